Background: an optimization exercise with open tools, aiming at small area, a short achievable clock period and few clock cycles per item. Do not read the settings as production practice. RTL that was checked went through simulation tests only; none was proved equivalent to the original. The runs stand in the order in which they began. Some may have run side by side, so a run need not build on the results above it, and the first need not be the original design. Some runs may be left out. An edit can pass the tests and still lose a function that they never use. The RTL of runs 3, 4 and 15 to 17 was laid out without a check of its function.

==> design.v <==
module modbus_master #(
    parameter COUNT_MAX = 125
) (
    input  wire        clk,
    input  wire        rst,           
    input  wire        req_valid,
    output wire        req_ready,
    input  wire [7:0]  req_slave,
    input  wire [15:0] req_addr,
    input  wire [15:0] req_count,
    output wire        tx_valid,
    input  wire        tx_ready,
    output wire [7:0]  tx_data,
    input  wire        rx_valid,
    output wire        rx_ready,
    input  wire [7:0]  rx_data,
    input  wire        tmo,
    output wire        res_valid,
    input  wire        res_ready,
    output wire [15:0] res_data,
    output wire [2:0]  res_status,
    output wire        res_last
);
    localparam [2:0] ST_OK        = 3'd0,
                     ST_TIMEOUT   = 3'd1,
                     ST_CRC16     = 3'd2,
                     ST_ADDR_FUNC = 3'd3,
                     ST_LENGTH    = 3'd4,
                     ST_REFUSED   = 3'd5;
    localparam [2:0] S_IDLE   = 3'd0,
                     S_TX     = 3'd1,
                     S_RECV   = 3'd2,
                     S_WORDS  = 3'd3,
                     S_STATUS = 3'd4;
    reg [2:0]  state;
    reg [7:0]  slave;
    reg [15:0] addr;
    reg [6:0]  count;
    reg [8:0]  need;              
    reg [8:0]  cnt;               
    reg [15:0] crc;
    reg        bad_addr_func;
    reg        bad_len;
    reg        bad_crc;
    reg [2:0]  status;
    reg [6:0]  word_idx;
    reg [7:0]  rx_buf [0:249];    
    reg [7:0]  crc_in;
    reg [15:0] crc_next;
    integer k;
    always @(*) begin
        crc_next = crc ^ {8'h00, crc_in};
        for (k = 0; k < 8; k = k + 1)
            crc_next = crc_next[0] ? ((crc_next >> 1) ^ 16'hA001) : (crc_next >> 1);
    end
    reg [7:0] tx_byte;
    always @(*) begin
        case (cnt[2:0])
            3'd0: tx_byte = slave;
            3'd1: tx_byte = 8'h03;
            3'd2: tx_byte = addr[15:8];
            3'd3: tx_byte = addr[7:0];
            3'd4: tx_byte = 8'h00;
            3'd5: tx_byte = {1'b0, count};
            3'd6: tx_byte = crc[7:0];
            default: tx_byte = crc[15:8];
        endcase
    end
    always @(*) crc_in = (state == S_TX) ? tx_byte : rx_data;
    wire req_hs = req_valid && req_ready;
    wire tx_hs  = tx_valid && tx_ready;
    wire rx_hs  = rx_valid && rx_ready;
    wire res_hs = res_valid && res_ready;
    always @(posedge clk) begin
        if (rst) begin
            state <= S_IDLE;
        end else begin
            case (state)
                S_IDLE: if (req_hs) begin
                    if (req_count > COUNT_MAX) begin
                        status <= ST_REFUSED;
                        state  <= S_STATUS;
                    end else begin
                        slave <= req_slave;
                        addr  <= req_addr;
                        count <= req_count[6:0];
                        need  <= 9'd5 + {1'b0, req_count[6:0], 1'b0};
                        cnt   <= 9'd0;
                        crc   <= 16'hFFFF;
                        state <= S_TX;
                    end
                end
                S_TX: if (tx_hs) begin
                    if (cnt < 9'd6)
                        crc <= crc_next;
                    if (cnt == 9'd7) begin
                        cnt           <= 9'd0;
                        crc           <= 16'hFFFF;
                        bad_addr_func <= 1'b0;
                        bad_len       <= 1'b0;
                        bad_crc       <= 1'b0;
                        state         <= S_RECV;
                    end else begin
                        cnt <= cnt + 1'b1;
                    end
                end
                S_RECV: begin
                    if (rx_hs) begin
                        cnt <= cnt + 1'b1;
                        if (cnt < need - 9'd2)
                            crc <= crc_next;
                        if (cnt == 9'd0 && rx_data != slave)
                            bad_addr_func <= 1'b1;
                        if (cnt == 9'd1 && rx_data != 8'h03)
                            bad_addr_func <= 1'b1;
                        if (cnt == 9'd2 && rx_data != {count, 1'b0})
                            bad_len <= 1'b1;
                        if (cnt >= 9'd3 && cnt < need - 9'd2)
                            rx_buf[cnt - 9'd3] <= rx_data;
                        if (cnt == need - 9'd2 && rx_data != crc[7:0])
                            bad_crc <= 1'b1;
                        if (cnt == need - 9'd1 && rx_data != crc[15:8])
                            bad_crc <= 1'b1;
                    end
                    if (tmo && !(rx_hs && cnt == need - 9'd1)) begin
                        status <= ST_TIMEOUT;
                        state  <= S_STATUS;
                    end else if (rx_hs && cnt == need - 9'd1) begin
                        word_idx <= 7'd0;
                        if (bad_crc || rx_data != crc[15:8]) begin
                            status <= ST_CRC16;
                            state  <= S_STATUS;
                        end else if (bad_addr_func) begin
                            status <= ST_ADDR_FUNC;
                            state  <= S_STATUS;
                        end else if (bad_len) begin
                            status <= ST_LENGTH;
                            state  <= S_STATUS;
                        end else begin
                            status <= ST_OK;
                            state  <= (count == 7'd0) ? S_STATUS : S_WORDS;
                        end
                    end
                end
                S_WORDS: if (res_hs) begin
                    if (word_idx == count - 1'b1)
                        state <= S_STATUS;
                    word_idx <= word_idx + 1'b1;
                end
                S_STATUS: if (res_hs)
                    state <= S_IDLE;
                default: state <= S_IDLE;
            endcase
        end
    end
    assign req_ready  = (state == S_IDLE);
    assign tx_valid   = (state == S_TX);
    assign tx_data    = tx_byte;
    assign rx_ready   = (state == S_RECV);
    assign res_valid  = (state == S_WORDS) || (state == S_STATUS);
    assign res_last   = (state == S_STATUS);
    assign res_status = (state == S_STATUS) ? status : ST_OK;
    assign res_data   = (state == S_WORDS) ? {rx_buf[{word_idx, 1'b0}], rx_buf[{word_idx, 1'b1}]} : 16'h0000;
endmodule
==> run.sh <==
#!/bin/bash
# synth_recipe.tcl (not shown) runs the flow's synth.tcl, then flattens the netlist and writes it again
# the make line also repeats each setting of config.mk as NAME=value (left out here)
make -C /OpenROAD-flow-scripts/flow DESIGN_CONFIG=/design/flow/config.mk WORK_HOME=/design/flow/orfs CLKGATE_MAP_FILE= SYNTH_SCRIPT=/design/flow/synth_recipe.tcl finish
==> config.mk <==
export PLATFORM = sky130hd
export DESIGN_NAME = modbus_master
export DESIGN_NICKNAME = modbus_master
export VERILOG_FILES = /design/flow/design.v
export SDC_FILE = /design/flow/constraint.sdc
export NUM_CORES = 4
export LEC_CHECK = 0
export CAP_MARGIN = 20
export CORE_MARGIN = 2
export CORE_UTILIZATION = 40
export PLACE_DENSITY = 0.6
export SLEW_MARGIN = 20
==> constraint.sdc <==
create_clock -name core_clock -period 9.0 [get_ports {clk}]
set_input_delay 1.8000 -clock core_clock [delete_from_list [all_inputs] [get_ports {clk}]]
set_output_delay 1.8000 -clock core_clock [all_outputs]
set_load 0.01 [all_outputs]
==> flow_summary.ini, run 1 <==
[hold_path]
hp-start = word_idx[1]$_DFFE_PP_
hold_class = reg -> reg
worstHoldPathCells = 1

[timing]
fmax_mhz = 140
report.final.slew_viol_count = 0
finalSetupViolations = 0
finalCritPeriodShare_pct = 79.6
max_slew.worst_pin.slew_ns = 1.13
totalNegativeSetupSlack_ns = 0
grt_setup_unrepaired = no
clock_skew_ns = 0.0486
hold_violations = 0
period_minus_slack_ns = 7.16
relSlewSlack_pct = 22.6

[critical_path]
worst-path-buf-inv = 3
rrSetupSlack_ns = 4.34
critPathMaxFanout = 38
ff2ff_path_depth = 11
arrival_ns = 5.36
crit_path_end_kind = primary output
crit_type = reg -> out
cp-start-kind = flop
r2r-end = rx_buf[152][3]$_DFFE_PP_
path_depth = 9
timing.rr.start = count[0]$_DFFE_PP_
worstPathCellList = buf_12 > buf_12 > mux4_2 > mux4_2 > mux2i_1 > a21oi_1 > mux2i_1 > nor2_1 > clkdlybuf4s50_1
critical-path-max-stage-delay_ns = 0.90
critPathTopFamily = multiplexers
slowest_stage = dfxtp_4
worstPathRequired_ns = 7.20

[finish]
nets = 4217
n_antenna_cell = 0
layout-area-overhead-vs-synth_pct = 14.9
final_layout_size_suffix_gt1_share_pct = 30.5
stdcell_count = 7105

[logic_synthesis]
synth_top_flop_cell = edfxtp_1
synth_area_mm2 = 0.0835
syn-mean-instance-area_um2 = 21.6
synth-edff-count = 2076
ys_ff_latch = 2086
ys_seq_area_share_pct = 74.9
postSynthCellCount = 3872
yosys_warnings = 1
synth_nets = 3945
synth_cell_type_count = 65
async_flop_share_pct = 0

[clocking]
clock_path_buffers = 3
postCtsSetupBuffers = 0
post_cts_resized = 0
cts_tree = done
clk_pin_slew_ns = 0.07
clk_latency_ns = 0.84
cts_root_buf = clkbuf_16
cts_inserted_buffers = 202
ctsHoldBuffers = 0
htree_levels = 4
cts_sinks = 2086

[die]
start_util_pct = 40.3
core_mm2 = 0.207
die_w_um = 461
io_pins = 87
dieHeight_um = 461
rows = 167
die_area_mm2 = 0.212

[global_routing]
grt_use_total_pct = 18.9
grt_first_pass_wirelength_mm = 291
grt_overflow = 0
grt_pass1_vias = 40500
antenna_found_initial = 11
grt_max_degree = 180

[routing]
routedWlPerCell_um = 28.1
routed_wl_mm = 199
vias = 40100
drt-pass1-iter-count = 5
drc = 0
via_per_inst = 5.65
final_antenna_net_count = 0
drt-initial-drc-count = 4462

[placement]
hpwl_mm = 122
routabilityCongestion = 0.805
dp.cells = 6728
port_buffers = 86

[run_status]
status = complete, no violations

[flow_run]
drv_cap = 0
[registers in the layout, summed over array words and instances (netlist names), named ones only]
name and count:
need 7, slave 8, bad_crc 1, status 3
cnt 9, state 3, bad_len 1, rx_buf 2000
addr 16, word_idx 7, count 7, crc 16
bad_addr_func 1
[area by class of cell]
| class | count | area [um^2] |
|---|---|---|
| Multi-Input combinational cell | 1505 | 20400 |
| Sequential cell | 2086 | 62600 |
| Clock inverter | 139 | 1260 |
| Inverter | 18 | 72.6 |
| Fill cell | 17200 | 111000 |
| Tap cell | 2788 | 3490 |
| Timing Repair Buffer | 331 | 2890 |
| Clock buffer | 238 | 5230 |
[cells by family after synthesis]
group                    synth area share (%)
AO/OA/AOI/OAI                           0.963
adder cells (fa/ha/maj)                 0.270
buffers and inverters                    1.34
XOR/XNOR                                0.905
flip-flops                               74.9
AND/OR/NAND/NOR                          3.73
multiplexers                             17.9
[routing by layer]
metal / up-vias / part of all wire, % / GRT usage, %
met3: 258 / 6.2 / 2.96
met4: 12 / 2.0 / 4.50
met1: 21600 / 44 / 27.7
li1: 16900 / - / -
met5: - / 0.039 / 0
met2: 1375 / 48 / 29.8
[metrics by stage]
stage          util (%)  cell area (um^2)  hold slack [ns]  setup slack [ns]
2_1_floorplan         -             83500            0.521              3.29
3_3_place_gp       43.1             89400            0.588              2.60
3_5_place_dp       43.1             89400            0.568              2.63
4_1_cts            46.3             95900            0.598              1.74
5_1_grt            46.3             95900            0.624              1.55
6_report           46.3             95900            0.588              1.84
[Yosys cell counts, drive strengths merged, types with 4 or more instances]
cell,n,area (um^2)
mux2,13,146
inv,17,63.8
nand2,62,233
a211oi,16,120
nand4,9,56.3
o211ai,6,45.0
xor2,34,298
a21o,4,30.0
or4,7,52.6
nor3,231,1160
o21ai,13,65.1
nor2b,29,181
nor4,22,144
nor3b,33,248
a221o,4,40.0
a22oi,4,30.0
clkbuf,171,642
buf,92,405
nor2,83,312
or3,47,294
a31oi,11,68.8
a222oi,4,40.0
and3,8,50.1
ha,18,225
mux4,640,14400
dfxtp,10,200
edfxtp,2076,62300
a21oi,39,195
nand2b,19,119
mux2i,39,390
xnor2,47,412
nand3,20,105
or2,10,62.6
[worst max-delay path by stage]
stage | from | endpoint | slack [ns]
3_5_place_dp | flop | res_data[9] | 2.63
5_1_grt | flop | res_data[6] | 1.55
3_3_place_gp | flop | res_data[13] | 2.60
4_1_cts | flop | res_data[9] | 1.74
2_1_floorplan | req_count[10] | addr[0]$_DFFE_PP_ | 3.29
6_report | flop | res_data[1] | 1.84
[cell usage in the layout (no fill, tap or decap), types with 20 or more instances in the layout]
cell,synthesis,routed
or3_1,47,47
clkinv_1,0,52
clkdlybuf4s50_1,0,78
edfxtp_1,2076,2076
xnor2_1,47,46
clkbuf_1,171,34
nor3_1,230,161
mux4_2,640,640
nor3b_1,33,20
xor2_1,34,33
nor2b_1,29,29
mux2i_1,39,39
clkbuf_16,0,204
nand2_1,62,61
clkinv_2,0,42
nor3_2,1,69
nor2_1,83,83
a21oi_1,39,37
buf_4,0,233
Testbench counts, summed over its fixed seeds: cycles 22,326, transactions 320.
Power of run 1 is not shown: the default activity estimate is doubtful for this run.
==> run 2: changes to the inputs <==
==> design.v (replaced) <==
module modbus_master #(
    parameter COUNT_MAX = 125
) (
    input  wire        clk,
    input  wire        rst,           
    input  wire        req_valid,
    output wire        req_ready,
    input  wire [7:0]  req_slave,
    input  wire [15:0] req_addr,
    input  wire [15:0] req_count,
    output wire        tx_valid,
    input  wire        tx_ready,
    output wire [7:0]  tx_data,
    input  wire        rx_valid,
    output wire        rx_ready,
    input  wire [7:0]  rx_data,
    input  wire        tmo,
    output wire        res_valid,
    input  wire        res_ready,
    output wire [15:0] res_data,
    output wire [2:0]  res_status,
    output wire        res_last
);
    localparam [2:0] ST_OK        = 3'd0,
                     ST_TIMEOUT   = 3'd1,
                     ST_CRC16     = 3'd2,
                     ST_ADDR_FUNC = 3'd3,
                     ST_LENGTH    = 3'd4,
                     ST_REFUSED   = 3'd5;
    localparam NW = 125;            
    localparam QD = 4;              
    localparam QB = 2;              
    reg [7:0] g;                    
    reg [6:0] p;                    
    always @(posedge clk) begin
        if (rst) begin
            g <= 8'd0;
            p <= 7'd0;
        end else begin
            g <= (g == 8'd249) ? 8'd0 : g + 8'd1;
            p <= (p == 7'd124) ? 7'd0 : p + 7'd1;
        end
    end
    reg        idle;                
    reg        frz;                 
    reg [7:0]  slave;
    reg [15:0] addr;
    reg [6:0]  count;
    reg        big;                 
    reg [6:0]  acount;              
    reg [2:0]  owed;                
    reg        rdy_q;
    wire req_hs = req_valid && rdy_q;
    assign req_ready = rdy_q;
    reg        txv;
    reg [7:0]  txd;
    reg [2:0]  txc;
    reg [15:0] crc;
    wire tx_hs = txv && tx_ready;
    reg        inwin;
    reg        rxr;
    reg [1:0]  hdr;                 
    reg [8:0]  left;                
    reg        par;                 
    reg [7:0]  rxd_q;
    reg        vq;
    reg        qb0, qb1, qb2, qhi, qlo, qc0, qc1;
    reg        tq;                  
    reg        bad_af, bad_len, bad_crc;
    reg [7:0]  hb;
    reg        w0;                  
    reg [7:0]  tgtm;                
    reg [6:0]  s0m;                 
    reg [8:0]  iage;                
    wire rx_hs = rx_valid && rxr;
    reg [2:0]  q_st  [0:QD-1];
    reg [6:0]  q_cnt [0:QD-1];
    reg [6:0]  q_s0  [0:QD-1];
    reg [QB-1:0] qwp, qrp;
    reg [QB:0] qn;
    reg        rd_act;
    reg [2:0]  rd_st;
    reg [6:0]  rd_rem;
    reg [6:0]  x;                   
    reg [8:0]  dage;                
    reg        dsat;
    reg        rv;
    reg [15:0] rdat;
    reg [2:0]  rst_st;
    reg        rlast;
    reg  [16*NW-1:0] ring;
    wire [15:0] rword = ring[x*16 +: 16];
    wire        we = vq && qlo;
    always @(posedge clk)
        ring <= {ring[16*(NW-1)-1:0], we ? {hb, rxd_q} : ring[16*NW-1 -: 16]};
    wire [7:0] crc_in = inwin ? rxd_q : txd;
    reg [15:0] crc_next;
    integer k;
    always @(*) begin
        crc_next = crc ^ {8'h00, crc_in};
        for (k = 0; k < 8; k = k + 1)
            crc_next = crc_next[0] ? ((crc_next >> 1) ^ 16'hA001) : (crc_next >> 1);
    end
    wire       fin = vq && qc1;
    wire [2:0] fin_st = (bad_crc || rxd_q != crc[15:8]) ? ST_CRC16 :
                        bad_af  ? ST_ADDR_FUNC :
                        bad_len ? ST_LENGTH : ST_OK;
    reg        refp;                
    wire       push = fin || tq || refp;
    wire [2:0] push_st = refp ? ST_REFUSED : tq ? ST_TIMEOUT : fin_st;
    wire [6:0] push_cnt = (fin && fin_st == ST_OK) ? acount : 7'd0;
    wire [QD-1:0] q_has;
    genvar gi;
    generate for (gi = 0; gi < QD; gi = gi + 1) begin : g_has
        wire [QB-1:0] off = gi[QB-1:0] - qrp;
        assign q_has[gi] = ({1'b0, off} < qn) && (q_cnt[gi] != 7'd0);
    end endgenerate
    wire dv = (rd_act && rd_rem != 7'd0) || (|q_has);
    wire cur_lo = (hdr == 2'd3) && (left > 9'd2) && par;
    wire cur_hi = (hdr == 2'd3) && (left > 9'd2) && !par;
    wire al     = (vq && qlo) || (w0 ? g[0] : (g == tgtm));
    wire guard  = dv && (dsat || dage >= 9'd240);
    wire lo_blk = !al || guard;
    wire last_now = (left == 9'd1);
    wire tmo_hit = inwin && tmo && !(rx_hs && last_now);
    wire win_end = inwin && (tmo_hit || (rx_hs && last_now));
    wire free = !rv || res_ready;
    wire rd_word = free && rd_act && rd_rem != 7'd0;
    wire rd_stat = free && rd_act && rd_rem == 7'd0;
    wire qne = (qn != 0);
    wire pop = qne && (rd_stat || (free && !rd_act));
    wire [7:0] xs = {1'b0, p} - {1'b0, q_s0[qrp]};
    wire [6:0] xl = xs[7] ? xs[6:0] + 7'd125 : xs[6:0];
    always @(posedge clk) begin
        if (rst) begin
            idle <= 1'b1; frz <= 1'b0; rdy_q <= 1'b0;
            owed <= 3'd0;
            txv <= 1'b0; txc <= 3'd0;
            inwin <= 1'b0; rxr <= 1'b0; vq <= 1'b0; tq <= 1'b0; refp <= 1'b0;
            qwp <= 0; qrp <= 0; qn <= 0;
            rd_act <= 1'b0; rv <= 1'b0;
            dsat <= 1'b0; dage <= 9'd0;
            w0 <= 1'b1;
        end else begin
            if (!frz) begin
                slave <= req_slave;
                addr  <= req_addr;
                count <= req_count[6:0];
                big   <= (req_count > COUNT_MAX);
                txd   <= req_slave;
            end
            rdy_q <= ((idle && !(req_hs && !big)) || win_end) &&
                     req_valid && !frz && !req_hs &&
                     (owed < QD || (rv && res_ready && rlast));
            refp <= req_hs && big;
            if (req_hs && !big) begin
                idle   <= 1'b0;
                frz    <= 1'b1;
                acount <= count;
                txv    <= 1'b1;
                txc    <= 3'd0;
                crc    <= 16'hFFFF;
            end
            owed <= owed + (req_hs ? 3'd1 : 3'd0) - ((rv && res_ready && rlast) ? 3'd1 : 3'd0);
            if (tx_hs) begin
                txc <= txc + 3'd1;
                if (txc < 3'd6) crc <= crc_next;
                case (txc)
                    3'd0: txd <= 8'h03;
                    3'd1: txd <= addr[15:8];
                    3'd2: txd <= addr[7:0];
                    3'd3: txd <= 8'h00;
                    3'd4: txd <= {1'b0, count};
                    3'd5: txd <= crc_next[7:0];
                    3'd6: txd <= crc[15:8];
                    default: ;
                endcase
                if (txc == 3'd7) begin
                    txv    <= 1'b0;
                    inwin  <= 1'b1;
                    rxr    <= 1'b1;
                    crc    <= 16'hFFFF;
                    hdr    <= 2'd0;
                    left   <= 9'd5 + {1'b0, acount, 1'b0};
                    par    <= 1'b0;
                    bad_af <= 1'b0; bad_len <= 1'b0; bad_crc <= 1'b0;
                    w0     <= 1'b1;
                end
            end
            rxd_q <= rx_data;
            vq    <= rx_hs;
            qb0 <= (hdr == 2'd0);
            qb1 <= (hdr == 2'd1);
            qb2 <= (hdr == 2'd2);
            qhi <= cur_hi;
            qlo <= cur_lo;
            qc0 <= (hdr == 2'd3) && (left == 9'd2);
            qc1 <= (hdr == 2'd3) && (left == 9'd1);
            if (rx_hs) begin
                left <= left - 9'd1;
                if (hdr != 2'd3) hdr <= hdr + 2'd1;
                else par <= !par;
            end
            if (inwin) begin
                if (win_end) begin
                    inwin <= 1'b0;
                    rxr   <= 1'b0;
                    idle  <= 1'b1;
                    tq    <= tmo_hit;
                end else begin
                    rxr <= !((rx_hs ? cur_hi : cur_lo) && lo_blk);
                end
            end
            if (tq) tq <= 1'b0;
            if (vq) begin
                if (!qc0 && !qc1) crc <= crc_next;
                if (qb0) begin
                    if (rxd_q != slave) bad_af <= 1'b1;
                    frz <= 1'b0;
                end
                if (qb1 && rxd_q != 8'h03) bad_af <= 1'b1;
                if (qb2 && rxd_q != {acount, 1'b0}) bad_len <= 1'b1;
                if (qc0 && rxd_q != crc[7:0]) bad_crc <= 1'b1;
                if (qhi) hb <= rxd_q;
                if (qlo) begin
                    w0   <= 1'b0;
                    tgtm <= g;
                    if (w0) begin
                        s0m  <= p;
                        iage <= 9'd0;
                    end
                end
            end
            if (!(vq && qlo && w0) && iage != 9'h1FF) iage <= iage + 9'd1;
            if (win_end && tmo_hit) frz <= 1'b0;
            if (req_hs && !big) crc <= 16'hFFFF;
            if (push) begin
                q_st[qwp]  <= push_st;
                q_cnt[qwp] <= push_cnt;
                q_s0[qwp]  <= s0m;
                qwp <= qwp + 1'b1;
            end
            if (pop) qrp <= qrp + 1'b1;
            qn <= qn + (push ? 1'b1 : 1'b0) - (pop ? 1'b1 : 1'b0);
            if (free) begin
                if (rd_word) begin
                    rv     <= 1'b1;
                    rdat   <= rword;
                    rst_st <= ST_OK;
                    rlast  <= 1'b0;
                    rd_rem <= rd_rem - 7'd1;
                end else if (rd_stat) begin
                    rv     <= 1'b1;
                    rst_st <= rd_st;
                    rlast  <= 1'b1;
                    rd_act <= 1'b0;
                end else begin
                    rv <= 1'b0;
                end
            end
            if (pop) begin
                rd_act <= 1'b1;
                rd_st  <= q_st[qrp];
                rd_rem <= q_cnt[qrp];
                x      <= xl;
            end else if (rd_word) begin
                x <= (x == 7'd0) ? 7'd124 : x - 7'd1;
            end else begin
                x <= (x == 7'd124) ? 7'd0 : x + 7'd1;
            end
            if (!dv && !(push && push_cnt != 7'd0)) begin
                dsat <= 1'b0;
                dage <= 9'd0;
            end else if (!dv) begin
                dage <= iage + 9'd1;
                dsat <= (iage == 9'h1FF);
            end else begin
                if (dage == 9'h1FF) dsat <= 1'b1;
                if (rd_word && !dsat) dage <= (dage < 9'd2) ? 9'd0 : dage - 9'd1;
                else if (dage != 9'h1FF) dage <= dage + 9'd1;
            end
        end
    end
    assign tx_valid   = txv;
    assign tx_data    = txd;
    assign rx_ready   = rxr;
    assign res_valid  = rv;
    assign res_data   = rdat;
    assign res_status = rst_st;
    assign res_last   = rlast;
endmodule
==> run 2 against run 1 <==
Effect of this change: sequential cell count increased by 196; fmax rose by 74%; clock skew is 0.0010 ns higher; cell count fell by 2.7%; cell area fell by 16%; area after synthesis is 16% lower; utilization shrank 0.19 points; non-clock buffer count decreased by 198.
==> flow_summary.ini, run 2 <==
[run_status]
status = complete, no violations

[die]
core_mm2 = 0.174
start_util_pct = 40.2
die_w_um = 422
die_area_mm2 = 0.178
rows = 153
io_pins = 87
dieHeight_um = 422

[routing]
via_per_inst = 4.96
drt-pass1-iter-count = 5
routedWlPerCell_um = 19.4
final_antenna_net_count = 0
drc = 0
drt-initial-drc-count = 2186
routed_wl_mm = 134
vias = 34300

[critical_path]
timing.rr.start = x[0]$_DFFE_PN_
r2r-end = rdat[11]$_DFFE_PP_
crit_path_end_kind = flop
arrival_ns = 4.82
critPathMaxFanout = 24
ff2ff_path_depth = 7
rrSetupSlack_ns = 4.92
cp-start-kind = input pin
worstPathRequired_ns = 9.70
crit_type = in -> reg

[placement]
hpwl_mm = 77.8
port_buffers = 86
routabilityCongestion = 0.769

[timing]
clock_skew_ns = 0.0496
max_slew.worst_pin.slew_ns = 1.11
grt_setup_unrepaired = no
relSlewSlack_pct = 26.0
fmax_mhz = 243
report.final.slew_viol_count = 0
hold_violations = 0
finalCritPeriodShare_pct = 45.8
period_minus_slack_ns = 4.12
finalSetupViolations = 0
totalNegativeSetupSlack_ns = 0

[clocking]
cts_inserted_buffers = 211
post_cts_resized = 0
clk_pin_slew_ns = 0.06
cts_root_buf = clkbuf_16
clock_path_buffers = 3
htree_levels = 4
cts_tree = done
clk_latency_ns = 0.83
ctsHoldBuffers = 0
postCtsSetupBuffers = 0
cts_sinks = 2282

[logic_synthesis]
syn-mean-instance-area_um2 = 16.3
postSynthCellCount = 4285
yosys-top-cells-area = dfxtp_1 (59%), mux4_2 (18%), edfxtp_1 (9.9%)
ys_seq_area_share_pct = 68.5
yosys_warnings = 1
synth_nets = 4390
ys_ff_latch = 2282
synth_common_cells = dfxtp_1 (2052), mux4_2 (575), edfxtp_1 (230)
async_flop_share_pct = 0
yosysMostFrequentCell = dfxtp_1
yosysTopAreaCell = dfxtp_1
synth_top_area_share_pct = 58.7
synth_cell_type_count = 77
synth-edff-count = 230
synth_top_flop_cell = dfxtp_1
synth_area_mm2 = 0.0700

[finish]
nets = 4510
largest_register_ffs = 2000
fillers = 14900
top_regs = ring: 2000 flops, q_cnt: 28 flops, q_s0: 28 flops
final_common_cell = dfxtp_1
layout-area-overhead-vs-synth_pct = 14.5
regMostFlops = ring
final_cell_mix = dfxtp_1 (2052), mux4_2 (575), edfxtp_1 (230)
final_layout_size_suffix_gt1_share_pct = 22.5

[global_routing]
grt_first_pass_wirelength_mm = 214
grt_max_degree = 149
grt_pass1_vias = 37000
grt_use_total_pct = 15.2
grt_overflow = 0
antenna_found_initial = 4

[hold_path]
worstHoldPathCells = 0
min_to = ring[397]$_DFF_P_
hp-start = ring[381]$_DFF_P_
hold_class = reg -> reg

[flow_run]
drv_cap = 0
==> run 2: how the worst max path moves through the flow <==
stage / startpoint / to / slack (ns) / cells after the start
after floorplan: rst / hb[0]$_DFFE_PP_ / 5.15 / 3
after global placement: res_ready / qn[2]$_SDFF_PP0_ / 4.02 / 12
after detailed placement: res_ready / qn[2]$_SDFF_PP0_ / 4.05 / 12
after CTS: x[0]$_DFFE_PN_ / rdat[6]$_DFFE_PP_ / 4.78 / 7
after global routing: x[0]$_DFFE_PN_ / rdat[11]$_DFFE_PP_ / 4.55 / 7
final: res_ready / qn[2]$_SDFF_PP0_ / 4.88 / 12
==> run 2: through the flow <==
stage / hold slack [ns] / worst slack [ns] / utilization, % / cell area (um^2) / cells
2_1_floorplan: 0.326 / 5.15 / - / 70000 / 4285
3_3_place_gp: 0.328 / 4.02 / 42.0 / 73100 / 6515
3_5_place_dp: 0.331 / 4.05 / 42.0 / 73100 / 6515
4_1_cts: 0.316 / 4.78 / 46.1 / 80200 / 6907
5_1_grt: 0.327 / 4.55 / 46.1 / 80200 / 6909
6_report: 0.320 / 4.88 / 46.1 / 80200 / 6911
==> run 2: logic make-up (layout without fill, tap and decap cells) <==
family,after synthesis,in the layout,synth area share [%]
multiplexers,714,714,20.6
AO/OA/AOI/OAI,356,356,3.21
AND/OR/NAND/NOR,495,495,3.32
adder cells (fa/ha/maj),50,50,0.925
buffers and inverters,277,576,1.98
flip-flops,2282,2282,68.5
other,0,2,0
XOR/XNOR,111,111,1.49
==> run 2: layout make-up <==
type / count / area, um^2 / area share [%]
multi-input cells: 1726 / 20700 / 25.8
diodes: 2 / 5.00 / 0.00624
clock inverters: 75 / 928 / 1.16
inverters: 51 / 199 / 0.248
well taps: 2325 / 2910 / 3.63
repair buffers: 133 / 1300 / 1.62
clock buffers: 317 / 6200 / 7.73
flip-flops and latches: 2282 / 48000 / 59.8
==> run 2: critical path: stages <==
cell and delay [ns]:
clkdlybuf4s50_1 0.49, nand2b_1 0.19, nand3_1 0.62, inv_1 0.39, ha_1 0.28, inv_1 0.06, ha_1 0.14, inv_1 0.06
fa_1 0.40, xnor2_1 0.18, xnor2_1 0.14, nor2_1 0.05
==> run 2: metal layers <==
layer  GRT usage (%)  vias to the layer above  wire length (um)
met5               0                        -                15
met4            4.54                        2              2780
met3            2.73                      221              5220
met2            24.0                      567             62200
met1            21.3                    17400             63800
li1                -                    16100                 -
Testbench counts for the RTL of run 2, summed over its fixed seeds: cycles 17,125, transactions 320.
Power of run 2 is not shown: the default activity estimate is doubtful for this run.
==> run 3: changes to the inputs <==
==> design.v (replaced) <==
module modbus_master #(
    parameter COUNT_MAX = 125
) (
    input  wire        clk,
    input  wire        rst,           
    input  wire        req_valid,
    output wire        req_ready,
    input  wire [7:0]  req_slave,
    input  wire [15:0] req_addr,
    input  wire [15:0] req_count,
    output wire        tx_valid,
    input  wire        tx_ready,
    output wire [7:0]  tx_data,
    input  wire        rx_valid,
    output wire        rx_ready,
    input  wire [7:0]  rx_data,
    input  wire        tmo,
    output wire        res_valid,
    input  wire        res_ready,
    output wire [15:0] res_data,
    output wire [2:0]  res_status,
    output wire        res_last
);
    localparam [2:0] ST_OK        = 3'd0,
                     ST_TIMEOUT   = 3'd1,
                     ST_CRC16     = 3'd2,
                     ST_ADDR_FUNC = 3'd3,
                     ST_LENGTH    = 3'd4,
                     ST_REFUSED   = 3'd5;
    localparam NW = 125;            
    localparam QD = 4;              
    localparam QB = 2;              
    reg  [7:0]  g;                  
    reg  [6:0]  p;                  
    reg         idle;               
    reg         frz;                
    reg  [7:0]  slave;
    reg  [15:0] addr;
    reg  [6:0]  count;
    reg         big;                
    reg  [6:0]  acount;             
    reg  [QB:0] owed;               
    reg         rdy_q;
    reg         refp;               
    reg         txv;
    reg  [7:0]  txd;
    reg  [2:0]  txc;
    reg  [15:0] crc;
    reg         inwin;              
    reg         rxr;
    reg  [1:0]  hdr;                
    reg  [8:0]  left;               
    reg         par;                
    reg  [7:0]  rxd_q;              
    reg         vq;
    reg         qb0, qb1, qb2, qhi, qlo, qc0, qc1;
    reg         tq;                 
    reg         bad_af, bad_len, bad_crc;
    reg  [7:0]  hb;                 
    reg         w0;                 
    reg  [7:0]  tgtm;               
    reg  [6:0]  s0m;                
    reg  [8:0]  iage;               
    reg  [2:0]  q_st  [0:QD-1];
    reg  [6:0]  q_cnt [0:QD-1];
    reg  [6:0]  q_s0  [0:QD-1];
    reg  [QB-1:0] qwp, qrp;
    reg  [QB:0] qn;
    reg         rd_act;             
    reg  [2:0]  rd_st;
    reg  [6:0]  rd_rem;             
    reg  [6:0]  x;                  
    reg  [8:0]  dage;               
    reg         dsat;
    reg         rv;
    reg  [15:0] rdat;
    reg  [2:0]  rstat;
    reg         rlast;
    wire req_hs = req_valid && rdy_q;
    wire tx_hs  = txv && tx_ready;
    wire rx_hs  = rx_valid && rxr;
    reg  [16*NW-1:0] ring;
    wire [15:0] rword = ring[x*16 +: 16];
    wire        we = vq && qlo;
    always @(posedge clk)
        ring <= {ring[16*(NW-1)-1:0], we ? {hb, rxd_q} : ring[16*NW-1 -: 16]};
    wire [7:0] crc_in = inwin ? rxd_q : txd;
    reg [15:0] crc_next;
    integer k;
    always @(*) begin
        crc_next = crc ^ {8'h00, crc_in};
        for (k = 0; k < 8; k = k + 1)
            crc_next = crc_next[0] ? ((crc_next >> 1) ^ 16'hA001) : (crc_next >> 1);
    end
    wire       fin = vq && qc1;
    wire [2:0] fin_st = (bad_crc || rxd_q != crc[15:8]) ? ST_CRC16 :
                        bad_af  ? ST_ADDR_FUNC :
                        bad_len ? ST_LENGTH : ST_OK;
    wire       push = fin || tq || refp;
    wire [2:0] push_st = refp ? ST_REFUSED : tq ? ST_TIMEOUT : fin_st;
    wire [6:0] push_cnt = (fin && fin_st == ST_OK) ? acount : 7'd0;
    wire [QD-1:0] q_has;
    genvar gi;
    generate for (gi = 0; gi < QD; gi = gi + 1) begin : g_has
        wire [QB-1:0] off = gi[QB-1:0] - qrp;
        assign q_has[gi] = ({1'b0, off} < qn) && (q_cnt[gi] != 7'd0);
    end endgenerate
    wire dv = (rd_act && rd_rem != 7'd0) || (|q_has);
    wire cur_lo  = (hdr == 2'd3) && (left > 9'd2) && par;
    wire cur_hi  = (hdr == 2'd3) && (left > 9'd2) && !par;
    wire al      = (vq && qlo) || (w0 ? g[0] : (g == tgtm));
    wire guard   = dv && (dsat || dage >= 2*NW - 10);
    wire lo_blk  = !al || guard;
    wire last_now = (left == 9'd1);
    wire tmo_hit = inwin && tmo && !(rx_hs && last_now);
    wire win_end = inwin && (tmo_hit || (rx_hs && last_now));
    wire rdw_c = rd_act && rd_rem != 7'd0;        
    wire rds_c = rd_act && rd_rem == 7'd0;        
    wire free  = !rv || res_ready;
    wire rd_word = free && rdw_c;
    wire qne   = (qn != 0);
    wire pop   = qne && (!rd_act || (rds_c && free));
    wire [7:0] xs = {1'b0, p} - {1'b0, q_s0[qrp]};
    wire [6:0] xl = xs[7] ? xs[6:0] + NW : xs[6:0];
    wire [6:0] x_m1 = (x == 7'd0) ? NW - 1 : x - 7'd1;
    wire [6:0] x_p1 = (x == NW - 1) ? 7'd0 : x + 7'd1;
    wire res_done = rv && res_ready && rlast;
    always @(posedge clk) begin
        if (rst) begin
            g <= 8'd0; p <= 7'd0;
            idle <= 1'b1; frz <= 1'b0; rdy_q <= 1'b0; refp <= 1'b0;
            owed <= 0;
            txv <= 1'b0;
            inwin <= 1'b0; rxr <= 1'b0; tq <= 1'b0;
            w0 <= 1'b1;
            qwp <= 0; qrp <= 0; qn <= 0;
            rd_act <= 1'b0; rv <= 1'b0;
        end else begin
            g <= (g == 2*NW - 1) ? 8'd0 : g + 8'd1;
            p <= (p == NW - 1) ? 7'd0 : p + 7'd1;
            rdy_q <= ((idle && !(req_hs && !big)) || win_end) &&
                     req_valid && !frz && !req_hs && (owed < QD || res_done);
            refp <= req_hs && big;
            if (req_hs && !big) begin
                idle <= 1'b0;
                frz  <= 1'b1;
                txv  <= 1'b1;
            end
            if (vq && qb0) frz <= 1'b0;
            if (win_end && tmo_hit) frz <= 1'b0;
            case ({req_hs, res_done})
                2'b10: owed <= owed + 1'b1;
                2'b01: owed <= owed - 1'b1;
                default: ;
            endcase
            if (tx_hs && txc == 3'd7) begin
                txv   <= 1'b0;
                inwin <= 1'b1;
                rxr   <= 1'b1;
                w0    <= 1'b1;
            end
            if (inwin) begin
                if (win_end) begin
                    inwin <= 1'b0;
                    rxr   <= 1'b0;
                    idle  <= 1'b1;
                    tq    <= tmo_hit;
                end else begin
                    rxr <= !((rx_hs ? cur_hi : cur_lo) && lo_blk);
                end
            end
            if (tq) tq <= 1'b0;
            if (we) w0 <= 1'b0;
            if (push) qwp <= qwp + 1'b1;
            if (pop) qrp <= qrp + 1'b1;
            case ({push, pop})
                2'b10: qn <= qn + 1'b1;
                2'b01: qn <= qn - 1'b1;
                default: ;
            endcase
            if (pop)
                rd_act <= 1'b1;
            else if (rds_c && free)
                rd_act <= 1'b0;
            if (free)
                rv <= rd_act;
        end
    end
    always @(posedge clk) begin
        if (!frz) begin
            slave <= req_slave;
            addr  <= req_addr;
            count <= req_count[6:0];
            big   <= (req_count > COUNT_MAX);
        end
        if (req_hs && !big)
            acount <= count;
        if (!frz)
            txd <= req_slave;
        else if (tx_hs) begin
            case (txc)
                3'd0: txd <= 8'h03;
                3'd1: txd <= addr[15:8];
                3'd2: txd <= addr[7:0];
                3'd3: txd <= 8'h00;
                3'd4: txd <= {1'b0, count};
                3'd5: txd <= crc_next[7:0];
                3'd6: txd <= crc[15:8];
                default: ;
            endcase
        end
        if (req_hs)
            txc <= 3'd0;
        else if (tx_hs)
            txc <= txc + 3'd1;
        if ((req_hs && !big) || (tx_hs && txc == 3'd7))
            crc <= 16'hFFFF;
        else if ((tx_hs && txc < 3'd6) || (vq && !qc0 && !qc1))
            crc <= crc_next;
        if (tx_hs && txc == 3'd7) begin
            hdr  <= 2'd0;
            left <= 9'd5 + {1'b0, acount, 1'b0};
            par  <= 1'b0;
        end else if (rx_hs) begin
            left <= left - 9'd1;
            if (hdr != 2'd3) hdr <= hdr + 2'd1;
            else par <= !par;
        end
        rxd_q <= rx_data;
        vq    <= rx_hs;
        qb0 <= (hdr == 2'd0);
        qb1 <= (hdr == 2'd1);
        qb2 <= (hdr == 2'd2);
        qhi <= cur_hi;
        qlo <= cur_lo;
        qc0 <= (hdr == 2'd3) && (left == 9'd2);
        qc1 <= (hdr == 2'd3) && (left == 9'd1);
        if (tx_hs && txc == 3'd7) begin
            bad_af <= 1'b0; bad_len <= 1'b0; bad_crc <= 1'b0;
        end else if (vq) begin
            if (qb0 && rxd_q != slave) bad_af <= 1'b1;
            if (qb1 && rxd_q != 8'h03) bad_af <= 1'b1;
            if (qb2 && rxd_q != {acount, 1'b0}) bad_len <= 1'b1;
            if (qc0 && rxd_q != crc[7:0]) bad_crc <= 1'b1;
        end
        if (vq && qhi) hb <= rxd_q;
        if (we) tgtm <= g;
        if (we && w0) s0m <= p;
        iage <= (we && w0) ? 9'd0 : (iage == 9'h1FF) ? iage : iage + 9'd1;
        if (push) begin
            q_st[qwp]  <= push_st;
            q_cnt[qwp] <= push_cnt;
            q_s0[qwp]  <= s0m;
        end
        if (pop) begin
            rd_st  <= q_st[qrp];
            rd_rem <= q_cnt[qrp];
        end else if (rd_word)
            rd_rem <= rd_rem - 7'd1;
        x <= pop ? xl : rd_word ? x_m1 : x_p1;
        if (free) begin
            rdat  <= rword;
            rstat <= rdw_c ? ST_OK : rd_st;
            rlast <= !rdw_c;
        end
        if (!dv) begin
            dage <= iage + 9'd1;
            dsat <= (iage == 9'h1FF);
        end else begin
            if (dage == 9'h1FF) dsat <= 1'b1;
            if (rd_word && !dsat) dage <= (dage == 9'd0) ? 9'd0 : dage - 9'd1;
            else if (dage != 9'h1FF) dage <= dage + 9'd1;
        end
    end
    assign req_ready  = rdy_q;
    assign tx_valid   = txv;
    assign tx_data    = txd;
    assign rx_ready   = rxr;
    assign res_valid  = rv;
    assign res_data   = rdat;
    assign res_status = rstat;
    assign res_last   = rlast;
endmodule
--- a/config.mk
+++ b/config.mk
@@ -7,6 +7,7 @@
 export LEC_CHECK = 0
 export CAP_MARGIN = 20
 export CORE_MARGIN = 2
-export CORE_UTILIZATION = 40
-export PLACE_DENSITY = 0.6
+export CORE_UTILIZATION = 55
+export PLACE_DENSITY = 0.7
+export SETUP_SLACK_MARGIN = 5
 export SLEW_MARGIN = 20
==> run 3 against run 2 <==
Effect of this change: clock skew down 0.023 ns; wire length down 3.0%; critical endpoint is now rdat[3]$_DFFE_PN_; fmax up 8.2%; highest routed layer unchanged; first-iteration DRC count up 14%; worst hold slack better by 0.011 ns; sequential cell count unchanged; sequential share of layout area up 0.50 points; still clean; area after synthesis down 1.0%; via count up 0.52%.
==> flow_summary.ini, run 3 <==
[logic_synthesis]
synth_common_cells = dfxtp_1 (2095), mux4_2 (575), edfxtp_1 (187)
postSynthCellCount = 4252
synth_area_mm2 = 0.0693
synth_fa_ha_area_share_pct = 0.881
synth_comb_area_leader = multiplexers
synth_nets = 4354
synth_simple_gate_area_share_pct = 3.51
synth_top_area_share_pct = 60.5
yosys-top-cells-area = dfxtp_1 (60%), mux4_2 (19%), edfxtp_1 (8.1%)
synth-edff-count = 187
yosysMostFrequentCell = dfxtp_1
synth_top_flop_cell = dfxtp_1
async_flop_share_pct = 0
synth_compound_area_share_pct = 3.48
synthMuxAreaShare_pct = 19.9
yosys_warnings = 1
ys_seq_area_share_pct = 68.6
ys_ff_latch = 2282
synth-xor-area-share_pct = 1.62
yosysTopAreaCell = dfxtp_1
synth_cell_type_count = 80
syn-mean-instance-area_um2 = 16.3

[global_routing]
antenna_found_initial = 4
grt_overflow = 0
grt_first_pass_wirelength_mm = 208
grt_use_total_pct = 20.4
grt_max_degree = 116
grt_pass1_vias = 36600

[clocking]
cts_sinks = 2282
cts_tree = done
cts_root_buf = clkbuf_16
htree_levels = 4
cts_inserted_buffers = 208
clock_path_buffers = 3
ctsHoldBuffers = 0
clk_latency_ns = 0.81
clk_pin_slew_ns = 0.06

[routing]
routedWlPerCell_um = 20.9
drt-initial-drc-count = 2499
drc = 0
final_antenna_net_count = 0
drt-pass1-iter-count = 7
via_per_inst = 5.55
vias = 34400
routed_wl_mm = 130

[placement]
routabilityCongestion = 0.834
hpwl_mm = 75.8
port_buffers = 86

[die]
rows = 130
core_mm2 = 0.125
start_util_pct = 55.3
die_area_mm2 = 0.129
dieHeight_um = 359
die_w_um = 359
io_pins = 87

[timing]
finalSetupViolations = 0
max_slew.worst_pin.slew_ns = 1.13
grt_setup_unrepaired = no
finalCritPeriodShare_pct = 42.3
clock_skew_ns = 0.0269
totalNegativeSetupSlack_ns = 0
hold_violations = 0
report.final.slew_viol_count = 0
period_minus_slack_ns = 3.81
relSlewSlack_pct = 24.3
fmax_mhz = 262

[critical_path]
rrSetupSlack_ns = 5.19
crit_path_end_kind = flop
crit_type = reg -> reg
crit_path_start = x[2]$_DFF_P_
timing.rr.start = x[2]$_DFF_P_
cp-start-kind = flop
critPathMaxFanout = 45
worstPathRequired_ns = 9.62
arrival_ns = 4.43

[finish]
layout-area-overhead-vs-synth_pct = 13.8
finish.utilization_pct = 62.9
nets = 4477
final_cell_mix = dfxtp_1 (2088), mux4_2 (575), clkbuf_16 (215)
largest_register_ffs = 2000
final_common_cell = dfxtp_1
top_regs = ring: 2000 flops, q_cnt: 28 flops, q_s0: 28 flops
regMostFlops = ring
final_layout_size_suffix_gt1_share_pct = 22.8

[run_status]
status = complete, no violations

[flow_run]
drv_cap = 0

[hold_path]
hold_class = reg -> reg
hp-start = ring[1732]$_DFF_P_
## run 3: cell families after synthesis
kind of cell / after synthesis
compound gates: 351
xor+xnor: 117
fa+ha+maj: 47
flops: 2282
buf+inv: 276
mux: 654
simple gates: 525
## run 3: stage by stage
stage                     cells  hold slack (ns)  area (um^2)  setup WS, ns
after global placement     5811            0.327        71500          4.00
final                      6207            0.331        78900          5.19
after CTS                  6204            0.334        78800          5.03
after floorplan            4252            0.326        69300          5.13
after global routing       6207            0.338        78900          5.00
after detailed placement   5811            0.331        71500          3.98
## run 3: path summary, 6_finish.rpt
kind                   endpoint  depth (start not counted)
max reg2reg   rdat[3]$_DFFE_PN_                          7
max           rdat[3]$_DFFE_PN_                          7
min reg2reg  ring[1748]$_DFF_P_                          0
min          ring[1748]$_DFF_P_                          0
## run 3: layout make-up
cell class / instances / area (um^2)
diodes: 1 / 2.50
repair buffers: 132 / 1370
well taps: 1650 / 2060
clock inverters: 95 / 1130
multi-input cells: 1694 / 20400
flip-flops and latches: 2282 / 47600
fillers: 8884 / 46500
repair inverters: 1 / 5.00
clock buffers: 296 / 6100
inverters: 56 / 221
## run 3: critical path: stages, from the launching register on
cell       delay [ns]
dfxtp_4          0.72
buf_4            0.73
buf_6            0.56
mux4_2           0.30
mux2i_1          0.06
a2111oi_0        0.86
nor4_1           0.10
a311oi_1         0.22
## run 3: layer usage
layer / part of all wire [%] / GRT usage [%] / up-vias
li1: - / - / 16000
met1: 47 / 29.2 / 17500
met2: 45 / 31.4 / 768
met3: 5.1 / 4.20 / 239
met4: 2.8 / 6.90 / 4
met5: 0.022 / 0 / -
## run 3: repair_timing
| action | 4_1_cts | 5_1_grt |
|---|---|---|
| resized for setup | 9 | 5 |
| setup endpoints to repair | 16 | 10 |
| setup buffers | 1 | 0 |
| cloned | 1 | 2 |
Power of run 3 is not shown: the default activity estimate is doubtful for this run.
==> run 4: changes to the inputs <==
--- a/config.mk
+++ b/config.mk
@@ -8,6 +8,8 @@
 export CAP_MARGIN = 20
 export CORE_MARGIN = 2
 export CORE_UTILIZATION = 55
+export CTS_BUF_LIST = sky130_fd_sc_hd__clkbuf_8
+export CTS_CLUSTER_SIZE = 30
 export PLACE_DENSITY = 0.7
 export SETUP_SLACK_MARGIN = 5
 export SLEW_MARGIN = 20
==> run 4 against run 3 <==
Effect of this change: sequential cell count is the same; critical path depth shrank 6; register-to-register slack gained 0.05 ns; largest cell class unchanged; setup slack lost 0.069 ns; fmax shrank 1.8%; non-clock buffer count is the same; cell count grew 3.4%; die area is the same; sequential share of layout area grew 0.33 points; area after synthesis is the same; utilization shrank 0.34 points; wire length grew 0.96%.
==> flow_summary.ini, run 4 <==
[critical_path]
critPathMaxFanout = 1
slowest_stage = clkdlybuf4s50_1
ff2ff_path_depth = 7
arrival_ns = 2.08
rrSetupSlack_ns = 5.24
crit_path_end_kind = primary output
crit_end = res_data[12]
path_depth = 1
worstPathCellList = clkdlybuf4s50_1
worstPathRequired_ns = 7.20
cp-start-kind = flop
critical-path-max-stage-delay_ns = 0.60
timing.rr.start = x[1]$_DFF_P_
crit_type = reg -> out
worst-path-buf-inv = 1
critPathTopFamily = buffers and inverters
crit_path_start = rdat[12]$_DFFE_PN_
r2r-end = rdat[10]$_DFFE_PN_

[die]
die_w_um = 359
rows = 130
io_pins = 87
core_mm2 = 0.125
start_util_pct = 55.3
die_area_mm2 = 0.129
dieHeight_um = 359

[clocking]
ctsHoldBuffers = 0
clk_latency_ns = 0.99
cts_root_buf = clkbuf_8
htree_levels = 5
clock_path_buffers = 4
clk_pin_slew_ns = 0.06
cts_inserted_buffers = 354
cts_sinks = 2282
cts_tree = done

[finish]
final_area_mm2 = 0.0784
layout-area-overhead-vs-synth_pct = 13.1
nets = 4622
final_common_cell = dfxtp_1
fillers = 9023
final_cell_mix = dfxtp_1 (2088), mux4_2 (575), clkbuf_8 (448)
final_layout_size_suffix_gt1_share_pct = 24.6
regMostFlops = ring
top_regs = ring: 2000 flops, q_cnt: 28 flops, q_s0: 28 flops
largest_register_ffs = 2000

[logic_synthesis]
synth-edff-count = 187
synth_cell_type_count = 80
yosys_warnings = 1
syn-mean-instance-area_um2 = 16.3
synth_area_mm2 = 0.0693
async_flop_share_pct = 0
postSynthCellCount = 4252
ys_ff_latch = 2282
ys_seq_area_share_pct = 68.6
synth_top_flop_cell = dfxtp_1
synth_top_area_share_pct = 60.5
yosys-top-cells-area = dfxtp_1 (60%), mux4_2 (19%), edfxtp_1 (8.1%)
synth_nets = 4354
yosysTopAreaCell = dfxtp_1
synth_common_cells = dfxtp_1 (2095), mux4_2 (575), edfxtp_1 (187)
yosysMostFrequentCell = dfxtp_1

[placement]
routabilityCongestion = 0.834
hpwl_mm = 75.8
port_buffers = 86
dpl-instance-area_mm2 = 0.0715

[global_routing]
grt_pass1_vias = 37900
grt_use_total_pct = 20.6
antenna_found_initial = 5
top_usage_layer = met2
met1_usage_pct = 29.0
grt_overflow = 0
grt_max_degree = 116
grtUsageMet2_pct = 31.7
grtUsageMet3_pct = 4.26
grt_first_pass_wirelength_mm = 210

[routing]
drc = 0
vias = 35200
routedWlPerCell_um = 20.5
final_antenna_net_count = 0
via_per_inst = 5.49
routed_wl_mm = 131
drt-pass1-iter-count = 5
drt-initial-drc-count = 2327

[flow_run]
drv_cap = 0

[hold_path]
hp-start = ring[1206]$_DFF_P_
hold_class = reg -> reg

[timing]
finalSetupViolations = 0
grt_setup_unrepaired = no
clock_skew_ns = 0.0409
max_slew.worst_pin.slew_ns = 1.12
fmax_mhz = 258
period_minus_slack_ns = 3.88
fin_hold_ws_ns = 0.308
finalCritPeriodShare_pct = 43.1
relSlewSlack_pct = 25.2
hold_violations = 0
totalNegativeSetupSlack_ns = 0
report.final.slew_viol_count = 0

[run_status]
status = complete, no violations
-- run 4: cell types whose count changed in the layout (fill, tap and decap cells not counted), moves of 17 or more --
cell       delta
clkinv_2     -20
clkbuf_1     -38
bufinv_16    -17
clkbuf_16   -213
inv_1       +112
clkbuf_8    +404
-- run 4: what timing repair did --
item,CTS,global route
setup buffers,1,0
gates cloned,0,2
endpoints found under the setup margin,14,13
resized for setup,6,10
-- run 4: area by class of cell --
class                      instances  area (um^2)  area share (%)
sequential                      2282        47600            60.7
multi-input combinational       1694        20400            26.0
clock buffer                     448         6170            7.86
tap                             1650         2060            2.63
timing repair buffer             132         1370            1.74
clock inverter                   149          641           0.817
inverter                          56          221           0.282
antenna                            5         12.5          0.0160
-- run 4: per-layer routing --
metal,vias up,share of wire (%)
li1,16300,-
met1,17800,47
met2,891,45
met3,274,5.2
met4,2,2.8
met5,-,0.0084
-- run 4: cells by family after synthesis --
kind of cell | synth area share, %
flip-flops | 68.6
AO/OA/AOI/OAI | 3.48
adder cells (fa/ha/maj) | 0.881
AND/OR/NAND/NOR | 3.51
XOR/XNOR | 1.62
multiplexers | 19.9
buffers and inverters | 2.04
-- run 4: worst min-delay path by stage --
stage / cells past startpoint / to
detailed placement: 0 / ring[435]$_DFF_P_
finish: 0 / ring[1222]$_DFF_P_
floorplan: 0 / ring[1008]$_DFF_P_
CTS: 0 / ring[1158]$_DFF_P_
global placement: 0 / ring[1973]$_DFF_P_
global route: 0 / ring[1222]$_DFF_P_
-- run 4: through the flow --
stage / util [%] / setup slack, ns / cells
after floorplan: - / 5.13 / 4252
after global placement: 57.0 / 4.00 / 5811
after detailed placement: 57.0 / 3.98 / 5811
after CTS: 62.5 / 4.96 / 6409
after global routing: 62.5 / 5.00 / 6414
final: 62.5 / 5.12 / 6416
Power of run 4 is not shown: the default activity estimate is doubtful for this run.
==> run 5: changes to the inputs <==
--- a/design.v
+++ b/design.v
@@ -39,7 +39,6 @@
     reg  [6:0]  count;
     reg         big;                
     reg  [6:0]  acount;             
-    reg  [QB:0] owed;               
     reg         rdy_q;
     reg         refp;               
     reg         txv;
@@ -96,8 +95,9 @@
     wire [2:0] fin_st = (bad_crc || rxd_q != crc[15:8]) ? ST_CRC16 :
                         bad_af  ? ST_ADDR_FUNC :
                         bad_len ? ST_LENGTH : ST_OK;
-    wire       push = fin || tq || refp;
-    wire [2:0] push_st = refp ? ST_REFUSED : tq ? ST_TIMEOUT : fin_st;
+    wire       room = (qn != QD);
+    wire       push = fin || ((tq || refp) && room);
+    wire [2:0] push_st = tq ? ST_TIMEOUT : refp ? ST_REFUSED : fin_st;
     wire [6:0] push_cnt = (fin && fin_st == ST_OK) ? acount : 7'd0;
     wire [QD-1:0] q_has;
     genvar gi;
@@ -112,6 +112,8 @@
     wire guard   = dv && (dsat || dage >= 2*NW - 10);
     wire lo_blk  = !al || guard;
     wire last_now = (left == 9'd1);
+    wire last_nxt = rx_hs ? (left == 9'd2) : last_now;
+    wire fin_blk  = !room || tq || refp;
     wire tmo_hit = inwin && tmo && !(rx_hs && last_now);
     wire win_end = inwin && (tmo_hit || (rx_hs && last_now));
     wire rdw_c = rd_act && rd_rem != 7'd0;        
@@ -129,7 +131,6 @@
         if (rst) begin
             g <= 8'd0; p <= 7'd0;
             idle <= 1'b1; frz <= 1'b0; rdy_q <= 1'b0; refp <= 1'b0;
-            owed <= 0;
             txv <= 1'b0;
             inwin <= 1'b0; rxr <= 1'b0; tq <= 1'b0;
             w0 <= 1'b1;
@@ -139,8 +140,12 @@
             g <= (g == 2*NW - 1) ? 8'd0 : g + 8'd1;
             p <= (p == NW - 1) ? 7'd0 : p + 7'd1;
             rdy_q <= ((idle && !(req_hs && !big)) || win_end) &&
-                     req_valid && !frz && !req_hs && (owed < QD || res_done);
-            refp <= req_hs && big;
+                     req_valid && !frz && !req_hs && !(refp && !(room && !tq)) &&
+                     !(tq && !room) && !(win_end && tmo_hit);
+            if (req_hs && big)
+                refp <= 1'b1;
+            else if (refp && room && !tq)
+                refp <= 1'b0;
             if (req_hs && !big) begin
                 idle <= 1'b0;
                 frz  <= 1'b1;
@@ -148,11 +153,6 @@
             end
             if (vq && qb0) frz <= 1'b0;
             if (win_end && tmo_hit) frz <= 1'b0;
-            case ({req_hs, res_done})
-                2'b10: owed <= owed + 1'b1;
-                2'b01: owed <= owed - 1'b1;
-                default: ;
-            endcase
             if (tx_hs && txc == 3'd7) begin
                 txv   <= 1'b0;
                 inwin <= 1'b1;
@@ -166,10 +166,10 @@
                     idle  <= 1'b1;
                     tq    <= tmo_hit;
                 end else begin
-                    rxr <= !((rx_hs ? cur_hi : cur_lo) && lo_blk);
+                    rxr <= !(((rx_hs ? cur_hi : cur_lo) && lo_blk) || (last_nxt && fin_blk));
                 end
             end
-            if (tq) tq <= 1'b0;
+            if (tq && room) tq <= 1'b0;
             if (we) w0 <= 1'b0;
             if (push) qwp <= qwp + 1'b1;
             if (pop) qrp <= qrp + 1'b1;
--- a/config.mk
+++ b/config.mk
@@ -8,8 +8,8 @@
 export CAP_MARGIN = 20
 export CORE_MARGIN = 2
 export CORE_UTILIZATION = 55
-export CTS_BUF_LIST = sky130_fd_sc_hd__clkbuf_8
-export CTS_CLUSTER_SIZE = 30
+export CTS_CLUSTER_DIAMETER = 45
+export CTS_CLUSTER_SIZE = 32
 export PLACE_DENSITY = 0.7
 export SETUP_SLACK_MARGIN = 5
 export SLEW_MARGIN = 20
==> run 5 against run 4 <==
Effect of this change: still clean on timing, DRC and antenna; global-route usage is 1.3 points lower; non-clock buffer count is 4 lower; setup slack better by 0.11 ns; register-to-register slack better by 0.04 ns; die area is 0.60% lower.
==> flow_summary.ini, run 5 <==
[timing]
totalNegativeSetupSlack_ns = 0
finalSetupViolations = 0
grt_setup_unrepaired = no
relSlewSlack_pct = 34.9
period_minus_slack_ns = 3.77
finalCritPeriodShare_pct = 41.9
clock_skew_ns = 0.0324
fmax_mhz = 265
max_slew.worst_pin.slew_ns = 0.977
hold_violations = 0
report.final.slew_viol_count = 0

[finish]
nets = 4306
final_cell_mix = dfxtp_1 (2085), mux4_2 (618), edfxtp_1 (187)
top_regs = ring: 2000 flops, q_cnt: 28 flops, q_s0: 28 flops
final_common_cell = dfxtp_1
n_antenna_cell = 0
largest_register_ffs = 2000
regMostFlops = ring
layout-area-overhead-vs-synth_pct = 11.7
final_layout_size_suffix_gt1_share_pct = 23.0

[logic_synthesis]
synth_nets = 4217
synth_common_cells = dfxtp_1 (2092), mux4_2 (618), edfxtp_1 (187)
postSynthCellCount = 4116
ys_seq_area_share_pct = 68.9
ys_ff_latch = 2279
async_flop_share_pct = 0
yosysMostFrequentCell = dfxtp_1
synth_top_area_share_pct = 60.8
synth_area_mm2 = 0.0689
synth_top_flop_cell = dfxtp_1
yosys_warnings = 1
synth-edff-count = 187
synth_cell_type_count = 65
yosys-top-cells-area = dfxtp_1 (61%), mux4_2 (20%), edfxtp_1 (8.1%)
syn-mean-instance-area_um2 = 16.7
yosysTopAreaCell = dfxtp_1

[clocking]
clock_path_buffers = 3
cts_inserted_buffers = 164
htree_levels = 4
cts_root_buf = clkbuf_16
clk_pin_slew_ns = 0.09
cts_tree = done
clk_latency_ns = 0.80
cts_sinks = 2279

[placement]
port_buffers = 86
routabilityCongestion = 0.803
hpwl_mm = 71.7

[global_routing]
grt_pass1_vias = 34300
grt_use_total_pct = 19.3
grt_overflow = 0
antenna_found_initial = 7
grt_max_degree = 122
grt_first_pass_wirelength_mm = 194

[critical_path]
critPathTopFamily = buffers and inverters
crit_path_start = res_ready
slowest_stage = clkdlybuf4s50_1
crit_type = in -> reg
critPathMaxFanout = 15
rrSetupSlack_ns = 5.28
arrival_ns = 4.46
critical-path-max-stage-delay_ns = 0.40
r2r-end = qn[2]$_SDFFE_PP0P_
worstPathRequired_ns = 9.69
cp-start-kind = input pin
worst-path-buf-inv = 4
crit_end = qn[2]$_SDFFE_PP0P_
ff2ff_path_depth = 14
worstPathCellList = clkdlybuf4s50_1 > nor2b_1 > o21ai_0 > o31ai_1 > buf_4 > clkinvlp_4 > ha_1 > inv_1 > fa_1 > xor2_1 > or3_1 > a21oi_1
timing.rr.start = rd_rem[0]$_DFFE_PP_
crit_path_end_kind = flop
path_depth = 12

[die]
die_area_mm2 = 0.128
dieHeight_um = 358
io_pins = 87
core_mm2 = 0.124
rows = 129
die_w_um = 358
start_util_pct = 55.6

[flow_run]
drv_cap = 0

[routing]
vias = 32900
routedWlPerCell_um = 20.4
via_per_inst = 5.51
final_antenna_net_count = 0
drt-pass1-iter-count = 5
drt-initial-drc-count = 2316
routed_wl_mm = 122
drc = 0

[hold_path]
hold_class = reg -> reg

[run_status]
status = complete, no violations
run 5: cell count changes in the layout (fill, tap and decap cells not counted), sizes merged, moves of 7 or more:
| cell | previous run | this run |
|---|---|---|
| a22oi | 31 | 11 |
| o21ai | 67 | 89 |
| o22ai | 6 | 14 |
| a311oi | 14 | 2 |
| nand4 | 14 | 7 |
| nand2 | 183 | 119 |
| and2 | 28 | 18 |
| inv | 167 | 117 |
| mux2i | 55 | 65 |
| clkbuf | 450 | 182 |
| mux4 | 575 | 618 |
| a221oi | 28 | 12 |
| a31oi | 21 | 13 |
| clkinv | 31 | 40 |
run 5: worst min path at each step:
stage / depth (start not counted) / from / to / slack (ns)
2_1_floorplan: 0 / ring[992]$_DFF_P_ / ring[1008]$_DFF_P_ / 0.33
3_3_place_gp: 0 / ring[1973]$_DFF_P_ / ring[1989]$_DFF_P_ / 0.33
3_5_place_dp: 0 / ring[1126]$_DFF_P_ / ring[1142]$_DFF_P_ / 0.33
4_1_cts: 0 / ring[562]$_DFF_P_ / ring[578]$_DFF_P_ / 0.32
5_1_grt: 0 / ring[1478]$_DFF_P_ / ring[1494]$_DFF_P_ / 0.32
6_report: 0 / ring[1478]$_DFF_P_ / ring[1494]$_DFF_P_ / 0.32
run 5: logic make-up (layout without fill, tap and decap cells):
logic type / count (synthesis) / after routing / share of synthesized area [%]
adder cells (fa/ha/maj): 47 / 47 / 0.872
buffers and inverters: 260 / 482 / 1.75
flip-flops: 2279 / 2279 / 68.9
AO/OA/AOI/OAI: 284 / 284 / 2.59
multiplexers: 705 / 705 / 21.5
XOR/XNOR: 116 / 116 / 1.49
AND/OR/NAND/NOR: 425 / 425 / 2.87
run 5: final cells by class:
type                            instances  area [um^2]
Multi-Input combinational cell       1577        20200
Tap cell                             1637         2050
Clock inverter                        118         1410
Clock buffer                          181         4270
Sequential cell                      2279        47500
Timing Repair inverter                  1         5.00
Timing Repair Buffer                  128         1310
Inverter                               54          206
Fill cell                            8920        47000
run 5: metrics by stage:
stage | hold slack (ns) | setup WS, ns | instance area (um^2) | util [%] | instances
floorplan | 0.326 | 5.06 | 68900 | - | 4116
global placement | 0.327 | 4.12 | 71200 | 57.5 | 5673
detailed placement | 0.331 | 4.10 | 71200 | 57.5 | 5673
CTS | 0.322 | 5.07 | 76900 | 62.1 | 5972
global route | 0.324 | 5.02 | 77000 | 62.1 | 5975
finish | 0.319 | 5.23 | 77000 | 62.1 | 5975
run 5: timing repair:
item | in CTS | in global routing
endpoints found under the setup margin | 1 | 9
endpoints found under the hold margin | 0 | 0
hold buffers | 0 | 0
setup buffers | 0 | 1
resized for setup | 1 | 4
gates cloned | 0 | 2
run 5: layer usage:
layer  wire length, um  GRT usage, %  vias to the layer above
met5                27             0                        -
met4              2450          5.43                        4
met3              5360          3.63                      180
met2             55900          29.7                      590
met1             58000          28.2                    16700
li1                  -             -                    15400
Testbench counts for the RTL of run 5, summed over its fixed seeds: cycles 16,705, transactions 320.
Power of run 5 is not shown: the default activity estimate is doubtful for this run.
==> run 6: changes to the inputs <==
--- a/config.mk
+++ b/config.mk
@@ -8,8 +8,8 @@
 export CAP_MARGIN = 20
 export CORE_MARGIN = 2
 export CORE_UTILIZATION = 55
-export CTS_CLUSTER_DIAMETER = 45
-export CTS_CLUSTER_SIZE = 32
+export CTS_CLUSTER_DIAMETER = 60
+export CTS_CLUSTER_SIZE = 24
 export PLACE_DENSITY = 0.7
 export SETUP_SLACK_MARGIN = 5
 export SLEW_MARGIN = 20
==> run 6 against run 5 <==
Effect of this change: still clean; wire length fell by 1.0%; sequential cell count did not move; cell count fell by 1.1%; clock-buffer cell count fell by 3; non-clock buffer count did not move; critical path type unchanged; critical endpoint unchanged; largest cell class unchanged.
==> flow_summary.ini, run 6 <==
[routing]
via_per_inst = 5.52
routed_wl_mm = 121
vias = 32600
final_antenna_net_count = 0
drc = 0
routedWlPerCell_um = 20.4
drt-initial-drc-count = 2209
drt-pass1-iter-count = 5

[logic_synthesis]
synth_nets = 4217
ys_seq_area_share_pct = 68.9
yosys-top-cells-area = dfxtp_1 (61%), mux4_2 (20%), edfxtp_1 (8.1%)
synth_cell_type_count = 65
yosysMostFrequentCell = dfxtp_1
postSynthCellCount = 4116
synth_area_mm2 = 0.0689
synth_common_cells = dfxtp_1 (2092), mux4_2 (618), edfxtp_1 (187)
yosysTopAreaCell = dfxtp_1
yosys_warnings = 1
async_flop_share_pct = 0
synth-edff-count = 187
synth_top_area_share_pct = 60.8
synth_top_flop_cell = dfxtp_1
ys_ff_latch = 2279
syn-mean-instance-area_um2 = 16.7

[timing]
totalNegativeSetupSlack_ns = 0
clock_skew_ns = 0.0278
hold_violations = 0
relSlewSlack_pct = 33.1
grt_setup_unrepaired = no
fmax_mhz = 264
report.final.slew_viol_count = 0
finalSetupViolations = 0
finalCritPeriodShare_pct = 42.1
period_minus_slack_ns = 3.79
max_slew.worst_pin.slew_ns = 1.00

[clocking]
cts_inserted_buffers = 134
clk_latency_ns = 0.76
cts_tree = done
clock_path_buffers = 3
clk_pin_slew_ns = 0.09
cts_sinks = 2279
htree_levels = 4
cts_root_buf = clkbuf_16
ctsHoldBuffers = 0

[placement]
hpwl_mm = 71.7
routabilityCongestion = 0.803
port_buffers = 86

[finish]
regMostFlops = ring
final_common_cell = dfxtp_1
nets = 4276
fillers = 9089
largest_register_ffs = 2000
top_regs = ring: 2000 flops, q_cnt: 28 flops, q_s0: 28 flops
layout-area-overhead-vs-synth_pct = 9.97
final_layout_size_suffix_gt1_share_pct = 21.4
final_cell_mix = dfxtp_1 (2085), mux4_2 (618), edfxtp_1 (187)

[critical_path]
worstPathRequired_ns = 9.68
r2r-end = qn[2]$_SDFFE_PP0P_
timing.rr.start = rd_rem[0]$_DFFE_PP_
critPathMaxFanout = 15
ff2ff_path_depth = 14
cp-start-kind = input pin
crit_path_end_kind = flop
crit_type = in -> reg
rrSetupSlack_ns = 5.27
arrival_ns = 4.47

[run_status]
status = complete, no violations

[die]
io_pins = 87
die_w_um = 358
dieHeight_um = 358
start_util_pct = 55.6
core_mm2 = 0.124
rows = 129
die_area_mm2 = 0.128

[hold_path]
hp-start = ring[1470]$_DFF_P_
worstHoldPathCells = 0
min_to = ring[1486]$_DFF_P_
hold_class = reg -> reg

[global_routing]
antenna_found_initial = 8
grt_pass1_vias = 34000
grt_first_pass_wirelength_mm = 192
grt_max_degree = 122
grt_use_total_pct = 19.0
grt_overflow = 0

[flow_run]
drv_cap = 0
run 6: cell count changes in the layout (fill, tap and decap cells not counted), sizes merged:
| cell | before | now |
|---|---|---|
| clkinvlp | 11 | 3 |
| bufinv | 5 | 7 |
| clkinv | 40 | 23 |
| inv | 117 | 75 |
| clkbuf | 182 | 179 |
| diode | 0 | 1 |
run 6: cell type report:
type	count	area (um^2)	share of cell area, %
antenna	1	2.50	0.00330
clock inverter	53	672	0.887
inverter	54	206	0.272
timing repair inverter	1	5.00	0.00660
multi-input combinational	1577	20200	26.7
clock buffer	178	3780	4.98
tap	1637	2050	2.70
sequential	2279	47500	62.7
timing repair buffer	128	1310	1.73
run 6: stage by stage:
stage                     hold slack, ns  instance area [um^2]  util (%)  std cells  setup slack, ns
after floorplan                    0.326                 68900         -       4116             5.06
after global placement             0.327                 71200      57.5       5673             4.12
after detailed placement           0.331                 71200      57.5       5673             4.10
after CTS                          0.328                 75700      61.1       5904             5.07
after global routing               0.332                 75800      61.1       5907             5.01
final                              0.327                 75800      61.1       5908             5.21
run 6: worst max-delay path by stage:
stage            startpoint                 end  slack, ns  depth (start not counted)
3_3_place_gp      res_ready  qn[2]$_SDFFE_PP0P_       4.12                         12
3_5_place_dp      res_ready  qn[2]$_SDFFE_PP0P_       4.10                         12
5_1_grt        x[0]$_DFF_P_   rdat[1]$_DFFE_PN_       5.01                          8
4_1_cts           res_ready  qn[2]$_SDFFE_PP0P_       5.07                         12
2_1_floorplan     res_ready  qn[2]$_SDFFE_PP0P_       5.06                         12
6_report          res_ready  qn[2]$_SDFFE_PP0P_       5.21                         12
run 6: repair_timing:
| item | 4_1_cts | 5_1_grt |
|---|---|---|
| resized for setup | 1 | 4 |
| pin swaps | 0 | 0 |
| endpoints found under the setup margin | 1 | 9 |
| setup buffers | 0 | 1 |
| endpoints found under the hold margin | 0 | 0 |
| cloned | 0 | 2 |
run 6: cells by family after synthesis:
| family | count (synthesis) | synth area share (%) |
|---|---|---|
| adders and majority gates | 47 | 0.872 |
| muxes | 705 | 21.5 |
| buffers and inverters | 260 | 1.75 |
| and+or+nand+nor | 425 | 2.87 |
| DFF | 2279 | 68.9 |
| AOI/OAI and AO/OA | 284 | 2.59 |
| xor gates and xnor gates | 116 | 1.49 |
run 6: routing by layer:
| metal | track usage (%) | share of wire [%] | vias up |
|---|---|---|---|
| li1 | - | - | 15300 |
| met1 | 28.1 | 48 | 16600 |
| met4 | 5.08 | 1.9 | 4 |
| met5 | 0 | 0.021 | - |
| met3 | 3.23 | 4.0 | 161 |
| met2 | 29.4 | 46 | 587 |
run 6: critical path: stages:
cell and delay [ns]:
clkdlybuf4s50_1 0.40, nor2b_1 0.40, o21ai_0 0.18, o31ai_1 0.11, buf_4 0.26, clkinvlp_4 0.26, ha_1 0.30, inv_1 0.07
fa_1 0.17, xor2_1 0.07, or3_1 0.30, a21oi_1 0.14
Power of run 6 is not shown: the default activity estimate is doubtful for this run.
==> run 7: changes to the inputs <==
--- a/config.mk
+++ b/config.mk
@@ -8,8 +8,8 @@
 export CAP_MARGIN = 20
 export CORE_MARGIN = 2
 export CORE_UTILIZATION = 55
-export CTS_CLUSTER_DIAMETER = 60
-export CTS_CLUSTER_SIZE = 24
+export CTS_CLUSTER_DIAMETER = 75
+export CTS_CLUSTER_SIZE = 30
 export PLACE_DENSITY = 0.7
 export SETUP_SLACK_MARGIN = 5
 export SLEW_MARGIN = 20
==> run 7 against run 6 <==
Effect of this change: critical path depth is the same; first-iteration DRC count grew 10%; cell count shrank 1.4%; non-clock buffer count unchanged; register-to-register slack about the same; sequential cell count is the same; clock-buffer cell count is 63 lower; utilization decreased by 1.2 points; die area unchanged; wire length shrank 1.1%; via count is 1.3% lower; cell area shrank 2.0%.
==> flow_summary.ini, run 7 <==
[logic_synthesis]
synth_top_flop_cell = dfxtp_1
yosysMostFrequentCell = dfxtp_1
synth_nets = 4217
syn-mean-instance-area_um2 = 16.7
ys_ff_latch = 2279
synth_area_mm2 = 0.0689
yosysTopAreaCell = dfxtp_1
synth-xor-area-share_pct = 1.49
yosys-top-cells-area = dfxtp_1 (61%), mux4_2 (20%), edfxtp_1 (8.1%)
ys_seq_area_share_pct = 68.9
synth_top_area_share_pct = 60.8
synthMuxAreaShare_pct = 21.5
postSynthCellCount = 4116
synth_cell_type_count = 65
async_flop_share_pct = 0
synth_fa_ha_area_share_pct = 0.872
yosys_warnings = 1
synth_simple_gate_area_share_pct = 2.87
synth_common_cells = dfxtp_1 (2092), mux4_2 (618), edfxtp_1 (187)
synth-edff-count = 187
synth_comb_area_leader = multiplexers
synth_compound_area_share_pct = 2.59

[routing]
met3WireLength_mm = 4.81
drc = 0
vias = 32200
routed_wl_mm = 119
met2_length_mm = 54.5
final_antenna_net_count = 0
drt-initial-drc-count = 2431
drt-pass1-iter-count = 5
routedWlPerCell_um = 20.5
highest_layer = met5
via_per_inst = 5.53
wl_met1_mm = 57.3

[clocking]
clk_latency_ns = 0.71
cts_root_buf = clkbuf_16
cts_inserted_buffers = 94
cts_sinks = 2279
clock_path_buffers = 3
htree_levels = 3
clk_pin_slew_ns = 0.10
cts_tree = done

[timing]
relSlewSlack_pct = 34.5
setup_slack_ns = 5.19
clock_skew_ns = 0.0401
finalCritPeriodShare_pct = 42.4
hold_violations = 0
totalNegativeSetupSlack_ns = 0
report.final.slew_viol_count = 0
finalSetupViolations = 0
period_minus_slack_ns = 3.81
max_slew.worst_pin.slew_ns = 0.980
grt_setup_unrepaired = yes
fmax_mhz = 262

[finish]
nets = 4236
final_common_cell = dfxtp_1
regMostFlops = ring
seq_area_mm2 = 0.0475
top_regs = ring: 2000 flops, q_cnt: 28 flops, q_s0: 28 flops
layout-area-overhead-vs-synth_pct = 7.81
final_layout_size_suffix_gt1_share_pct = 20.1
multi_input_area_mm2 = 0.0202
final_cell_mix = dfxtp_1 (2085), mux4_2 (618), edfxtp_1 (187)
fillers = 9222
largest_register_ffs = 2000

[global_routing]
grt_use_total_pct = 18.7
grt_max_degree = 122
grt_pass1_vias = 33500
grt_overflow = 0
antenna_found_initial = 8
grt_first_pass_wirelength_mm = 190

[critical_path]
cp-start-kind = input pin
crit_path_end_kind = flop
critPathMaxFanout = 15
worstPathRequired_ns = 9.64
crit_type = in -> reg
timing.rr.start = rd_rem[0]$_DFFE_PP_
crit_path_start = res_ready
arrival_ns = 4.45

[die]
dieHeight_um = 358
rows = 129
core_mm2 = 0.124
io_pins = 87
die_area_mm2 = 0.128
start_util_pct = 55.6
die_w_um = 358

[placement]
routabilityCongestion = 0.803
port_buffers = 86
pre_cts_ws_ns = 4.10
hpwl_mm = 71.7

[run_status]
status = complete, no violations

[hold_path]
hp-start = ring[1342]$_DFF_P_
hold_class = reg -> reg

[flow_run]
drv_cap = 0
==> run 7: cell counts after synthesis <==
Identical to the previous run, type by type.
==> run 7: layer usage <==
metal / track usage [%] / vias up
met3: 3.02 / 151
met2: 29.3 / 514
met4: 4.08 / 4
met5: 0 / -
met1: 27.8 / 16400
li1: - / 15100
==> run 7: critical path, cell delays in order <==
cell,delay (ns)
clkdlybuf4s50_1,0.40
nor2b_1,0.39
o21ai_0,0.18
o31ai_1,0.11
buf_4,0.26
clkinvlp_4,0.26
ha_1,0.29
inv_1,0.07
fa_1,0.17
xor2_1,0.07
or3_1,0.30
a21oi_1,0.14
==> run 7: metrics by stage <==
stage	utilization (%)	cell area, um^2	instances	hold slack [ns]
after global placement	57.5	71200	5673	0.327
after global routing	59.9	74300	5823	0.331
after floorplan	-	68900	4116	0.326
after CTS	59.9	74200	5820	0.332
final	59.9	74300	5824	0.329
after detailed placement	57.5	71200	5673	0.331
==> run 7: area by class of cell <==
cell class | instances | share of cell area (%)
Timing Repair inverter | 1 | 0.00674
Clock buffer | 115 | 3.39
Inverter | 54 | 0.278
Multi-Input combinational cell | 1577 | 27.2
Antenna cell | 1 | 0.00337
Sequential cell | 2279 | 64.0
Tap cell | 1637 | 2.76
Timing Repair Buffer | 128 | 1.77
Clock inverter | 32 | 0.589
==> run 7: worst paths after layout <==
path,endpoint,slack (ns),cells past startpoint
min reg2reg,ring[1358]$_DFF_P_,0.33,0
max,qn[2]$_SDFFE_PP0P_,5.19,12
min,ring[1358]$_DFF_P_,0.33,0
max reg2reg,qn[2]$_SDFFE_PP0P_,5.27,14
==> run 7: timing repair <==
item	in CTS	in global routing
setup endpoints to repair	1	13
gates resized for setup	1	5
setup buffers	0	1
gates cloned	0	2
pin swaps	0	0
hold buffers	0	0
hold endpoints to repair	0	0
==> run 7: cell families (layout without fill, tap and decap cells) <==
logic type | after synthesis | in the layout
AO/OA/AOI/OAI | 284 | 284
XOR/XNOR | 116 | 116
adder cells (fa/ha/maj) | 47 | 47
buffers and inverters | 260 | 330
flip-flops | 2279 | 2279
multiplexers | 705 | 705
other | 0 | 1
AND/OR/NAND/NOR | 425 | 425
Power of run 7 is not shown: the default activity estimate is doubtful for this run.
==> run 8: changes to the inputs <==
--- a/design.v
+++ b/design.v
@@ -64,7 +64,7 @@
     reg  [6:0]  q_cnt [0:QD-1];
     reg  [6:0]  q_s0  [0:QD-1];
     reg  [QB-1:0] qwp, qrp;
-    reg  [QB:0] qn;
+    reg  [QD-1:0] q_v;              
     reg         rd_act;             
     reg  [2:0]  rd_st;
     reg  [6:0]  rd_rem;             
@@ -85,7 +85,7 @@
         ring <= {ring[16*(NW-1)-1:0], we ? {hb, rxd_q} : ring[16*NW-1 -: 16]};
     wire [7:0] crc_in = inwin ? rxd_q : txd;
     reg [15:0] crc_next;
-    integer k;
+    integer k, qi;
     always @(*) begin
         crc_next = crc ^ {8'h00, crc_in};
         for (k = 0; k < 8; k = k + 1)
@@ -95,15 +95,14 @@
     wire [2:0] fin_st = (bad_crc || rxd_q != crc[15:8]) ? ST_CRC16 :
                         bad_af  ? ST_ADDR_FUNC :
                         bad_len ? ST_LENGTH : ST_OK;
-    wire       room = (qn != QD);
+    wire       room = !(&q_v);
     wire       push = fin || ((tq || refp) && room);
     wire [2:0] push_st = tq ? ST_TIMEOUT : refp ? ST_REFUSED : fin_st;
     wire [6:0] push_cnt = (fin && fin_st == ST_OK) ? acount : 7'd0;
     wire [QD-1:0] q_has;
     genvar gi;
     generate for (gi = 0; gi < QD; gi = gi + 1) begin : g_has
-        wire [QB-1:0] off = gi[QB-1:0] - qrp;
-        assign q_has[gi] = ({1'b0, off} < qn) && (q_cnt[gi] != 7'd0);
+        assign q_has[gi] = q_v[gi] && (q_cnt[gi] != 7'd0);
     end endgenerate
     wire dv = (rd_act && rd_rem != 7'd0) || (|q_has);
     wire cur_lo  = (hdr == 2'd3) && (left > 9'd2) && par;
@@ -120,7 +119,7 @@
     wire rds_c = rd_act && rd_rem == 7'd0;        
     wire free  = !rv || res_ready;
     wire rd_word = free && rdw_c;
-    wire qne   = (qn != 0);
+    wire qne   = |q_v;
     wire pop   = qne && (!rd_act || (rds_c && free));
     wire [7:0] xs = {1'b0, p} - {1'b0, q_s0[qrp]};
     wire [6:0] xl = xs[7] ? xs[6:0] + NW : xs[6:0];
@@ -134,7 +133,7 @@
             txv <= 1'b0;
             inwin <= 1'b0; rxr <= 1'b0; tq <= 1'b0;
             w0 <= 1'b1;
-            qwp <= 0; qrp <= 0; qn <= 0;
+            qwp <= 0; qrp <= 0; q_v <= 0;
             rd_act <= 1'b0; rv <= 1'b0;
         end else begin
             g <= (g == 2*NW - 1) ? 8'd0 : g + 8'd1;
@@ -173,11 +172,10 @@
             if (we) w0 <= 1'b0;
             if (push) qwp <= qwp + 1'b1;
             if (pop) qrp <= qrp + 1'b1;
-            case ({push, pop})
-                2'b10: qn <= qn + 1'b1;
-                2'b01: qn <= qn - 1'b1;
-                default: ;
-            endcase
+            for (qi = 0; qi < QD; qi = qi + 1) begin
+                if (push && qwp == qi) q_v[qi] <= 1'b1;
+                else if (pop && qrp == qi) q_v[qi] <= 1'b0;
+            end
             if (pop)
                 rd_act <= 1'b1;
             else if (rds_c && free)
==> run 8 against run 7 <==
Effect of this change: via count rose by 2.1%; clock skew fell by 0.014 ns; critical path depth fell by 4; non-clock buffer count rose by 6.
==> flow_summary.ini, run 8 <==
[timing]
finalSetupViolations = 0
report.final.slew_viol_count = 0
clock_skew_ns = 0.0264
hold_violations = 0
fmax_mhz = 254
totalNegativeSetupSlack_ns = 0
grt_setup_unrepaired = yes
finalCritPeriodShare_pct = 43.8
period_minus_slack_ns = 3.94
max_slew.worst_pin.slew_ns = 1.08
relSlewSlack_pct = 27.8

[clocking]
clk_latency_ns = 0.71
cts_inserted_buffers = 91
cts_root_buf = clkbuf_16
cts_tree = done
ctsHoldBuffers = 0
cts_sinks = 2280
clock_path_buffers = 3
clk_pin_slew_ns = 0.11
htree_levels = 3

[critical_path]
critPathMaxFanout = 111
worstPathRequired_ns = 9.43
worstPathCellList = buf_16 > clkbuf_8 > mux4_2 > mux4_2 > and2_1 > a211o_1 > o211ai_1 > a22oi_1
rrSetupSlack_ns = 5.06
path_depth = 8
r2r-end = rdat[7]$_DFFE_PN_
crit_type = reg -> reg
worst-path-buf-inv = 2
cp-start-kind = flop
timing.rr.start = x[1]$_DFF_P_
ff2ff_path_depth = 8
slowest_stage = dfxtp_4
cpMostUsedCell = mux4_2
arrival_ns = 4.37
crit_path_end_kind = flop
critical-path-max-stage-delay_ns = 0.80
critPathTopFamily = buffers and inverters

[logic_synthesis]
postSynthCellCount = 4146
syn-mean-instance-area_um2 = 16.7
async_flop_share_pct = 0
synth_top_area_share_pct = 60.6
ys_ff_latch = 2280
synth_area_mm2 = 0.0691
yosys_warnings = 1
synth_top_flop_cell = dfxtp_1
synth_common_cells = dfxtp_1 (2093), mux4_2 (585), edfxtp_1 (187)
ys_seq_area_share_pct = 68.8
synth_cell_type_count = 75
yosysTopAreaCell = dfxtp_1
yosysMostFrequentCell = dfxtp_1
synth-edff-count = 187
yosys-top-cells-area = dfxtp_1 (61%), mux4_2 (19%), edfxtp_1 (8.1%)
synth_nets = 4246

[routing]
vias = 32900
routedWlPerCell_um = 21.4
drt-pass1-iter-count = 5
via_per_inst = 5.61
final_antenna_net_count = 0
drt-initial-drc-count = 2577
routed_wl_mm = 126
drc = 0

[finish]
final_layout_size_suffix_gt1_share_pct = 19.4
layout-area-overhead-vs-synth_pct = 7.48
largest_register_ffs = 2000
regMostFlops = ring
nets = 4261
fillers = 9389
final_common_cell = dfxtp_1
top_regs = ring: 2000 flops, q_cnt: 28 flops, q_s0: 28 flops
seq_area_mm2 = 0.0475
multi_input_area_mm2 = 0.0203
final_cell_mix = dfxtp_1 (2085), mux4_2 (585), edfxtp_1 (187)

[global_routing]
grt_use_total_pct = 19.8
top_usage_layer = met2
grtUsageMet2_pct = 30.5
met1_usage_pct = 29.9
antenna_found_initial = 4
grtUsageMet3_pct = 2.86
grt_max_degree = 124
grt_overflow = 0
grt_pass1_vias = 33900
grt_first_pass_wirelength_mm = 197

[flow_run]
drv_cap = 0

[hold_path]
hp-start = ring[1481]$_DFF_P_
min_to = ring[1497]$_DFF_P_
hold_class = reg -> reg
worstHoldPathCells = 0

[die]
core_mm2 = 0.125
die_w_um = 358
rows = 130
dieHeight_um = 358
die_area_mm2 = 0.128
io_pins = 87
start_util_pct = 55.2

[placement]
hpwl_mm = 76.3
port_buffers = 86
routabilityCongestion = 0.800

[run_status]
status = complete, no violations
[run 8: cell types whose count changed after synthesis, moves of 9 or more]
cell,delta
mux2i_1,+9
o21ai_0,-12
buf_6,+20
nor2_1,-13
a22o_1,+11
mux4_2,-33
clkbuf_1,-18
a21oi_1,+9
buf_4,-9
buf_2,+13
a22oi_1,+20
[run 8: metrics by stage]
stage	setup WS, ns	cells	instance area [um^2]	hold WS (ns)	util [%]
after floorplan	5.31	4146	69100	0.323	-
after global placement	4.03	5717	71300	0.325	57.0
after detailed placement	3.95	5717	71300	0.329	57.0
after CTS	5.00	5862	74200	0.333	59.3
after global routing	4.88	5862	74200	0.333	59.4
final	5.06	5866	74300	0.331	59.4
[run 8: per-layer routing]
metal  vias to the layer above  part of all wire [%]
li1                      15300                     -
met1                     16900                    48
met2                       627                    45
met3                       145                   4.5
met4                         0                   1.9
met5                         -                     0
[run 8: worst max-delay path by stage]
stage	start	end	slack [ns]
floorplan	flop	x[5]$_DFF_P_	5.31
global placement	res_ready	dage[3]$_DFFE_PP_	4.03
detailed placement	res_ready	dage[4]$_DFFE_PP_	3.95
CTS	flop	x[5]$_DFF_P_	5.00
global route	x[1]$_DFF_P_	rdat[3]$_DFFE_PN_	4.88
finish	x[1]$_DFF_P_	rdat[7]$_DFFE_PN_	5.06
[run 8: repair_timing]
action                                 CTS  global route
endpoints found under the hold margin    0             0
gates resized for setup                  5             4
setup endpoints to repair               24            10
setup buffers                            1             0
[run 8: cells by family after synthesis]
kind of cell | share of synthesized area (%)
compound gates | 3.18
xor+xnor | 1.58
fa+ha+maj | 0.840
buf+inv | 1.96
flops | 68.8
mux | 20.8
simple gates | 2.86
[run 8: cell type report]
| class | count | share of cell area [%] |
|---|---|---|
| Timing Repair Buffer | 134 | 1.82 |
| Clock inverter | 26 | 0.393 |
| Inverter | 48 | 0.246 |
| Sequential cell | 2280 | 64.0 |
| Tap cell | 1650 | 2.78 |
| Clock buffer | 118 | 3.43 |
| Multi-Input combinational cell | 1606 | 27.3 |
| Antenna cell | 4 | 0.0135 |
Testbench counts for the RTL of run 8, summed over its fixed seeds: cycles 16,705, transactions 320.
Power of run 8 is not shown: the default activity estimate is doubtful for this run.
==> run 9: changes to the inputs <==
==> flow/run.sh (new file) <==
#!/bin/bash
set -euo pipefail
bash standard.sh SETUP_SLACK_MARGIN=5.6 finish > orfs_make.log 2>&1
==> standard.sh (new file) <==
#!/bin/bash
# synth_recipe.tcl (not shown) runs the flow's synth.tcl, then flattens the netlist and writes it again
# the make line also repeats each setting of config.mk as NAME=value (left out here)
make -C /OpenROAD-flow-scripts/flow DESIGN_CONFIG=/design/flow/config.mk WORK_HOME=/design/flow/orfs CLKGATE_MAP_FILE= SYNTH_SCRIPT=/design/flow/synth_recipe.tcl "${@:-finish}"
--- a/config.mk
+++ b/config.mk
@@ -11,5 +11,4 @@
 export CTS_CLUSTER_DIAMETER = 75
 export CTS_CLUSTER_SIZE = 30
 export PLACE_DENSITY = 0.7
-export SETUP_SLACK_MARGIN = 5
 export SLEW_MARGIN = 20
removed: run.sh
==> run 9 against run 8 <==
Effect of this change: clock skew up 0.0027 ns; via count down 0.30%; setup slack better by 0.62 ns; highest routed layer unchanged.
==> flow_summary.ini, run 9 <==
[logic_synthesis]
yosysMostFrequentCell = dfxtp_1
syn-mean-instance-area_um2 = 16.7
yosysTopAreaCell = dfxtp_1
synth_common_cells = dfxtp_1 (2093), mux4_2 (585), edfxtp_1 (187)
postSynthCellCount = 4146
ys_seq_area_share_pct = 68.8
synth_top_area_share_pct = 60.6
synth_area_mm2 = 0.0691
ys_ff_latch = 2280
synth_top_flop_cell = dfxtp_1
synth_nets = 4246
yosys_warnings = 1
synth_cell_type_count = 75
async_flop_share_pct = 0
yosys-top-cells-area = dfxtp_1 (61%), mux4_2 (19%), edfxtp_1 (8.1%)
synth-edff-count = 187

[timing]
grt_setup_unrepaired = yes
period_minus_slack_ns = 3.32
fmax_mhz = 301
max_slew.worst_pin.slew_ns = 1.15
clock_skew_ns = 0.0291
finalCritPeriodShare_pct = 36.9
totalNegativeSetupSlack_ns = 0
report.final.slew_viol_count = 0
hold_violations = 0
finalSetupViolations = 0
relSlewSlack_pct = 22.7

[finish]
regMostFlops = ring
top_regs = ring: 2000 flops, q_cnt: 28 flops, q_s0: 28 flops
layout-area-overhead-vs-synth_pct = 8.25
largest_register_ffs = 2000
final_layout_size_suffix_gt1_share_pct = 20.2
nets = 4276
final_common_cell = dfxtp_1
final_cell_mix = dfxtp_1 (2082), mux4_2 (585), edfxtp_1 (187)

[hold_path]
min_to = ring[559]$_DFF_P_
hp-start = ring[543]$_DFF_P_
worstHoldPathCells = 0
hold_class = reg -> reg

[die]
core_mm2 = 0.125
die_area_mm2 = 0.128
die_w_um = 358
start_util_pct = 55.2
rows = 130
io_pins = 87
dieHeight_um = 358

[routing]
final_antenna_net_count = 0
via_per_inst = 5.58
drt-pass1-iter-count = 5
vias = 32800
routed_wl_mm = 126
routedWlPerCell_um = 21.4
drt-initial-drc-count = 2408
drc = 0

[critical_path]
slowest_stage = edfxtp_1
rrSetupSlack_ns = 5.70
crit_path_end_kind = primary output
arrival_ns = 1.52
crit_type = reg -> out
r2r-end = rdat[12]$_DFFE_PN_
worstPathRequired_ns = 7.20
ff2ff_path_depth = 7
cp-start-kind = flop
critPathTopFamily = flip-flops
critPathMaxFanout = 1
worst-path-buf-inv = 1
worstPathCellList = dlygate4sd2_1
critical-path-max-stage-delay_ns = 0.49
timing.rr.start = x[0]$_DFF_P_

[clocking]
cts_root_buf = clkbuf_16
cts_sinks = 2280
cts_inserted_buffers = 95
clk_pin_slew_ns = 0.11
htree_levels = 3
cts_tree = done
ctsHoldBuffers = 0
clk_latency_ns = 0.70
clock_path_buffers = 3

[global_routing]
grt_overflow = 0
grt_max_degree = 139
grt_pass1_vias = 34000
antenna_found_initial = 2
grt_use_total_pct = 19.7
grt_first_pass_wirelength_mm = 197

[placement]
routabilityCongestion = 0.805
port_buffers = 86
hpwl_mm = 75.8

[run_status]
status = complete, no violations

[flow_run]
drv_cap = 0
run 9: changes by cell type in the layout (fill, tap and decap cells not counted), sizes merged, moves of 4 or more:
cell,change
buf,+10
bufinv,+5
clkdlybuf4s50,-32
clkinvlp,+4
dlygate4sd2,+25
inv,+5
run 9: how the worst max path moves through the flow:
stage                            from           endpoint  depth (start not counted)
global route                     flop       x[5]$_DFF_P_                         11
finish              rdat[9]$_DFFE_PN_        res_data[9]                          1
global placement            res_ready  dage[3]$_DFFE_PP_                          7
CTS                      x[1]$_DFF_P_  rdat[8]$_DFFE_PN_                          7
detailed placement          res_ready  dage[4]$_DFFE_PP_                          9
floorplan                        flop       x[5]$_DFF_P_                         12
run 9: what timing repair did:
item,4_1_cts,5_1_grt
pin swaps,1,2
setup buffers,7,1
hold endpoints to repair,0,0
endpoints found under the setup margin,86,24
gates cloned,3,2
gates resized for setup,72,22
run 9: cell families (layout without fill, tap and decap cells):
group	Yosys count	in the layout	share of synthesized area [%]
flops	2280	2280	68.8
buf+inv	260	348	1.96
fa+ha+maj	46	46	0.840
simple gates	418	419	2.86
xor+xnor	117	117	1.58
compound gates	332	332	3.18
mux	693	693	20.8
other cells	0	1	0
run 9: cell type report:
type	count	area, um^2
flip-flops and latches	2280	47500
repair buffers	144	1570
well taps	1650	2060
clock inverters	40	557
multi-input cells	1607	20300
diodes	1	2.50
fillers	9231	50300
clock buffers	116	2550
inverters	48	188
run 9: routing by layer:
| metal | share of wire, % | routed length (um) | track usage (%) | up-vias |
|---|---|---|---|---|
| met5 | 0 | 0 | 0 | - |
| met2 | 46 | 58100 | 31.2 | 548 |
| met4 | 1.7 | 2200 | 3.94 | 0 |
| met3 | 4.3 | 5400 | 3.15 | 133 |
| met1 | 48 | 60300 | 29.0 | 16800 |
| li1 | - | - | - | 15300 |
run 9: stage by stage:
stage	util (%)	std cells	hold WS (ns)	setup WS, ns	area [um^2]
3_5_place_dp	57.0	5716	0.330	4.37	71300
6_report	59.8	5886	0.320	5.68	74800
2_1_floorplan	-	4146	0.323	5.54	69100
4_1_cts	59.7	5882	0.333	5.59	74700
5_1_grt	59.8	5885	0.339	5.54	74800
3_3_place_gp	57.0	5716	0.325	4.42	71300
Power of run 9 is not shown: the default activity estimate is doubtful for this run.
==> run 10: changes to the inputs <==
==> flow/run.sh (replaced) <==
#!/bin/bash
set -euo pipefail
bash standard.sh SETUP_SLACK_MARGIN=6.3 finish > orfs_make.log 2>&1
==> run 10 against run 9 <==
Effect of this change: worst hold slack lost 0.0018 ns; first-iteration DRC count grew 17%; sequential share of layout area shrank 2.4 points; largest cell class unchanged.
==> flow_summary.ini, run 10 <==
[logic_synthesis]
yosysTopAreaCell = dfxtp_1
synth_cell_type_count = 75
yosysMostFrequentCell = dfxtp_1
synth_top_area_share_pct = 60.6
synth_area_mm2 = 0.0691
yosys_warnings = 1
postSynthCellCount = 4146
ys_seq_area_share_pct = 68.8
ys_ff_latch = 2280
synth_top_flop_cell = dfxtp_1
syn-mean-instance-area_um2 = 16.7
synth_common_cells = dfxtp_1 (2093), mux4_2 (585), edfxtp_1 (187)
synth-edff-count = 187
synth_nets = 4246
async_flop_share_pct = 0
yosys-top-cells-area = dfxtp_1 (61%), mux4_2 (19%), edfxtp_1 (8.1%)

[critical_path]
worstPathRequired_ns = 7.20
critPathMaxFanout = 1
worst-path-buf-inv = 1
worstPathCellList = buf_6
ff2ff_path_depth = 11
arrival_ns = 1.46
crit_type = reg -> out
path_depth = 1
crit_path_end_kind = primary output
cp-start-kind = flop
critical-path-max-stage-delay_ns = 0.55
slowest_stage = edfxtp_1
critPathTopFamily = flip-flops

[finish]
final_common_cell = dfxtp_1
nets = 4443
regMostFlops = ring
final_cell_mix = dfxtp_1 (2078), mux4_2 (586), edfxtp_1 (187)
largest_register_ffs = 2000
layout-area-overhead-vs-synth_pct = 12.6
final_layout_size_suffix_gt1_share_pct = 25.6
final_area_mm2 = 0.0778
top_regs = ring: 2000 flops, q_cnt: 28 flops, q_s0: 28 flops
stdcell_count = 6046

[timing]
finalCritPeriodShare_pct = 36.2
max_slew.worst_pin.slew_ns = 1.09
period_minus_slack_ns = 3.26
hold_violations = 0
report.final.slew_viol_count = 0
fin_hold_ws_ns = 0.318
finalSetupViolations = 0
grt_setup_unrepaired = yes
clock_skew_ns = 0.0319
fmax_mhz = 307
relSlewSlack_pct = 27.3
totalNegativeSetupSlack_ns = 0

[placement]
dpl-instance-area_mm2 = 0.0714
routabilityCongestion = 0.806
dp.cells = 5711
hpwl_mm = 75.1
port_buffers = 86

[routing]
routed_wl_mm = 141
final_antenna_net_count = 0
drc = 0
via_per_inst = 5.69
drt-pass1-iter-count = 7
vias = 34400
drt-initial-drc-count = 2815
routedWlPerCell_um = 23.4

[die]
rows = 130
start_util_pct = 55.2
io_pins = 87
die_w_um = 358
dieHeight_um = 358
die_area_mm2 = 0.128
core_mm2 = 0.125

[clocking]
clock_path_buffers = 3
htree_levels = 3
cts_root_buf = clkbuf_16
cts_tree = done
clk_pin_slew_ns = 0.11
clk_latency_ns = 0.71
cts_sinks = 2280
cts_inserted_buffers = 93

[global_routing]
antenna_found_initial = 1
grt_pass1_vias = 35000
grt_first_pass_wirelength_mm = 212
grt_overflow = 0
grt_max_degree = 82
grt_use_total_pct = 21.6

[hold_path]
hold_class = reg -> reg
worstHoldPathCells = 0

[run_status]
status = complete, no violations

[flow_run]
drv_cap = 0
run 10: cell counts after synthesis:
No cell type changed its count.
run 10: timing repair:
item                                   in CTS  in global routing
endpoints found under the hold margin       0                  0
setup buffers                              70                 59
resized for setup                         282                 85
setup endpoints to repair                 150                 97
gates cloned                               39                 19
pin swaps                                  24                 43
hold buffers                                0                  0
run 10: worst paths after layout:
path | start | slack (ns) | to
worst max-delay path | rdat[4]$_DFFE_PN_ | 5.74 | res_data[4]
worst min-delay path | ring[1559]$_DFF_P_ | 0.32 | ring[1575]$_DFF_P_
worst max register to register | flop | 6.02 | x[5]$_DFF_P_
worst min register to register | ring[1559]$_DFF_P_ | 0.32 | ring[1575]$_DFF_P_
run 10: cells by family after synthesis:
| family | synth area share, % |
|---|---|
| DFF | 68.8 |
| buffers and inverters | 1.96 |
| xor gates and xnor gates | 1.58 |
| muxes | 20.8 |
| AOI/OAI and AO/OA | 3.18 |
| and+or+nand+nor | 2.86 |
| adders and majority gates | 0.840 |
run 10: metrics by stage:
step           utilization [%]  setup WS (ns)
4_1_cts                   61.1           5.70
5_1_grt                   62.2           5.69
2_1_floorplan                -           5.92
3_5_place_dp              57.1           4.85
6_report                  62.2           5.74
3_3_place_gp              57.1           4.71
run 10: per-layer routing:
layer / up-vias / share of wire [%] / global-route usage, %
met2: 687 / 46 / 33.7
met4: 0 / 2.1 / 4.42
li1: 15700 / - / -
met3: 163 / 4.2 / 2.54
met5: - / 0 / 0
met1: 17800 / 48 / 32.8
run 10: layout make-up:
cell class                      instances  area [um^2]
Antenna cell                            1         2.50
Tap cell                             1650         2060
Inverter                               48          203
Sequential cell                      2280        47600
Fill cell                            8954        47300
Timing Repair Buffer                  310         4220
Clock inverter                         27          342
Timing Repair inverter                  1         8.76
Clock buffer                          120         2530
Multi-Input combinational cell       1609        20900
Power of run 10 is not shown: the default activity estimate is doubtful for this run.
==> run 11: changes to the inputs <==
==> flow/run.sh (replaced) <==
#!/bin/bash
set -euo pipefail
bash standard.sh SETUP_SLACK_MARGIN=5.9 finish > orfs_make.log 2>&1
==> run 11 against run 10 <==
Effect of this change: wire length shrank 5.6%; worst hold slack lost 0.0011 ns; largest cell class unchanged; synthesized cell count is the same.
==> flow_summary.ini, run 11 <==
[clocking]
cts_inserted_buffers = 97
clock_path_buffers = 3
cts_tree = done
htree_levels = 3
clk_latency_ns = 0.72
cts_sinks = 2280
ctsHoldBuffers = 0
clk_pin_slew_ns = 0.11
cts_root_buf = clkbuf_16

[critical_path]
critPathTopFamily = flip-flops
critPathMaxFanout = 1
worstPathRequired_ns = 7.20
rrSetupSlack_ns = 5.99
worst-path-buf-inv = 1
cp-start-kind = flop
slowest_stage = edfxtp_1
critical-path-max-stage-delay_ns = 0.55
worstPathCellList = buf_6
crit_type = reg -> out
crit_path_end_kind = primary output
arrival_ns = 1.47

[timing]
grt_setup_unrepaired = yes
period_minus_slack_ns = 3.27
max_slew.worst_pin.slew_ns = 0.974
clock_skew_ns = 0.0376
finalCritPeriodShare_pct = 36.3
finalSetupViolations = 0
report.final.slew_viol_count = 0
fmax_mhz = 306
hold_violations = 0
relSlewSlack_pct = 35.0
totalNegativeSetupSlack_ns = 0

[logic_synthesis]
ys_seq_area_share_pct = 68.8
ys_ff_latch = 2280
synth_area_mm2 = 0.0691
yosysMostFrequentCell = dfxtp_1
synth_common_cells = dfxtp_1 (2093), mux4_2 (585), edfxtp_1 (187)
async_flop_share_pct = 0
syn-mean-instance-area_um2 = 16.7
yosys_warnings = 1
synth_cell_type_count = 75
synth_top_flop_cell = dfxtp_1
synth_nets = 4246
yosys-top-cells-area = dfxtp_1 (61%), mux4_2 (19%), edfxtp_1 (8.1%)
synth_top_area_share_pct = 60.6
yosysTopAreaCell = dfxtp_1
postSynthCellCount = 4146
synth-edff-count = 187

[finish]
largest_register_ffs = 2000
nets = 4340
top_regs = ring: 2000 flops, q_cnt: 28 flops, q_s0: 28 flops
final_layout_size_suffix_gt1_share_pct = 22.5
final_cell_mix = dfxtp_1 (2078), mux4_2 (585), edfxtp_1 (187)
stdcell_count = 5949
regMostFlops = ring
layout-area-overhead-vs-synth_pct = 9.53
final_common_cell = dfxtp_1

[die]
rows = 130
die_area_mm2 = 0.128
start_util_pct = 55.2
io_pins = 87
dieHeight_um = 358
core_mm2 = 0.125
die_w_um = 358

[flow_run]
drv_cap = 0

[placement]
hpwl_mm = 76.5
routabilityCongestion = 0.785
dp.cells = 5716
port_buffers = 86

[run_status]
status = complete, no violations

[global_routing]
grt_use_total_pct = 20.4
grt_first_pass_wirelength_mm = 202
grt_pass1_vias = 34200
grt_overflow = 0
antenna_found_initial = 4
grt_max_degree = 90

[routing]
drt-initial-drc-count = 2571
final_antenna_net_count = 0
routed_wl_mm = 133
via_per_inst = 5.66
drt-pass1-iter-count = 5
routedWlPerCell_um = 22.4
vias = 33700
drc = 0

[hold_path]
hold_class = reg -> reg
[run 11: cell counts after synthesis]
Identical to the previous run, type by type.
[run 11: through the flow]
| step | util (%) | area (um^2) | setup slack [ns] | hold WS [ns] |
|---|---|---|---|---|
| 2_1_floorplan | - | 69200 | 5.81 | 0.323 |
| 3_3_place_gp | 57.0 | 71300 | 4.87 | 0.325 |
| 3_5_place_dp | 57.0 | 71400 | 4.85 | 0.328 |
| 4_1_cts | 60.1 | 75100 | 5.69 | 0.317 |
| 5_1_grt | 60.5 | 75700 | 5.65 | 0.309 |
| 6_report | 60.5 | 75700 | 5.73 | 0.317 |
[run 11: repair_timing]
item | 4_1_cts | 5_1_grt
gates resized for setup | 203 | 30
pin swaps | 2 | 4
setup buffers | 33 | 26
setup endpoints to repair | 109 | 62
gates cloned | 6 | 10
[run 11: logic make-up after synthesis]
group | after synthesis | share of synthesized area [%]
AOI/OAI and AO/OA | 332 | 3.18
xor gates and xnor gates | 117 | 1.58
adders and majority gates | 46 | 0.840
buffers and inverters | 260 | 1.96
DFF | 2280 | 68.8
muxes | 693 | 20.8
and+or+nand+nor | 418 | 2.86
[run 11: worst paths after layout]
kind / from / to / depth (start not counted)
setup / recovery: rdat[3]$_DFFE_PN_ / res_data[3] / 1
hold reg to reg: ring[1393]$_DFF_P_ / ring[1409]$_DFF_P_ / 0
setup reg to reg: flop / x[6]$_DFF_P_ / 11
hold / removal: ring[1393]$_DFF_P_ / ring[1409]$_DFF_P_ / 0
[run 11: final cells by class]
cell class,count,area (um^2)
inverter,48,196
clock inverter,34,433
antenna,1,2.50
sequential,2280,47500
fill,9142,49400
tap,1650,2060
multi-input combinational,1607,20400
timing repair buffer,205,2280
clock buffer,123,2740
timing repair inverter,1,8.76
[run 11: layer usage]
metal	wire, um	global-route usage [%]
met1	63400	30.4
met2	60200	31.2
met3	6240	3.42
met4	3470	5.31
met5	0	0
Power of run 11 is not shown: the default activity estimate is doubtful for this run.
==> run 12: changes to the inputs <==
--- a/config.mk
+++ b/config.mk
@@ -7,8 +7,8 @@
 export LEC_CHECK = 0
 export CAP_MARGIN = 20
 export CORE_MARGIN = 2
-export CORE_UTILIZATION = 55
+export CORE_UTILIZATION = 68
 export CTS_CLUSTER_DIAMETER = 75
 export CTS_CLUSTER_SIZE = 30
-export PLACE_DENSITY = 0.7
+export PLACE_DENSITY = 0.8
 export SLEW_MARGIN = 20
==> run 12 against run 11 <==
Effect of this change: sequential cell count did not move; worst hold slack improved by 0.011 ns; sequential share of layout area rose by 1.1 points; cell count fell by 5.9%; utilization rose by 14 points; area after synthesis did not move; cell area fell by 1.7%; clock skew fell by 0.017 ns; via count rose by 0.30%; register-to-register slack barely moved; non-clock buffer count fell by 31; wire length fell by 0.83%; critical endpoint is now res_data[15]; highest routed layer is now met5.
==> flow_summary.ini, run 12 <==
[die]
start_util_pct = 68.8
rows = 116
core_mm2 = 0.100
die_area_mm2 = 0.104
die_w_um = 323
dieHeight_um = 323
io_pins = 87

[critical_path]
cp-start-kind = flop
worstPathRequired_ns = 7.20
critPathMaxFanout = 1
critical-path-max-stage-delay_ns = 0.57
worstPathCellList = buf_6
crit_path_end_kind = primary output
arrival_ns = 1.47
critPathTopFamily = flip-flops
slowest_stage = edfxtp_1
crit_type = reg -> out
worst-path-buf-inv = 1

[finish]
seq_area_mm2 = 0.0476
nets = 4299
multi_input_area_mm2 = 0.0204
largest_register_ffs = 2000
regMostFlops = ring
final_layout_size_suffix_gt1_share_pct = 21.1
top_regs = ring: 2000 flops, q_cnt: 28 flops, q_s0: 28 flops
finish.utilization_pct = 74.0
final_common_cell = dfxtp_1
fillers = 5943
layout-area-overhead-vs-synth_pct = 7.62
final_cell_mix = dfxtp_1 (2078), mux4_2 (585), edfxtp_1 (187)

[routing]
routedWlPerCell_um = 23.6
routed_wl_mm = 132
final_antenna_net_count = 0
drt-initial-drc-count = 2820
vias = 33800
drt-pass1-iter-count = 8
via_per_inst = 6.03
drc = 0

[timing]
relSlewSlack_pct = 33.2
clock_skew_ns = 0.0209
period_minus_slack_ns = 3.27
report.final.slew_viol_count = 0
fmax_mhz = 306
totalNegativeSetupSlack_ns = 0
hold_violations = 0
max_slew.worst_pin.slew_ns = 1.00
finalSetupViolations = 0
grt_setup_unrepaired = yes
finalCritPeriodShare_pct = 36.3

[placement]
port_buffers = 86
hpwl_mm = 75.4
routabilityCongestion = 0.807

[clocking]
clk_pin_slew_ns = 0.11
htree_levels = 3
cts_sinks = 2280
clock_path_buffers = 3
clk_latency_ns = 0.70
cts_root_buf = clkbuf_16
cts_inserted_buffers = 87
cts_tree = done

[logic_synthesis]
postSynthCellCount = 4146
synth_top_area_share_pct = 60.6
synth_nets = 4246
synth-edff-count = 187
syn-mean-instance-area_um2 = 16.7
synth_area_mm2 = 0.0691
synth_cell_type_count = 75
ys_ff_latch = 2280
yosysTopAreaCell = dfxtp_1
ys_seq_area_share_pct = 68.8
synth_common_cells = dfxtp_1 (2093), mux4_2 (585), edfxtp_1 (187)
synth_top_flop_cell = dfxtp_1
yosysMostFrequentCell = dfxtp_1
yosys-top-cells-area = dfxtp_1 (61%), mux4_2 (19%), edfxtp_1 (8.1%)
yosys_warnings = 1
async_flop_share_pct = 0

[global_routing]
antenna_found_initial = 2
grt_max_degree = 119
grt_use_total_pct = 25.6
grt_overflow = 0
grt_first_pass_wirelength_mm = 205
grt_pass1_vias = 34800

[flow_run]
drv_cap = 0

[run_status]
status = complete, no violations

[hold_path]
hold_class = reg -> reg
run 12: changes by cell type in the layout (fill, tap and decap cells not counted), sizes merged, moves of 6 or more:
cell	previous run	this run
clkbuf	132	123
inv	67	52
buf	139	110
clkinv	15	9
run 12: kinds of logic (layout without fill, tap and decap cells):
logic type,count (synthesis),in the layout,share of synthesized area (%)
other,0,1,0
multiplexers,693,693,20.8
buffers and inverters,260,352,1.96
AO/OA/AOI/OAI,332,332,3.18
AND/OR/NAND/NOR,418,419,2.86
XOR/XNOR,117,117,1.58
adder cells (fa/ha/maj),46,46,0.840
flip-flops,2280,2280,68.8
run 12: path summary, 6_finish.rpt:
path	start	endpoint	slack (ns)	depth (start not counted)
worst max-delay path	rdat[15]$_DFFE_PN_	res_data[15]	5.73	1
worst min-delay path	ring[329]$_DFF_P_	ring[345]$_DFF_P_	0.33	0
worst max register to register	x[0]$_DFF_P_	rdat[6]$_DFFE_PN_	5.99	7
worst min register to register	ring[329]$_DFF_P_	ring[345]$_DFF_P_	0.33	0
run 12: what timing repair did:
| action | in CTS | in global routing |
|---|---|---|
| pin swaps | 3 | 4 |
| setup buffers | 29 | 12 |
| resized for setup | 177 | 34 |
| cloned | 9 | 5 |
| setup endpoints to repair | 112 | 77 |
| hold buffers | 0 | 0 |
run 12: final cells by class:
class | count | area share [%]
Sequential cell | 2280 | 64.0
Multi-Input combinational cell | 1607 | 27.4
Clock buffer | 117 | 3.15
Timing Repair Buffer | 174 | 2.74
Tap cell | 1357 | 2.28
Inverter | 48 | 0.261
Clock inverter | 12 | 0.153
Timing Repair inverter | 1 | 0.0118
Antenna cell | 1 | 0.00337
run 12: worst reg2reg max path, stage by stage (launching register included):
cell      delay, ns
dfxtp_4        0.44
buf_12         0.23
buf_16         0.29
mux4_1         0.59
mux4_2         0.48
a22o_1         0.23
a221oi_1       0.34
o21ai_0        0.15
run 12: through the flow:
step	worst slack (ns)	area, um^2	hold slack [ns]	cells
2_1_floorplan	5.81	69200	0.323	4146
3_3_place_gp	4.62	70900	0.326	5411
3_5_place_dp	4.68	70900	0.331	5411
4_1_cts	5.71	74000	0.326	5578
5_1_grt	5.66	74400	0.336	5596
6_report	5.73	74400	0.328	5597
run 12: routing by layer:
metal | share of wire (%) | up-vias | global-route usage, %
met1 | 45 | 17400 | 37.4
met5 | 0.011 | - | 0
met3 | 5.1 | 195 | 4.01
met2 | 47 | 882 | 40.8
li1 | - | 15300 | -
met4 | 2.7 | 2 | 6.74
Power of run 12 is not shown: the default activity estimate is doubtful for this run.
==> run 13: changes to the inputs <==
--- a/config.mk
+++ b/config.mk
@@ -7,8 +7,8 @@
 export LEC_CHECK = 0
 export CAP_MARGIN = 20
 export CORE_MARGIN = 2
-export CORE_UTILIZATION = 68
+export CORE_UTILIZATION = 80
 export CTS_CLUSTER_DIAMETER = 75
 export CTS_CLUSTER_SIZE = 30
-export PLACE_DENSITY = 0.8
+export PLACE_DENSITY = 0.88
 export SLEW_MARGIN = 20
==> run 13 against run 12 <==
Effect of this change: critical path depth is the same; cell count shrank 3.6%; non-clock buffer count grew 17; register-to-register slack lost 0.26 ns; cell area is essentially flat; sequential share of layout area grew 0.055 points; largest cell class unchanged; highest routed layer unchanged.
==> flow_summary.ini, run 13 <==
[finish]
final_cell_mix = dfxtp_1 (2077), mux4_2 (585), edfxtp_1 (187)
regMostFlops = ring
stdcell_count = 5398
final_layout_size_suffix_gt1_share_pct = 21.5
multi_input_area_mm2 = 0.0205
nets = 4315
fillers = 3343
top_regs = ring: 2000 flops, q_cnt: 28 flops, q_s0: 28 flops
seq_area_mm2 = 0.0476
layout-area-overhead-vs-synth_pct = 7.52
largest_register_ffs = 2000
final_common_cell = dfxtp_1

[logic_synthesis]
async_flop_share_pct = 0
ys_seq_area_share_pct = 68.8
synth_nets = 4246
yosysTopAreaCell = dfxtp_1
synth_cell_type_count = 75
yosysMostFrequentCell = dfxtp_1
yosys-top-cells-area = dfxtp_1 (61%), mux4_2 (19%), edfxtp_1 (8.1%)
synth_top_flop_cell = dfxtp_1
ys_ff_latch = 2280
yosys_warnings = 1
syn-mean-instance-area_um2 = 16.7
synth-edff-count = 187
synth_area_mm2 = 0.0691
synth_common_cells = dfxtp_1 (2093), mux4_2 (585), edfxtp_1 (187)
synth_top_area_share_pct = 60.6
postSynthCellCount = 4146

[timing]
hold_violations = 0
period_minus_slack_ns = 3.34
fmax_mhz = 300
grt_setup_unrepaired = yes
finalCritPeriodShare_pct = 37.1
clock_skew_ns = 0.0335
finalSetupViolations = 0
max_slew.worst_pin.slew_ns = 1.22
totalNegativeSetupSlack_ns = 0
report.final.slew_viol_count = 0
relSlewSlack_pct = 18.4

[placement]
dp.cells = 5202
hpwl_mm = 81.5
routabilityCongestion = 0.887
port_buffers = 86

[global_routing]
grt_use_total_pct = 38.1
grt_first_pass_wirelength_mm = 253
antenna_found_initial = 5
grt_pass1_vias = 39500
grt_overflow = 0
grt_max_degree = 74

[routing]
final_antenna_net_count = 0
routed_wl_mm = 174
drt-initial-drc-count = 4346
drt-pass1-iter-count = 8
vias = 37700
routedWlPerCell_um = 32.3
via_per_inst = 6.99
drc = 0

[critical_path]
worst-path-buf-inv = 1
crit_path_start = rdat[10]$_DFFE_PN_
critPathTopFamily = flip-flops
crit_path_end_kind = primary output
arrival_ns = 1.54
critical-path-max-stage-delay_ns = 0.62
worstPathRequired_ns = 7.20
worstPathCellList = buf_6
crit_type = reg -> out
cp-start-kind = flop
critPathMaxFanout = 2
slowest_stage = edfxtp_1

[clocking]
ctsHoldBuffers = 0
cts_tree = done
cts_inserted_buffers = 86
htree_levels = 3
cts_root_buf = clkbuf_16
clk_pin_slew_ns = 0.12
clk_latency_ns = 0.71
cts_sinks = 2280
clock_path_buffers = 3

[die]
core_mm2 = 0.0854
die_area_mm2 = 0.0887
dieHeight_um = 298
io_pins = 87
die_w_um = 298
start_util_pct = 80.9
rows = 107

[hold_path]
hold_class = reg -> reg
hp-start = ring[565]$_DFF_P_

[flow_run]
drv_cap = 0

[run_status]
status = complete, no violations
==> run 13: cell counts after synthesis <==
Identical to the previous run, type by type.
==> run 13: through the flow <==
step / utilization, % / instance area, um^2 / hold slack, ns / setup WS [ns]
3_5_place_dp: 82.7 / 70700 / 0.331 / 4.64
5_1_grt: 87.0 / 74300 / 0.344 / 5.67
4_1_cts: 86.5 / 73900 / 0.325 / 5.68
6_report: 87.0 / 74300 / 0.340 / 5.66
2_1_floorplan: - / 69200 / 0.323 / 5.81
3_3_place_gp: 82.7 / 70700 / 0.326 / 4.78
==> run 13: final cells by class <==
class                           instances  share of cell area, %
Multi-Input combinational cell       1607                   27.5
Timing Repair Buffer                  191                   2.93
Clock inverter                         10                  0.212
Tap cell                             1144                   1.93
Antenna cell                            2                0.00674
Sequential cell                      2280                   64.0
Timing Repair inverter                  1                 0.0118
Clock buffer                          115                   3.10
Inverter                               48                  0.263
==> run 13: cells by family (layout without fill, tap and decap cells) <==
group	count (synthesis)	after routing	share of synthesized area, %
AO/OA/AOI/OAI	332	332	3.18
XOR/XNOR	117	117	1.58
adder cells (fa/ha/maj)	46	46	0.840
buffers and inverters	260	365	1.96
flip-flops	2280	2280	68.8
multiplexers	693	693	20.8
other	0	2	0
AND/OR/NAND/NOR	418	419	2.86
==> run 13: final timing paths <==
path,end,slack (ns),cells after the start
setup / recovery,res_data[10],5.66,1
hold / removal,ring[581]$_DFF_P_,0.34,0
setup reg to reg,x[5]$_DFF_P_,5.73,11
hold reg to reg,ring[581]$_DFF_P_,0.34,0
==> run 13: metal layers <==
| layer | track usage (%) | part of all wire (%) |
|---|---|---|
| met1 | 48.6 | 35 |
| met2 | 63.5 | 50 |
| met3 | 5.95 | 7.9 |
| met4 | 20.8 | 6.8 |
| met5 | 0 | 0.033 |
==> run 13: repair_timing <==
| item | 4_1_cts | 5_1_grt |
|---|---|---|
| gates resized for setup | 194 | 38 |
| setup buffers | 36 | 20 |
| pin swaps | 4 | 12 |
| cloned | 9 | 3 |
| endpoints found under the setup margin | 113 | 69 |
Power of run 13 is not shown: the default activity estimate is doubtful for this run.
==> run 14: changes to the inputs <==
==> flow/run.sh (replaced) <==
#!/bin/bash
set -euo pipefail
bash standard.sh SETUP_SLACK_MARGIN=6.05 finish > orfs_make.log 2>&1
--- a/config.mk
+++ b/config.mk
@@ -7,8 +7,8 @@
 export LEC_CHECK = 0
 export CAP_MARGIN = 20
 export CORE_MARGIN = 2
-export CORE_UTILIZATION = 80
+export CORE_UTILIZATION = 68
 export CTS_CLUSTER_DIAMETER = 75
 export CTS_CLUSTER_SIZE = 30
-export PLACE_DENSITY = 0.88
+export PLACE_DENSITY = 0.8
 export SLEW_MARGIN = 20
==> run 14 against run 13 <==
Effect of this change: setup slack better by 0.069 ns; first-iteration DRC count is 24% lower; utilization is 12 points lower; cell count is 4.4% higher; sequential share of layout area is 0.67 points lower; clock skew hardly changed; synthesized cell count stayed put; area after synthesis stayed put; via count is 9.7% lower; register-to-register slack better by 0.22 ns; fmax is 2.1% higher; non-clock buffer count is 24 higher; critical path type unchanged; critical endpoint is now res_data[3]; largest cell class unchanged.
==> flow_summary.ini, run 14 <==
[run_status]
status = complete, no violations

[logic_synthesis]
ys_seq_area_share_pct = 68.8
async_flop_share_pct = 0
syn-mean-instance-area_um2 = 16.7
synth_cell_type_count = 75
synth-edff-count = 187
synth_nets = 4246
synth_simple_gate_area_share_pct = 2.86
synth_top_flop_cell = dfxtp_1
synth_compound_area_share_pct = 3.18
synth_common_cells = dfxtp_1 (2093), mux4_2 (585), edfxtp_1 (187)
synth_fa_ha_area_share_pct = 0.840
yosysTopAreaCell = dfxtp_1
yosysMostFrequentCell = dfxtp_1
synth_top_area_share_pct = 60.6
ys_ff_latch = 2280
yosys-top-cells-area = dfxtp_1 (61%), mux4_2 (19%), edfxtp_1 (8.1%)
synth-xor-area-share_pct = 1.58
synth_comb_area_leader = multiplexers
yosys_warnings = 1
postSynthCellCount = 4146
synthMuxAreaShare_pct = 20.8
synth_area_mm2 = 0.0691

[timing]
clock_skew_ns = 0.0334
finalSetupViolations = 0
finalCritPeriodShare_pct = 36.3
report.final.slew_viol_count = 0
max_slew.worst_pin.slew_ns = 1.08
fmax_mhz = 306
period_minus_slack_ns = 3.27
hold_violations = 0
grt_setup_unrepaired = yes
totalNegativeSetupSlack_ns = 0
relSlewSlack_pct = 28.0

[clocking]
clk_pin_slew_ns = 0.11
cts_sinks = 2280
clock_path_buffers = 3
htree_levels = 3
clk_latency_ns = 0.71
cts_root_buf = clkbuf_16
cts_tree = done
cts_inserted_buffers = 87

[die]
rows = 116
start_util_pct = 68.8
core_mm2 = 0.100
dieHeight_um = 323
io_pins = 87
die_area_mm2 = 0.104
die_w_um = 323

[global_routing]
grt_first_pass_wirelength_mm = 205
grt_pass1_vias = 34500
grt_use_total_pct = 25.5
grt_overflow = 0
grt_max_degree = 94
antenna_found_initial = 5

[finish]
regMostFlops = ring
layout-area-overhead-vs-synth_pct = 8.67
n_antenna_cell = 0
largest_register_ffs = 2000
final_layout_size_suffix_gt1_share_pct = 22.2
top_regs = ring: 2000 flops, q_cnt: 28 flops, q_s0: 28 flops
fillers = 5893
final_cell_mix = dfxtp_1 (2077), mux4_2 (585), edfxtp_1 (187)
nets = 4341
final_common_cell = dfxtp_1

[routing]
met3WireLength_mm = 6.57
final_antenna_net_count = 0
highest_layer = met5
drc = 0
routedWlPerCell_um = 23.8
met2_length_mm = 63.9
vias = 34100
routed_wl_mm = 134
via_per_inst = 6.04
drt-initial-drc-count = 3316
wl_met1_mm = 61.1
drt-pass1-iter-count = 6

[critical_path]
worst-path-buf-inv = 1
rrSetupSlack_ns = 5.95
critical-path-max-stage-delay_ns = 0.56
worstPathCellList = buf_6
crit_type = reg -> out
slowest_stage = edfxtp_1
ff2ff_path_depth = 11
r2r-end = x[5]$_DFF_P_
crit_path_end_kind = primary output
path_depth = 1
cp-start-kind = flop
arrival_ns = 1.47
worstPathRequired_ns = 7.20
critPathMaxFanout = 1
critPathTopFamily = flip-flops

[hold_path]
min_to = ring[1217]$_DFF_P_
hold_class = reg -> reg
hp-start = ring[1201]$_DFF_P_
worstHoldPathCells = 0

[placement]
port_buffers = 86
routabilityCongestion = 0.814
hpwl_mm = 74.8

[flow_run]
drv_cap = 0
## run 14: cell counts after synthesis
No cell type changed its count.
## run 14: logic make-up (layout without fill, tap and decap cells)
family	Yosys count	after routing
compound gates	332	333
xor+xnor	117	117
fa+ha+maj	46	46
buf+inv	260	393
flops	2280	2280
mux	693	693
simple gates	418	419
## run 14: worst max path at each step
stage                            from                end
floorplan                        flop       x[5]$_DFF_P_
global placement            res_ready       x[5]$_DFF_P_
detailed placement       x[0]$_DFF_P_  rdat[8]$_DFFE_PN_
CTS                 rdat[3]$_DFFE_PN_        res_data[3]
global route        rdat[3]$_DFFE_PN_        res_data[3]
finish              rdat[3]$_DFFE_PN_        res_data[3]
## run 14: layer usage
layer | vias to the layer above | track usage (%)
met5 | - | 0
met4 | 2 | 6.17
met3 | 194 | 3.45
met2 | 829 | 40.0
met1 | 17600 | 38.6
li1 | 15400 | -
## run 14: timing repair
item,CTS,global route
hold buffers,0,0
gates resized for setup,211,37
cloned,16,12
pin swaps,7,12
setup buffers,47,18
endpoints found under the setup margin,111,90
## run 14: per-stage QoR
stage	cell area (um^2)	hold slack [ns]	util [%]	std cells	worst slack [ns]
final	75100	0.335	74.8	5638	5.73
after floorplan	69200	0.323	-	4146	5.87
after global placement	71000	0.326	70.7	5416	4.79
after global routing	75100	0.346	74.8	5638	5.71
after CTS	74500	0.334	74.2	5608	5.72
after detailed placement	71000	0.331	70.7	5416	4.83
## run 14: layout make-up
cell class	count	area (um^2)	area share, %
inverter	48	198	0.263
clock buffer	117	2330	3.10
multi-input combinational	1608	20500	27.3
timing repair buffer	215	2670	3.55
clock inverter	12	128	0.170
tap	1357	1700	2.26
timing repair inverter	1	8.76	0.0117
sequential	2280	47600	63.3
Power of run 14 is not shown: the default activity estimate is doubtful for this run.
==> run 15: changes to the inputs <==
--- a/design.v
+++ b/design.v
@@ -72,7 +72,8 @@
     reg  [8:0]  dage;               
     reg         dsat;
     reg         rv;
-    reg  [15:0] rdat;
+    reg  [15:0] rdat;               
+    reg  [15:0] rhold;              
     reg  [2:0]  rstat;
     reg         rlast;
     wire req_hs = req_valid && rdy_q;
@@ -257,7 +258,7 @@
             rd_rem <= rd_rem - 7'd1;
         x <= pop ? xl : rd_word ? x_m1 : x_p1;
         if (free) begin
-            rdat  <= rword;
+            rhold <= rword;
             rstat <= rdw_c ? ST_OK : rd_st;
             rlast <= !rdw_c;
         end
@@ -275,6 +276,8 @@
     assign tx_data    = txd;
     assign rx_ready   = rxr;
     assign res_valid  = rv;
+    always @(posedge clk)
+        rdat <= rst ? 16'h0000 : free ? rword : rhold;
     assign res_data   = rdat;
     assign res_status = rstat;
     assign res_last   = rlast;
==> flow/run.sh (replaced) <==
#!/bin/bash
set -euo pipefail
bash standard.sh SETUP_SLACK_MARGIN=5.9 finish > orfs_make.log 2>&1
==> run 15 against run 14 <==
Effect of this change: non-clock buffer count decreased by 14; area after synthesis up 0.53%; sequential cell count is 16 higher; global-route usage increased by 1.0 points; die area grew 0.52%; critical path depth up 11; fmax is 2.0% lower; clock-buffer cell count shrank 12.
==> flow_summary.ini, run 15 <==
[timing]
grt_setup_unrepaired = yes
report.final.slew_viol_count = 0
hold_violations = 0
relSlewSlack_pct = 31.0
clock_skew_ns = 0.0270
fmax_mhz = 300
finalSetupViolations = 0
totalNegativeSetupSlack_ns = 0
period_minus_slack_ns = 3.33
max_slew.worst_pin.slew_ns = 1.03
finalCritPeriodShare_pct = 37.1

[logic_synthesis]
synth_common_cells = dfxtp_1 (2125), mux4_2 (564), nand2_1 (193)
ys_seq_area_share_pct = 68.6
yosysMostFrequentCell = dfxtp_1
synth_nets = 4408
synth_area_mm2 = 0.0695
postSynthCellCount = 4308
yosys_warnings = 1
ys_ff_latch = 2296
synth_cell_type_count = 76
synth_top_flop_cell = dfxtp_1
yosys-top-cells-area = dfxtp_1 (61%), mux4_2 (18%), edfxtp_1 (7.4%)
synth-edff-count = 171
yosysTopAreaCell = dfxtp_1
synth_top_area_share_pct = 61.2
async_flop_share_pct = 0
syn-mean-instance-area_um2 = 16.1

[global_routing]
grt_use_total_pct = 26.6
grt_overflow = 0
grt_max_degree = 82
antenna_found_initial = 4
grt_first_pass_wirelength_mm = 213
grt_pass1_vias = 35800

[die]
dieHeight_um = 324
core_mm2 = 0.102
rows = 117
die_w_um = 324
start_util_pct = 68.4
io_pins = 87
die_area_mm2 = 0.105

[critical_path]
crit_end = x[6]$_DFF_P_
arrival_ns = 3.99
crit_type = reg -> reg
critPathMaxFanout = 5
rrSetupSlack_ns = 5.67
r2r-end = x[6]$_DFF_P_
ff2ff_path_depth = 12
crit_path_end_kind = flop
cp-start-kind = flop
worstPathRequired_ns = 9.66

[clocking]
cts_sinks = 2296
clock_path_buffers = 3
cts_inserted_buffers = 88
cts_tree = done
clk_pin_slew_ns = 0.12
cts_root_buf = clkbuf_16
htree_levels = 3
clk_latency_ns = 0.72

[routing]
drt-initial-drc-count = 2893
via_per_inst = 6.07
routed_wl_mm = 139
vias = 35200
final_antenna_net_count = 0
drc = 0
drt-pass1-iter-count = 9
routedWlPerCell_um = 24.0

[finish]
nets = 4488
fillers = 6020
final_cell_mix = dfxtp_1 (2093), mux4_2 (564), nand2_1 (184)
regMostFlops = ring
layout-area-overhead-vs-synth_pct = 8.33
final_layout_size_suffix_gt1_share_pct = 21.2
top_regs = ring: 2000 flops, q_cnt: 28 flops, q_s0: 28 flops
final_common_cell = dfxtp_1
largest_register_ffs = 2000

[run_status]
status = complete, no violations

[hold_path]
hold_class = reg -> reg

[flow_run]
drv_cap = 0

[placement]
port_buffers = 86
hpwl_mm = 82.0
routabilityCongestion = 0.865
[run 15: cell count changes after synthesis, moves of 8 or more]
cell,delta
nand2_1,+70
o22ai_1,+8
edfxtp_1,-16
buf_4,+21
mux4_2,-21
clkbuf_1,-10
nor3_1,+14
mux2i_1,+25
buf_6,-9
and2_1,+11
nor2_1,+36
dfxtp_1,+32
[run 15: cell type report]
cell class	count	area [um^2]	share of cell area [%]
diodes	2	5.00	0.00665
clock buffers	105	2330	3.09
clock inverters	15	236	0.314
inverters	50	215	0.286
multi-input cells	1751	20700	27.5
flip-flops and latches	2296	47800	63.5
well taps	1368	1710	2.27
repair buffers	201	2300	3.05
[run 15: routing by layer]
metal	global-route usage, %	up-vias	share of wire, %
met3	3.55	193	5.8
met4	7.15	2	2.1
li1	-	15900	-
met5	0	-	0.0094
met1	39.5	18000	45
met2	41.9	1072	47
[run 15: worst max-delay path, stage by stage (launching register included)]
cell	delay, ns
dfxtp_2	0.36
buf_12	0.11
mux4_2	0.52
inv_2	0.10
ha_4	0.19
nor2b_1	0.12
o21a_1	0.17
o21a_1	0.19
o31a_1	0.27
o31a_4	0.28
or4_4	0.43
or3_4	0.38
a31oi_2	0.16
[run 15: worst min-delay path by stage]
stage,start,to,slack [ns],cells past startpoint
after floorplan,ring[988]$_DFF_P_,ring[1004]$_DFF_P_,0.33,0
after global placement,ring[609]$_DFF_P_,ring[625]$_DFF_P_,0.33,0
after detailed placement,ring[993]$_DFF_P_,ring[1009]$_DFF_P_,0.33,0
after CTS,ring[1069]$_DFF_P_,ring[1085]$_DFF_P_,0.34,0
after global routing,ring[1069]$_DFF_P_,ring[1085]$_DFF_P_,0.34,0
final,ring[928]$_DFF_P_,ring[944]$_DFF_P_,0.33,0
[run 15: timing repair]
item	in CTS	in global routing
setup buffers	40	14
resized for setup	241	46
hold buffers	0	0
pin swaps	5	7
endpoints found under the setup margin	142	82
gates cloned	9	4
[run 15: per-stage QoR]
stage | util, % | cell area (um^2) | hold slack [ns] | cells | setup WS (ns)
finish | 74.1 | 75200 | 0.333 | 5788 | 5.67
global route | 74.1 | 75200 | 0.341 | 5786 | 5.59
CTS | 73.7 | 74900 | 0.341 | 5768 | 5.70
detailed placement | 70.3 | 71400 | 0.331 | 5599 | 4.36
global placement | 70.3 | 71400 | 0.327 | 5599 | 4.21
floorplan | - | 69500 | 0.326 | 4308 | 5.50
[run 15: cell families (layout without fill, tap and decap cells)]
logic type | after synthesis | count (layout) | share of synthesized area [%]
multiplexers | 687 | 687 | 20.1
AO/OA/AOI/OAI | 347 | 347 | 3.30
AND/OR/NAND/NOR | 554 | 556 | 3.67
XOR/XNOR | 115 | 115 | 1.49
flip-flops | 2296 | 2296 | 68.6
other | 0 | 2 | 0
buffers and inverters | 263 | 371 | 1.96
adder cells (fa/ha/maj) | 46 | 46 | 0.836
Power of run 15 is not shown: the default activity estimate is doubtful for this run.
==> run 16: changes to the inputs <==
--- a/design.v
+++ b/design.v
@@ -72,8 +72,7 @@
     reg  [8:0]  dage;               
     reg         dsat;
     reg         rv;
-    reg  [15:0] rdat;               
-    reg  [15:0] rhold;              
+    reg  [15:0] rdat;
     reg  [2:0]  rstat;
     reg         rlast;
     wire req_hs = req_valid && rdy_q;
@@ -122,8 +121,15 @@
     wire rd_word = free && rdw_c;
     wire qne   = |q_v;
     wire pop   = qne && (!rd_act || (rds_c && free));
-    wire [7:0] xs = {1'b0, p} - {1'b0, q_s0[qrp]};
-    wire [6:0] xl = xs[7] ? xs[6:0] + NW : xs[6:0];
+    wire [6:0] p1 = (p == NW - 1) ? 7'd0 : p + 7'd1;
+    wire [QB-1:0] qrp1 = qrp + 1'b1;
+    wire [6:0] s_cur = (push && qwp == qrp) ? s0m : q_s0[qrp];
+    wire [6:0] s_nxt = (push && qwp == qrp1) ? s0m : q_s0[qrp1];
+    wire [7:0] xs_cur = {1'b0, p1} - {1'b0, s_cur};
+    wire [7:0] xs_nxt = {1'b0, p1} - {1'b0, s_nxt};
+    wire [6:0] xl_cur = xs_cur[7] ? xs_cur[6:0] + NW : xs_cur[6:0];
+    wire [6:0] xl_nxt = xs_nxt[7] ? xs_nxt[6:0] + NW : xs_nxt[6:0];
+    reg  [6:0] xlr;
     wire [6:0] x_m1 = (x == 7'd0) ? NW - 1 : x - 7'd1;
     wire [6:0] x_p1 = (x == NW - 1) ? 7'd0 : x + 7'd1;
     wire res_done = rv && res_ready && rlast;
@@ -256,9 +262,10 @@
             rd_rem <= q_cnt[qrp];
         end else if (rd_word)
             rd_rem <= rd_rem - 7'd1;
-        x <= pop ? xl : rd_word ? x_m1 : x_p1;
+        x <= pop ? xlr : rd_word ? x_m1 : x_p1;
+        xlr <= pop ? xl_nxt : xl_cur;
         if (free) begin
-            rhold <= rword;
+            rdat  <= rword;
             rstat <= rdw_c ? ST_OK : rd_st;
             rlast <= !rdw_c;
         end
@@ -276,8 +283,6 @@
     assign tx_data    = txd;
     assign rx_ready   = rxr;
     assign res_valid  = rv;
-    always @(posedge clk)
-        rdat <= rst ? 16'h0000 : free ? rword : rhold;
     assign res_data   = rdat;
     assign res_status = rstat;
     assign res_last   = rlast;
==> run 16 against run 15 <==
Effect of this change: critical path depth unchanged; setup slack lost 0.0057 ns; cell count up 0.41%; highest routed layer unchanged; die area is 0.99% higher; still clean on timing, DRC and antenna; clock-buffer cell count increased by 10; area after synthesis is 1.0% higher; sequential cell count shrank 9; largest cell class unchanged.
==> flow_summary.ini, run 16 <==
[logic_synthesis]
synth-edff-count = 187
yosys_warnings = 1
yosysTopAreaCell = dfxtp_1
synth_top_area_share_pct = 59.9
async_flop_share_pct = 0
synth_area_mm2 = 0.0702
syn-mean-instance-area_um2 = 16.2
synth_top_flop_cell = dfxtp_1
synth_cell_type_count = 77
ys_seq_area_share_pct = 67.9
ys_ff_latch = 2287
postSynthCellCount = 4332
yosysMostFrequentCell = dfxtp_1
synth_common_cells = dfxtp_1 (2100), mux4_2 (570), edfxtp_1 (187)
yosys-top-cells-area = dfxtp_1 (60%), mux4_2 (18%), edfxtp_1 (8.0%)
synth_nets = 4440

[critical_path]
critPathMaxFanout = 8
rrSetupSlack_ns = 5.66
cp-start-kind = flop
ff2ff_path_depth = 12
slowest_stage = mux4_2
arrival_ns = 3.94
cpMostUsedCell = ha_2
r2r-end = xlr[6]$_DFF_P_
crit_path_end_kind = flop
critical-path-max-stage-delay_ns = 0.51
crit_type = reg -> reg
timing.rr.start = qrp[0]$_SDFFE_PP0P_
worstPathCellList = buf_12 > buf_4 > mux4_2 > mux2_4 > ha_2 > inv_2 > fa_2 > ha_2 > or3_4 > nor3_4 > xnor2_2 > mux2i_1
worstPathRequired_ns = 9.60

[global_routing]
grt_first_pass_wirelength_mm = 208
grt_use_total_pct = 25.2
grt_pass1_vias = 36100
grt_overflow = 0
grt_max_degree = 112
antenna_found_initial = 5

[routing]
routedWlPerCell_um = 23.0
drt-initial-drc-count = 2794
routed_wl_mm = 134
final_antenna_net_count = 0
drc = 0
drt-pass1-iter-count = 5
vias = 35000
via_per_inst = 6.02

[timing]
finalCritPeriodShare_pct = 37.1
relSlewSlack_pct = 34.8
max_slew.worst_pin.slew_ns = 0.974
hold_violations = 0
finalSetupViolations = 0
grt_setup_unrepaired = yes
period_minus_slack_ns = 3.34
clock_skew_ns = 0.0351
fmax_mhz = 299
totalNegativeSetupSlack_ns = 0
report.final.slew_viol_count = 0

[finish]
final_cell_mix = dfxtp_1 (2071), mux4_2 (570), edfxtp_1 (187)
layout-area-overhead-vs-synth_pct = 8.11
nets = 4509
top_regs = ring: 2000 flops, q_cnt: 28 flops, q_s0: 28 flops
final_layout_size_suffix_gt1_share_pct = 21.5
regMostFlops = ring
fillers = 6109
largest_register_ffs = 2000
final_common_cell = dfxtp_1

[clocking]
clock_path_buffers = 3
cts_tree = done
htree_levels = 3
cts_inserted_buffers = 88
cts_sinks = 2287
clk_pin_slew_ns = 0.11
cts_root_buf = clkbuf_16
clk_latency_ns = 0.71

[hold_path]
min_to = ring[350]$_DFF_P_
hp-start = ring[334]$_DFF_P_
worstHoldPathCells = 0
hold_class = reg -> reg

[die]
die_area_mm2 = 0.106
dieHeight_um = 325
die_w_um = 325
io_pins = 87
core_mm2 = 0.102
rows = 117
start_util_pct = 68.8

[placement]
routabilityCongestion = 0.830
hpwl_mm = 78.0
port_buffers = 86

[flow_run]
drv_cap = 0

[run_status]
status = complete, no violations
## run 16: what timing repair did
action,CTS,global route
pin swaps,26,7
gates cloned,5,5
endpoints found under the setup margin,98,73
setup buffers,49,5
resized for setup,224,47
hold buffers,0,0
## run 16: how the worst max path moves through the flow
stage                              startpoint                end  slack [ns]  cells after the start
after floorplan                     res_ready  dage[4]$_DFFE_PP_        5.48                      9
after global placement              res_ready       x[3]$_DFF_P_        4.53                      7
after detailed placement            res_ready       x[3]$_DFF_P_        4.40                      7
after CTS                 qrp[0]$_SDFFE_PP0P_     xlr[6]$_DFF_P_        5.75                     14
after global routing      qrp[0]$_SDFFE_PP0P_     xlr[6]$_DFF_P_        5.55                     13
final                     qrp[0]$_SDFFE_PP0P_     xlr[6]$_DFF_P_        5.66                     12
## run 16: per-stage QoR
stage	area, um^2	util, %	hold WS [ns]	instances	setup WS (ns)
after floorplan	70400	-	0.326	4332	5.48
final	75800	74.3	0.330	5812	5.66
after detailed placement	72200	70.7	0.331	5615	4.40
after global routing	75800	74.3	0.331	5810	5.55
after global placement	72200	70.7	0.327	5615	4.53
after CTS	75500	74.0	0.325	5799	5.75
## run 16: cell type report
class                      count  area [um^2]  share of cell area [%]
timing repair buffer         192         2160                    2.85
multi-input combinational   1784        21500                    28.4
tap                         1368         1710                    2.26
antenna                        3         7.51                 0.00990
sequential                  2287        47700                    62.9
clock inverter                15          185                   0.244
clock buffer                 115         2350                    3.09
inverter                      48          203                   0.267
## run 16: cells by family (layout without fill, tap and decap cells)
family                     after synthesis  after routing  share of synthesized area [%]
DFF                                   2287           2287                           67.9
muxes                                  753            753                           21.0
and+or+nand+nor                        478            479                           3.18
AOI/OAI and AO/OA                      368            368                           3.39
buffers and inverters                  262            370                           1.89
xor gates and xnor gates               130            130                           1.64
adders and majority gates               54             54                          0.981
other                                    0              3                              0
## run 16: per-layer routing
layer / up-vias / GRT usage (%) / part of all wire, %
met5: - / 0 / 0.017
met2: 865 / 40.4 / 47
met3: 204 / 3.35 / 4.7
met1: 17900 / 37.0 / 46
li1: 16000 / - / -
met4: 4 / 6.27 / 2.4
## run 16: worst max-delay path, delay by kind of cell, from the launching register on
family	cells	cell delay [ns]
buf+inv	3	0.35
fa+ha+maj	3	0.85
mux	3	0.87
flops	1	0.39
xor+xnor	1	0.14
simple gates	2	0.63
Power of run 16 is not shown: the default activity estimate is doubtful for this run.
==> run 17: changes to the inputs <==
--- a/design.v
+++ b/design.v
@@ -72,7 +72,8 @@
     reg  [8:0]  dage;               
     reg         dsat;
     reg         rv;
-    reg  [15:0] rdat;
+    reg  [15:0] rdat;               
+    reg  [15:0] rhold;              
     reg  [2:0]  rstat;
     reg         rlast;
     wire req_hs = req_valid && rdy_q;
@@ -265,7 +266,7 @@
         x <= pop ? xlr : rd_word ? x_m1 : x_p1;
         xlr <= pop ? xl_nxt : xl_cur;
         if (free) begin
-            rdat  <= rword;
+            rhold <= rword;
             rstat <= rdw_c ? ST_OK : rd_st;
             rlast <= !rdw_c;
         end
@@ -283,6 +284,8 @@
     assign tx_data    = txd;
     assign rx_ready   = rxr;
     assign res_valid  = rv;
+    always @(posedge clk)
+        rdat <= rst ? 16'h0000 : free ? rword : rhold;
     assign res_data   = rdat;
     assign res_status = rstat;
     assign res_last   = rlast;
==> run 17 against run 16 <==
Effect of this change: still clean; register-to-register slack worse by 0.16 ns; die area increased by 0.36%; cell area is 0.73% higher; sequential cell count grew 16.
==> flow_summary.ini, run 17 <==
[clocking]
cts_tree = done
clk_latency_ns = 0.71
cts_sinks = 2303
clock_path_buffers = 3
clk_pin_slew_ns = 0.11
cts_inserted_buffers = 90
cts_root_buf = clkbuf_16
htree_levels = 3

[logic_synthesis]
synth_area_mm2 = 0.0704
syn-mean-instance-area_um2 = 15.9
synth_compound_area_share_pct = 3.57
yosys_warnings = 1
synth_common_cells = dfxtp_1 (2132), mux4_2 (564), nand2_1 (193)
yosysMostFrequentCell = dfxtp_1
synth_comb_area_leader = multiplexers
synth_cell_type_count = 78
synth_fa_ha_area_share_pct = 0.977
async_flop_share_pct = 0
ys_ff_latch = 2303
yosys-top-cells-area = dfxtp_1 (61%), mux4_2 (18%), edfxtp_1 (7.3%)
synth-edff-count = 171
synth_simple_gate_area_share_pct = 3.87
synth-xor-area-share_pct = 1.64
synth_nets = 4539
postSynthCellCount = 4431
ys_seq_area_share_pct = 67.9
synthMuxAreaShare_pct = 20.1
yosysTopAreaCell = dfxtp_1
synth_top_flop_cell = dfxtp_1
synth_top_area_share_pct = 60.6

[placement]
port_buffers = 86
hpwl_mm = 85.5
routabilityCongestion = 0.838

[critical_path]
rrSetupSlack_ns = 5.50
cp-start-kind = flop
timing.rr.start = qrp[0]$_SDFFE_PP0P_
crit_type = reg -> reg
crit_path_start = qrp[0]$_SDFFE_PP0P_
arrival_ns = 4.08
crit_path_end_kind = flop
critPathMaxFanout = 4
worstPathRequired_ns = 9.58

[timing]
max_slew.worst_pin.slew_ns = 1.09
report.final.slew_viol_count = 0
period_minus_slack_ns = 3.50
totalNegativeSetupSlack_ns = 0
relSlewSlack_pct = 27.4
grt_setup_unrepaired = yes
hold_violations = 0
finalCritPeriodShare_pct = 38.9
finalSetupViolations = 0
fmax_mhz = 286
clock_skew_ns = 0.0260

[finish]
final_cell_mix = dfxtp_1 (2103), mux4_2 (564), nand2_1 (184)
final_common_cell = dfxtp_1
top_regs = ring: 2000 flops, q_cnt: 28 flops, q_s0: 28 flops
largest_register_ffs = 2000
layout-area-overhead-vs-synth_pct = 8.50
nets = 4611
final_layout_size_suffix_gt1_share_pct = 21.4
regMostFlops = ring

[routing]
drt-initial-drc-count = 3299
drc = 0
via_per_inst = 6.14
routed_wl_mm = 146
routedWlPerCell_um = 24.7
final_antenna_net_count = 0
vias = 36300
drt-pass1-iter-count = 8

[hold_path]
hp-start = ring[1762]$_DFF_P_
hold_class = reg -> reg

[die]
io_pins = 87
die_w_um = 326
core_mm2 = 0.103
die_area_mm2 = 0.106
start_util_pct = 68.3
dieHeight_um = 326
rows = 118

[global_routing]
antenna_found_initial = 5
grt_first_pass_wirelength_mm = 223
grt_pass1_vias = 37100
grt_overflow = 0
grt_use_total_pct = 27.3
grt_max_degree = 69

[flow_run]
drv_cap = 0

[run_status]
status = complete, no violations
==> run 17: critical path, stage by stage (launching register included) <==
cell and delay [ns]:
dfxtp_4 0.40, inv_4 0.04, ha_4 0.29, buf_4 0.13, mux4_2 0.30, mux2_4 0.29
ha_4 0.18, inv_2 0.05, fa_1 0.40, ha_2 0.19, or4_4 0.56, nor4b_4 0.27
xnor2_2 0.16, mux2i_1 0.11
==> run 17: worst paths after layout <==
check,to,cells past startpoint
worst max-delay path,xlr[6]$_DFF_P_,13
worst min-delay path,ring[1778]$_DFF_P_,0
worst max register to register,xlr[6]$_DFF_P_,13
worst min register to register,ring[1778]$_DFF_P_,0
==> run 17: stage by stage <==
stage	std cells	util [%]	setup WS (ns)	hold slack [ns]	instance area [um^2]
3_5_place_dp	5716	70.3	4.24	0.331	72400
2_1_floorplan	4431	-	5.43	0.326	70600
3_3_place_gp	5716	70.3	4.33	0.327	72400
5_1_grt	5912	74.1	5.42	0.340	76400
4_1_cts	5895	73.7	5.56	0.340	76000
6_report	5913	74.1	5.50	0.336	76400
==> run 17: timing repair <==
action,4_1_cts,5_1_grt
pin swaps,11,7
endpoints found under the setup margin,143,58
resized for setup,233,45
hold buffers,0,0
setup buffers,48,10
gates cloned,10,6
==> run 17: cells by family (layout without fill, tap and decap cells) <==
family	after synthesis	count (layout)
flip-flops	2303	2303
multiplexers	702	702
AND/OR/NAND/NOR	587	587
AO/OA/AOI/OAI	380	380
buffers and inverters	276	377
XOR/XNOR	129	129
adder cells (fa/ha/maj)	54	54
other	0	1
==> run 17: area by class of cell <==
cell class                 instances  area [um^2]
inverter                          48          225
clock inverter                    15          198
antenna                            1         2.50
clock buffer                     106         2390
fill                            6196        26700
timing repair inverter             1         7.51
sequential                      2303        47900
multi-input combinational       1852        21600
timing repair buffer             207         2340
tap                             1380         1730
==> run 17: routing by layer <==
layer / share of wire [%] / up-vias / GRT usage, % / routed length [um]
met2: 47 / 1124 / 43.1 / 68700
met3: 5.9 / 232 / 3.57 / 8620
met1: 44 / 18700 / 40.8 / 64600
li1: - / 16300 / - / -
met4: 2.7 / 2 / 7.44 / 3960
met5: 0.0089 / - / 0 / 13
Power of run 17 is not shown: the default activity estimate is doubtful for this run.

## re-timing with driven ports
No port has a modelled driver above. Below, the same layouts with a new extraction and two added sets of constraints. Step 1: set_driving_cell puts a clkbuf_16 on clk and a buf_2 on each other input, an assumption about the parent block. Step 2, shift: input delay + t, output delay - t, t = (earliest + latest rising clock arrival at the registers) / 2. This alone moves slack from input paths to output paths. a / b / c = no drivers / after step 1 / after step 2; a / b = the first two.
| run | t, ns | setup slack, ns | latest minus earliest clock arrival (ns) |
|---|---|---|---|
| run 1 | 0.901 | 1.839 / 1.760 / 2.661 | 0.056 / 0.057 |
| run 2 | 0.889 | 4.878 / 4.903 / 4.014 | 0.057 / 0.057 |
| run 3 | 0.874 | 5.190 / 5.190 / 4.374 | 0.028 / 0.028 |
| run 4 | 1.040 | 5.120 / 5.049 / 4.226 | 0.049 / 0.048 |
| run 5 | 0.843 | 5.230 / 5.184 / 4.430 | 0.045 / 0.045 |
| run 6 | 0.823 | 5.210 / 5.191 / 4.429 | 0.037 / 0.037 |
| run 7 | 0.766 | 5.188 / 5.231 / 4.465 | 0.053 / 0.053 |
| run 8 | 0.771 | 5.057 / 5.057 / 4.463 | 0.029 / 0.030 |
| run 9 | 0.768 | 5.682 / 5.610 / 4.991 | 0.044 / 0.043 |
| run 10 | 0.770 | 5.738 / 5.666 / 5.584 | 0.046 / 0.047 |
| run 11 | 0.764 | 5.734 / 5.665 / 5.192 | 0.051 / 0.051 |
| run 12 | 0.758 | 5.734 / 5.664 / 5.264 | 0.029 / 0.029 |
| run 13 | 0.768 | 5.664 / 5.588 / 5.230 | 0.041 / 0.042 |
| run 14 | 0.772 | 5.733 / 5.655 / 5.381 | 0.036 / 0.035 |
| run 15 | 0.782 | 5.665 / 5.665 / 5.413 | 0.032 / 0.032 |
| run 16 | 0.771 | 5.660 / 5.660 / 5.370 | 0.042 / 0.042 |
| run 17 | 0.770 | 5.500 / 5.500 / 5.064 | 0.031 / 0.031 |
After both steps every run listed still meets setup and hold. For run 4, which loses most, drivers alone change the setup slack by -0.071 ns; drivers and shift together by -0.894 ns.
